Context: an optimization exercise on an open-source flow, tuned for small area. The choices shown serve that exercise and are no tape-out recipe. Where RTL was checked, it was by simulation tests only, not by an equivalence proof against the original. Order is by start time. A run may have started before the one above it ended, and the first run may already hold edits. Not every run is shown, and edits may drop behaviour that the tests do not exercise. No functional check of the RTL was part of runs 3 to 6, 15 and 16. No activity file was given, so power comes from the tool's default toggle rates. The clock port is modelled as an ideal driver; clocking choices that lean on that would not hold on a real chip.

$ cat design/flow/config.mk
export PLATFORM = sky130hd
export DESIGN_NAME = modbus_slave
export DESIGN_NICKNAME = modbus_slave
export VERILOG_FILES = /design/flow/design.v
export SDC_FILE = /design/flow/constraint.sdc
export NUM_CORES = 4
export LEC_CHECK = 0
export CAP_MARGIN = 20
export CORE_MARGIN = 2
export CORE_UTILIZATION = 40
export SLEW_MARGIN = 20
$ cat design/flow/constraint.sdc
create_clock -name core_clock -period 10.0 [get_ports {clk}]
set_input_delay 2.0000 -clock core_clock [delete_from_list [all_inputs] [get_ports {clk}]]
set_output_delay 2.0000 -clock core_clock [all_outputs]
set_load 0.01 [all_outputs]
$ cat design/flow/design.v
module modbus_crc16 (
    input  wire [15:0] crc_in,
    input  wire [7:0]  data,
    output reg  [15:0] crc_out
);
    integer b;
    always @(*) begin
        crc_out = crc_in ^ {8'h00, data};
        for (b = 0; b < 8; b = b + 1) begin
            if (crc_out[0])
                crc_out = (crc_out >> 1) ^ 16'hA001;
            else
                crc_out = crc_out >> 1;
        end
    end
endmodule
module modbus_div (
    input  wire        clk,
    input  wire        rst,
    input  wire        start,
    input  wire [31:0] dividend,
    input  wire [31:0] divisor,
    output wire        busy,
    output reg  [31:0] quotient
);
    reg [32:0] rem;
    reg [5:0]  count;
    wire [32:0] rem_shift = {rem[31:0], quotient[31]};
    wire        fits      = rem_shift >= {1'b0, divisor};
    assign busy = (count != 6'd0);
    always @(posedge clk) begin
        if (rst) begin
            count <= 6'd0;
        end else if (start) begin
            rem      <= 33'd0;
            quotient <= dividend;
            count    <= 6'd32;
        end else if (busy) begin
            rem      <= fits ? rem_shift - {1'b0, divisor} : rem_shift;
            quotient <= {quotient[30:0], fits};
            count    <= count - 6'd1;
        end
    end
endmodule
module modbus_slave (
    input  wire        clk,
    input  wire        rst,
    input  wire [31:0] cfg_baud,
    input  wire [7:0]  cfg_slave_id,
    input  wire [15:0] cfg_base,
    input  wire [15:0] cfg_size,
    input  wire [31:0] cfg_timeout,
    input  wire        poll_req,
    output wire        poll_done,
    output wire [7:0]  alarm_code,
    output wire        busy,
    output wire        fault,
    input  wire        rx_avail,
    input  wire [7:0]  rx_data,
    output wire        rx_pop,
    output wire        tx_push,
    output wire [7:0]  tx_data,
    output wire        tx_flush_req,
    input  wire        tx_flush_done,
    input  wire [31:0] clk_now,
    input  wire        tick_us,
    input  wire        dir_set,
    output reg         de,
    output reg         de_oe,
    output reg  [15:0] st_idx,
    output wire        st_rd,
    input  wire [15:0] st_rdata,
    output wire        st_wr,
    output reg  [15:0] st_wdata
);
    localparam BUF_CAP  = 64;
    localparam RESP_CAP = 64;
    localparam [7:0] ALARM_LOST_CODE = 8'h01;
    localparam [4:0]
        S_INIT     = 5'd0,
        S_DIV15    = 5'd1,
        S_DIV35    = 5'd2,
        S_IDLE     = 5'd3,
        S_PSTART   = 5'd4,
        S_AREAD    = 5'd5,
        S_AGAP     = 5'd6,
        S_ASAMPLE  = 5'd7,
        S_VCHECK   = 5'd8,
        S_VCRC     = 5'd9,
        S_DEXEC    = 5'd10,
        S_RHR_RD   = 5'd11,
        S_RHR_DATA = 5'd12,
        S_PMR_WR   = 5'd13,
        S_EXC      = 5'd14,
        S_RCRC     = 5'd15,
        S_TDEON    = 5'd16,
        S_TWRITE   = 5'd17,
        S_TFLUSH   = 5'd18,
        S_TDEOFF   = 5'd19,
        S_THOLD    = 5'd20,
        S_WCHECK   = 5'd21,
        S_DONE     = 5'd22,
        S_FAULT    = 5'd23;
    reg [4:0] state;
    reg [31:0] baud_q;
    reg [7:0]  slave_id_q;
    reg [15:0] base_q;
    reg [15:0] size_q;
    reg [31:0] timeout_q;
    reg [31:0] t15;
    reg [31:0] t35;
    reg [7:0] buf_mem  [0:BUF_CAP-1];
    reg [7:0] resp_mem [0:RESP_CAP-1];
    reg [5:0] cur;
    reg [5:0] len;
    reg [6:0] resp_len;
    reg [6:0] txi;
    reg        alarm;
    reg [31:0] last_act;
    reg [31:0] sil_cnt;
    reg        dir_en;
    reg [15:0] crc;
    reg [6:0]  crc_pos;      
    reg [6:0]  crc_end;      
    reg        exc_order;    
    reg        success;      
    reg [7:0]  exc_code;
    reg [15:0] reg_i;        
    wire [7:0]  req_id   = buf_mem[0];
    wire [7:0]  req_fc   = buf_mem[1];
    wire [15:0] req_addr = {buf_mem[2], buf_mem[3]};
    wire [15:0] req_qty  = {buf_mem[4], buf_mem[5]};
    wire [7:0]  req_bc   = buf_mem[6];
    wire [15:0] addr_off = req_addr - base_q;
    wire [16:0] reg_idx  = {1'b0, addr_off} + {1'b0, reg_i};
    wire        idx_out  = reg_idx >= {1'b0, size_q};
    wire [16:0] pay_pos  = 17'd7 + {reg_i, 1'b0};
    wire        pay_out  = (pay_pos + 17'd1) >= BUF_CAP;
    wire [7:0]  pay_hi   = buf_mem[pay_pos[5:0]];
    wire [7:0]  pay_lo   = buf_mem[pay_pos[5:0] + 6'd1];
    wire [6:0]  rhr_pos  = 7'd3 + {reg_i[5:0], 1'b0};
    wire [7:0]  crc_byte = (state == S_VCRC) ? buf_mem[crc_pos[5:0]] : resp_mem[crc_pos[5:0]];
    wire [15:0] crc_next;
    modbus_crc16 u_crc (.crc_in(crc), .data(crc_byte), .crc_out(crc_next));
    reg         div_start;
    reg  [31:0] div_dividend;
    wire        div_busy;
    wire [31:0] div_q;
    modbus_div u_div (
        .clk(clk), .rst(rst), .start(div_start), .dividend(div_dividend),
        .divisor(baud_q), .busy(div_busy), .quotient(div_q)
    );
    wire [31:0] elapsed = clk_now - last_act;
    assign busy         = (state != S_IDLE) && (state != S_FAULT);
    assign fault        = (state == S_FAULT);
    assign poll_done    = (state == S_DONE);
    assign alarm_code   = alarm ? ALARM_LOST_CODE : 8'h00;
    assign rx_pop       = (state == S_AREAD);
    assign tx_push      = (state == S_TWRITE);
    assign tx_data      = resp_mem[txi[5:0]];
    assign tx_flush_req = (state == S_TFLUSH);
    assign st_rd        = (state == S_RHR_RD) && (reg_i != req_qty) && !idx_out;
    assign st_wr        = ((state == S_DEXEC) && (req_fc == 8'h06) && (req_addr >= base_q) && !idx_out) ||
                          ((state == S_PMR_WR) && (reg_i != req_qty) && !pay_out && !idx_out);
    always @(*) begin
        st_idx   = reg_idx[15:0];
        st_wdata = (state == S_PMR_WR) ? {pay_hi, pay_lo} : req_qty;
    end
    always @(*) begin
        div_start    = 1'b0;
        div_dividend = 32'd15000000;
        if (state == S_INIT && baud_q <= 32'd19200)
            div_start = 1'b1;
        if (state == S_DIV15 && !div_busy) begin
            div_start    = 1'b1;
            div_dividend = 32'd35000000;
        end
    end
    integer k;
    always @(posedge clk) begin
        if (rst) begin
            state      <= S_INIT;
            baud_q     <= cfg_baud;
            slave_id_q <= cfg_slave_id;
            base_q     <= cfg_base;
            size_q     <= cfg_size;
            timeout_q  <= cfg_timeout;
            last_act   <= clk_now;
            alarm      <= 1'b0;
            dir_en     <= 1'b0;
            de         <= 1'b0;
            de_oe      <= 1'b0;
            cur        <= 6'd0;
            len        <= 6'd0;
            sil_cnt    <= 32'd0;
            resp_len   <= 7'd0;
            txi        <= 7'd0;
            success    <= 1'b0;
        end else begin
            case (state)
            S_INIT: begin
                if (baud_q > 32'd19200) begin
                    t15   <= 32'd750;
                    t35   <= 32'd1750;
                    state <= S_IDLE;
                end else begin
                    state <= S_DIV15;
                end
            end
            S_DIV15: begin
                if (!div_busy) begin
                    t15   <= div_q;
                    state <= S_DIV35;
                end
            end
            S_DIV35: begin
                if (!div_busy) begin
                    t35   <= div_q;
                    state <= S_IDLE;
                end
            end
            S_IDLE: begin
                if (dir_set && !dir_en) begin
                    dir_en <= 1'b1;
                    de_oe  <= 1'b1;
                    de     <= 1'b0;
                end
                if (poll_req)
                    state <= S_PSTART;
            end
            S_PSTART: begin
                success <= 1'b0;
                if (rx_avail) begin
                    last_act <= clk_now;
                    cur      <= 6'd0;
                    state    <= S_AREAD;
                end else begin
                    state <= S_WCHECK;
                end
            end
            S_AREAD: begin
                buf_mem[cur] <= rx_data;
                cur          <= cur + 6'd1;      
                sil_cnt      <= t15;
                state        <= S_AGAP;
            end
            S_AGAP: begin
                if (sil_cnt == 32'd0)
                    state <= S_ASAMPLE;
                else if (tick_us)
                    sil_cnt <= sil_cnt - 32'd1;
            end
            S_ASAMPLE: begin
                if (rx_avail) begin
                    state <= S_AREAD;
                end else begin
                    len   <= cur;
                    state <= S_VCHECK;
                end
            end
            S_VCHECK: begin
                if (len <= 6'd7 || req_id != slave_id_q) begin
                    state <= S_DONE;
                end else begin
                    crc     <= 16'hFFFF;
                    crc_pos <= 7'd0;
                    crc_end <= {1'b0, len} - 7'd2;
                    reg_i   <= 16'd0;
                    state   <= S_VCRC;
                end
            end
            S_VCRC: begin
                if (crc_pos == crc_end) begin
                    if (crc == {buf_mem[len - 6'd1], buf_mem[len - 6'd2]})
                        state <= S_DEXEC;
                    else
                        state <= S_DONE;
                end else begin
                    crc     <= crc_next;
                    crc_pos <= crc_pos + 7'd1;
                end
            end
            S_DEXEC: begin
                case (req_fc)
                8'h03: begin
                    if (req_addr < base_q) begin
                        exc_code <= 8'h02;
                        state    <= S_EXC;
                    end else if (req_qty > size_q) begin
                        exc_code <= 8'h03;
                        state    <= S_EXC;
                    end else if ({1'b0, req_qty, 1'b0} + 18'd5 > RESP_CAP) begin
                        state <= S_FAULT;
                    end else begin
                        resp_mem[0] <= buf_mem[0];
                        resp_mem[1] <= buf_mem[1];
                        resp_mem[2] <= {req_qty[6:0], 1'b0};
                        state       <= S_RHR_RD;
                    end
                end
                8'h06: begin
                    if (req_addr < base_q) begin
                        exc_code <= 8'h02;
                        state    <= S_EXC;
                    end else if (idx_out) begin
                        state <= S_FAULT;
                    end else begin
                        for (k = 0; k < 6; k = k + 1)
                            resp_mem[k] <= buf_mem[k];
                        crc       <= 16'hFFFF;
                        crc_pos   <= 7'd0;
                        crc_end   <= 7'd6;
                        exc_order <= 1'b0;
                        success   <= 1'b1;
                        state     <= S_RCRC;
                    end
                end
                8'h10: begin
                    if (req_addr < base_q) begin
                        exc_code <= 8'h02;
                        state    <= S_EXC;
                    end else if (req_qty > size_q) begin
                        exc_code <= 8'h03;
                        state    <= S_EXC;
                    end else if ({2'b00, req_bc} + 10'd9 != {4'b0000, len}) begin
                        state <= S_DONE;             
                    end else begin
                        state <= S_PMR_WR;
                    end
                end
                default: begin
                    exc_code <= 8'h01;
                    state    <= S_EXC;
                end
                endcase
            end
            S_RHR_RD: begin
                if (reg_i == req_qty) begin
                    crc       <= 16'hFFFF;
                    crc_pos   <= 7'd0;
                    crc_end   <= rhr_pos;
                    exc_order <= 1'b0;
                    success   <= 1'b1;
                    state     <= S_RCRC;
                end else if (idx_out) begin
                    state <= S_FAULT;
                end else begin
                    state <= S_RHR_DATA;         
                end
            end
            S_RHR_DATA: begin
                resp_mem[rhr_pos[5:0]]         <= st_rdata[15:8];
                resp_mem[rhr_pos[5:0] + 6'd1]  <= st_rdata[7:0];
                reg_i                          <= reg_i + 16'd1;
                state                          <= S_RHR_RD;
            end
            S_PMR_WR: begin
                if (reg_i == req_qty) begin
                    for (k = 0; k < 6; k = k + 1)
                        resp_mem[k] <= buf_mem[k];
                    crc       <= 16'hFFFF;
                    crc_pos   <= 7'd0;
                    crc_end   <= 7'd6;
                    exc_order <= 1'b0;
                    success   <= 1'b1;
                    state     <= S_RCRC;
                end else if (pay_out || idx_out) begin
                    state <= S_FAULT;
                end else begin
                    reg_i <= reg_i + 16'd1;      
                end
            end
            S_EXC: begin
                resp_mem[0] <= buf_mem[0];
                resp_mem[1] <= 8'h80 | buf_mem[1];
                resp_mem[2] <= exc_code;
                crc         <= 16'hFFFF;
                crc_pos     <= 7'd0;
                crc_end     <= 7'd3;
                exc_order   <= 1'b1;
                state       <= S_RCRC;
            end
            S_RCRC: begin
                if (crc_pos == crc_end) begin
                    if (exc_order) begin
                        resp_mem[crc_end[5:0]]        <= crc[15:8];
                        resp_mem[crc_end[5:0] + 6'd1] <= crc[7:0];
                    end else begin
                        resp_mem[crc_end[5:0]]        <= crc[7:0];
                        resp_mem[crc_end[5:0] + 6'd1] <= crc[15:8];
                    end
                    resp_len <= crc_end + 7'd2;
                    state    <= S_TDEON;
                end else begin
                    crc     <= crc_next;
                    crc_pos <= crc_pos + 7'd1;
                end
            end
            S_TDEON: begin
                if (dir_en)
                    de <= 1'b1;
                txi   <= 7'd0;
                state <= S_TWRITE;
            end
            S_TWRITE: begin
                txi <= txi + 7'd1;
                if (txi == resp_len - 7'd1)
                    state <= S_TFLUSH;
            end
            S_TFLUSH: begin
                if (tx_flush_done)
                    state <= S_TDEOFF;
            end
            S_TDEOFF: begin
                if (dir_en)
                    de <= 1'b0;
                sil_cnt <= t35;
                state   <= S_THOLD;
            end
            S_THOLD: begin
                if (sil_cnt == 32'd0) begin
                    if (success)
                        alarm <= 1'b0;
                    state <= S_DONE;
                end else if (tick_us) begin
                    sil_cnt <= sil_cnt - 32'd1;
                end
            end
            S_WCHECK: begin
                if (elapsed > timeout_q)
                    alarm <= 1'b1;
                state <= S_DONE;
            end
            S_DONE: begin
                state <= S_IDLE;
            end
            S_FAULT: begin
                state <= S_FAULT;
            end
            default: state <= S_FAULT;
            endcase
        end
    end
endmodule
$ cat design/flow/run.sh
#!/bin/bash
# synth_recipe.tcl (not shown) runs the flow's synth.tcl, then flattens the netlist and writes it again
# the make line also repeats each setting of config.mk as NAME=value (left out here)
make -C /OpenROAD-flow-scripts/flow DESIGN_CONFIG=/design/flow/config.mk WORK_HOME=/design/flow/orfs CLKGATE_MAP_FILE= SYNTH_SCRIPT=/design/flow/synth_recipe.tcl finish
==> metrics.md, run 1 <==
| Metric | Value |
|---|---|
| Nets | around 7100 |
| Top_reg_cell synth | edfxtp_1 |
| Dpl hpwl | 219000 µm |
| Total gr overflow | 0 |
| CTS Buf Count | about 160 |
| Final period util | roughly 93% |
| Core Rows | approximately 170 |
| Max VDD drop | ~0.15 mV |
| Cell count after synthesis | between 6000 and 7000 |
| R2r worst-path depth | 30 |
| Sw frac | a little under a third |
| Unrepaired setup endpoints after global routing | false |
| Routed len/inst | around 34 µm |
| Cell Area, Synth | 87200 µm² |
| Dpl ws | between 1500 and 2000 ps |
| Clock Skew | approximately 37 ps |
| Starting Density | between 40% and 50% |
| #FFs+latches synth | 1422 |
| CTS tree | done |
| First-pass DRT Iterations | 7 |
| Die extent in y | around 470 µm |
| Worst Hold End | sil_cnt[22] |
| Worst Setup Start Kind | flip-flop |
| Vias per cell | around 6.7 |
| Rel. slew slack | roughly 9.9% |
| Final WL | roughly 330000 µm |
| Minimum clock period | 9350 ps |
| Core Box Area | between 200000 and 250000 µm² |
| MaxCap Viol Count | 0 |
| Ratio of cells with drive above 1 in the final layout | a little over a fifth |
| WP data required | around 8000 ps |
| Post-CTS setup buffer count | 0 |
| P per Cell Area | approximately 170 nW/µm² |
| Slew Viols, Final | 0 |
| Root buffer cell | clkbuf_16 |
| Static leakage | 32.4 nW |
| CP arrival | 7350 ps |
| Sequential power share | about 42% |
| CTS max path bufs | 3 |
| Final Hold Viols | 0 |
| Setup WS post-layout | ~650 ps |
| R2R Path End | crc[1] |
| Yosys Warn Count | 3 |
| Clk pin slew, worst setup/hold paths | approximately 60 ps |
| Cell internal pwr | 0.0118 W |
| Largest stage delay, worst path | ~630 ps |
| Number of synthesized flops with an enable pin | between 1000 and 1500 |
| Endpoints failing setup | 0 |
| CTS resizes | 0 |
| Hold buffer count at CTS | 0 |
| CP max stage cell | clkdlybuf4s50_1 |
| CP max FO | 7 |
| Fin Hold WS | just under 500 ps |
| Clock net sink count | around 1400 |
| Post-route setup TNS | 0 ps |
| Async SR Flop Fraction | 0% |
| Clk latency of the worst-skew pair | 830 ps |
| Remaining antenna violation count | 0 |
| Worst hold stages | 2 |
| Clock power frac | between 30% and 40% |
| Final Wtd Congestion | just under 1 |
| Die width | 471 µm |
| Port bufs | 217 |
| DP Area | around 93000 µm² |
| Ports | approximately 230 |
| Critical Path End Type | output pin |
| Pwr Total | between 0.015 and 0.02 W |
| Starting DRT DRC Count | 9822 |
| Crit Path Category | reg2out |
| Reg2reg start | buf_mem[3][1] |
| FMAX | approximately 0.11 GHz |
| H-tree depth | 4 |
| # DRC | 0 |
| Status | timing/DRC/antenna clean |
| Switch Pwr | ~0.0052 W |
| R2r setup slk | 2390 ps |
| Fill count | around 19000 |
| Global-route wire length before repair | about 460000 µm |
| Min-Delay Path Class | reg2reg |
| Fin area | 97900 µm² |
| Unique masters post-synth | 90 |
| Hold_sp | sil_cnt[22] |
| Die area | ~220000 µm² |
| Vias in the first global route | between 60000 and 70000 |
| Syn_area_per_cell | 13.0 µm² |
| Largest net degree at the start of global routing | about 140 |
| Sequential area share after synthesis | 48.0% |
| Global Route Usage Sum | 29.0% |
| Least-Margin Pin Slew | between 1000 and 1500 ps |
| Vias | 65000 |
| P&R area growth vs syn | 12.2% |
| Comb power frac | between 20% and 30% |
| Most used cell, CP | o21ai_0 |
| Initial antenna violation count | 27 |
area by class of cell:
class	instances	area [µm²]	area share, %
Clock buffer	181	4110	4.20
Inverter	189	709	0.725
Multi-Input combinational cell	4568	42700	43.6
Timing Repair Buffer	430	3890	3.98
Clock inverter	108	997	1.02
Antenna cell	4	10.0	0.0102
Tap cell	2854	3570	3.65
Sequential cell	1422	41900	42.8
synthesized netlist by cell type (52+ instances only):
library cell | number | area (µm²)
nand2_1 | 741 | 2780
edfxtp_1 | 1337 | 40100
buf_1 | 60 | 225
a211oi_1 | 52 | 390
nor2b_1 | 52 | 325
a21o_1 | 66 | 495
a21oi_1 | 238 | 1190
mux2i_1 | 170 | 1700
xnor2_1 | 130 | 1140
ha_1 | 174 | 2180
o21ai_0 | 632 | 3160
inv_1 | 187 | 702
nor2_1 | 463 | 1740
nand3_1 | 97 | 485
dfxtp_1 | 85 | 1700
buf_2 | 88 | 440
and3_1 | 95 | 594
clkbuf_1 | 354 | 1330
nor3_1 | 84 | 420
mux4_2 | 900 | 20300
xor2_1 | 100 | 876
metal layers:
metal | part of all wire [%] | GRT usage, %
met3 | 14 | 9.47
met5 | 0.069 | 0
met1 | 36 | 38.1
met4 | 5.7 | 13.7
met2 | 44 | 43.4
worst max path at each step:
stage	start	to	slack (ps)	cells past startpoint
floorplan	buf_mem[3][1]	reg_i[0]	2240	27
global placement	buf_mem[3][1]	st_wr	1590	27
detailed placement	buf_mem[3][1]	st_wr	1520	27
CTS	buf_mem[3][1]	st_wr	600	27
global route	buf_mem[3][1]	st_wr	90	28
finish	buf_mem[3][1]	st_wr	650	27
power by group through the flow:
stage	clock [W]	sequential, W	combinational, W
6_report	0.00595	0.00717	0.00388
5_1_grt	0.00618	0.00720	0.00422
4_1_cts	0.00597	0.00717	0.00381
3_5_place_dp	0	0.00729	0.00379
3_3_place_gp	0	0.00728	0.00374
2_1_floorplan	0	0.00720	0.00265
critical path: cells and delay by family, from the launching register on:
family | cells | cell delay, ps
XOR/XNOR | 2 | 300
AND/OR/NAND/NOR | 8 | 1190
buffers and inverters | 1 | 630
AO/OA/AOI/OAI | 13 | 2880
adder cells (fa/ha/maj) | 3 | 1000
flip-flops | 1 | 550
metrics by stage:
| stage | instances | utilization [%] |
|---|---|---|
| 2_1_floorplan | 6734 | - |
| 3_3_place_gp | 9454 | 42.7 |
| 3_5_place_dp | 9456 | 42.7 |
| 4_1_cts | 9745 | 45.0 |
| 5_1_grt | 9752 | 45.1 |
| 6_report | 9756 | 45.1 |
cells in the final DEF, fill, tap and decap left out, types with 171 or more instances in the layout:
cell type / Yosys / layout
edfxtp_1: 1337 / 1337
buf_4: 32 / 201
ha_1: 174 / 171
mux4_2: 900 / 900
inv_1: 187 / 186
a21oi_1: 238 / 221
nor2_1: 463 / 446
clkdlybuf4s50_1: 0 / 208
nand2_1: 741 / 741
o21ai_0: 632 / 620
registers in the layout, summed over array words and instances (netlist names), 32 cells and up, named ones only:
name            flops
baud_q             32
buf_mem           512
last_act           32
resp_mem          512
sil_cnt            32
t15                32
t35                32
timeout_q          32
u_div.quotient     32
u_div.rem          32
cell families after synthesis:
family / share of synthesized area [%]
XOR/XNOR: 2.39
flip-flops: 48.0
multiplexers: 25.5
AND/OR/NAND/NOR: 8.94
other: 0.00430
buffers and inverters: 3.64
AO/OA/AOI/OAI: 8.93
adder cells (fa/ha/maj): 2.59
==> inputs of run 2 (changes only) <==
==> design/flow/design.v (replaced) <==
module modbus_crc16 (
    input  wire [15:0] crc_in,
    input  wire [7:0]  data,
    output reg  [15:0] crc_out
);
    integer b;
    always @(*) begin
        crc_out = crc_in ^ {8'h00, data};
        for (b = 0; b < 8; b = b + 1) begin
            if (crc_out[0])
                crc_out = (crc_out >> 1) ^ 16'hA001;
            else
                crc_out = crc_out >> 1;
        end
    end
endmodule
module modbus_slave (
    input  wire        clk,
    input  wire        rst,
    input  wire [31:0] cfg_baud,
    input  wire [7:0]  cfg_slave_id,
    input  wire [15:0] cfg_base,
    input  wire [15:0] cfg_size,
    input  wire [31:0] cfg_timeout,
    input  wire        poll_req,
    output wire        poll_done,
    output wire [7:0]  alarm_code,
    output wire        busy,
    output wire        fault,
    input  wire        rx_avail,
    input  wire [7:0]  rx_data,
    output wire        rx_pop,
    output wire        tx_push,
    output reg  [7:0]  tx_data,
    output wire        tx_flush_req,
    input  wire        tx_flush_done,
    input  wire [31:0] clk_now,
    input  wire        tick_us,
    input  wire        dir_set,
    output wire        de,
    output wire        de_oe,
    output wire [15:0] st_idx,
    output wire        st_rd,
    input  wire [15:0] st_rdata,
    output wire        st_wr,
    output wire [15:0] st_wdata
);
    localparam L = 63;                       
    localparam [4:0]
        S_IDLE  = 5'd0,
        S_PSTART= 5'd1,
        S_RXA   = 5'd2,      
        S_RXB   = 5'd3,      
        S_RXC   = 5'd4,      
        S_DISP  = 5'd5,
        S_DRY   = 5'd6,      
        S_PMR   = 5'd7,
        S_W06   = 5'd8,
        S_TXW   = 5'd9,
        S_TXH   = 5'd10,
        S_RD    = 5'd11,
        S_HI    = 5'd12,
        S_LO    = 5'd13,
        S_CRC1  = 5'd14,
        S_CRC2  = 5'd15,
        S_FLUSH = 5'd16,
        S_HOLD  = 5'd17,
        S_DONE  = 5'd18,
        S_FAULT = 5'd19;
    reg [4:0]  state;
    reg [8*L-1:0] ring;
    reg [5:0]  ph;
    reg [5:0]  cur;
    reg [26:0] acc;
    reg [31:0] last_act;
    reg [15:0] crc;
    reg [16:0] idx;
    reg [4:0]  rem;
    reg [2:0]  md;           
    reg        alarm;
    reg        dir_en;
    wire [7:0] r1 = ring[8*(L-1) +: 8];      
    wire [7:0] r2 = ring[8*(L-2) +: 8];      
    wire [7:0] r3 = ring[8*(L-3) +: 8];
    wire [7:0] r4 = ring[8*(L-4) +: 8];
    wire [7:0] r5 = ring[8*(L-5) +: 8];
    wire [7:0] r6 = ring[8*(L-6) +: 8];
    wire [7:0] r7 = ring[8*(L-7) +: 8];
    wire [7:0]  f_id   = r1;
    wire [7:0]  f_fc   = r2;
    wire [15:0] f_addr = {r3, r4};
    wire [15:0] f_qty  = {r5, r6};
    wire [7:0]  f_bc   = r7;
    wire [16:0] sub     = {1'b0, f_addr} - {1'b0, cfg_base};
    wire        addr_lt = sub[16];
    wire        qty_gt  = f_qty > cfg_size;
    wire        qty_gt29= f_qty > 16'd29;
    wire [4:0]  qty_sat = (f_qty[15:5] != 11'd0) ? 5'd31 : f_qty[4:0];
    wire        bc_ok   = ({2'b00, f_bc} + 10'd9) == {4'b0000, cur};
    wire        frame_ok= (cur > 6'd7) && (f_id == cfg_slave_id) && (crc == 16'd0);
    wire        idx_out = idx >= {1'b0, cfg_size};
    wire        fast    = cfg_baud > 32'd19200;
    wire [14:0] b       = fast ? 15'd20000 : cfg_baud[14:0];
    wire        done    = acc[26];
    wire        exc     = md[2];
    wire        is03    = (md == 3'b001);
    wire        pop     = (state == S_RXC) && done;
    wire        cap     = (state == S_RXA) && rx_avail && (ph == cur);
    reg ld0, ld15, ld35;
    always @(*) begin
        ld0  = (state == S_PSTART);
        ld15 = pop;
        ld35 = (state == S_FLUSH) && tx_flush_done;
    end
    wire        ld   = ld0 | ld15 | ld35;
    wire [26:0] acc_a = ld0  ? 27'h4000000 :
                        ld15 ? 27'd52108863 :
                        ld35 ? 27'd32108863 : acc;
    wire [26:0] acc_n = acc_a + {12'd0, (tick_us | ld) ? b : 15'd0};
    wire [15:0] crc_next;
    modbus_crc16 u_crc (.crc_in(crc), .data(tx_data), .crc_out(crc_next));
    wire [31:0] elapsed = clk_now - last_act;
    wire txh_last = (md[2] | md[0]) ? (ph == 6'd2) : (ph == 6'd5);
    assign busy         = (state != S_IDLE) && (state != S_FAULT);
    assign fault        = (state == S_FAULT);
    assign poll_done    = (state == S_DONE);
    assign alarm_code   = {7'd0, alarm};
    assign rx_pop       = pop;
    assign tx_push      = (state == S_TXH) || (state == S_HI) || (state == S_LO) ||
                          (state == S_CRC1) || (state == S_CRC2);
    assign tx_flush_req = (state == S_FLUSH);
    assign de_oe        = dir_en;
    assign de           = dir_en && ((state == S_TXH) || (state == S_RD) || (state == S_HI) ||
                                     (state == S_LO) || (state == S_CRC1) || (state == S_CRC2) ||
                                     (state == S_FLUSH));
    assign st_idx       = idx[15:0];
    assign st_wdata     = {r1, r2};
    assign st_rd        = (state == S_RD) && (rem != 5'd0);
    wire   pmr_slot     = ph[0] && (ph >= 6'd7) && (ph != 6'd63);
    assign st_wr        = !idx_out && (((state == S_W06) && (ph == 6'd4)) ||
                                       ((state == S_PMR) && (rem != 5'd0) && pmr_slot));
    always @(*) begin
        case (state)
        S_HI:   tx_data = st_rdata[15:8];
        S_LO:   tx_data = st_rdata[7:0];
        S_CRC1: tx_data = exc ? crc[15:8] : crc[7:0];
        S_CRC2: tx_data = exc ? crc[7:0]  : crc[15:8];
        S_TXH: begin
            if (ph == 6'd2 && exc)
                tx_data = {6'd0, md[1:0]};
            else if (ph == 6'd2 && is03)
                tx_data = {r4[6:0], 1'b0};           
            else
                tx_data = {r1[7] | (exc && ph == 6'd1), r1[6:0]};
        end
        default: tx_data = r1;
        endcase
    end
    always @(posedge clk) begin
        ring <= {ring[8*(L-1)-1:0], cap ? rx_data : r1};
        ph   <= (ph == L-1 || rst) ? 6'd0 : ph + 6'd1;
        acc  <= acc_n;
        if ((state == S_DISP || state == S_TXH) && ph == 6'd0) begin
            idx <= sub;
            rem <= qty_sat;
        end
        if (state == S_PSTART || (pop && cur == 6'd63) || (state == S_TXW && ph == L-1))
            crc <= 16'hFFFF;
        else if (((state == S_RXB) && (ph == cur)) ||
                 (state == S_TXH) || (state == S_HI) || (state == S_LO))
            crc <= crc_next;
        if (rst) begin
            state    <= S_IDLE;
            last_act <= clk_now;
            alarm    <= 1'b0;
            dir_en   <= 1'b0;
        end else begin
            case (state)
            S_IDLE: begin
                if (dir_set)
                    dir_en <= 1'b1;
                if (poll_req)
                    state <= S_PSTART;
            end
            S_PSTART: begin
                cur <= 6'd0;
                if (rx_avail) begin
                    last_act <= clk_now;
                    state    <= S_RXA;
                end else begin
                    if (elapsed > cfg_timeout)
                        alarm <= 1'b1;
                    state <= S_DONE;
                end
            end
            S_RXA: begin
                if (rx_avail) begin
                    if (cur == 6'd63)
                        state <= S_RXC;
                    else if (ph == cur)
                        state <= S_RXB;
                end else if (done) begin
                    state <= S_DISP;         
                end
            end
            S_RXB: begin
                if (ph == cur)
                    state <= S_RXC;
            end
            S_RXC: begin
                if (done) begin
                    cur   <= cur + 6'd1;
                    state <= S_RXA;
                end
            end
            S_DISP: begin
                if (ph == 6'd0) begin
                    if (!frame_ok)
                        state <= S_DONE;
                    else if (f_fc == 8'h03) begin
                        if (addr_lt) begin
                            md <= 3'b110; state <= S_TXW;
                        end else if (qty_gt) begin
                            md <= 3'b111; state <= S_TXW;
                        end else if (qty_gt29)
                            state <= S_FAULT;
                        else begin
                            md <= 3'b001; state <= S_DRY;
                        end
                    end else if (f_fc == 8'h06) begin
                        if (addr_lt) begin
                            md <= 3'b110; state <= S_TXW;
                        end else begin
                            md <= 3'b000; state <= S_W06;
                        end
                    end else if (f_fc == 8'h10) begin
                        if (addr_lt) begin
                            md <= 3'b110; state <= S_TXW;
                        end else if (qty_gt) begin
                            md <= 3'b111; state <= S_TXW;
                        end else if (!bc_ok)
                            state <= S_DONE;
                        else begin
                            md <= 3'b000; state <= S_PMR;
                        end
                    end else begin
                        md <= 3'b101; state <= S_TXW;
                    end
                end
            end
            S_DRY: begin
                if (rem == 5'd0)
                    state <= S_TXW;
                else if (idx_out)
                    state <= S_FAULT;
                else begin
                    idx <= idx + 17'd1;
                    rem <= rem - 5'd1;
                end
            end
            S_W06: begin
                if (ph == 6'd4)
                    state <= idx_out ? S_FAULT : S_TXW;
            end
            S_PMR: begin
                if (rem == 5'd0)
                    state <= S_TXW;
                else if (ph == L-1)
                    state <= S_FAULT;            
                else if (pmr_slot) begin
                    if (idx_out)
                        state <= S_FAULT;
                    else begin
                        idx <= idx + 17'd1;
                        rem <= rem - 5'd1;
                    end
                end
            end
            S_TXW: begin
                if (ph == L-1)
                    state <= S_TXH;
            end
            S_TXH: begin
                if (txh_last)
                    state <= is03 ? S_RD : S_CRC1;
            end
            S_RD: begin
                state <= (rem == 5'd0) ? S_CRC1 : S_HI;
            end
            S_HI: state <= S_LO;
            S_LO: begin
                idx   <= idx + 17'd1;
                rem   <= rem - 5'd1;
                state <= S_RD;
            end
            S_CRC1: state <= S_CRC2;
            S_CRC2: state <= S_FLUSH;
            S_FLUSH: begin
                if (tx_flush_done)
                    state <= S_HOLD;
            end
            S_HOLD: begin
                if (done) begin
                    if (!exc)
                        alarm <= 1'b0;
                    state <= S_DONE;
                end
            end
            S_DONE:  state <= S_IDLE;
            S_FAULT: state <= S_FAULT;
            default: state <= S_FAULT;
            endcase
        end
    end
endmodule
==> run 2 against run 1 <==
Synthesized area is 75% lower; core utilization rose by 4.1 points; non-clock buffer count fell by 206; largest cell class is now flip-flops and latches; clock skew shrank 15 ps; design area shrank 73%; sequential share of layout area rose by 5.6 points; synthesized cell count shrank 71%; routed wire length down 85%; still clean on timing, DRC and antenna; via count shrank 77%; clock power shrank 63%; register-to-register slack improved by 2200 ps.
==> metrics.md, run 2 <==
| Metric | Value |
|---|---|
| Yosys Warn Count | 2 (was 3) |
| Starting Density | 40.7% (was 40.2%) |
| Commonest non-fill, non-tap cell in the layout | dfxtp_1 (was edfxtp_1) |
| Ports | 225 (unchanged) |
| Slew Viols, Final | 0 (unchanged) |
| Synth area leaders | dfxtp_1 (53%), ha_1 (7.6%), edfxtp_1 (5.6%) (was edfxtp_1 (46%), mux4_2 (23%), o21ai_0 (3.6%)) |
| WP data required | 8000 ps (about the same) |
| Total gr overflow | 0 (unchanged) |
| Dpl ws | 3190 ps (was 1520 ps) |
| Die width | 238 µm (was 471 µm) |
| Top_reg_cell synth | dfxtp_1 (was edfxtp_1) |
| N_diodes | 0 (was 4) |
| Worst Setup Start Kind | primary input (was flip-flop) |
| P&R area growth vs syn | 21.0% (was 12.2%) |
| # DRC | 0 (unchanged) |
| CP arrival | 4800 ps (was 7350 ps) |
| Pwr Total | 0.00621 W (was 0.0170 W) |
| CTS max path bufs | 3 (unchanged) |
| DP Area | 24600 µm² (was 92600 µm²) |
| Vias per cell | 5.08 (was 6.66) |
| Post-route setup TNS | 0 ps (unchanged) |
| Async SR Flop Fraction | 0% (unchanged) |
| Commonest non-fill, non-tap cells in the layout | dfxtp_1 (582), clkdlybuf4s50_1 (217), ha_1 (134), inv_1 (132), nor2_1 (122) (was edfxtp_1 (1337), mux4_2 (900), nand2_1 (741), o21ai_0 (620), nor2_1 (446)) |
| FMAX | 0.147 GHz (was 0.107 GHz) |
| CTS tree | done (unchanged) |
| Sequential area share after synthesis | 58.6% (was 48.0%) |
| Post-CTS setup buffer count | 0 (unchanged) |
| Unique masters post-synth | 93 (was 90) |
| Largest net degree at the start of global routing | 33 (was 138) |
| Largest registers | ring: 504 flops, last_act: 32 flops, acc: 27 flops (was buf_mem: 512 flops, resp_mem: 512 flops) |
| Clk pin slew, worst setup/hold paths | 60 ps (about the same) |
| P per Cell Area | 233 nW/µm² (was 174 nW/µm²) |
| Syn_area_per_cell | 11.1 µm² (was 13.0 µm²) |
| Clock net sink count | 623 (was 1422) |
| Dominant cell type by area after synthesis | dfxtp_1 (was edfxtp_1) |
| Final period util | 68.0% (was 93.5%) |
| Top-area cell type share of the netlist area | 53.0% (was 46.0%) |
| Final Hold Viols | 0 (unchanged) |
| H-tree depth | 2 (was 4) |
| Reg with most FFs | ring |
| Core Box Area | 54000 µm² (was 217000 µm²) |
| Vias in the first global route | 14600 (was 62000) |
| Die area | 56900 µm² (was 222000 µm²) |
| Least-Margin Pin Slew | 1110 ps (was 1350 ps) |
| Cell count after synthesis | 1984 (was 6728) |
| Port bufs | 217 (unchanged) |
| Die extent in y | 238 µm (was 471 µm) |
| Fin Hold WS | 313 ps (was 484 ps) |
| CP max FO | 12 (was 7) |
| Core Rows | 85 (was 171) |
| Crit Path Category | in2out (was reg2out) |
| Most frequent cell after synthesis | dfxtp_1 (was edfxtp_1) |
| #FFs+latches synth | 623 (was 1422) |
| Number of synthesized flops with an enable pin | 41 (was 1337) |
| First-pass DRT Iterations | 5 (was 7) |
| Vias | 14900 (was 65000) |
| Fin area | 26600 µm² (was 97900 µm²) |
| Max VDD drop | 0.144 mV (was 0.148 mV) |
| Final WL | 49300 µm (was 328000 µm) |
| Final Wtd Congestion | 0.881 (was 0.981) |
| Post-synth top cells | dfxtp_1 (582), ha_1 (134), inv_1 (132) (was edfxtp_1 (1337), mux4_2 (900), nand2_1 (741)) |
| Dpl hpwl | 36300 µm (was 219000 µm) |
| Critical Path End Type | output pin (unchanged) |
| Static leakage | 11.2 nW (was 32.4 nW) |
| Root buffer cell | clkbuf_16 (unchanged) |
| Nets | 2501 (was 7114) |
| Setup WS post-layout | 3200 ps (was 652 ps) |
| Routed len/inst | 16.8 µm (was 33.6 µm) |
| Number of flip-flops under the largest register name | 504 |
| Status | timing/DRC/antenna clean (unchanged) |
| Cell Area, Synth | 22000 µm² (was 87200 µm²) |
| Initial antenna violation count | 3 (was 27) |
| Remaining antenna violation count | 0 (unchanged) |
| Hold buffer count at CTS | 0 (unchanged) |
| Ratio of cells with drive above 1 in the final layout | 6.24% (was 21.5%) |
| Endpoints failing setup | 0 (unchanged) |
| Clk latency of the worst-skew pair | 620 ps (was 830 ps) |
| Global Route Usage Sum | 17.4% (was 29.0%) |
| Clock Skew | 22.8 ps (was 37.4 ps) |
| Rel. slew slack | 26.1% (was 9.94%) |
| Global-route wire length before repair | 78100 µm (was 464000 µm) |
| Minimum clock period | 6800 ps (was 9350 ps) |
| CTS Buf Count | 60 (was 158) |
| MaxCap Viol Count | 0 (unchanged) |
| Unrepaired setup endpoints after global routing | false (unchanged) |
| Min-Delay Path Class | reg2reg (unchanged) |
| CTS resizes | 0 (unchanged) |
| Starting DRT DRC Count | 1010 (was 9822) |
-- run 2: cell count changes after synthesis, sizes merged, moves of 56 or more --
cell	before	now
mux2i	170	13
and3	95	23
nor2	463	124
clkbuf	358	27
o21ai	634	67
buf	197	52
nor3	84	28
xor2	102	39
edfxtp	1337	41
xnor2	131	66
mux4	908	0
dfxtp	85	582
a21oi	238	104
nand2	742	105
-- run 2: metal layers --
metal / routed length (µm) / up-vias / share of wire (%) / global-route usage (%)
met4: 1360 / 4 / 2.8 / 5.98
met5: 25 / - / 0.051 / 0
met2: 21200 / 474 / 43 / 26.6
li1: - / 7301 / - / -
met1: 23200 / 7048 / 47 / 24.5
met3: 3400 / 95 / 6.9 / 3.41
-- run 2: final cells by class --
class,count,area [µm²]
timing repair buffer,224,2220
tap,696,871
sequential,623,12900
fill,4875,27400
clock inverter,27,279
inverter,136,510
multi-input combinational,1152,8140
clock buffer,82,1700
-- run 2: through the flow --
step,utilization [%],std cells
global placement,45.6,2831
global route,49.2,2940
floorplan,-,1990
finish,49.2,2940
detailed placement,45.6,2831
CTS,49.2,2940
-- run 2: final timing paths --
kind | start | end | slack [ps] | cells past startpoint
setup reg to reg | state[2] | acc[24] | 4570 | 19
hold reg to reg | ring[247] | ring[255] | 310 | 0
setup / recovery | cfg_size[1] | st_wr | 3200 | 12
hold / removal | ring[247] | ring[255] | 310 | 0
-- run 2: critical path, stage by stage --
cell and delay [ps]:
clkdlybuf4s50_1 460, inv_1 60, ha_1 310, nor2b_1 140, o21a_1 160, o21a_1 160
o21a_1 160, o21ai_1 120, a21oi_1 70, o21a_1 370, a21oi_1 200, clkdlybuf4s50_1 610
-- run 2: kinds of logic (layout without fill, tap and decap cells) --
| family | Yosys count | in the layout | share of synthesized area, % |
|---|---|---|---|
| AOI/OAI and AO/OA | 396 | 396 | 12.2 |
| and+or+nand+nor | 478 | 478 | 11.0 |
| muxes | 27 | 27 | 1.31 |
| DFF | 623 | 623 | 58.6 |
| buffers and inverters | 215 | 469 | 4.50 |
| other | 1 | 7 | 0.0171 |
| adders and majority gates | 137 | 137 | 7.90 |
| xor gates and xnor gates | 107 | 107 | 4.50 |
-- run 2: report_power, final --
part           leakage (nW)  switching [W]  internal, W  total, W
Combinational          5.13       0.000662     0.000558   0.00122
Sequential             5.10       0.000132      0.00264   0.00277
Clock                 0.972       0.000945      0.00127   0.00222
==> inputs of run 3 (changes only) <==
--- a/design/flow/design.v
+++ b/design/flow/design.v
@@ -54,2 +54,4 @@
         S_RXC   = 5'd4,      
+        S_WD0   = 5'd20,     
+        S_WD1   = 5'd21,     
         S_DISP  = 5'd5,
@@ -81,2 +83,6 @@
     reg        dir_en;
+    reg        first;        
+    reg [4:0]  wph;          
+    reg        wbr;          
+    reg        wgt;          
     wire [7:0] r1 = ring[8*(L-1) +: 8];      
@@ -106,13 +112,8 @@
     wire        is03    = (md == 3'b001);
-    wire        pop     = (state == S_RXC) && done;
+    wire        pop     = (state == S_RXC) && (done || first);
     wire        cap     = (state == S_RXA) && rx_avail && (ph == cur);
-    reg ld0, ld15, ld35;
-    always @(*) begin
-        ld0  = (state == S_PSTART);
-        ld15 = pop;
-        ld35 = (state == S_FLUSH) && tx_flush_done;
-    end
-    wire        ld   = ld0 | ld15 | ld35;
-    wire [26:0] acc_a = ld0  ? 27'h4000000 :
-                        ld15 ? 27'd52108863 :
+    wire        ld15 = pop;
+    wire        ld35 = (state == S_FLUSH) && tx_flush_done;
+    wire        ld   = ld15 | ld35;
+    wire [26:0] acc_a = ld15 ? 27'd52108863 :
                         ld35 ? 27'd32108863 : acc;
@@ -121,3 +122,10 @@
     modbus_crc16 u_crc (.crc_in(crc), .data(tx_data), .crc_out(crc_next));
-    wire [31:0] elapsed = clk_now - last_act;
+    wire        w_n   = clk_now[wph];
+    wire        w_l   = last_act[0];
+    wire        w_t   = cfg_timeout[wph];
+    wire        w_bi  = (wph != 5'd0) && wbr;
+    wire        w_gi  = (wph != 5'd0) && wgt;
+    wire        w_e   = w_n ^ w_l ^ w_bi;
+    wire        w_bo  = (~w_n & w_l) | (~(w_n ^ w_l) & w_bi);
+    wire        w_go  = (w_e & ~w_t) | (~(w_e ^ w_t) & w_gi);
     wire txh_last = (md[2] | md[0]) ? (ph == 6'd2) : (ph == 6'd5);
@@ -162,2 +170,15 @@
         acc  <= acc_n;
+        wbr  <= w_bo;
+        wgt  <= w_go;
+        if (rst || (state == S_PSTART && rx_avail)) begin
+            last_act <= clk_now;
+            wph      <= 5'd0;
+        end else begin
+            last_act <= {last_act[0], last_act[31:1]};
+            wph      <= wph + 5'd1;
+        end
+        if (state == S_PSTART)
+            first <= 1'b1;
+        else if (pop)
+            first <= 1'b0;
         if ((state == S_DISP || state == S_TXH) && ph == 6'd0) begin
@@ -173,3 +194,2 @@
             state    <= S_IDLE;
-            last_act <= clk_now;
             alarm    <= 1'b0;
@@ -186,7 +206,11 @@
                 cur <= 6'd0;
-                if (rx_avail) begin
-                    last_act <= clk_now;
-                    state    <= S_RXA;
-                end else begin
-                    if (elapsed > cfg_timeout)
+                state <= rx_avail ? S_RXA : S_WD0;
+            end
+            S_WD0: begin
+                if (wph == 5'd31)
+                    state <= S_WD1;
+            end
+            S_WD1: begin
+                if (wph == 5'd31) begin
+                    if (w_go)
                         alarm <= 1'b1;
@@ -210,3 +234,3 @@
             S_RXC: begin
-                if (done) begin
+                if (pop) begin
                     cur   <= cur + 6'd1;
--- a/design/flow/config.mk
+++ b/design/flow/config.mk
@@ -9,3 +9,4 @@
 export CORE_MARGIN = 2
-export CORE_UTILIZATION = 40
+export CORE_UTILIZATION = 55
+export CTS_BUF_LIST = sky130_fd_sc_hd__clkbuf_8
 export SLEW_MARGIN = 20
==> run 3 against run 2 <==
Register-to-register slack lost 830 ps; worst hold slack lost 6.6 ps; total power shrank 4.1%; core utilization grew 18 points; critical endpoint unchanged; largest cell class unchanged.
==> metrics.md, run 3 <==
| Metric | Value |
|---|---|
| Status | timing/DRC/antenna clean (unchanged) |
| CTS tree | done (unchanged) |
| WP data required | 8000 ps (about the same) |
| Static leakage | 10.6 nW (was 11.2 nW) |
| Clock net sink count | 631 (was 623) |
| Max Used Layer | met4 (was met5) |
| Minimum clock period | 7350 ps (was 6800 ps) |
| Reg2reg start | state[0] (was state[2]) |
| Core Rows | 71 (was 85) |
| Global-route wire length before repair | 73000 µm (was 78100 µm) |
| Die extent in y | 198 µm (was 238 µm) |
| Critical path origin | cfg_size[10] (was cfg_size[1]) |
| Mux share of post-synthesis cell area | 3.34% (was 1.31%) |
| Number of synthesized flops with an enable pin | 9 (was 41) |
| Critical-path cell list | clkdlybuf4s50_1, inv_1, ha_1, a21o_1, a21o_1, a211oi_1, o21ai_0, a211oi_1, nand2_1, nor2_1, clkdlybuf4s50_1 (was clkdlybuf4s50_1, inv_1, ha_1, nor2b_1, o21a_1, o21a_1, o21a_1, o21ai_1, a21oi_1, o21a_1, a21oi_1, clkdlybuf4s50_1) |
| Commonest non-fill, non-tap cells in the layout | dfxtp_1 (622), clkdlybuf4s50_1 (217), nand2_1 (195), nor2_1 (121), inv_1 (112) (was dfxtp_1 (582), clkdlybuf4s50_1 (217), ha_1 (134), inv_1 (132), nor2_1 (122)) |
| Slew Viols, Final | 0 (unchanged) |
| Crit Path Category | in2out (unchanged) |
| CTS max path bufs | 3 (unchanged) |
| Final period util | 73.5% (was 68.0%) |
| Dpl hpwl | 32700 µm (was 36300 µm) |
| Hold buffer count at CTS | 0 (unchanged) |
| Min-Delay Path Class | reg2reg (unchanged) |
| Reg with most FFs | ring (unchanged) |
| Met1 wire length | 20300 µm (was 23200 µm) |
| First-pass DRT Iterations | 6 (was 5) |
| CP max stage cell | clkdlybuf4s50_1 (unchanged) |
| MaxCap Viol Count | 0 (unchanged) |
| Compound-Gate Fraction of Synth Area | 9.59% (was 12.2%) |
| CP max FO | 6 (was 12) |
| Rel. slew slack | 34.7% (was 26.1%) |
| Core Box Area | 37500 µm² (was 54000 µm²) |
| Final Wtd Congestion | 0.912 (was 0.881) |
| # DRC | 0 (unchanged) |
| Hold_sp | ring[220] (was ring[247]) |
| Die width | 198 µm (was 238 µm) |
| Nets | 2366 (was 2501) |
| Endpoints failing setup | 0 (unchanged) |
| Most frequent cell after synthesis | dfxtp_1 (unchanged) |
| Sequential area share after synthesis | 61.2% (was 58.6%) |
| Simple-Gate Fraction of Synth Area | 12.9% (was 11.0%) |
| Synth area leaders | dfxtp_1 (60%), ha_1 (4.5%), nand2_1 (3.5%) (was dfxtp_1 (53%), ha_1 (7.6%), edfxtp_1 (5.6%)) |
| Post-route setup TNS | 0 ps (unchanged) |
| Number of flip-flops under the largest register name | 504 (unchanged) |
| Cell Area, Synth | 20800 µm² (was 22000 µm²) |
| Critical Path End Type | output pin (unchanged) |
| Dominant cell type by area after synthesis | dfxtp_1 (unchanged) |
| Pwr Total | 0.00595 W (was 0.00621 W) |
| Clk latency of the worst-skew pair | 670 ps (was 620 ps) |
| Largest registers | ring: 504 flops, last_act: 32 flops, acc: 27 flops (unchanged) |
| Main combinational cell family by area after synthesis | simple AND/OR/NAND/NOR gates (was compound AO/OA/AOI/OAI gates) |
| H-tree depth | 3 (was 2) |
| Largest stage delay, worst path | 600 ps (was 610 ps) |
| Max VDD drop | 0.133 mV (was 0.144 mV) |
| Vias in the first global route | 14100 (was 14600) |
| Top-area cell type share of the netlist area | 59.9% (was 53.0%) |
| Post-CTS setup buffer count | 0 (unchanged) |
| Clk pin slew, worst setup/hold paths | 70 ps (was 60 ps) |
| Ratio of cells with drive above 1 in the final layout | 9.70% (was 6.24%) |
| Final WL | 46100 µm (was 49300 µm) |
| P&R area growth vs syn | 21.0% (about the same) |
| Vias | 14000 (was 14900) |
| Top_reg_cell synth | dfxtp_1 (unchanged) |
| Die area | 39400 µm² (was 56900 µm²) |
| Remaining antenna violation count | 0 (unchanged) |
| Met3 wire length | 2870 µm (was 3400 µm) |
| Commonest non-fill, non-tap cell in the layout | dfxtp_1 (unchanged) |
| Post-synth top cells | dfxtp_1 (622), nand2_1 (195), nor2_1 (122) (was dfxtp_1 (582), ha_1 (134), inv_1 (132)) |
| Root buffer cell | clkbuf_8 (was clkbuf_16) |
| Starting Density | 55.5% (was 40.7%) |
| Async SR Flop Fraction | 0% (unchanged) |
| Worst Setup Start Kind | primary input (unchanged) |
| Total gr overflow | 0 (unchanged) |
| Syn_area_per_cell | 11.0 µm² (was 11.1 µm²) |
| Port bufs | 217 (unchanged) |
| FMAX | 0.136 GHz (was 0.147 GHz) |
| Largest net degree at the start of global routing | 41 (was 33) |
| CP arrival | 5350 ps (was 4800 ps) |
| Starting DRT DRC Count | 713 (was 1010) |
| CTS resizes | 0 (unchanged) |
| Vias per cell | 5.17 (was 5.08) |
| Yosys Warn Count | 2 (unchanged) |
| Met2 WL post-DR | 21500 µm (was 21200 µm) |
| CTS Buf Count | 92 (was 60) |
| Final Hold Viols | 0 (unchanged) |
| Routed len/inst | 17.0 µm (was 16.8 µm) |
| Least-Margin Pin Slew | 979 ps (was 1110 ps) |
| Adder-Cell Fraction of Synth Area | 4.80% (was 7.90%) |
| Unique masters post-synth | 92 (was 93) |
| Unrepaired setup endpoints after global routing | false (unchanged) |
| #FFs+latches synth | 631 (was 623) |
| P per Cell Area | 237 nW/µm² (was 233 nW/µm²) |
| Initial antenna violation count | 1 (was 3) |
| Cell count after synthesis | 1885 (was 1984) |
| Global Route Usage Sum | 23.8% (was 17.4%) |
| Clock Skew | 38.3 ps (was 22.8 ps) |
| Post-synthesis xor/xnor area fraction | 4.10% (was 4.50%) |
| Ports | 225 (unchanged) |
-- run 3: worst paths after layout --
check / slack [ps] / end / cells past startpoint
min reg2reg: 310 / ring[228] / 0
max: 2650 / st_wr / 11
max reg2reg: 3740 / acc[26] / 23
min: 310 / ring[228] / 0
-- run 3: layout make-up --
| type | count | area (µm²) |
|---|---|---|
| well taps | 511 | 639 |
| inverters | 82 | 308 |
| multi-input cells | 1083 | 7270 |
| repair buffers | 231 | 2280 |
| clock buffers | 108 | 1490 |
| diodes | 1 | 2.50 |
| fillers | 2929 | 12300 |
| flip-flops and latches | 631 | 12700 |
| clock inverters | 61 | 453 |
-- run 3: kinds of logic after synthesis --
logic type               after synthesis
flip-flops                           631
buffers and inverters                177
AO/OA/AOI/OAI                        295
other                                  1
XOR/XNOR                              92
AND/OR/NAND/NOR                      561
adder cells (fa/ha/maj)               78
multiplexers                          50
-- run 3: routing by layer --
| metal | track usage (%) | vias up |
|---|---|---|
| met4 | 9.56 | 0 |
| met3 | 5.71 | 91 |
| met2 | 39.3 | 409 |
| li1 | - | 6914 |
| met1 | 30.3 | 6587 |
| met5 | 0 | - |
-- run 3: power breakdown --
part / switching, W / total, W / internal [W]
Clock: 0.000957 / 0.00209 / 0.00113
Sequential: 0.000139 / 0.00281 / 0.00267
Combinational: 0.000557 / 0.00105 / 0.000495
-- run 3: critical path: cells and delay by family --
| family | cells | cell delay, ps |
|---|---|---|
| buffers and inverters | 3 | 1120 |
| AOI/OAI and AO/OA | 5 | 1270 |
| and+or+nand+nor | 2 | 630 |
| adders and majority gates | 1 | 320 |
-- run 3: through the flow --
| stage | worst slack [ps] | hold WS (ps) | instance area [µm²] | instances | util, % |
|---|---|---|---|---|---|
| 6_report | 2650 | 306 | 25200 | 2708 | 67.1 |
| 5_1_grt | 2480 | 295 | 25200 | 2707 | 67.1 |
| 4_1_cts | 2680 | 303 | 25200 | 2707 | 67.1 |
| 3_5_place_dp | 2670 | 312 | 23200 | 2538 | 61.9 |
| 3_3_place_gp | 2770 | 311 | 23200 | 2538 | 61.9 |
| 2_1_floorplan | 3890 | 310 | 20800 | 1891 | - |
==> inputs of run 4 (changes only) <==
--- a/design/flow/config.mk
+++ b/design/flow/config.mk
@@ -10,3 +10,3 @@
 export CORE_UTILIZATION = 55
-export CTS_BUF_LIST = sky130_fd_sc_hd__clkbuf_8
+export CTS_BUF_LIST = sky130_fd_sc_hd__clkbuf_4
 export SLEW_MARGIN = 20
==> run 4 against run 3 <==
Worst hold slack got worse by 5.5 ps; global-route usage about the same; largest cell class unchanged; sequential power about the same; via count increased by 2.8%; synthesized area unchanged; non-clock buffer count unchanged.
==> metrics.md, run 4 <==
| Metric | Value |
|---|---|
| Status | timing/DRC/antenna clean (unchanged) |
| Commonest non-fill, non-tap cell in the layout | dfxtp_1 (unchanged) |
| Final Wtd Congestion | 0.912 (unchanged) |
| Post-CTS setup buffer count | 0 (unchanged) |
| Die width | 198 µm (unchanged) |
| Starting DRT DRC Count | 694 (was 713) |
| Hold buffer count at CTS | 0 (unchanged) |
| Worst Hold End | ring[11] (was ring[228]) |
| Initial antenna violation count | 2 (was 1) |
| Routed len/inst | 16.6 µm (was 17.0 µm) |
| Post-synth top cells | dfxtp_1 (622), nand2_1 (195), nor2_1 (122) (unchanged) |
| Post-route setup TNS | 0 ps (unchanged) |
| FMAX | 0.136 GHz (about the same) |
| R2r setup slk | 3800 ps (was 3740 ps) |
| Die area | 39400 µm² (unchanged) |
| Top-area cell type share of the netlist area | 59.9% (unchanged) |
| Reg2reg start | state[0] (unchanged) |
| Critical path origin | cfg_size[10] (unchanged) |
| First-pass DRT Iterations | 5 (was 6) |
| Minimum clock period | 7360 ps (was 7350 ps) |
| Worst hold stages | 0 (unchanged) |
| Rel. slew slack | 33.5% (was 34.7%) |
| CTS tree | done (unchanged) |
| Syn_area_per_cell | 11.0 µm² (unchanged) |
| Final WL | 46100 µm (about the same) |
| Compound-Gate Fraction of Synth Area | 9.59% (unchanged) |
| Least-Margin Pin Slew | 997 ps (was 979 ps) |
| CTS max path bufs | 3 (unchanged) |
| Static leakage | 10.5 nW (was 10.6 nW) |
| Simple-Gate Fraction of Synth Area | 12.9% (unchanged) |
| Global Route met1 Usage | 30.0% (was 30.3%) |
| Largest net degree at the start of global routing | 41 (unchanged) |
| Clk pin slew, worst setup/hold paths | 60 ps (was 70 ps) |
| CP max FO | 6 (unchanged) |
| CTS Buf Count | 147 (was 92) |
| Slew Viols, Final | 0 (unchanged) |
| Total gr overflow | 0 (unchanged) |
| Number of flip-flops under the largest register name | 504 (unchanged) |
| Global routing's busiest layer | met2 (unchanged) |
| Nets | 2421 (was 2366) |
| MaxCap Viol Count | 0 (unchanged) |
| Ratio of cells with drive above 1 in the final layout | 13.0% (was 9.70%) |
| H-tree depth | 4 (was 3) |
| Number of synthesized flops with an enable pin | 9 (unchanged) |
| Synth area leaders | dfxtp_1 (60%), ha_1 (4.5%), nand2_1 (3.5%) (unchanged) |
| Adder-Cell Fraction of Synth Area | 4.80% (unchanged) |
| Vias per cell | 5.17 (about the same) |
| CTS resizes | 0 (unchanged) |
| Core Box Area | 37500 µm² (unchanged) |
| Fill count | 2979 (was 2929) |
| Unrepaired setup endpoints after global routing | false (unchanged) |
| Root buffer cell | clkbuf_4 (was clkbuf_8) |
| Clk latency of the worst-skew pair | 830 ps (was 670 ps) |
| Global-route wire length before repair | 73300 µm (was 73000 µm) |
| Ports | 225 (unchanged) |
| WP data required | 8000 ps (about the same) |
| Min-Delay Path Class | reg2reg (unchanged) |
| Critical Path End Type | output pin (unchanged) |
| Vias in the first global route | 14600 (was 14100) |
| Crit Path Category | in2out (unchanged) |
| Vias | 14400 (was 14000) |
| Final period util | 73.6% (was 73.5%) |
| Clock net sink count | 631 (unchanged) |
| Largest registers | ring: 504 flops, last_act: 32 flops, acc: 27 flops (unchanged) |
| GRT met2 Usage | 39.2% (was 39.3%) |
| CP arrival | 5360 ps (was 5350 ps) |
| Reg with most FFs | ring (unchanged) |
| P per Cell Area | 234 nW/µm² (was 237 nW/µm²) |
| Async SR Flop Fraction | 0% (unchanged) |
| Mux share of post-synthesis cell area | 3.34% (unchanged) |
| Die extent in y | 198 µm (unchanged) |
| R2R Path End | acc[26] (unchanged) |
| Unique masters post-synth | 92 (unchanged) |
| Starting Density | 55.5% (unchanged) |
| Cell Area, Synth | 20800 µm² (unchanged) |
| Global Route Usage Sum | 23.8% (about the same) |
| M3 GR Usage | 6.21% (was 5.71%) |
| Core Rows | 71 (unchanged) |
| Dpl hpwl | 32700 µm (unchanged) |
| Final Hold Viols | 0 (unchanged) |
| #FFs+latches synth | 631 (unchanged) |
| Remaining antenna violation count | 0 (unchanged) |
| P&R area growth vs syn | 20.5% (was 21.0%) |
| # DRC | 0 (unchanged) |
| Most frequent cell after synthesis | dfxtp_1 (unchanged) |
| R2r worst-path depth | 23 (unchanged) |
| Worst Setup Start Kind | primary input (unchanged) |
| Dominant cell type by area after synthesis | dfxtp_1 (unchanged) |
| Commonest non-fill, non-tap cells in the layout | dfxtp_1 (622), clkdlybuf4s50_1 (217), clkbuf_4 (201), nand2_1 (195), nor2_1 (121) (was dfxtp_1 (622), clkdlybuf4s50_1 (217), nand2_1 (195), nor2_1 (121), inv_1 (112)) |
| Main combinational cell family by area after synthesis | simple AND/OR/NAND/NOR gates (unchanged) |
| Port bufs | 217 (unchanged) |
| Sequential area share after synthesis | 61.2% (unchanged) |
| Top_reg_cell synth | dfxtp_1 (unchanged) |
| Hold_sp | ring[3] (was ring[220]) |
| Yosys Warn Count | 2 (unchanged) |
| Max VDD drop | 0.120 mV (was 0.133 mV) |
| Cell count after synthesis | 1885 (unchanged) |
| Clock Skew | 55.1 ps (was 38.3 ps) |
| Post-synthesis xor/xnor area fraction | 4.10% (unchanged) |
| Fin Hold WS | 301 ps (was 306 ps) |
| Endpoints failing setup | 0 (unchanged) |
[run 4: changes by cell type in the layout (fill, tap and decap cells not counted)]
cell / delta
inv_8: -4
diode_2: +1
clkinv_1: +24
clkinv_8: -1
clkbuf_8: -108
clkbuf_4: +201
inv_12: -1
clkinv_2: -7
inv_2: +1
inv_1: -32
clkinvlp_4: +2
[run 4: kinds of logic (layout without fill, tap and decap cells)]
group,after synthesis,after routing
AND/OR/NAND/NOR,561,561
AO/OA/AOI/OAI,295,295
multiplexers,50,50
buffers and inverters,177,557
flip-flops,631,631
XOR/XNOR,92,92
other,1,9
adder cells (fa/ha/maj),78,78
[run 4: power breakdown]
part | leakage (nW) | switching (W) | internal, W | total (W)
sequential | 5.13 | 0.000140 | 0.00267 | 0.00281
clock | 1.08 | 0.000931 | 0.00106 | 0.00199
combinational | 4.32 | 0.000557 | 0.000495 | 0.00105
[run 4: layer usage]
metal / part of all wire, % / wire length (µm)
met1: 44 / 20400
met2: 47 / 21800
met3: 6.2 / 2860
met4: 2.2 / 1030
met5: 0 / 0
[run 4: cell type report]
class / instances / area, µm² / share of cell area (%)
multi-input combinational: 1083 / 7270 / 29.0
inverter: 82 / 308 / 1.23
sequential: 631 / 12700 / 50.8
tap: 511 / 639 / 2.55
clock inverter: 43 / 329 / 1.31
clock buffer: 201 / 1510 / 6.02
timing repair buffer: 231 / 2280 / 9.09
antenna: 2 / 5.00 / 0.0200
[run 4: worst max path at each step]
stage,slack (ps),end,cells past startpoint
floorplan,3890,acc[26],20
global placement,2770,st_wr,11
detailed placement,2670,acc[26],21
CTS,2680,st_wr,11
global route,2490,st_wr,11
finish,2640,st_wr,11
[run 4: through the flow]
stage	util (%)	power, W	instances	cell area, µm²	setup WS [ps]
after floorplan	-	0.00357	1891	20800	3890
after global placement	61.9	0.00388	2538	23200	2770
after global routing	66.8	0.00620	2783	25100	2490
final	66.8	0.00585	2784	25100	2640
after CTS	66.8	0.00592	2782	25100	2680
after detailed placement	61.9	0.00390	2538	23200	2670
[run 4: critical path, cell delays in order]
cell and delay (ps):
clkdlybuf4s50_1 460, inv_1 60, ha_1 320, a21o_1 200, a21o_1 170, a211oi_1 240, o21ai_0 140, a211oi_1 530
nand2_1 340, nor2_1 300, clkdlybuf4s50_1 600
==> inputs of run 5 (changes only) <==
--- a/design/flow/config.mk
+++ b/design/flow/config.mk
@@ -10,3 +10,5 @@
 export CORE_UTILIZATION = 55
-export CTS_BUF_LIST = sky130_fd_sc_hd__clkbuf_4
+export CTS_BUF_LIST = sky130_fd_sc_hd__clkbuf_16
+export CTS_CLUSTER_DIAMETER = 80
+export CTS_CLUSTER_SIZE = 30
 export SLEW_MARGIN = 20
==> run 5 against run 4 <==
Critical path type unchanged; via count shrank 6.1%; critical path depth is the same; synthesized area is the same; setup slack is essentially flat; global-route usage shrank 0.89 points; cell count shrank 7.3%; non-clock buffer count is the same; largest power group unchanged; still clean on timing, DRC and antenna; sequential power is essentially flat; maximum frequency is essentially flat; clock skew shrank 40 ps; highest routed layer unchanged.
==> metrics.md, run 5 <==
| Metric | Value |
|---|---|
| Hold buffer count at CTS | 0 (unchanged) |
| Yosys Warn Count | 2 (unchanged) |
| Simple-Gate Fraction of Synth Area | 12.9% (unchanged) |
| Ratio of cells with drive above 1 in the final layout | 5.65% (was 13.0%) |
| Commonest non-fill, non-tap cell in the layout | dfxtp_1 (unchanged) |
| MaxCap Viol Count | 0 (unchanged) |
| Slew Viols, Final | 0 (unchanged) |
| Cell count after synthesis | 1885 (unchanged) |
| Most frequent cell after synthesis | dfxtp_1 (unchanged) |
| Reg with most FFs | ring (unchanged) |
| Clock Skew | 14.7 ps (was 55.1 ps) |
| Final period util | 73.6% (about the same) |
| Syn_area_per_cell | 11.0 µm² (unchanged) |
| Starting Density | 55.5% (unchanged) |
| Final Hold Viols | 0 (unchanged) |
| Die width | 198 µm (unchanged) |
| Largest registers | ring: 504 flops, last_act: 32 flops, acc: 27 flops (unchanged) |
| Least-Margin Pin Slew | 979 ps (was 997 ps) |
| Min-Delay Path Class | reg2reg (unchanged) |
| Cell Area, Synth | 20800 µm² (unchanged) |
| CTS Buf Count | 29 (was 147) |
| Final Util | 64.4% (was 66.8%) |
| Initial antenna violation count | 1 (was 2) |
| Minimum clock period | 7360 ps (about the same) |
| Pwr Total | 0.00523 W (was 0.00585 W) |
| Static leakage | 9.90 nW (was 10.5 nW) |
| Mux share of post-synthesis cell area | 3.34% (unchanged) |
| Dpl hpwl | 32700 µm (unchanged) |
| Unrepaired setup endpoints after global routing | false (unchanged) |
| Rel. slew slack | 34.7% (was 33.5%) |
| Vias | 13500 (was 14400) |
| Post-route setup TNS | 0 ps (unchanged) |
| CTS tree | done (unchanged) |
| Routed len/inst | 17.5 µm (was 16.6 µm) |
| Final Wtd Congestion | 0.912 (unchanged) |
| Critical Path End Type | output pin (unchanged) |
| Clk pin slew, worst setup/hold paths | 100 ps (was 60 ps) |
| Number of flip-flops under the largest register name | 504 (unchanged) |
| Adder-Cell Fraction of Synth Area | 4.80% (unchanged) |
| P per Cell Area | 217 nW/µm² (was 234 nW/µm²) |
| CTS max path bufs | 3 (unchanged) |
| Synth area leaders | dfxtp_1 (60%), ha_1 (4.5%), nand2_1 (3.5%) (unchanged) |
| Number of synthesized flops with an enable pin | 9 (unchanged) |
| Max VDD drop | 0.155 mV (was 0.120 mV) |
| Global Route Usage Sum | 22.9% (was 23.8%) |
| CP max FO | 6 (unchanged) |
| Top-area cell type share of the netlist area | 59.9% (unchanged) |
| Port bufs | 217 (unchanged) |
| Global-route wire length before repair | 70700 µm (was 73300 µm) |
| Endpoints failing setup | 0 (unchanged) |
| P&R area growth vs syn | 16.1% (was 20.5%) |
| Final WL | 45100 µm (was 46100 µm) |
| Vias per cell | 5.23 (was 5.17) |
| Top_reg_cell synth | dfxtp_1 (unchanged) |
| Status | timing/DRC/antenna clean (unchanged) |
| Root buffer cell | clkbuf_16 (was clkbuf_4) |
| Sequential area share after synthesis | 61.2% (unchanged) |
| Dominant cell type by area after synthesis | dfxtp_1 (unchanged) |
| Nets | 2303 (was 2421) |
| Largest net degree at the start of global routing | 41 (unchanged) |
| Commonest non-fill, non-tap cells in the layout | dfxtp_1 (622), clkdlybuf4s50_1 (217), nand2_1 (195), nor2_1 (121), inv_1 (81) (was dfxtp_1 (622), clkdlybuf4s50_1 (217), clkbuf_4 (201), nand2_1 (195), nor2_1 (121)) |
| Ports | 225 (unchanged) |
| Post-synth top cells | dfxtp_1 (622), nand2_1 (195), nor2_1 (122) (unchanged) |
| WP data required | 8000 ps (about the same) |
| Clk latency of the worst-skew pair | 600 ps (was 830 ps) |
| Post-synthesis xor/xnor area fraction | 4.10% (unchanged) |
| Starting DRT DRC Count | 738 (was 694) |
| Clock net sink count | 631 (unchanged) |
| Remaining antenna violation count | 0 (unchanged) |
| FMAX | 0.136 GHz (about the same) |
| CP arrival | 5360 ps (about the same) |
| Vias in the first global route | 13500 (was 14600) |
| Core Rows | 71 (unchanged) |
| Main combinational cell family by area after synthesis | simple AND/OR/NAND/NOR gates (unchanged) |
| #FFs+latches synth | 631 (unchanged) |
| H-tree depth | 1 (was 4) |
| # DRC | 0 (unchanged) |
| Die area | 39400 µm² (unchanged) |
| CTS resizes | 0 (unchanged) |
| Post-CTS setup buffer count | 0 (unchanged) |
| Total gr overflow | 0 (unchanged) |
| Die extent in y | 198 µm (unchanged) |
| Worst Setup Start Kind | primary input (unchanged) |
| Async SR Flop Fraction | 0% (unchanged) |
| Unique masters post-synth | 92 (unchanged) |
| Crit Path Category | in2out (unchanged) |
| Compound-Gate Fraction of Synth Area | 9.59% (unchanged) |
| Core Box Area | 37500 µm² (unchanged) |
| First-pass DRT Iterations | 5 (unchanged) |
[run 5: cell counts after synthesis]
No cell type changed its count.
[run 5: critical path, cell delays in order]
cell             delay (ps)
clkdlybuf4s50_1         460
inv_1                    60
ha_1                    320
a21o_1                  200
a21o_1                  170
a211oi_1                230
o21ai_0                 150
a211oi_1                530
nand2_1                 340
nor2_1                  300
clkdlybuf4s50_1         600
[run 5: cell type report]
cell class              instances  area, µm²
clock inverters                13        199
flip-flops and latches        631      12700
clock buffers                  29        726
inverters                      82        308
well taps                     511        639
fillers                      3043      13300
multi-input cells            1083       7270
repair buffers                231       2280
diodes                          1       2.50
[run 5: metal layers]
layer | share of wire (%) | up-vias | track usage [%] | wire length (µm)
met3 | 6.7 | 73 | 4.53 | 3040
met1 | 44 | 6300 | 29.8 | 19800
met5 | 0 | - | 0 | 0
li1 | - | 6739 | - | -
met4 | 3.1 | 0 | 7.21 | 1380
met2 | 46 | 399 | 38.5 | 20800
[run 5: cell families after synthesis]
family	after synthesis
buffers and inverters	177
adder cells (fa/ha/maj)	78
AND/OR/NAND/NOR	561
other	1
AO/OA/AOI/OAI	295
multiplexers	50
flip-flops	631
XOR/XNOR	92
[run 5: report_power, final]
part           internal [W]  total, W  switching [W]
registers           0.00267   0.00281       0.000139
clock network      0.000566   0.00138       0.000811
logic              0.000495   0.00105       0.000554
total               0.00373   0.00523        0.00150
[run 5: worst paths after layout]
path / from / end / slack [ps] / cells after the start
worst max-delay path: cfg_size[10] / st_wr / 2640 / 11
worst min-delay path: ring[14] / ring[22] / 330 / 0
worst max register to register: state[0] / acc[26] / 3870 / 23
worst min register to register: ring[14] / ring[22] / 330 / 0
[run 5: through the flow]
stage	hold slack, ps	instances	worst slack [ps]	cell area (µm²)
CTS	334	2580	2680	24100
global route	338	2580	2480	24100
finish	331	2581	2640	24100
floorplan	310	1891	3890	20800
global placement	311	2538	2770	23200
detailed placement	312	2538	2670	23200
==> inputs of run 6 (changes only) <==
--- a/design/flow/config.mk
+++ b/design/flow/config.mk
@@ -10,5 +10,5 @@
 export CORE_UTILIZATION = 55
-export CTS_BUF_LIST = sky130_fd_sc_hd__clkbuf_16
-export CTS_CLUSTER_DIAMETER = 80
-export CTS_CLUSTER_SIZE = 30
+export CTS_BUF_LIST = sky130_fd_sc_hd__clkbuf_8
+export CTS_CLUSTER_DIAMETER = 60
+export CTS_CLUSTER_SIZE = 20
 export SLEW_MARGIN = 20
==> run 6 against run 5 <==
Still clean on timing, DRC and antenna; design area is 0.13% lower; setup slack worse by 6.0 ps; synthesized area stayed put; clock power is 4% lower; non-clock buffer count stayed put; register-to-register slack worse by 30 ps; combinational power hardly changed; sequential power hardly changed; cell count is 0.85% higher.
==> metrics.md, run 6 <==
| Metric | Value |
|---|---|
| Status | timing/DRC/antenna clean (unchanged) |
| Global-route wire length before repair | 70900 µm (was 70700 µm) |
| CTS resizes | 0 (unchanged) |
| CTS Buf Count | 45 (was 29) |
| Main combinational cell family by area after synthesis | simple AND/OR/NAND/NOR gates (unchanged) |
| Post-route setup TNS | 0 ps (unchanged) |
| Mux share of post-synthesis cell area | 3.34% (unchanged) |
| Compound-Gate Fraction of Synth Area | 9.59% (unchanged) |
| Cell count after synthesis | 1885 (unchanged) |
| Number of flip-flops under the largest register name | 504 (unchanged) |
| Switch Pwr | 0.00152 W (was 0.00150 W) |
| Top_reg_cell synth | dfxtp_1 (unchanged) |
| Commonest non-fill, non-tap cells in the layout | dfxtp_1 (622), clkdlybuf4s50_1 (217), nand2_1 (195), nor2_1 (121), inv_1 (81) (unchanged) |
| Yosys Warn Count | 2 (unchanged) |
| Worst hold stages | 0 (unchanged) |
| Endpoints failing setup | 0 (unchanged) |
| Least-Margin Pin Slew | 985 ps (was 979 ps) |
| Async SR Flop Fraction | 0% (unchanged) |
| P per Cell Area | 215 nW/µm² (was 217 nW/µm²) |
| Clk latency of the worst-skew pair | 620 ps (was 600 ps) |
| Vias per cell | 5.23 (about the same) |
| Post-synthesis xor/xnor area fraction | 4.10% (unchanged) |
| Total gr overflow | 0 (unchanged) |
| Root buffer cell | clkbuf_8 (was clkbuf_16) |
| Top-area cell type share of the netlist area | 59.9% (unchanged) |
| H-tree depth | 2 (was 1) |
| # DRC | 0 (unchanged) |
| Crit Path Category | in2out (unchanged) |
| P&R area growth vs syn | 15.9% (was 16.1%) |
| Commonest non-fill, non-tap cell in the layout | dfxtp_1 (unchanged) |
| Starting Density | 55.5% (unchanged) |
| Remaining antenna violation count | 0 (unchanged) |
| Cell Area, Synth | 20800 µm² (unchanged) |
| Rel. slew slack | 34.3% (was 34.7%) |
| Die width | 198 µm (unchanged) |
| Clock net sink count | 631 (unchanged) |
| Clock power frac | 25.6% (was 26.3%) |
| Worst Setup Start Kind | primary input (unchanged) |
| Global Route Usage Sum | 23.0% (was 22.9%) |
| Final Wtd Congestion | 0.912 (unchanged) |
| Starting DRT DRC Count | 733 (was 738) |
| Static leakage | 9.91 nW (was 9.90 nW) |
| Most frequent cell after synthesis | dfxtp_1 (unchanged) |
| Dominant cell type by area after synthesis | dfxtp_1 (unchanged) |
| Comb power frac | 20.3% (was 20.0%) |
| Unrepaired setup endpoints after global routing | false (unchanged) |
| CP arrival | 5370 ps (was 5360 ps) |
| Dpl hpwl | 32700 µm (unchanged) |
| Sw frac | 29.4% (was 28.7%) |
| Largest net degree at the start of global routing | 41 (unchanged) |
| Critical Path End Type | output pin (unchanged) |
| R2r worst-path depth | 23 (unchanged) |
| Fin area | 24100 µm² (about the same) |
| R2R Path End | acc[26] (unchanged) |
| First-pass DRT Iterations | 5 (unchanged) |
| Post-synth top cells | dfxtp_1 (622), nand2_1 (195), nor2_1 (122) (unchanged) |
| Number of synthesized flops with an enable pin | 9 (unchanged) |
| CTS tree | done (unchanged) |
| Hold_sp | ring[392] (was ring[14]) |
| Ratio of cells with drive above 1 in the final layout | 6.65% (was 5.65%) |
| CTS max path bufs | 3 (unchanged) |
| Final period util | 73.7% (was 73.6%) |
| Worst Hold End | ring[400] (was ring[22]) |
| Simple-Gate Fraction of Synth Area | 12.9% (unchanged) |
| Core Rows | 71 (unchanged) |
| Post-CTS setup buffer count | 0 (unchanged) |
| Cell internal pwr | 0.00366 W (was 0.00373 W) |
| Core Box Area | 37500 µm² (unchanged) |
| Clk pin slew, worst setup/hold paths | 120 ps (was 100 ps) |
| Sequential area share after synthesis | 61.2% (unchanged) |
| Port bufs | 217 (unchanged) |
| Vias | 13600 (was 13500) |
| Initial antenna violation count | 1 (unchanged) |
| CP max FO | 6 (unchanged) |
| Final Hold Viols | 0 (unchanged) |
| Die area | 39400 µm² (unchanged) |
| Sequential power share | 54.2% (was 53.6%) |
| Fill count | 3025 (was 3043) |
| Reg area | 12700 µm² (unchanged) |
| Area occupied by multi-input gates | 7270 µm² (unchanged) |
| DP Area | 23200 µm² (unchanged) |
| R2r setup slk | 3840 ps (was 3870 ps) |
| FMAX | 0.136 GHz (about the same) |
| Synth area leaders | dfxtp_1 (60%), ha_1 (4.5%), nand2_1 (3.5%) (unchanged) |
| Nets | 2319 (was 2303) |
| Die extent in y | 198 µm (unchanged) |
| Syn_area_per_cell | 11.0 µm² (unchanged) |
| Reg2reg start | state[0] (unchanged) |
| Vias in the first global route | 13600 (was 13500) |
| Clock Skew | 34.8 ps (was 14.7 ps) |
| Unique masters post-synth | 92 (unchanged) |
| Routed len/inst | 17.4 µm (was 17.5 µm) |
| Largest registers | ring: 504 flops, last_act: 32 flops, acc: 27 flops (unchanged) |
| Slew Viols, Final | 0 (unchanged) |
| Min-Delay Path Class | reg2reg (unchanged) |
| WP data required | 8000 ps (about the same) |
| Max VDD drop | 0.145 mV (was 0.155 mV) |
| MaxCap Viol Count | 0 (unchanged) |
| Hold buffer count at CTS | 0 (unchanged) |
| #FFs+latches synth | 631 (unchanged) |
| Minimum clock period | 7370 ps (was 7360 ps) |
| Adder-Cell Fraction of Synth Area | 4.80% (unchanged) |
| Ports | 225 (unchanged) |
| Final WL | 45200 µm (was 45100 µm) |
| Reg with most FFs | ring (unchanged) |
[run 6: cell counts after synthesis]
Identical to the previous run, type by type.
[run 6: area by class of cell]
type / instances / share of cell area (%)
Antenna cell: 1 / 0.0104
Sequential cell: 631 / 52.8
Clock buffer: 46 / 2.63
Inverter: 82 / 1.28
Timing Repair Buffer: 231 / 9.44
Multi-Input combinational cell: 1083 / 30.2
Clock inverter: 18 / 1.07
Tap cell: 511 / 2.65
[run 6: cells by family after synthesis]
kind of cell	Yosys count
AO/OA/AOI/OAI	295
XOR/XNOR	92
adder cells (fa/ha/maj)	78
buffers and inverters	177
flip-flops	631
multiplexers	50
other	1
AND/OR/NAND/NOR	561
[run 6: worst max-delay path by stage]
stage               endpoint         start  cells after the start
floorplan            acc[26]  cfg_baud[22]                     20
global placement       st_wr  cfg_size[10]                     11
detailed placement   acc[26]  cfg_baud[26]                     21
CTS                    st_wr  cfg_size[10]                     11
global route           st_wr  cfg_size[10]                     11
finish                 st_wr  cfg_size[10]                     11
[run 6: routing by layer]
metal,vias up,GRT usage (%),wire length [µm]
li1,6764,-,-
met1,6396,30.0,20300
met2,382,38.4,21000
met3,76,4.71,2670
met4,0,7.63,1230
met5,-,0,0
[run 6: stage by stage]
step	worst slack, ps	instances	total power, W	hold slack (ps)	utilization (%)
finish	2630	2603	0.00518	313	64.3
global route	2480	2602	0.00547	318	64.3
CTS	2680	2602	0.00522	316	64.3
detailed placement	2670	2538	0.00390	312	61.9
global placement	2770	2538	0.00388	311	61.9
floorplan	3890	1891	0.00357	310	-
[run 6: power groups by stage]
stage,registers [W],clock network [W],logic [W]
after detailed placement,0.00286,0,0.00104
final,0.00281,0.00132,0.00105
after floorplan,0.00280,0,0.000767
after CTS,0.00280,0.00137,0.00105
after global routing,0.00283,0.00146,0.00117
after global placement,0.00286,0,0.00103
[run 6: worst max-delay path: stages]
cell and delay [ps]:
clkdlybuf4s50_1 460, inv_1 60, ha_1 320, a21o_1 200, a21o_1 170, a211oi_1 230
o21ai_0 150, a211oi_1 530, nand2_1 340, nor2_1 310, clkdlybuf4s50_1 600
==> inputs of run 7 (changes only) <==
--- a/design/flow/design.v
+++ b/design/flow/design.v
@@ -101,3 +101,13 @@
     wire        addr_lt = sub[16];
-    wire        qty_gt  = f_qty > cfg_size;
+    function automatic gt16(input [15:0] a, input [15:0] b, input cin);
+        integer k;
+        reg c;
+        begin
+            c = cin;
+            for (k = 0; k < 16; k = k + 1)
+                c = (a[k] & ~b[k]) | (~(a[k] ^ b[k]) & c);
+            gt16 = c;
+        end
+    endfunction
+    wire        qty_gt  = gt16(f_qty, cfg_size, 1'b0);
     wire        qty_gt29= f_qty > 16'd29;
@@ -106,3 +116,3 @@
     wire        frame_ok= (cur > 6'd7) && (f_id == cfg_slave_id) && (crc == 16'd0);
-    wire        idx_out = idx >= {1'b0, cfg_size};
+    wire        idx_out = idx[16] | gt16(idx[15:0], cfg_size, 1'b1);
     wire        fast    = cfg_baud > 32'd19200;
--- a/design/flow/config.mk
+++ b/design/flow/config.mk
@@ -10,5 +10,5 @@
 export CORE_UTILIZATION = 55
-export CTS_BUF_LIST = sky130_fd_sc_hd__clkbuf_8
-export CTS_CLUSTER_DIAMETER = 60
-export CTS_CLUSTER_SIZE = 20
+export CTS_BUF_LIST = sky130_fd_sc_hd__clkbuf_16
+export CTS_CLUSTER_DIAMETER = 80
+export CTS_CLUSTER_SIZE = 30
 export SLEW_MARGIN = 20
==> run 7 against run 6 <==
Sequential cell count unchanged; non-clock buffer count unchanged; still clean; core utilization increased by 0.72 points.
==> metrics.md, run 7 <==
| Metric | Value |
|---|---|
| Global Route Usage Sum | 22.9% (was 23.0%) |
| Core Box Area | 36800 µm² (was 37500 µm²) |
| Slew Viols, Final | 0 (unchanged) |
| Simple-Gate Fraction of Synth Area | 9.54% (was 12.9%) |
| Cell Area, Synth | 20600 µm² (was 20800 µm²) |
| Vias | 13100 (was 13600) |
| Comb power frac | 20.4% (was 20.3%) |
| Setup WS post-layout | 3290 ps (was 2630 ps) |
| Port bufs | 217 (unchanged) |
| Post-synthesis xor/xnor area fraction | 4.59% (was 4.10%) |
| Sw frac | 28.4% (was 29.4%) |
| WP data required | 8000 ps (about the same) |
| # DRC | 0 (unchanged) |
| Die width | 198 µm (about the same) |
| Worst hold stages | 0 (unchanged) |
| Critical Path End Type | output pin (unchanged) |
| Rel. slew slack | 33.4% (was 34.3%) |
| CTS tree | done (unchanged) |
| MaxCap Viol Count | 0 (unchanged) |
| Syn_area_per_cell | 11.7 µm² (was 11.0 µm²) |
| Status | timing/DRC/antenna clean (unchanged) |
| Nets | 2187 (was 2319) |
| Yosys Warn Count | 2 (unchanged) |
| CP arrival | 4710 ps (was 5370 ps) |
| Synth area leaders | dfxtp_1 (60%), ha_1 (4.4%), mux2_2 (2.2%) (was dfxtp_1 (60%), ha_1 (4.5%), nand2_1 (3.5%)) |
| Reg area | 12700 µm² (unchanged) |
| Starting DRT DRC Count | 793 (was 733) |
| Clock power frac | 25.8% (was 25.6%) |
| R2r setup slk | 4220 ps (was 3840 ps) |
| Adder-Cell Fraction of Synth Area | 4.72% (was 4.80%) |
| Compound-Gate Fraction of Synth Area | 10.2% (was 9.59%) |
| Vias in the first global route | 12700 (was 13600) |
| Crit Path Category | in2out (unchanged) |
| Post-synth top cells | dfxtp_1 (622), nand2_1 (104), nor2_1 (93) (was dfxtp_1 (622), nand2_1 (195), nor2_1 (122)) |
| P&R area growth vs syn | 16.1% (was 15.9%) |
| Ports | 225 (unchanged) |
| Area occupied by multi-input gates | 7160 µm² (was 7270 µm²) |
| Cell internal pwr | 0.00373 W (was 0.00366 W) |
| Endpoints failing setup | 0 (unchanged) |
| Unrepaired setup endpoints after global routing | false (unchanged) |
| Reg with most FFs | ring (unchanged) |
| Top-area cell type share of the netlist area | 60.4% (was 59.9%) |
| Switch Pwr | 0.00148 W (was 0.00152 W) |
| Vias per cell | 5.42 (was 5.23) |
| Final period util | 67.1% (was 73.7%) |
| Clock Skew | 17.8 ps (was 34.8 ps) |
| Unique masters post-synth | 95 (was 92) |
| Dominant cell type by area after synthesis | dfxtp_1 (unchanged) |
| Top_reg_cell synth | dfxtp_1 (unchanged) |
| #FFs+latches synth | 631 (unchanged) |
| Ratio of cells with drive above 1 in the final layout | 7.73% (was 6.65%) |
| Most frequent cell after synthesis | dfxtp_1 (unchanged) |
| Least-Margin Pin Slew | 984 ps (was 985 ps) |
| FMAX | 0.149 GHz (was 0.136 GHz) |
| Worst Hold End | ring[344] (was ring[400]) |
| Total gr overflow | 0 (unchanged) |
| Largest net degree at the start of global routing | 38 (was 41) |
| Sequential area share after synthesis | 61.7% (was 61.2%) |
| Hold buffer count at CTS | 0 (unchanged) |
| Root buffer cell | clkbuf_16 (was clkbuf_8) |
| Routed len/inst | 18.7 µm (was 17.4 µm) |
| R2R Path End | acc[25] (was acc[26]) |
| Fin Hold WS | 322 ps (was 313 ps) |
| Largest registers | ring: 504 flops, last_act: 32 flops, acc: 27 flops (unchanged) |
| Die area | 39000 µm² (was 39400 µm²) |
| Main combinational cell family by area after synthesis | compound AO/OA/AOI/OAI gates (was simple AND/OR/NAND/NOR gates) |
| R2r worst-path depth | 20 (was 23) |
| Final Wtd Congestion | 0.905 (was 0.912) |
| Post-CTS setup buffer count | 0 (unchanged) |
| Cell count after synthesis | 1764 (was 1885) |
| Starting Density | 56.0% (was 55.5%) |
| Async SR Flop Fraction | 0% (unchanged) |
| H-tree depth | 1 (was 2) |
| Dpl ws | 2960 ps (was 2670 ps) |
| Minimum clock period | 6710 ps (was 7370 ps) |
| Commonest non-fill, non-tap cell in the layout | dfxtp_1 (unchanged) |
| Mux share of post-synthesis cell area | 5.45% (was 3.34%) |
| Initial antenna violation count | 3 (was 1) |
| Post-route setup TNS | 0 ps (unchanged) |
| Final WL | 45300 µm (was 45200 µm) |
| Worst Setup Start Kind | primary input (unchanged) |
| P per Cell Area | 218 nW/µm² (was 215 nW/µm²) |
| Global-route wire length before repair | 69300 µm (was 70900 µm) |
| Die extent in y | 198 µm (about the same) |
| Commonest non-fill, non-tap cells in the layout | dfxtp_1 (622), clkdlybuf4s50_1 (217), nand2_1 (104), nor2_1 (93), a21oi_1 (85) (was dfxtp_1 (622), clkdlybuf4s50_1 (217), nand2_1 (195), nor2_1 (121), inv_1 (81)) |
| Number of synthesized flops with an enable pin | 9 (unchanged) |
| Final Hold Viols | 0 (unchanged) |
| Static leakage | 9.67 nW (was 9.91 nW) |
| Sequential power share | 53.8% (was 54.2%) |
| Hold_sp | ring[336] (was ring[392]) |
| Dpl hpwl | 32800 µm (was 32700 µm) |
| Remaining antenna violation count | 0 (unchanged) |
| CTS resizes | 0 (unchanged) |
| CTS Buf Count | 28 (was 45) |
| Reg2reg start | state[4] (was state[0]) |
| Number of flip-flops under the largest register name | 504 (unchanged) |
| Clk latency of the worst-skew pair | 590 ps (was 620 ps) |
| Clk pin slew, worst setup/hold paths | 110 ps (was 120 ps) |
| Max VDD drop | 0.189 mV (was 0.145 mV) |
| Fill count | 2899 (was 3025) |
| CTS max path bufs | 3 (unchanged) |
| CP max FO | 6 (unchanged) |
| Clock net sink count | 631 (unchanged) |
| Min-Delay Path Class | reg2reg (unchanged) |
| Core Rows | 70 (was 71) |
| First-pass DRT Iterations | 5 (unchanged) |
## run 7: cell count changes after synthesis, sizes merged, moves of 14 or more
| cell | change |
|---|---|
| a21oi | +17 |
| mux2 | +27 |
| nand2 | -88 |
| nor2 | -27 |
| nor2b | -14 |
| nor3 | -19 |
## run 7: worst max-delay path: stages
cell and delay [ps]:
clkdlybuf4s50_1 450, inv_1 60, ha_1 300, and3_1 210, a22o_1 240, nor4_1 410, o41ai_2 150, buf_4 190
a21oi_1 130, clkdlybuf4s50_1 560
## run 7: power groups by stage
stage          Clock, W  Sequential, W  Combinational, W
6_report        0.00135        0.00280           0.00106
4_1_cts         0.00138        0.00280           0.00105
3_5_place_dp          0        0.00286           0.00104
3_3_place_gp          0        0.00285           0.00103
5_1_grt         0.00146        0.00282           0.00117
2_1_floorplan         0        0.00280          0.000771
## run 7: per-layer routing
metal	routed length [µm]	GRT usage, %	up-vias	part of all wire (%)
li1	-	-	6424	-
met1	20600	31.3	6182	45
met2	20300	36.7	442	45
met3	2900	4.03	80	6.4
met4	1570	7.99	2	3.5
met5	13	0	-	0.029
## run 7: metrics by stage
step,utilization [%],cells,total power [W],cell area (µm²)
6_report,65.0,2423,0.00521,23900
5_1_grt,65.0,2422,0.00545,23900
4_1_cts,64.9,2421,0.00523,23900
3_5_place_dp,62.5,2381,0.00390,23000
3_3_place_gp,62.5,2381,0.00388,23000
2_1_floorplan,-,1770,0.00357,20600
## run 7: cell families after synthesis
| family | after synthesis |
|---|---|
| flops | 631 |
| simple gates | 393 |
| compound gates | 321 |
| buf+inv | 161 |
| xor+xnor | 99 |
| mux | 82 |
| fa+ha+maj | 76 |
| other cells | 1 |
## run 7: final cells by class
type                    count  share of cell area, %
diodes                      1                 0.0105
clock buffers              29                   3.03
clock inverters            11                  0.633
inverters                  74                   1.16
multi-input cells         978                   29.9
flip-flops and latches    631                   53.2
well taps                 468                   2.45
repair buffers            231                   9.60
## run 7: worst max path at each step
stage / from / endpoint / cells after the start
6_report: cfg_size[15] / st_wr / 10
5_1_grt: cfg_baud[19] / acc[25] / 19
4_1_cts: cfg_size[15] / st_wr / 10
3_5_place_dp: cfg_baud[19] / acc[25] / 19
3_3_place_gp: cfg_baud[19] / acc[23] / 19
2_1_floorplan: cfg_baud[19] / acc[23] / 18
==> inputs of run 8 (changes only) <==
==> design/flow/flow/run.sh (new file) <==
#!/bin/bash
# Layout flow: the standard ORFS flow (standard.sh: unchanged synthesis,
# floorplan, placement, routing), except that clock-tree synthesis is run
# without dummy load cells. Each tool's full output stays in orfs/logs/;
# make's own output goes to flow_make.log in the work folder.
set -euo pipefail
CTS="-sink_clustering_enable -repair_clock_nets -dont_use_dummy_load"
CTS="$CTS -buf_list sky130_fd_sc_hd__clkbuf_16 -sink_clustering_size 30 -sink_clustering_max_diameter 80"
bash standard.sh "CTS_ARGS=$CTS" finish > flow_make.log 2>&1
==> design/flow/standard.sh (new file) <==
#!/bin/bash
# synth_recipe.tcl (not shown) runs the flow's synth.tcl, then flattens the netlist and writes it again
# the make line also repeats each setting of config.mk as NAME=value (left out here)
make -C /OpenROAD-flow-scripts/flow DESIGN_CONFIG=/design/flow/config.mk WORK_HOME=/design/flow/orfs CLKGATE_MAP_FILE= SYNTH_SCRIPT=/design/flow/synth_recipe.tcl "${@:-finish}"
removed: design/flow/run.sh
==> run 8 against run 7 <==
Still clean; routed wire length decreased by 0.49%; maximum frequency is essentially flat; sequential cell count is the same; setup slack got worse by 1.4 ps; sequential power is essentially flat; core utilization down 0.48 points; largest power group unchanged.
==> metrics.md, run 8 <==
| Metric | Value |
|---|---|
| Setup WS post-layout | 3290 ps (about the same) |
| Starting Density | 56.0% (unchanged) |
| H-tree depth | 1 (unchanged) |
| Synth area leaders | dfxtp_1 (60%), ha_1 (4.4%), mux2_2 (2.2%) (unchanged) |
| Largest registers | ring: 504 flops, last_act: 32 flops, acc: 27 flops (unchanged) |
| Commonest non-fill, non-tap cells in the layout | dfxtp_1 (622), clkdlybuf4s50_1 (217), nand2_1 (104), nor2_1 (93), a21oi_1 (85) (unchanged) |
| Static leakage | 9.58 nW (was 9.67 nW) |
| Global-route wire length before repair | 69100 µm (was 69300 µm) |
| Post-route setup TNS | 0 ps (unchanged) |
| Most frequent cell after synthesis | dfxtp_1 (unchanged) |
| Reg with most FFs | ring (unchanged) |
| Slew Viols, Final | 0 (unchanged) |
| Number of flip-flops under the largest register name | 504 (unchanged) |
| Final Wtd Congestion | 0.905 (unchanged) |
| Core Rows | 70 (unchanged) |
| Die extent in y | 198 µm (unchanged) |
| Vias in the first global route | 12700 (about the same) |
| Unique masters post-synth | 95 (unchanged) |
| Syn_area_per_cell | 11.7 µm² (unchanged) |
| Max VDD drop | 0.189 mV (about the same) |
| CP max FO | 6 (unchanged) |
| MaxCap Viol Count | 0 (unchanged) |
| Clk pin slew, worst setup/hold paths | 100 ps (was 110 ps) |
| #FFs+latches synth | 631 (unchanged) |
| Status | timing/DRC/antenna clean (unchanged) |
| Ratio of cells with drive above 1 in the final layout | 7.26% (was 7.73%) |
| Port bufs | 217 (unchanged) |
| Largest net degree at the start of global routing | 38 (unchanged) |
| Crit Path Category | in2out (unchanged) |
| Sequential area share after synthesis | 61.7% (unchanged) |
| Minimum clock period | 6710 ps (about the same) |
| Dominant cell type by area after synthesis | dfxtp_1 (unchanged) |
| Dpl hpwl | 32800 µm (unchanged) |
| # DRC | 0 (unchanged) |
| Critical Path End Type | output pin (unchanged) |
| Ports | 225 (unchanged) |
| Clock net sink count | 631 (unchanged) |
| Die area | 39000 µm² (unchanged) |
| Routed len/inst | 18.7 µm (about the same) |
| Die width | 198 µm (unchanged) |
| Async SR Flop Fraction | 0% (unchanged) |
| Top-area cell type share of the netlist area | 60.4% (unchanged) |
| Final WL | 45100 µm (was 45300 µm) |
| Endpoints failing setup | 0 (unchanged) |
| Min-Delay Path Class | reg2reg (unchanged) |
| Dpl ws | 2960 ps (unchanged) |
| Final Hold Viols | 0 (unchanged) |
| Final period util | 67.1% (about the same) |
| Nets | 2187 (unchanged) |
| Worst Setup Start Kind | primary input (unchanged) |
| Post-CTS setup buffer count | 0 (unchanged) |
| Clock Skew | 48.8 ps (was 17.8 ps) |
| P per Cell Area | 214 nW/µm² (was 218 nW/µm²) |
| Cell Area, Synth | 20600 µm² (unchanged) |
| Yosys Warn Count | 2 (unchanged) |
| CP max stage cell | clkdlybuf4s50_1 (unchanged) |
| Total gr overflow | 0 (unchanged) |
| Number of synthesized flops with an enable pin | 9 (unchanged) |
| Starting DRT DRC Count | 842 (was 793) |
| Critical-path cell list | clkdlybuf4s50_1, inv_1, ha_1, and3_1, a22o_1, nor4_1, o41ai_2, buf_4, a21oi_1, clkdlybuf4s50_1 (unchanged) |
| Vias per cell | 5.43 (was 5.42) |
| CTS tree | done (unchanged) |
| Core Box Area | 36800 µm² (unchanged) |
| WP data required | 8000 ps (about the same) |
| Rel. slew slack | 34.7% (was 33.4%) |
| Top_reg_cell synth | dfxtp_1 (unchanged) |
| CTS resizes | 0 (unchanged) |
| Root buffer cell | clkbuf_16 (unchanged) |
| Post-synth top cells | dfxtp_1 (622), nand2_1 (104), nor2_1 (93) (unchanged) |
| FMAX | 0.149 GHz (about the same) |
| First-pass DRT Iterations | 5 (unchanged) |
| Least-Margin Pin Slew | 964 ps (was 984 ps) |
| CTS Buf Count | 28 (unchanged) |
| P&R area growth vs syn | 15.2% (was 16.1%) |
| Hold buffer count at CTS | 0 (unchanged) |
| Largest stage delay, worst path | 560 ps (about the same) |
| Vias | 13100 (about the same) |
| Commonest non-fill, non-tap cell in the layout | dfxtp_1 (unchanged) |
| CTS max path bufs | 3 (unchanged) |
| Most used cell, CP | clkdlybuf4s50_1 (unchanged) |
| Global Route Usage Sum | 22.8% (was 22.9%) |
| Unrepaired setup endpoints after global routing | false (unchanged) |
| Clk latency of the worst-skew pair | 590 ps (about the same) |
| Initial antenna violation count | 3 (unchanged) |
| Cell count after synthesis | 1764 (unchanged) |
| Remaining antenna violation count | 0 (unchanged) |
| CP arrival | 4710 ps (about the same) |
run 8: per-layer routing:
layer / global-route usage, % / share of wire (%) / wire, µm
met1: 31.2 / 45 / 20300
met2: 36.7 / 45 / 20200
met3: 4.01 / 6.8 / 3070
met4: 7.91 / 3.4 / 1540
met5: 0 / 0.029 / 13
run 8: worst paths after layout:
path | cells after the start | end | slack [ps] | startpoint
min | 0 | ring[344] | 320 | ring[336]
max | 10 | st_wr | 3290 | cfg_size[15]
min reg2reg | 0 | ring[344] | 320 | ring[336]
max reg2reg | 20 | acc[25] | 4230 | state[4]
run 8: critical path, delay by kind of cell:
family,cells,cell delay [ps]
and+or+nand+nor,2,620
adders and majority gates,1,300
AOI/OAI and AO/OA,3,510
buffers and inverters,4,1260
run 8: area by class of cell:
type,count,area [µm²]
Antenna cell,1,2.50
Clock buffer,28,701
Tap cell,468,586
Sequential cell,631,12700
Multi-Input combinational cell,978,7160
Fill cell,2903,13000
Inverter,74,278
Timing Repair Buffer,231,2300
run 8: per-stage QoR:
step           hold slack [ps]  total power, W  area, µm²  std cells  utilization, %
2_1_floorplan              310         0.00357      20600       1770               -
3_3_place_gp               309         0.00388      23000       2381            62.5
3_5_place_dp               312         0.00390      23000       2381            62.5
4_1_cts                    310         0.00509      23700       2409            64.5
5_1_grt                    331         0.00531      23700       2410            64.5
6_report                   321         0.00507      23700       2411            64.6
run 8: where the power goes:
group | internal, W | total [W] | switching (W)
registers | 0.00267 | 0.00280 | 0.000136
logic | 0.000506 | 0.00106 | 0.000555
clock network | 0.000501 | 0.00121 | 0.000709
total | 0.00367 | 0.00507 | 0.00140
run 8: cell families after synthesis:
group / count (synthesis) / share of synthesized area [%]
xor gates and xnor gates: 99 / 4.59
and+or+nand+nor: 393 / 9.54
DFF: 631 / 61.7
buffers and inverters: 161 / 3.75
other: 1 / 0.0182
muxes: 82 / 5.45
adders and majority gates: 76 / 4.72
AOI/OAI and AO/OA: 321 / 10.2
==> inputs of run 9 (changes only) <==
--- a/design/flow/design.v
+++ b/design/flow/design.v
@@ -94,2 +94,14 @@
     wire [7:0] r7 = ring[8*(L-7) +: 8];
+    function automatic [27:0] add27(input [26:0] a, input [26:0] b, input cin);
+        integer k;
+        reg c;
+        begin
+            c = cin;
+            for (k = 0; k < 27; k = k + 1) begin
+                add27[k] = a[k] ^ b[k] ^ c;
+                c = (a[k] & b[k]) | (c & (a[k] ^ b[k]));
+            end
+            add27[27] = c;
+        end
+    endfunction
     wire [7:0]  f_id   = r1;
@@ -99,3 +111,4 @@
     wire [7:0]  f_bc   = r7;
-    wire [16:0] sub     = {1'b0, f_addr} - {1'b0, cfg_base};
+    wire [27:0] sub_w   = add27({11'd0, f_addr}, {11'd0, ~cfg_base}, 1'b1);
+    wire [16:0] sub     = {~sub_w[16], sub_w[15:0]};      
     wire        addr_lt = sub[16];
@@ -112,8 +125,9 @@
     wire        qty_gt  = gt16(f_qty, cfg_size, 1'b0);
-    wire        qty_gt29= f_qty > 16'd29;
+    wire        qty_gt29= (f_qty[15:5] != 11'd0) || (f_qty[4:1] == 4'b1111);
     wire [4:0]  qty_sat = (f_qty[15:5] != 11'd0) ? 5'd31 : f_qty[4:0];
-    wire        bc_ok   = ({2'b00, f_bc} + 10'd9) == {4'b0000, cur};
-    wire        frame_ok= (cur > 6'd7) && (f_id == cfg_slave_id) && (crc == 16'd0);
+    wire [27:0] bc9     = add27({19'd0, f_bc}, 27'd9, 1'b0);
+    wire        bc_ok   = (bc9[9:0] == {4'b0000, cur});
+    wire        frame_ok= (cur[5:3] != 3'd0) && (f_id == cfg_slave_id) && (crc == 16'd0);
     wire        idx_out = idx[16] | gt16(idx[15:0], cfg_size, 1'b1);
-    wire        fast    = cfg_baud > 32'd19200;
+    wire        fast    = (cfg_baud[31:15] != 17'd0) || gt16({1'b0, cfg_baud[14:0]}, 16'd19200, 1'b0);
     wire [14:0] b       = fast ? 15'd20000 : cfg_baud[14:0];
@@ -129,3 +143,9 @@
                         ld35 ? 27'd32108863 : acc;
-    wire [26:0] acc_n = acc_a + {12'd0, (tick_us | ld) ? b : 15'd0};
+    wire [27:0] acc_w = add27(acc_a, {12'd0, (tick_us | ld) ? b : 15'd0}, 1'b0);
+    wire [26:0] acc_n = acc_w[26:0];
+    wire [27:0] ph_inc  = add27({21'd0, ph},  27'd0, 1'b1);
+    wire [27:0] wph_inc = add27({22'd0, wph}, 27'd0, 1'b1);
+    wire [27:0] cur_inc = add27({21'd0, cur}, 27'd0, 1'b1);
+    wire [27:0] idx_inc = add27({10'd0, idx}, 27'd0, 1'b1);
+    wire [27:0] rem_dec = add27({22'd0, rem}, {22'd0, 5'b11111}, 1'b0);
     wire [15:0] crc_next;
@@ -156,3 +176,3 @@
     assign st_rd        = (state == S_RD) && (rem != 5'd0);
-    wire   pmr_slot     = ph[0] && (ph >= 6'd7) && (ph != 6'd63);
+    wire   pmr_slot     = ph[0] && ((ph[5:3] != 3'd0) || (ph[2:1] == 2'b11));
     assign st_wr        = !idx_out && (((state == S_W06) && (ph == 6'd4)) ||
@@ -178,3 +198,3 @@
         ring <= {ring[8*(L-1)-1:0], cap ? rx_data : r1};
-        ph   <= (ph == L-1 || rst) ? 6'd0 : ph + 6'd1;
+        ph   <= (ph == L-1 || rst) ? 6'd0 : ph_inc[5:0];
         acc  <= acc_n;
@@ -187,3 +207,3 @@
             last_act <= {last_act[0], last_act[31:1]};
-            wph      <= wph + 5'd1;
+            wph      <= wph_inc[4:0];
         end
@@ -245,3 +265,3 @@
                 if (pop) begin
-                    cur   <= cur + 6'd1;
+                    cur   <= cur_inc[5:0];
                     state <= S_RXA;
@@ -290,4 +310,4 @@
                 else begin
-                    idx <= idx + 17'd1;
-                    rem <= rem - 5'd1;
+                    idx <= idx_inc[16:0];
+                    rem <= rem_dec[4:0];
                 end
@@ -307,4 +327,4 @@
                     else begin
-                        idx <= idx + 17'd1;
-                        rem <= rem - 5'd1;
+                        idx <= idx_inc[16:0];
+                        rem <= rem_dec[4:0];
                     end
@@ -325,4 +345,4 @@
             S_LO: begin
-                idx   <= idx + 17'd1;
-                rem   <= rem - 5'd1;
+                idx   <= idx_inc[16:0];
+                rem   <= rem_dec[4:0];
                 state <= S_RD;
==> design/flow/run.sh (new file) <==
#!/bin/bash
# synth_recipe.tcl (not shown) runs the flow's synth.tcl, then flattens the netlist and writes it again
# the make line also repeats each setting of config.mk as NAME=value (left out here)
make -C /OpenROAD-flow-scripts/flow DESIGN_CONFIG=/design/flow/config.mk WORK_HOME=/design/flow/orfs CLKGATE_MAP_FILE= SYNTH_SCRIPT=/design/flow/synth_recipe.tcl finish
--- a/design/flow/config.mk
+++ b/design/flow/config.mk
@@ -9,3 +9,3 @@
 export CORE_MARGIN = 2
-export CORE_UTILIZATION = 55
+export CORE_UTILIZATION = 58
 export CTS_BUF_LIST = sky130_fd_sc_hd__clkbuf_16
removed: design/flow/flow/run.sh
removed: design/flow/standard.sh
==> run 9 against run 8 <==
Core utilization grew 4.9 points; sequential cell count did not move; sequential share of layout area increased by 0.93 points; non-clock buffer count increased by 13; setup slack lost 3100 ps; register-to-register slack got worse by 2900 ps; first-iteration DRC count decreased by 27%; via count down 13%; clock-buffer cell count is 1 lower; clock power grew 7%; global-route usage shrank 0.86 points; synthesized cell count decreased by 12%; critical path type is now in2reg; largest cell class unchanged; highest routed layer is now met4.
==> metrics.md, run 9 <==
| Metric | Value |
|---|---|
| CTS tree | done (unchanged) |
| Status | timing/DRC/antenna clean (unchanged) |
| Worst Hold End | ring[26] (was ring[344]) |
| Sequential area share after synthesis | 64.1% (was 61.7%) |
| R2r worst-path depth | 34 (was 20) |
| Syn_area_per_cell | 12.7 µm² (was 11.7 µm²) |
| Unrepaired setup endpoints after global routing | true (was false) |
| Critical Path End Type | flip-flop (was output pin) |
| Global-route wire length before repair | 62100 µm (was 69100 µm) |
| Ports | 225 (unchanged) |
| Clk latency of the worst-skew pair | 590 ps (about the same) |
| Die width | 189 µm (was 198 µm) |
| Dpl hpwl | 28400 µm (was 32800 µm) |
| Vias per cell | 5.19 (was 5.43) |
| Largest delay share family, worst path | adder cells (was buffers and inverters) |
| Synth area leaders | dfxtp_1 (63%), ha_1 (5.4%), mux2_2 (3.8%) (was dfxtp_1 (60%), ha_1 (4.4%), mux2_2 (2.2%)) |
| R2r setup slk | 1380 ps (was 4230 ps) |
| CTS max path bufs | 3 (unchanged) |
| Cell count after synthesis | 1559 (was 1764) |
| H-tree depth | 1 (unchanged) |
| Slew Viols, Final | 0 (unchanged) |
| Comb power frac | 21.0% (was 20.9%) |
| Nets | 2033 (was 2187) |
| Starting Density | 59.0% (was 56.0%) |
| CTS Buf Count | 26 (was 28) |
| Switch Pwr | 0.00139 W (was 0.00140 W) |
| Endpoints failing setup | 0 (unchanged) |
| Final WL | 39300 µm (was 45100 µm) |
| Reg with most FFs | ring (unchanged) |
| R2R Path End | acc[26] (was acc[25]) |
| Remaining antenna violation count | 0 (unchanged) |
| Global Route Usage Sum | 22.0% (was 22.8%) |
| Post-synth top cells | dfxtp_1 (622), ha_1 (85), inv_1 (78) (was dfxtp_1 (622), nand2_1 (104), nor2_1 (93)) |
| Most frequent cell after synthesis | dfxtp_1 (unchanged) |
| #FFs+latches synth | 631 (unchanged) |
| Final Hold Viols | 0 (unchanged) |
| Top_reg_cell synth | dfxtp_1 (unchanged) |
| MaxCap Viol Count | 0 (unchanged) |
| Clock net sink count | 631 (unchanged) |
| DP Area | 22300 µm² (was 23000 µm²) |
| Cell internal pwr | 0.00375 W (was 0.00367 W) |
| Number of synthesized flops with an enable pin | 9 (unchanged) |
| Rel. slew slack | 44.7% (was 34.7%) |
| Unique masters post-synth | 77 (was 95) |
| First-pass DRT Iterations | 5 (unchanged) |
| FMAX | 0.102 GHz (was 0.149 GHz) |
| Vias in the first global route | 11500 (was 12700) |
| Clock power frac | 25.2% (was 23.8%) |
| Core Box Area | 33600 µm² (was 36800 µm²) |
| Final period util | 98.0% (was 67.1%) |
| Dpl ws | -779 ps (was 2960 ps) |
| CP max FO | 3 (was 6) |
| Largest net degree at the start of global routing | 39 (was 38) |
| CP max stage cell | or4_4 (was clkdlybuf4s50_1) |
| Fill count | 2456 (was 2903) |
| CP arrival | 10320 ps (was 4710 ps) |
| Setup WS post-layout | 198 ps (was 3290 ps) |
| Static leakage | 9.61 nW (was 9.58 nW) |
| Commonest non-fill, non-tap cell in the layout | dfxtp_1 (unchanged) |
| Vias | 11500 (was 13100) |
| Least-Margin Pin Slew | 822 ps (was 964 ps) |
| WP data required | 10510 ps (was 8000 ps) |
| Clk pin slew, worst setup/hold paths | 110 ps (was 100 ps) |
| Port bufs | 217 (unchanged) |
| Starting DRT DRC Count | 615 (was 842) |
| Buf/Inv on CP | 3 (was 4) |
| Die extent in y | 189 µm (was 198 µm) |
| N_diodes | 0 (was 1) |
| Worst Setup Start Kind | primary input (unchanged) |
| Largest stage delay, worst path | 440 ps (was 560 ps) |
| Fin area | 23300 µm² (was 23700 µm²) |
| Sw frac | 27.1% (was 27.6%) |
| P per Cell Area | 220 nW/µm² (was 214 nW/µm²) |
| Fin Hold WS | 324 ps (was 321 ps) |
| Minimum clock period | 9800 ps (was 6710 ps) |
| Largest registers | ring: 504 flops, last_act: 32 flops, acc: 27 flops (unchanged) |
| Initial antenna violation count | 0 (was 3) |
| Post-route setup TNS | 0 ps (unchanged) |
| Hold_sp | ring[18] (was ring[336]) |
| Cell Area, Synth | 19800 µm² (was 20600 µm²) |
| Dominant cell type by area after synthesis | dfxtp_1 (unchanged) |
| Reg2reg start | state[3] (was state[4]) |
| # DRC | 0 (unchanged) |
| Number of flip-flops under the largest register name | 504 (unchanged) |
| Core Rows | 67 (was 70) |
| Top-area cell type share of the netlist area | 62.7% (was 60.4%) |
| Commonest non-fill, non-tap cells in the layout | dfxtp_1 (622), clkdlybuf4s50_1 (214), inv_1 (81), nor2_1 (76) (was dfxtp_1 (622), clkdlybuf4s50_1 (217), nand2_1 (104), nor2_1 (93), a21oi_1 (85)) |
| Root buffer cell | clkbuf_16 (unchanged) |
| Min-Delay Path Class | reg2reg (unchanged) |
| Die area | 35700 µm² (was 39000 µm²) |
| Async SR Flop Fraction | 0% (unchanged) |
| Ratio of cells with drive above 1 in the final layout | 11.0% (was 7.26%) |
| Sequential power share | 53.8% (was 55.2%) |
| Routed len/inst | 17.8 µm (was 18.7 µm) |
| Most used cell, CP | fa_2 (was clkdlybuf4s50_1) |
| Yosys Warn Count | 2 (unchanged) |
| Max VDD drop | 0.241 mV (was 0.189 mV) |
| Hold buffer count at CTS | 0 (unchanged) |
| Worst hold stages | 0 (unchanged) |
| Total gr overflow | 0 (unchanged) |
| Clock Skew | 22.2 ps (was 48.8 ps) |
| P&R area growth vs syn | 17.6% (was 15.2%) |
| Crit Path Category | in2reg (was in2out) |
| Final Wtd Congestion | 0.863 (was 0.905) |
==> run 9: cell types whose count changed after synthesis, moves of 10 or more <==
cell      change
a211oi_1     +16
a21o_1       -12
a21oi_1      -35
a31oi_1      -13
and2_1       -10
fa_1         +27
ha_1         +12
mux2_2       +26
nand2_1      -30
nand3_1      -28
nor2_1       -16
o21ai_0      -42
xnor2_1      -23
xor2_1       -22
==> run 9: how the worst max path moves through the flow <==
stage / from / end / slack, ps / cells past startpoint
CTS: cfg_baud[17] / acc[26] / -3 / 36
global route: cfg_baud[19] / acc[26] / -20 / 36
floorplan: cfg_baud[23] / acc[25] / 20 / 34
detailed placement: cfg_baud[26] / acc[26] / -780 / 36
global placement: cfg_baud[26] / acc[25] / -640 / 35
finish: cfg_baud[17] / acc[26] / 200 / 36
==> run 9: power groups by stage <==
stage / Combinational [W] / Sequential (W) / Clock [W]
CTS: 0.00105 / 0.00277 / 0.00133
detailed placement: 0.00103 / 0.00283 / 0
finish: 0.00108 / 0.00277 / 0.00129
floorplan: 0.000728 / 0.00279 / 0
global route: 0.00121 / 0.00279 / 0.00142
global placement: 0.00101 / 0.00282 / 0
==> run 9: kinds of logic after synthesis <==
| group | after synthesis | share of synthesized area [%] |
|---|---|---|
| other cells | 1 | 0.0189 |
| buf+inv | 167 | 3.96 |
| xor+xnor | 51 | 2.56 |
| simple gates | 287 | 7.08 |
| mux | 105 | 6.98 |
| compound gates | 202 | 6.92 |
| flops | 631 | 64.1 |
| fa+ha+maj | 115 | 8.38 |
==> run 9: worst register-to-register path, delay by kind of cell (launching register included) <==
family                   cells  cell delay, ps
flip-flops                   1             340
AND/OR/NAND/NOR              4            1230
buffers and inverters        3             530
XOR/XNOR                     1             110
adder cells (fa/ha/maj)     26            6340
==> run 9: final cells by class <==
| type | count | area [µm²] | area share (%) |
|---|---|---|---|
| clock buffers | 27 | 676 | 2.89 |
| clock inverters | 10 | 131 | 0.563 |
| inverters | 81 | 304 | 1.30 |
| multi-input cells | 767 | 6550 | 28.0 |
| flip-flops and latches | 631 | 12700 | 54.5 |
| well taps | 448 | 561 | 2.40 |
| repair buffers | 244 | 2400 | 10.3 |
==> run 9: what timing repair did <==
item | in CTS | in global routing
setup endpoints to repair | 3 | 4
resized for setup | 7 | 27
pin swaps | 5 | 5
setup buffers | 1 | 2
==> run 9: through the flow <==
step,std cells,util [%],total power [W]
floorplan,1565,-,0.00352
global placement,2167,66.4,0.00383
detailed placement,2167,66.4,0.00386
CTS,2205,68.9,0.00515
global route,2208,69.4,0.00541
finish,2208,69.4,0.00514
==> run 9: layer usage <==
metal	global-route usage, %	part of all wire, %	up-vias
li1	-	-	5652
met5	0	0	-
met4	6.07	2.9	0
met3	3.56	5.0	65
met2	36.2	46	288
met1	30.3	46	5448
==> inputs of run 10 (changes only) <==
==> design/flow/flow/run.sh (new file) <==
#!/bin/bash
# Layout flow: the standard ORFS flow (standard.sh: unchanged synthesis,
# floorplan, placement, routing), except that
#  - every input and output port still gets its own buffer, but a
#    sky130_fd_sc_hd__buf_1 (the resizer upsizes or rebuffers where needed);
#  - clock-tree synthesis runs without dummy load cells.
# Each tool's full output stays in orfs/logs/; make's own output goes to
# flow_make.log in the work folder.
set -euo pipefail
CTS="-sink_clustering_enable -repair_clock_nets -dont_use_dummy_load"
CTS="$CTS -buf_list sky130_fd_sc_hd__clkbuf_16 -sink_clustering_size 30 -sink_clustering_max_diameter 80"
bash standard.sh "CTS_ARGS=$CTS" "BUFFER_PORTS_ARGS=-buffer_cell sky130_fd_sc_hd__buf_1" finish > flow_make.log 2>&1
==> design/flow/standard.sh (new file) <==
#!/bin/bash
# synth_recipe.tcl (not shown) runs the flow's synth.tcl, then flattens the netlist and writes it again
# the make line also repeats each setting of config.mk as NAME=value (left out here)
make -C /OpenROAD-flow-scripts/flow DESIGN_CONFIG=/design/flow/config.mk WORK_HOME=/design/flow/orfs CLKGATE_MAP_FILE= SYNTH_SCRIPT=/design/flow/synth_recipe.tcl "${@:-finish}"
removed: design/flow/run.sh
==> run 10 against run 9 <==
First-iteration DRC count is 27% higher; combinational power is 13% lower; register-to-register slack worse by 40 ps; critical path type unchanged.
==> metrics.md, run 10 <==
| Metric | Value |
|---|---|
| Commonest non-fill, non-tap cells in the layout | dfxtp_1 (622), buf_1 (217), ha_1 (85), inv_1 (78), nor2_1 (76) (was dfxtp_1 (622), clkdlybuf4s50_1 (214), inv_1 (81), nor2_1 (76)) |
| Unique masters post-synth | 77 (unchanged) |
| Root buffer cell | clkbuf_16 (unchanged) |
| Remaining antenna violation count | 0 (unchanged) |
| Initial antenna violation count | 2 (was 0) |
| Minimum clock period | 9590 ps (was 9800 ps) |
| H-tree depth | 1 (unchanged) |
| Worst Setup Start Kind | primary input (unchanged) |
| Clk latency of the worst-skew pair | 570 ps (was 590 ps) |
| Reg with most FFs | ring (unchanged) |
| Largest stage delay, worst path | 440 ps (about the same) |
| Dpl hpwl | 27700 µm (was 28400 µm) |
| FMAX | 0.104 GHz (was 0.102 GHz) |
| Die width | 189 µm (unchanged) |
| Sequential area share after synthesis | 64.1% (unchanged) |
| Cell Area, Synth | 19800 µm² (unchanged) |
| P&R area growth vs syn | 9.08% (was 17.6%) |
| WP data required | 10460 ps (was 10510 ps) |
| Critical Path End Type | flip-flop (unchanged) |
| CP max stage cell | or4_4 (unchanged) |
| Vias in the first global route | 11200 (was 11500) |
| #FFs+latches synth | 631 (unchanged) |
| Clk pin slew, worst setup/hold paths | 110 ps (about the same) |
| Top-area cell type share of the netlist area | 62.7% (unchanged) |
| MaxCap Viol Count | 0 (unchanged) |
| Least-Margin Pin Slew | 888 ps (was 822 ps) |
| Final period util | 95.9% (was 98.0%) |
| Top_reg_cell synth | dfxtp_1 (unchanged) |
| Cell count after synthesis | 1559 (unchanged) |
| Ports | 225 (unchanged) |
| Routed len/inst | 17.1 µm (was 17.8 µm) |
| Vias | 11400 (was 11500) |
| Post-route setup TNS | 0 ps (unchanged) |
| Status | timing/DRC/antenna clean (unchanged) |
| Crit Path Category | in2reg (unchanged) |
| Die area | 35700 µm² (unchanged) |
| Syn_area_per_cell | 12.7 µm² (unchanged) |
| Unrepaired setup endpoints after global routing | false (was true) |
| Max VDD drop | 0.186 mV (was 0.241 mV) |
| Rel. slew slack | 40.4% (was 44.7%) |
| Largest registers | ring: 504 flops, last_act: 32 flops, acc: 27 flops (unchanged) |
| CP max FO | 4 (was 3) |
| Port bufs | 217 (unchanged) |
| Final WL | 37500 µm (was 39300 µm) |
| Most used cell, CP | ha_1 (was fa_2) |
| Post-synth top cells | dfxtp_1 (622), ha_1 (85), inv_1 (78) (unchanged) |
| Ratio of cells with drive above 1 in the final layout | 9.30% (was 11.0%) |
| Nets | 2025 (was 2033) |
| Async SR Flop Fraction | 0% (unchanged) |
| CTS max path bufs | 3 (unchanged) |
| Number of synthesized flops with an enable pin | 9 (unchanged) |
| CTS Buf Count | 26 (unchanged) |
| Starting Density | 59.0% (unchanged) |
| Core Box Area | 33600 µm² (unchanged) |
| Total gr overflow | 0 (unchanged) |
| Min-Delay Path Class | reg2reg (unchanged) |
| Synth area leaders | dfxtp_1 (63%), ha_1 (5.4%), mux2_2 (3.8%) (unchanged) |
| Endpoints failing setup | 0 (unchanged) |
| Yosys Warn Count | 2 (unchanged) |
| Largest net degree at the start of global routing | 39 (unchanged) |
| Most frequent cell after synthesis | dfxtp_1 (unchanged) |
| Pwr Total | 0.00487 W (was 0.00514 W) |
| Dpl ws | -415 ps (was -779 ps) |
| Number of flip-flops under the largest register name | 504 (unchanged) |
| Static leakage | 8.89 nW (was 9.61 nW) |
| Fin Hold WS | 299 ps (was 324 ps) |
| Final Wtd Congestion | 0.894 (was 0.863) |
| Final Hold Viols | 0 (unchanged) |
| Dominant cell type by area after synthesis | dfxtp_1 (unchanged) |
| Starting DRT DRC Count | 779 (was 615) |
| Vias per cell | 5.19 (about the same) |
| Clock Skew | 35.8 ps (was 22.2 ps) |
| Global-route wire length before repair | 60000 µm (was 62100 µm) |
| Setup WS post-layout | 412 ps (was 198 ps) |
| P per Cell Area | 225 nW/µm² (was 220 nW/µm²) |
| Core Rows | 67 (unchanged) |
| CTS tree | done (unchanged) |
| First-pass DRT Iterations | 5 (unchanged) |
| # DRC | 0 (unchanged) |
| Clock net sink count | 631 (unchanged) |
| Die extent in y | 189 µm (unchanged) |
| Slew Viols, Final | 0 (unchanged) |
| Commonest non-fill, non-tap cell in the layout | dfxtp_1 (unchanged) |
| Global Route Usage Sum | 21.1% (was 22.0%) |
| CP arrival | 10040 ps (was 10320 ps) |
==> run 10: cell counts after synthesis <==
Identical to the previous run, type by type.
==> run 10: report_power, final <==
group          internal [W]  leakage [nW]  switching, W
logic              0.000409          3.45      0.000530
registers           0.00268          5.12     0.0000990
clock network      0.000467         0.320      0.000687
==> run 10: final timing paths <==
check | startpoint | end | slack (ps) | cells past startpoint
worst max-delay path | cfg_baud[23] | acc[25] | 410 | 35
worst min register to register | ring[243] | ring[251] | 300 | 0
worst min-delay path | ring[243] | ring[251] | 300 | 0
worst max register to register | state[0] | acc[25] | 1340 | 32
==> run 10: worst max-delay path, delay by kind of cell <==
| family | cells | cell delay [ps] |
|---|---|---|
| fa+ha+maj | 26 | 6560 |
| simple gates | 5 | 1110 |
| compound gates | 1 | 200 |
| buf+inv | 3 | 180 |
==> run 10: per-layer routing <==
layer	vias to the layer above	routed length [µm]	track usage (%)	part of all wire, %
li1	5612	-	-	-
met1	5402	17800	29.9	47
met2	284	17000	34.4	45
met3	67	1620	2.56	4.3
met4	0	1110	6.07	3.0
met5	-	0	0	0
==> run 10: final cells by class <==
class	instances	area [µm²]
Multi-Input combinational cell	767	6430
Timing Repair Buffer	236	977
Tap cell	448	561
Clock buffer	26	651
Fill cell	2689	12000
Antenna cell	1	2.50
Inverter	81	304
Sequential cell	631	12700
==> run 10: through the flow <==
step	utilization (%)	area [µm²]	instances
2_1_floorplan	-	19900	1565
5_1_grt	64.4	21600	2189
3_3_place_gp	62.3	20900	2161
3_5_place_dp	62.3	20900	2161
6_report	64.4	21600	2190
4_1_cts	64.2	21600	2187
==> run 10: what timing repair did <==
item,CTS,global route
setup buffers,0,1
endpoints found under the hold margin,0,0
hold buffers,0,0
gates resized for setup,0,7
endpoints found under the setup margin,0,4
==> run 10: kinds of logic after synthesis <==
| kind of cell | share of synthesized area, % |
|---|---|
| buffers and inverters | 3.96 |
| other | 0.0189 |
| and+or+nand+nor | 7.08 |
| adders and majority gates | 8.38 |
| xor gates and xnor gates | 2.56 |
| AOI/OAI and AO/OA | 6.92 |
| DFF | 64.1 |
| muxes | 6.98 |
==> inputs of run 11 (changes only) <==
--- a/design/flow/design.v
+++ b/design/flow/design.v
@@ -76,6 +76,7 @@
     reg [26:0] acc;
+    reg        acc_c;
     reg [31:0] last_act;
     reg [15:0] crc;
-    reg [16:0] idx;
-    reg [4:0]  rem;
+    wire [16:0] idx = acc[16:0];
+    wire [4:0]  rem = cur[4:0];
     reg [2:0]  md;           
@@ -127,4 +128,4 @@
     wire [4:0]  qty_sat = (f_qty[15:5] != 11'd0) ? 5'd31 : f_qty[4:0];
-    wire [27:0] bc9     = add27({19'd0, f_bc}, 27'd9, 1'b0);
-    wire        bc_ok   = (bc9[9:0] == {4'b0000, cur});
+    wire [27:0] lenm9   = add27({21'd0, cur}, 27'd55, 1'b0);   
+    wire        bc_ok   = (f_bc[7:6] == 2'd0) && (f_bc[5:0] == lenm9[5:0]) && (cur != 6'd8);
     wire        frame_ok= (cur[5:3] != 3'd0) && (f_id == cfg_slave_id) && (crc == 16'd0);
@@ -141,6 +142,2 @@
     wire        ld   = ld15 | ld35;
-    wire [26:0] acc_a = ld15 ? 27'd52108863 :
-                        ld35 ? 27'd32108863 : acc;
-    wire [27:0] acc_w = add27(acc_a, {12'd0, (tick_us | ld) ? b : 15'd0}, 1'b0);
-    wire [26:0] acc_n = acc_w[26:0];
     wire [27:0] ph_inc  = add27({21'd0, ph},  27'd0, 1'b1);
@@ -148,3 +145,2 @@
     wire [27:0] cur_inc = add27({21'd0, cur}, 27'd0, 1'b1);
-    wire [27:0] idx_inc = add27({10'd0, idx}, 27'd0, 1'b1);
     wire [27:0] rem_dec = add27({22'd0, rem}, {22'd0, 5'b11111}, 1'b0);
@@ -179,2 +175,14 @@
                                        ((state == S_PMR) && (rem != 5'd0) && pmr_slot));
+    wire        ldsub = (state == S_DISP || state == S_TXH) && ph == 6'd0;
+    wire        step  = (state == S_DRY) || ((state == S_PMR) && pmr_slot) || (state == S_LO);
+    wire        cnt   = (state == S_RXA) || (state == S_RXB) || (state == S_RXC) || (state == S_HOLD);
+    localparam [26:0] K15 = 27'd52108863;    
+    localparam [26:0] K35 = 27'd32108863;    
+    wire [16:0] acc_a = ld15  ? K15[16:0] :
+                        ld35  ? K35[16:0] :
+                        ldsub ? sub : acc[16:0];
+    wire [16:0] acc_b = (ld | (tick_us & cnt)) ? {2'd0, b} : {16'd0, step};
+    wire [27:0] acc_w = add27({10'd0, acc_a}, {10'd0, acc_b}, 1'b0);
+    wire [27:0] acc_h = add27({17'd0, acc[26:17]}, 27'd0, acc_c);
+    wire [26:0] acc_n = {ld15 ? K15[26:17] : ld35 ? K35[26:17] : acc_h[9:0], acc_w[16:0]};
     always @(*) begin
@@ -200,2 +208,3 @@
         acc  <= acc_n;
+        acc_c <= acc_w[17];
         wbr  <= w_bo;
@@ -213,6 +222,6 @@
             first <= 1'b0;
-        if ((state == S_DISP || state == S_TXH) && ph == 6'd0) begin
-            idx <= sub;
-            rem <= qty_sat;
-        end
+        if (ldsub)
+            cur <= {1'b0, qty_sat};
+        else if (step)
+            cur <= {1'b0, rem_dec[4:0]};
         if (state == S_PSTART || (pop && cur == 6'd63) || (state == S_TXW && ph == L-1))
@@ -310,4 +319,2 @@
                 else begin
-                    idx <= idx_inc[16:0];
-                    rem <= rem_dec[4:0];
                 end
@@ -327,4 +334,2 @@
                     else begin
-                        idx <= idx_inc[16:0];
-                        rem <= rem_dec[4:0];
                     end
@@ -345,4 +350,2 @@
             S_LO: begin
-                idx   <= idx_inc[16:0];
-                rem   <= rem_dec[4:0];
                 state <= S_RD;
==> design/flow/run.sh (new file) <==
#!/bin/bash
# synth_recipe.tcl (not shown) runs the flow's synth.tcl, then flattens the netlist and writes it again
# the make line also repeats each setting of config.mk as NAME=value (left out here)
make -C /OpenROAD-flow-scripts/flow DESIGN_CONFIG=/design/flow/config.mk WORK_HOME=/design/flow/orfs CLKGATE_MAP_FILE= SYNTH_SCRIPT=/design/flow/synth_recipe.tcl finish
removed: design/flow/flow/run.sh
removed: design/flow/standard.sh
==> run 11 against run 10 <==
Synthesized area shrank 5.4%; total power is 2.7% higher; combinational power up 4.7%; sequential share of layout area shrank 3.0 points; first-iteration DRC count shrank 18%; global-route usage up 1.8 points; critical path depth fell by 7; synthesized cell count is 5.4% lower; core utilization up 4.8 points; critical endpoint is now acc[16]; largest cell class unchanged.
==> metrics.md, run 11 <==
| Metric | Value |
|---|---|
| WP data required | 10470 ps (was 10460 ps) |
| #FFs+latches synth | 610 (was 631) |
| Clk latency of the worst-skew pair | 580 ps (was 570 ps) |
| # DRC | 0 (unchanged) |
| Reg area | 12200 µm² (was 12700 µm²) |
| Slew Viols, Final | 0 (unchanged) |
| Core Rows | 65 (was 67) |
| Commonest non-fill, non-tap cell in the layout | dfxtp_1 (unchanged) |
| Dominant cell type by area after synthesis | dfxtp_1 (unchanged) |
| Post-synth top cells | dfxtp_1 (607), nand2_1 (75), inv_1 (65) (was dfxtp_1 (622), ha_1 (85), inv_1 (78)) |
| CTS resizes | 0 (unchanged) |
| CP max FO | 10 (was 4) |
| Reg with most FFs | ring (unchanged) |
| Cell count after synthesis | 1475 (was 1559) |
| Rel. slew slack | 29.2% (was 40.4%) |
| Critical Path End Type | flip-flop (unchanged) |
| Mux share of post-synthesis cell area | 5.76% (was 6.98%) |
| Synth area leaders | dfxtp_1 (65%), ha_1 (4.3%), fa_1 (3.2%) (was dfxtp_1 (63%), ha_1 (5.4%), mux2_2 (3.8%)) |
| Number of synthesized flops with an enable pin | 3 (was 9) |
| Adder-Cell Fraction of Synth Area | 7.46% (was 8.38%) |
| CTS tree | done (unchanged) |
| Vias in the first global route | 11000 (was 11200) |
| Compound-Gate Fraction of Synth Area | 7.50% (was 6.92%) |
| Commonest non-fill, non-tap cells in the layout | dfxtp_1 (607), clkdlybuf4s50_1 (217), nand2_1 (75), inv_1 (66), ha_1 (64) (was dfxtp_1 (622), buf_1 (217), ha_1 (85), inv_1 (78), nor2_1 (76)) |
| Min-Delay Path Class | reg2reg (unchanged) |
| Setup WS post-layout | 1190 ps (was 412 ps) |
| Post-synthesis xor/xnor area fraction | 2.33% (was 2.56%) |
| H-tree depth | 1 (unchanged) |
| Syn_area_per_cell | 12.7 µm² (about the same) |
| Ports | 225 (unchanged) |
| Static leakage | 8.93 nW (was 8.89 nW) |
| Global-route wire length before repair | 59900 µm (was 60000 µm) |
| Most frequent cell after synthesis | dfxtp_1 (unchanged) |
| N_diodes | 0 (was 1) |
| Clock net sink count | 610 (was 631) |
| Top_reg_cell synth | dfxtp_1 (unchanged) |
| Area occupied by multi-input gates | 5840 µm² (was 6430 µm²) |
| Least-Margin Pin Slew | 1060 ps (was 888 ps) |
| Hold buffer count at CTS | 0 (unchanged) |
| Starting Density | 59.2% (was 59.0%) |
| CTS Buf Count | 27 (was 26) |
| Post-CTS setup buffer count | 0 (unchanged) |
| Worst Setup Start Kind | primary input (unchanged) |
| MaxCap Viol Count | 0 (unchanged) |
| Unrepaired setup endpoints after global routing | false (unchanged) |
| Minimum clock period | 8810 ps (was 9590 ps) |
| Pwr Total | 0.00500 W (was 0.00487 W) |
| Simple-Gate Fraction of Synth Area | 7.84% (was 7.08%) |
| Final WL | 38300 µm (was 37500 µm) |
| Number of flip-flops under the largest register name | 504 (unchanged) |
| Max VDD drop | 0.177 mV (was 0.186 mV) |
| Remaining antenna violation count | 0 (unchanged) |
| Yosys Warn Count | 2 (unchanged) |
| Largest net degree at the start of global routing | 38 (was 39) |
| Dpl ws | 620 ps (was -415 ps) |
| Endpoints failing setup | 0 (unchanged) |
| CP arrival | 9280 ps (was 10040 ps) |
| Final Hold Viols | 0 (unchanged) |
| Async SR Flop Fraction | 0% (unchanged) |
| Fill count | 2271 (was 2689) |
| First-pass DRT Iterations | 5 (unchanged) |
| Global Route Usage Sum | 22.9% (was 21.1%) |
| Vias per cell | 5.30 (was 5.19) |
| Die area | 33800 µm² (was 35700 µm²) |
| Starting DRT DRC Count | 641 (was 779) |
| Routed len/inst | 18.5 µm (was 17.1 µm) |
| CTS max path bufs | 3 (unchanged) |
| Port bufs | 217 (unchanged) |
| Total gr overflow | 0 (unchanged) |
| Root buffer cell | clkbuf_16 (unchanged) |
| Post-route setup TNS | 0 ps (unchanged) |
| Ratio of cells with drive above 1 in the final layout | 7.21% (was 9.30%) |
| Crit Path Category | in2reg (unchanged) |
| R2r worst-path depth | 26 (was 32) |
| Initial antenna violation count | 0 (was 2) |
| DP Area | 21100 µm² (was 20900 µm²) |
| Nets | 1920 (was 2025) |
| Fin area | 21900 µm² (was 21600 µm²) |
| Die extent in y | 184 µm (was 189 µm) |
| Final period util | 88.1% (was 95.9%) |
| Main combinational cell family by area after synthesis | simple AND/OR/NAND/NOR gates (was adder cells) |
| Clock Skew | 22.5 ps (was 35.8 ps) |
| P per Cell Area | 228 nW/µm² (was 225 nW/µm²) |
| Status | timing/DRC/antenna clean (unchanged) |
| Sequential area share after synthesis | 65.2% (was 64.1%) |
| Largest registers | ring: 504 flops, last_act: 32 flops, acc: 27 flops (unchanged) |
| Unique masters post-synth | 74 (was 77) |
| R2r setup slk | 1410 ps (was 1340 ps) |
| FMAX | 0.114 GHz (was 0.104 GHz) |
| Dpl hpwl | 27700 µm (about the same) |
| Core Box Area | 31700 µm² (was 33600 µm²) |
| Die width | 184 µm (was 189 µm) |
| Vias | 11000 (was 11400) |
| Cell Area, Synth | 18800 µm² (was 19800 µm²) |
| P&R area growth vs syn | 16.8% (was 9.08%) |
| Clk pin slew, worst setup/hold paths | 110 ps (about the same) |
| Worst hold stages | 0 (unchanged) |
| Top-area cell type share of the netlist area | 64.7% (was 62.7%) |
| Final Wtd Congestion | 0.920 (was 0.894) |
## run 11: changes by cell type after synthesis, moves of 10 or more
cell	previous run	this run
o21ai_0	27	54
dfxtp_1	622	607
and2_1	12	22
ha_1	85	64
o22ai_1	13	3
inv_1	78	65
a211oi_1	19	6
mux2_2	67	40
nor2_1	77	61
## run 11: cell families after synthesis
family / after synthesis
compound gates: 210
xor+xnor: 45
fa+ha+maj: 94
buf+inv: 149
flops: 610
mux: 78
other cells: 1
simple gates: 288
## run 11: final timing paths
| check | end | start |
|---|---|---|
| max | acc[16] | cfg_baud[7] |
| min | ring[56] | ring[48] |
| max reg2reg | acc[16] | state[4] |
| min reg2reg | ring[56] | ring[48] |
## run 11: area by class of cell
class	count	area share, %
clock buffer	27	3.08
sequential	610	55.8
inverter	67	1.15
timing repair buffer	231	10.5
multi-input combinational	722	26.6
clock inverter	8	0.576
tap	402	2.29
## run 11: report_power, final
| part | switching (W) | internal (W) | total [W] |
|---|---|---|---|
| Combinational | 0.000498 | 0.000484 | 0.000983 |
| Clock | 0.000743 | 0.000516 | 0.00126 |
| Sequential | 0.000146 | 0.00261 | 0.00276 |
## run 11: metrics by stage
step / cells / hold slack (ps) / utilization, %
after global placement: 2031 / 311 / 66.5
after CTS: 2066 / 330 / 69.1
after global routing: 2067 / 331 / 69.2
final: 2067 / 328 / 69.2
after detailed placement: 2031 / 312 / 66.5
after floorplan: 1481 / 310 / -
## run 11: worst max-delay path, stage by stage
cell,delay (ps)
clkdlybuf4s50_1,490
nor4_1,80
a21oi_1,160
o21ai_0,90
nand2_1,60
a21o_1,180
a21oi_1,60
buf_4,180
a21o_1,180
ha_1,190
fa_1,380
fa_1,400
fa_1,390
fa_1,400
fa_1,400
fa_1,390
fa_1,390
fa_1,390
fa_1,400
fa_1,390
fa_1,390
fa_1,370
inv_1,70
fa_1,170
fa_1,160
inv_1,40
ha_1,190
ha_1,290
## run 11: per-layer routing
layer | wire length, µm | part of all wire, % | vias up | global-route usage [%]
met1 | 17000 | 44 | 5253 | 30.4
met3 | 2360 | 6.2 | 54 | 4.24
li1 | - | - | 5313 | -
met5 | 0 | 0 | - | 0
met4 | 986 | 2.6 | 0 | 6.05
met2 | 17900 | 47 | 332 | 38.8
==> inputs of run 12 (changes only) <==
==> design/flow/flow/run.sh (new file) <==
#!/bin/bash
# Layout flow: the standard ORFS flow (standard.sh: unchanged synthesis,
# floorplan, placement, routing), except that
#  - every input and output port still gets its own buffer, but a
#    sky130_fd_sc_hd__buf_1 (the resizer upsizes or rebuffers where needed);
#  - clock-tree synthesis runs without dummy load cells.
# Each tool's full output stays in orfs/logs/; make's own output goes to
# flow_make.log in the work folder.
set -euo pipefail
CTS="-sink_clustering_enable -repair_clock_nets -dont_use_dummy_load"
CTS="$CTS -buf_list sky130_fd_sc_hd__clkbuf_16 -sink_clustering_size 30 -sink_clustering_max_diameter 80"
bash standard.sh "CTS_ARGS=$CTS" "BUFFER_PORTS_ARGS=-buffer_cell sky130_fd_sc_hd__buf_1" finish > flow_make.log 2>&1
==> design/flow/standard.sh (new file) <==
#!/bin/bash
# synth_recipe.tcl (not shown) runs the flow's synth.tcl, then flattens the netlist and writes it again
# the make line also repeats each setting of config.mk as NAME=value (left out here)
make -C /OpenROAD-flow-scripts/flow DESIGN_CONFIG=/design/flow/config.mk WORK_HOME=/design/flow/orfs CLKGATE_MAP_FILE= SYNTH_SCRIPT=/design/flow/synth_recipe.tcl "${@:-finish}"
removed: design/flow/run.sh
==> run 12 against run 11 <==
Clock skew rose by 24 ps; total power fell by 4.3%; sequential cell count did not move; cell count fell by 0.44%.
==> metrics.md, run 12 <==
| Metric | Value |
|---|---|
| Status | timing/DRC/antenna clean (unchanged) |
| Top-area cell type share of the netlist area | 64.7% (unchanged) |
| Clk latency of the worst-skew pair | 570 ps (was 580 ps) |
| Top_reg_cell synth | dfxtp_1 (unchanged) |
| Finished Layout Cells | 2058 (was 2067) |
| Final Hold Viols | 0 (unchanged) |
| Clock Skew | 46.4 ps (was 22.5 ps) |
| H-tree depth | 1 (unchanged) |
| Synth area leaders | dfxtp_1 (65%), ha_1 (4.3%), fa_1 (3.2%) (unchanged) |
| Worst Setup Start Kind | flip-flop (was primary input) |
| Fin Hold WS | 317 ps (was 328 ps) |
| Placed Instances | 2031 (unchanged) |
| Die area | 33800 µm² (unchanged) |
| Least-Margin Pin Slew | 1040 ps (was 1060 ps) |
| # DRC | 0 (unchanged) |
| Reg with most FFs | ring (unchanged) |
| Crit Path Category | reg2reg (was in2reg) |
| Commonest non-fill, non-tap cell in the layout | dfxtp_1 (unchanged) |
| First-pass DRT Iterations | 6 (was 5) |
| P&R area growth vs syn | 8.81% (was 16.8%) |
| Unrepaired setup endpoints after global routing | false (unchanged) |
| Die extent in y | 184 µm (unchanged) |
| Core Box Area | 31700 µm² (unchanged) |
| Critical Path End Type | flip-flop (unchanged) |
| Dominant cell type by area after synthesis | dfxtp_1 (unchanged) |
| Port bufs | 217 (unchanged) |
| Core Rows | 65 (unchanged) |
| Dpl hpwl | 26300 µm (was 27700 µm) |
| Max VDD drop | 0.198 mV (was 0.177 mV) |
| Starting DRT DRC Count | 607 (was 641) |
| Number of synthesized flops with an enable pin | 3 (unchanged) |
| Minimum clock period | 8600 ps (was 8810 ps) |
| Post-synth top cells | dfxtp_1 (607), nand2_1 (75), inv_1 (65) (unchanged) |
| Sequential area share after synthesis | 65.2% (unchanged) |
| N_diodes | 0 (unchanged) |
| CTS Buf Count | 26 (was 27) |
| Endpoints failing setup | 0 (unchanged) |
| Final period util | 86.0% (was 88.1%) |
| Starting Density | 59.2% (unchanged) |
| Ratio of cells with drive above 1 in the final layout | 6.76% (was 7.21%) |
| Yosys Warn Count | 2 (unchanged) |
| Max Used Layer | met4 (unchanged) |
| CTS max path bufs | 3 (unchanged) |
| Syn_area_per_cell | 12.7 µm² (unchanged) |
| WP data required | 10430 ps (was 10470 ps) |
| FMAX | 0.116 GHz (was 0.114 GHz) |
| Die width | 184 µm (unchanged) |
| Post-route setup TNS | 0 ps (unchanged) |
| P per Cell Area | 234 nW/µm² (was 228 nW/µm²) |
| Largest net degree at the start of global routing | 41 (was 38) |
| Clock net sink count | 610 (unchanged) |
| Nets | 1919 (was 1920) |
| Remaining antenna violation count | 0 (unchanged) |
| CTS tree | done (unchanged) |
| Reg area | 12200 µm² (unchanged) |
| Async SR Flop Fraction | 0% (unchanged) |
| Initial antenna violation count | 1 (was 0) |
| #FFs+latches synth | 610 (unchanged) |
| Min-Delay Path Class | reg2reg (unchanged) |
| Worst hold stages | 0 (unchanged) |
| CTS resizes | 0 (unchanged) |
| Clk pin slew, worst setup/hold paths | 100 ps (was 110 ps) |
| R2r worst-path depth | 25 (was 26) |
| Met2 WL post-DR | 16100 µm (was 17900 µm) |
| Total gr overflow | 0 (unchanged) |
| Final WL | 36100 µm (was 38300 µm) |
| Post-CTS setup buffer count | 0 (unchanged) |
| Number of flip-flops under the largest register name | 504 (unchanged) |
| Vias in the first global route | 10600 (was 11000) |
| Fill count | 2476 (was 2271) |
| Ports | 225 (unchanged) |
| Cell Area, Synth | 18800 µm² (unchanged) |
| Largest registers | ring: 504 flops, last_act: 32 flops, acc: 27 flops (unchanged) |
| Commonest non-fill, non-tap cells in the layout | dfxtp_1 (607), buf_1 (217), nand2_1 (75), inv_1 (65), ha_1 (64) (was dfxtp_1 (607), clkdlybuf4s50_1 (217), nand2_1 (75), inv_1 (66), ha_1 (64)) |
| Vias per cell | 5.25 (was 5.30) |
| Cell count after synthesis | 1475 (unchanged) |
| Routed len/inst | 17.5 µm (was 18.5 µm) |
| Most frequent cell after synthesis | dfxtp_1 (unchanged) |
| Met1 wire length | 17000 µm (about the same) |
| MaxCap Viol Count | 0 (unchanged) |
| Slew Viols, Final | 0 (unchanged) |
| Global Route Usage Sum | 21.4% (was 22.9%) |
| Met3 wire length | 2420 µm (was 2360 µm) |
| Final Wtd Congestion | 0.912 (was 0.920) |
| Area occupied by multi-input gates | 5840 µm² (unchanged) |
| CP max FO | 19 (was 10) |
| Vias | 10800 (was 11000) |
| Global-route wire length before repair | 56400 µm (was 59900 µm) |
| Hold buffer count at CTS | 0 (unchanged) |
| Rel. slew slack | 30.8% (was 29.2%) |
| CP arrival | 9030 ps (was 9280 ps) |
| Unique masters post-synth | 74 (unchanged) |
| Root buffer cell | clkbuf_16 (unchanged) |
| Static leakage | 8.28 nW (was 8.93 nW) |
run 12: cell counts after synthesis:
No cell type changed its count.
run 12: critical path, stage by stage, from the launching register on:
cell and delay [ps]:
dfxtp_1 800, clkinv_1 500, nand2_1 260, o21ai_0 110
o2111ai_1 430, a21oi_1 320, a21o_1 260, ha_1 190
fa_1 380, fa_1 400, fa_1 400, fa_1 390
fa_1 390, fa_1 400, fa_1 390, fa_1 390
fa_1 390, fa_1 400, fa_1 400, fa_1 370
inv_1 70, fa_1 170, fa_1 160, inv_1 40
ha_1 190, ha_1 280
run 12: path summary, 6_finish.rpt:
path	startpoint	end	slack (ps)
setup reg to reg	state[4]	acc[16]	1400
hold / removal	ring[7]	ring[15]	320
hold reg to reg	ring[7]	ring[15]	320
setup / recovery	state[4]	acc[16]	1400
run 12: stage by stage:
| stage | setup WS [ps] | area, µm² | power (W) | util [%] |
|---|---|---|---|---|
| after floorplan | 1380 | 18800 | 0.00346 | - |
| after global placement | 1060 | 19800 | 0.00368 | 62.3 |
| after detailed placement | 914 | 19800 | 0.00370 | 62.3 |
| after CTS | 1480 | 20400 | 0.00482 | 64.3 |
| after global routing | 1040 | 20400 | 0.00504 | 64.4 |
| final | 1400 | 20400 | 0.00478 | 64.4 |
run 12: per-layer routing:
layer	up-vias	track usage, %
met5	-	0
li1	5310	-
met3	39	4.04
met2	348	35.1
met1	5110	30.0
met4	0	3.97
run 12: logic make-up (layout without fill, tap and decap cells):
group	after synthesis	in the layout	share of synthesized area, %
XOR/XNOR	45	45	2.33
buffers and inverters	149	324	3.88
flip-flops	610	610	65.2
multiplexers	78	78	5.76
other	1	7	0.0200
adder cells (fa/ha/maj)	94	94	7.46
AND/OR/NAND/NOR	288	288	7.84
AO/OA/AOI/OAI	210	210	7.50
run 12: layout make-up:
type	instances	area share, %
well taps	402	2.46
clock buffers	26	3.18
inverters	67	1.23
multi-input cells	722	28.6
flip-flops and latches	610	59.9
repair buffers	231	4.60
run 12: power by group:
part,switching (W),leakage (nW),internal [W],total (W)
Clock,0.000666,0.320,0.000466,0.00113
Sequential,0.000134,4.95,0.00261,0.00275
Combinational,0.000507,3.01,0.000397,0.000904
Total,0.00131,8.28,0.00348,0.00478
==> inputs of run 13 (changes only) <==
--- a/design/flow/flow/run.sh
+++ b/design/flow/flow/run.sh
@@ -10,3 +10,3 @@
 CTS="-sink_clustering_enable -repair_clock_nets -dont_use_dummy_load"
-CTS="$CTS -buf_list sky130_fd_sc_hd__clkbuf_16 -sink_clustering_size 30 -sink_clustering_max_diameter 80"
+CTS="$CTS -buf_list sky130_fd_sc_hd__clkbuf_16 -sink_clustering_size 34 -sink_clustering_max_diameter 85"
 bash standard.sh "CTS_ARGS=$CTS" "BUFFER_PORTS_ARGS=-buffer_cell sky130_fd_sc_hd__buf_1" finish > flow_make.log 2>&1
--- a/design/flow/config.mk
+++ b/design/flow/config.mk
@@ -9,6 +9,3 @@
 export CORE_MARGIN = 2
-export CORE_UTILIZATION = 58
-export CTS_BUF_LIST = sky130_fd_sc_hd__clkbuf_16
-export CTS_CLUSTER_DIAMETER = 80
-export CTS_CLUSTER_SIZE = 30
+export CORE_UTILIZATION = 66
 export SLEW_MARGIN = 20
==> run 13 against run 12 <==
Still clean; via count rose by 2.0%; sequential cell count did not move; routed wire length rose by 8.3%; die area fell by 12%; global-route usage rose by 4.8 points; synthesized area did not move; maximum frequency rose by 1.5%; largest cell class unchanged.
==> metrics.md, run 13 <==
| Metric | Value |
|---|---|
| #FFs+latches synth | 610 (unchanged) |
| WP data required | 10450 ps (was 10430 ps) |
| Largest stage delay, worst path | 830 ps (was 800 ps) |
| Max VDD drop | 0.226 mV (was 0.198 mV) |
| Most frequent cell after synthesis | dfxtp_1 (unchanged) |
| Synth area leaders | dfxtp_1 (65%), ha_1 (4.3%), fa_1 (3.2%) (unchanged) |
| Endpoints failing setup | 0 (unchanged) |
| Number of flip-flops under the largest register name | 504 (unchanged) |
| Switch Pwr | 0.00135 W (was 0.00131 W) |
| Yosys Warn Count | 2 (unchanged) |
| Rel. slew slack | 31.3% (was 30.8%) |
| Port bufs | 217 (unchanged) |
| Number of synthesized flops with an enable pin | 3 (unchanged) |
| Cell Area, Synth | 18800 µm² (unchanged) |
| Remaining antenna violation count | 0 (unchanged) |
| Global Route Usage Sum | 26.2% (was 21.4%) |
| Syn_area_per_cell | 12.7 µm² (unchanged) |
| Minimum clock period | 8480 ps (was 8600 ps) |
| Dpl ws | 1030 ps (was 914 ps) |
| Ratio of cells with drive above 1 in the final layout | 6.54% (was 6.76%) |
| Largest registers | ring: 504 flops, last_act: 32 flops, acc: 27 flops (unchanged) |
| Initial antenna violation count | 3 (was 1) |
| Reg with most FFs | ring (unchanged) |
| Ports | 225 (unchanged) |
| Starting DRT DRC Count | 824 (was 607) |
| CP arrival | 8930 ps (was 9030 ps) |
| Fin area | 20300 µm² (was 20400 µm²) |
| Die width | 173 µm (was 184 µm) |
| CTS Buf Count | 23 (was 26) |
| Static leakage | 8.24 nW (was 8.28 nW) |
| P per Cell Area | 235 nW/µm² (was 234 nW/µm²) |
| CTS tree | done (unchanged) |
| CTS resizes | 0 (unchanged) |
| Core Rows | 61 (was 65) |
| Finished Layout Cells | 2030 (was 2058) |
| Sw frac | 28.2% (was 27.3%) |
| Sequential area share after synthesis | 65.2% (unchanged) |
| Unrepaired setup endpoints after global routing | false (unchanged) |
| Starting Density | 67.2% (was 59.2%) |
| Largest delay share family, worst path | adder cells (unchanged) |
| Worst Setup Start Kind | flip-flop (unchanged) |
| Routed len/inst | 19.2 µm (was 17.5 µm) |
| Async SR Flop Fraction | 0% (unchanged) |
| # DRC | 0 (unchanged) |
| Critical Path End Type | flip-flop (unchanged) |
| Post-synth top cells | dfxtp_1 (607), nand2_1 (75), inv_1 (65) (unchanged) |
| Cell count after synthesis | 1475 (unchanged) |
| Clock Skew | 53.9 ps (was 46.4 ps) |
| Final period util | 84.8% (was 86.0%) |
| Fin Hold WS | 278 ps (was 317 ps) |
| Comb power frac | 19.2% (was 18.9%) |
| Unique masters post-synth | 74 (unchanged) |
| Setup WS post-layout | 1520 ps (was 1400 ps) |
| Hold buffer count at CTS | 0 (unchanged) |
| Clock power frac | 22.8% (was 23.7%) |
| Clock net sink count | 610 (unchanged) |
| Final Hold Viols | 0 (unchanged) |
| Global-route wire length before repair | 61500 µm (was 56400 µm) |
| Total gr overflow | 0 (unchanged) |
| Vias per cell | 5.43 (was 5.25) |
| Cell internal pwr | 0.00343 W (was 0.00348 W) |
| N_diodes | 0 (unchanged) |
| MaxCap Viol Count | 0 (unchanged) |
| Die area | 29800 µm² (was 33800 µm²) |
| Dpl hpwl | 27500 µm (was 26300 µm) |
| Commonest non-fill, non-tap cell in the layout | dfxtp_1 (unchanged) |
| Vias | 11000 (was 10800) |
| Dominant cell type by area after synthesis | dfxtp_1 (unchanged) |
| H-tree depth | 1 (unchanged) |
| Slew Viols, Final | 0 (unchanged) |
| Sequential power share | 57.9% (was 57.4%) |
| Clk latency of the worst-skew pair | 560 ps (was 570 ps) |
| Core Box Area | 27900 µm² (was 31700 µm²) |
| Die extent in y | 173 µm (was 184 µm) |
| CTS max path bufs | 3 (unchanged) |
| CP max stage cell | dfxtp_1 (unchanged) |
| Root buffer cell | clkbuf_16 (unchanged) |
| Final WL | 39100 µm (was 36100 µm) |
| Top_reg_cell synth | dfxtp_1 (unchanged) |
| Final Wtd Congestion | 0.940 (was 0.912) |
| Status | timing/DRC/antenna clean (unchanged) |
| Fill count | 1936 (was 2476) |
| Placed Instances | 2006 (was 2031) |
| Most used cell, CP | fa_1 (unchanged) |
| Vias in the first global route | 11400 (was 10600) |
| Min-Delay Path Class | reg2reg (unchanged) |
| Post-CTS setup buffer count | 0 (unchanged) |
| Nets | 1915 (was 1919) |
| CP max FO | 19 (unchanged) |
| Largest net degree at the start of global routing | 38 (was 41) |
| P&R area growth vs syn | 8.21% (was 8.81%) |
| Clk pin slew, worst setup/hold paths | 120 ps (was 100 ps) |
| Crit Path Category | reg2reg (unchanged) |
| Commonest non-fill, non-tap cells in the layout | dfxtp_1 (607), buf_1 (217), nand2_1 (75), inv_1 (65), ha_1 (64) (unchanged) |
| FMAX | 0.118 GHz (was 0.116 GHz) |
| Top-area cell type share of the netlist area | 64.7% (unchanged) |
| DP Area | 19700 µm² (was 19800 µm²) |
| Least-Margin Pin Slew | 1030 ps (was 1040 ps) |
| First-pass DRT Iterations | 6 (unchanged) |
| Buf/Inv on CP | 3 (unchanged) |
| Post-route setup TNS | 0 ps (unchanged) |
run 13: kinds of logic (layout without fill, tap and decap cells):
group / count (synthesis) / count (layout) / share of synthesized area [%]
AOI/OAI and AO/OA: 210 / 210 / 7.50
muxes: 78 / 78 / 5.76
xor gates and xnor gates: 45 / 45 / 2.33
buffers and inverters: 149 / 320 / 3.88
DFF: 610 / 610 / 65.2
and+or+nand+nor: 288 / 288 / 7.84
adders and majority gates: 94 / 94 / 7.46
other: 1 / 7 / 0.0200
run 13: power by group through the flow:
stage / Sequential (W) / Clock, W / Combinational (W)
2_1_floorplan: 0.00273 / 0 / 0.000723
3_3_place_gp: 0.00281 / 0 / 0.000872
3_5_place_dp: 0.00282 / 0 / 0.000900
4_1_cts: 0.00277 / 0.00111 / 0.000910
5_1_grt: 0.00279 / 0.00119 / 0.00102
6_report: 0.00276 / 0.00109 / 0.000918
run 13: worst paths after layout:
check | from | to | slack (ps) | cells past startpoint
worst max-delay path | state[4] | acc[16] | 1520 | 25
worst min-delay path | ring[23] | ring[31] | 280 | 0
worst min register to register | ring[23] | ring[31] | 280 | 0
worst max register to register | state[4] | acc[16] | 1520 | 25
run 13: per-layer routing:
metal  global-route usage (%)  part of all wire, %  up-vias
met3                     4.77                  6.6       84
met2                     44.7                   48      366
met5                        0                0.026        -
li1                         -                    -     5296
met1                     34.2                   42     5274
met4                     8.37                  3.3        2
run 13: cell type report:
cell class | instances | area (µm²) | share of cell area (%)
flip-flops and latches | 610 | 12200 | 60.3
multi-input cells | 722 | 5840 | 28.8
repair buffers | 230 | 932 | 4.59
clock buffers | 23 | 576 | 2.83
well taps | 378 | 473 | 2.33
inverters | 67 | 251 | 1.24
run 13: stage by stage:
step	utilization, %	power, W
detailed placement	70.6	0.00372
global route	72.7	0.00499
finish	72.7	0.00477
global placement	70.6	0.00368
floorplan	-	0.00346
CTS	72.6	0.00479
==> inputs of run 14 (changes only) <==
--- a/design/flow/flow/run.sh
+++ b/design/flow/flow/run.sh
@@ -10,3 +10,3 @@
 CTS="-sink_clustering_enable -repair_clock_nets -dont_use_dummy_load"
-CTS="$CTS -buf_list sky130_fd_sc_hd__clkbuf_16 -sink_clustering_size 34 -sink_clustering_max_diameter 85"
+CTS="$CTS -buf_list sky130_fd_sc_hd__clkbuf_4 -sink_clustering_size 12 -sink_clustering_max_diameter 40"
 bash standard.sh "CTS_ARGS=$CTS" "BUFFER_PORTS_ARGS=-buffer_cell sky130_fd_sc_hd__buf_1" finish > flow_make.log 2>&1
--- a/design/flow/config.mk
+++ b/design/flow/config.mk
@@ -9,3 +9,6 @@
 export CORE_MARGIN = 2
-export CORE_UTILIZATION = 66
+export CORE_UTILIZATION = 58
+export CTS_BUF_LIST = sky130_fd_sc_hd__clkbuf_16
+export CTS_CLUSTER_DIAMETER = 80
+export CTS_CLUSTER_SIZE = 30
 export SLEW_MARGIN = 20
==> run 14 against run 13 <==
Worst hold slack worse by 9.2 ps; die area increased by 13%; non-clock buffer count grew 1; clock power fell by 8%; still clean; first-iteration DRC count down 19%; design area about the same; core utilization is 8.7 points lower; maximum frequency fell by 0.34%; largest power group unchanged; sequential power about the same.
==> metrics.md, run 14 <==
| Metric | Value |
|---|---|
| Post-CTS setup buffer count | 0 (unchanged) |
| Number of synthesized flops with an enable pin | 3 (unchanged) |
| Commonest non-fill, non-tap cell in the layout | dfxtp_1 (unchanged) |
| Number of flip-flops under the largest register name | 504 (unchanged) |
| Final WL | 36200 µm (was 39100 µm) |
| Least-Margin Pin Slew | 1090 ps (was 1030 ps) |
| CP arrival | 9100 ps (was 8930 ps) |
| Cell count after synthesis | 1475 (unchanged) |
| CTS Buf Count | 69 (was 23) |
| P&R area growth vs syn | 8.13% (was 8.21%) |
| Port bufs | 217 (unchanged) |
| Die area | 33800 µm² (was 29800 µm²) |
| Starting Density | 59.2% (was 67.2%) |
| # DRC | 0 (unchanged) |
| CP max FO | 19 (unchanged) |
| Min-Delay Path Class | reg2reg (unchanged) |
| Cell Area, Synth | 18800 µm² (unchanged) |
| CTS tree | done (unchanged) |
| Ports | 225 (unchanged) |
| Total gr overflow | 0 (unchanged) |
| Minimum clock period | 8510 ps (was 8480 ps) |
| Core Rows | 65 (was 61) |
| Post-synth top cells | dfxtp_1 (607), nand2_1 (75), inv_1 (65) (unchanged) |
| Critical Path End Type | flip-flop (unchanged) |
| Most used cell, CP | fa_1 (unchanged) |
| Clk latency of the worst-skew pair | 720 ps (was 560 ps) |
| Static leakage | 8.28 nW (was 8.24 nW) |
| CP max stage cell | dfxtp_1 (unchanged) |
| Fill count | 2517 (was 1936) |
| P per Cell Area | 229 nW/µm² (was 235 nW/µm²) |
| Syn_area_per_cell | 12.7 µm² (unchanged) |
| Global Route Usage Sum | 21.9% (was 26.2%) |
| Nets | 1962 (was 1915) |
| Pwr Total | 0.00466 W (was 0.00477 W) |
| WP data required | 10590 ps (was 10450 ps) |
| CTS resizes | 0 (unchanged) |
| Fin area | 20300 µm² (about the same) |
| Global-route wire length before repair | 57100 µm (was 61500 µm) |
| Routed len/inst | 17.2 µm (was 19.2 µm) |
| Yosys Warn Count | 2 (unchanged) |
| Clk pin slew, worst setup/hold paths | 110 ps (was 120 ps) |
| Vias per cell | 5.28 (was 5.43) |
| Top_reg_cell synth | dfxtp_1 (unchanged) |
| MaxCap Viol Count | 0 (unchanged) |
| R2r worst-path depth | 25 (unchanged) |
| Core Box Area | 31700 µm² (was 27900 µm²) |
| Unrepaired setup endpoints after global routing | false (unchanged) |
| Status | timing/DRC/antenna clean (unchanged) |
| Top-area cell type share of the netlist area | 64.7% (unchanged) |
| Clock Skew | 126 ps (was 53.9 ps) |
| Commonest non-fill, non-tap cells in the layout | dfxtp_1 (607), buf_1 (217), nand2_1 (75), clkbuf_4 (69), inv_1 (65) (was dfxtp_1 (607), buf_1 (217), nand2_1 (75), inv_1 (65), ha_1 (64)) |
| Reg with most FFs | ring (unchanged) |
| Post-route setup TNS | 0 ps (unchanged) |
| Unique masters post-synth | 74 (unchanged) |
| Endpoints failing setup | 0 (unchanged) |
| Fin Hold WS | 268 ps (was 278 ps) |
| Largest stage delay, worst path | 800 ps (was 830 ps) |
| Crit Path Category | reg2reg (unchanged) |
| Clock net sink count | 610 (unchanged) |
| Dominant cell type by area after synthesis | dfxtp_1 (unchanged) |
| Vias in the first global route | 11000 (was 11400) |
| Final Wtd Congestion | 0.912 (was 0.940) |
| Final Hold Viols | 0 (unchanged) |
| Largest net degree at the start of global routing | 41 (was 38) |
| CTS max path bufs | 3 (unchanged) |
| #FFs+latches synth | 610 (unchanged) |
| Root buffer cell | clkbuf_4 (was clkbuf_16) |
| Dpl hpwl | 26300 µm (was 27500 µm) |
| Starting DRT DRC Count | 667 (was 824) |
| Largest registers | ring: 504 flops, last_act: 32 flops, acc: 27 flops (unchanged) |
| Max VDD drop | 0.153 mV (was 0.226 mV) |
| Slew Viols, Final | 0 (unchanged) |
| Synth area leaders | dfxtp_1 (65%), ha_1 (4.3%), fa_1 (3.2%) (unchanged) |
| Worst hold stages | 0 (unchanged) |
| Rel. slew slack | 27.5% (was 31.3%) |
| Initial antenna violation count | 2 (was 3) |
| Die extent in y | 184 µm (was 173 µm) |
| Vias | 11100 (was 11000) |
| Worst Setup Start Kind | flip-flop (unchanged) |
| DP Area | 19800 µm² (was 19700 µm²) |
| H-tree depth | 3 (was 1) |
| Async SR Flop Fraction | 0% (unchanged) |
| Final Util | 64.0% (was 72.7%) |
| Final period util | 85.1% (was 84.8%) |
| Remaining antenna violation count | 0 (unchanged) |
| Ratio of cells with drive above 1 in the final layout | 9.12% (was 6.54%) |
| First-pass DRT Iterations | 6 (unchanged) |
| FMAX | 0.118 GHz (about the same) |
| Sequential area share after synthesis | 65.2% (unchanged) |
| Die width | 184 µm (was 173 µm) |
| Most frequent cell after synthesis | dfxtp_1 (unchanged) |
| Hold buffer count at CTS | 0 (unchanged) |
[run 14: cell count changes in the layout (fill, tap and decap cells not counted)]
cell / delta
clkbuf_4: +69
clkbuf_16: -23
diode_2: +2
buf_4: +1
[run 14: critical path, delay by kind of cell, from the launching register on]
family                     cells  cell delay, ps
and+or+nand+nor                1             250
adders and majority gates     17            5690
buffers and inverters          3             600
AOI/OAI and AO/OA              4            1120
DFF                            1             800
[run 14: path summary, 6_finish.rpt]
path,end,slack (ps),from
worst min-delay path,ring[422],270,ring[414]
worst min register to register,ring[422],270,ring[414]
worst max-delay path,acc[16],1490,state[4]
worst max register to register,acc[16],1490,state[4]
[run 14: stage by stage]
stage	worst slack, ps	instances
floorplan	1380	1481
global placement	1060	2031
detailed placement	914	2031
CTS	1570	2100
global route	1110	2102
finish	1490	2103
[run 14: power breakdown]
part	total, W	internal, W	switching (W)
combinational	0.000905	0.000397	0.000509
sequential	0.00275	0.00261	0.000134
clock	0.00100	0.000319	0.000685
total	0.00466	0.00333	0.00133
[run 14: logic make-up (layout without fill, tap and decap cells)]
| family | Yosys count | in the layout | share of synthesized area, % |
|---|---|---|---|
| AOI/OAI and AO/OA | 210 | 210 | 7.50 |
| xor gates and xnor gates | 45 | 45 | 2.33 |
| adders and majority gates | 94 | 94 | 7.46 |
| buffers and inverters | 149 | 367 | 3.88 |
| DFF | 610 | 610 | 65.2 |
| muxes | 78 | 78 | 5.76 |
| other | 1 | 9 | 0.0200 |
| and+or+nand+nor | 288 | 288 | 7.84 |
[run 14: routing by layer]
layer	vias up	part of all wire (%)	track usage [%]
li1	5419	-	-
met1	5218	47	30.5
met2	380	44	34.4
met3	78	6.5	4.10
met4	0	3.0	8.03
met5	-	0	0
[run 14: area by class of cell]
cell class	instances	area, µm²	area share (%)
antenna	2	5.00	0.0247
clock buffer	69	518	2.55
tap	402	503	2.48
multi-input combinational	722	5840	28.8
sequential	610	12200	60.3
timing repair buffer	231	940	4.63
inverter	67	251	1.24
==> inputs of run 15 (changes only) <==
--- a/design/flow/design.v
+++ b/design/flow/design.v
@@ -70,3 +70,5 @@
         S_DONE  = 5'd18,
-        S_FAULT = 5'd19;
+        S_FAULT = 5'd19,
+        S_DISPQ = 5'd22,     
+        S_DISPA = 5'd23;     
     reg [4:0]  state;
@@ -112,5 +114,2 @@
     wire [7:0]  f_bc   = r7;
-    wire [27:0] sub_w   = add27({11'd0, f_addr}, {11'd0, ~cfg_base}, 1'b1);
-    wire [16:0] sub     = {~sub_w[16], sub_w[15:0]};      
-    wire        addr_lt = sub[16];
     function automatic gt16(input [15:0] a, input [15:0] b, input cin);
@@ -125,3 +124,3 @@
     endfunction
-    wire        qty_gt  = gt16(f_qty, cfg_size, 1'b0);
+    wire        qty_gt  = md[0];                 
     wire        qty_gt29= (f_qty[15:5] != 11'd0) || (f_qty[4:1] == 4'b1111);
@@ -131,4 +130,6 @@
     wire        frame_ok= (cur[5:3] != 3'd0) && (f_id == cfg_slave_id) && (crc == 16'd0);
-    wire        idx_out = idx[16] | gt16(idx[15:0], cfg_size, 1'b1);
-    wire        fast    = (cfg_baud[31:15] != 17'd0) || gt16({1'b0, cfg_baud[14:0]}, 16'd19200, 1'b0);
+    wire        idx_out = idx[16] | gt16(idx[15:0], cfg_size, state != S_DISPQ);
+    reg         fast;
+    always @(posedge clk)
+        fast <= (cfg_baud[31:15] != 17'd0) || gt16({1'b0, cfg_baud[14:0]}, 16'd19200, 1'b0);
     wire [14:0] b       = fast ? 15'd20000 : cfg_baud[14:0];
@@ -175,3 +176,4 @@
                                        ((state == S_PMR) && (rem != 5'd0) && pmr_slot));
-    wire        ldsub = (state == S_DISP || state == S_TXH) && ph == 6'd0;
+    wire        ldsub = (state == S_DISPA || state == S_TXH) && ph == 6'd0;
+    wire        ldq   = (state == S_DISP) && ph == 6'd0;
     wire        step  = (state == S_DRY) || ((state == S_PMR) && pmr_slot) || (state == S_LO);
@@ -182,5 +184,8 @@
                         ld35  ? K35[16:0] :
-                        ldsub ? sub : acc[16:0];
-    wire [16:0] acc_b = (ld | (tick_us & cnt)) ? {2'd0, b} : {16'd0, step};
-    wire [27:0] acc_w = add27({10'd0, acc_a}, {10'd0, acc_b}, 1'b0);
+                        ldsub ? {1'b0, f_addr} :
+                        ldq   ? {1'b0, f_qty} : acc[16:0];
+    wire [16:0] acc_b = ldsub ? {1'b1, ~cfg_base} :
+                        (ld | (tick_us & cnt)) ? {2'd0, b} : {16'd0, step};
+    wire [27:0] acc_w = add27({10'd0, acc_a}, {10'd0, acc_b}, ldsub);
+    wire        addr_lt = acc_w[16];
     wire [27:0] acc_h = add27({17'd0, acc[26:17]}, 27'd0, acc_c);
@@ -279,6 +284,12 @@
             S_DISP: begin
+                if (ph == 6'd0)
+                    state <= frame_ok ? S_DISPQ : S_DONE;
+            end
+            S_DISPQ: begin
+                md    <= {2'b00, idx_out};
+                state <= S_DISPA;
+            end
+            S_DISPA: begin
                 if (ph == 6'd0) begin
-                    if (!frame_ok)
-                        state <= S_DONE;
-                    else if (f_fc == 8'h03) begin
+                    if (f_fc == 8'h03) begin
                         if (addr_lt) begin
--- a/design/flow/flow/run.sh
+++ b/design/flow/flow/run.sh
@@ -10,3 +10,3 @@
 CTS="-sink_clustering_enable -repair_clock_nets -dont_use_dummy_load"
-CTS="$CTS -buf_list sky130_fd_sc_hd__clkbuf_4 -sink_clustering_size 12 -sink_clustering_max_diameter 40"
+CTS="$CTS -buf_list sky130_fd_sc_hd__clkbuf_8 -sink_clustering_size 20 -sink_clustering_max_diameter 60"
 bash standard.sh "CTS_ARGS=$CTS" "BUFFER_PORTS_ARGS=-buffer_cell sky130_fd_sc_hd__buf_1" finish > flow_make.log 2>&1
==> run 15 against run 14 <==
Core utilization rose by 0.55 points; combinational power rose by 22%; largest power group unchanged; critical path depth rose by 5; highest routed layer unchanged; largest cell class unchanged; first-iteration DRC count rose by 22%.
==> metrics.md, run 15 <==
| Metric | Value |
|---|---|
| Status | timing/DRC/antenna clean (unchanged) |
| First-pass DRT Iterations | 5 (was 6) |
| Reg with most FFs | ring (unchanged) |
| Unrepaired setup endpoints after global routing | false (unchanged) |
| P&R area growth vs syn | 9.84% (was 8.13%) |
| Syn_area_per_cell | 12.3 µm² (was 12.7 µm²) |
| Root buffer cell | clkbuf_8 (was clkbuf_4) |
| Fin Hold WS | 305 ps (was 268 ps) |
| Rel. slew slack | 36.4% (was 27.5%) |
| Clock Skew | 92.9 ps (was 126 ps) |
| Minimum clock period | 9660 ps (was 8510 ps) |
| Vias in the first global route | 11100 (was 11000) |
| #FFs+latches synth | 611 (was 610) |
| Clk latency of the worst-skew pair | 590 ps (was 720 ps) |
| Total gr overflow | 0 (unchanged) |
| Vias | 11300 (was 11100) |
| Min-Delay Path Class | reg2reg (unchanged) |
| CTS tree | done (unchanged) |
| Commonest non-fill, non-tap cell in the layout | dfxtp_1 (unchanged) |
| Die area | 33400 µm² (was 33800 µm²) |
| P per Cell Area | 241 nW/µm² (was 229 nW/µm²) |
| CP max FO | 2 (was 19) |
| Top_reg_cell synth | dfxtp_1 (unchanged) |
| Largest net degree at the start of global routing | 44 (was 41) |
| Max VDD drop | 0.153 mV (about the same) |
| Worst Setup Start Kind | primary input (was flip-flop) |
| Post-synth top cells | dfxtp_1 (608), nor2_1 (107), nand2_1 (105) (was dfxtp_1 (607), nand2_1 (75), inv_1 (65)) |
| Sequential area share after synthesis | 66.1% (was 65.2%) |
| Ports | 225 (unchanged) |
| Core Box Area | 31600 µm² (was 31700 µm²) |
| Remaining antenna violation count | 0 (unchanged) |
| Fill count | 2480 (was 2517) |
| Ratio of cells with drive above 1 in the final layout | 10.8% (was 9.12%) |
| Critical Path End Type | flip-flop (unchanged) |
| DP Area | 19700 µm² (was 19800 µm²) |
| Nets | 1957 (was 1962) |
| FMAX | 0.104 GHz (was 0.118 GHz) |
| Fin area | 20400 µm² (was 20300 µm²) |
| Starting DRT DRC Count | 815 (was 667) |
| Final Wtd Congestion | 0.934 (was 0.912) |
| Top-area cell type share of the netlist area | 65.6% (was 64.7%) |
| # DRC | 0 (unchanged) |
| Unique masters post-synth | 81 (was 74) |
| Port bufs | 217 (unchanged) |
| Number of flip-flops under the largest register name | 504 (unchanged) |
| Routed len/inst | 18.8 µm (was 17.2 µm) |
| Post-route setup TNS | 0 ps (unchanged) |
| Endpoints failing setup | 0 (unchanged) |
| CP arrival | 10070 ps (was 9100 ps) |
| CTS max path bufs | 3 (unchanged) |
| Crit Path Category | in2reg (was reg2reg) |
| Vias per cell | 5.30 (was 5.28) |
| Starting Density | 58.8% (was 59.2%) |
| Static leakage | 8.16 nW (was 8.28 nW) |
| Most frequent cell after synthesis | dfxtp_1 (unchanged) |
| CTS Buf Count | 41 (was 69) |
| Die extent in y | 183 µm (was 184 µm) |
| Global Route Usage Sum | 23.9% (was 21.9%) |
| Async SR Flop Fraction | 0% (unchanged) |
| Dpl hpwl | 29800 µm (was 26300 µm) |
| Least-Margin Pin Slew | 950 ps (was 1090 ps) |
| WP data required | 10410 ps (was 10590 ps) |
| Synth area leaders | dfxtp_1 (66%), ha_1 (3.1%), mux2_2 (2.6%) (was dfxtp_1 (65%), ha_1 (4.3%), fa_1 (3.2%)) |
| Initial antenna violation count | 1 (was 2) |
| H-tree depth | 2 (was 3) |
| Clock net sink count | 611 (was 610) |
| Global-route wire length before repair | 61200 µm (was 57100 µm) |
| Cell Area, Synth | 18500 µm² (was 18800 µm²) |
| Final WL | 39900 µm (was 36200 µm) |
| Slew Viols, Final | 0 (unchanged) |
| Core Rows | 65 (unchanged) |
| MaxCap Viol Count | 0 (unchanged) |
| Clk pin slew, worst setup/hold paths | 110 ps (about the same) |
| N_diodes | 0 (was 2) |
| Final period util | 96.6% (was 85.1%) |
| Pwr Total | 0.00490 W (was 0.00466 W) |
| Largest registers | ring: 504 flops, last_act: 32 flops, acc: 27 flops (unchanged) |
| Largest stage delay, worst path | 490 ps (was 800 ps) |
| Number of synthesized flops with an enable pin | 3 (unchanged) |
| Yosys Warn Count | 2 (unchanged) |
| Commonest non-fill, non-tap cells in the layout | dfxtp_1 (608), buf_1 (216), nor2_1 (107), nand2_1 (103), inv_1 (52) (was dfxtp_1 (607), buf_1 (217), nand2_1 (75), clkbuf_4 (69), inv_1 (65)) |
| CP max stage cell | fa_2 (was dfxtp_1) |
| Final Hold Viols | 0 (unchanged) |
| Die width | 183 µm (was 184 µm) |
| Dominant cell type by area after synthesis | dfxtp_1 (unchanged) |
| Most used cell, CP | fa_1 (unchanged) |
| Cell count after synthesis | 1504 (was 1475) |
## run 15: cell types whose count changed in the layout (fill, tap and decap cells not counted), sizes merged, moves of 15 or more
cell,previous run,this run
nand2,75,105
nor2,61,108
clkbuf,69,42
nor3,21,36
ha,64,46
buf,231,259
## run 15: per-layer routing
metal	up-vias	share of wire, %	track usage [%]	wire length [µm]
li1	5489	-	-	-
met2	410	45	38.2	17800
met3	61	6.9	4.90	2740
met1	5313	46	33.3	18400
met4	0	2.2	6.62	884
met5	-	0	0	0
## run 15: final cells by class
type / count / area (µm²) / area share, %
sequential: 611 / 12300 / 60.2
multi-input combinational: 756 / 5670 / 27.8
timing repair buffer: 260 / 1160 / 5.71
clock buffer: 41 / 564 / 2.77
tap: 402 / 503 / 2.47
inverter: 56 / 210 / 1.03
## run 15: repair_timing
item | 4_1_cts | 5_1_grt
hold buffers | 0 | 0
setup buffers | 0 | 2
endpoints found under the setup margin | 0 | 3
gates resized for setup | 0 | 6
hold endpoints to repair | 0 | 0
## run 15: through the flow
step / instances / setup WS [ps] / util, %
3_3_place_gp: 2082 / -296 / 62.6
3_5_place_dp: 2082 / -400 / 62.6
2_1_floorplan: 1510 / 76.1 / -
5_1_grt: 2126 / 19.5 / 64.6
4_1_cts: 2123 / 127 / 64.4
6_report: 2126 / 342 / 64.6
## run 15: worst paths after layout
path	cells after the start	endpoint	slack (ps)	from
hold reg to reg	0	ring[365]	310	ring[357]
setup / recovery	30	state[1]	340	tx_flush_done
setup reg to reg	31	state[1]	450	state[4]
hold / removal	0	ring[365]	310	ring[357]
## run 15: power breakdown
part	switching, W	internal [W]	total [W]
sequential	0.000134	0.00264	0.00277
combinational	0.000629	0.000467	0.00110
clock	0.000669	0.000369	0.00104
total	0.00143	0.00347	0.00490
## run 15: cell families after synthesis
group / Yosys count / synth area share, %
buffers and inverters: 143 / 3.79
XOR/XNOR: 46 / 2.54
multiplexers: 78 / 5.85
AO/OA/AOI/OAI: 200 / 7.29
flip-flops: 611 / 66.1
AND/OR/NAND/NOR: 361 / 9.35
adder cells (fa/ha/maj): 64 / 5.05
other: 1 / 0.0202
## run 15: critical path, delay by kind of cell
kind | cells | cell delay (ps)
AND/OR/NAND/NOR | 5 | 620
buffers and inverters | 2 | 190
AO/OA/AOI/OAI | 6 | 750
adder cells (fa/ha/maj) | 17 | 6470
==> inputs of run 16 (changes only) <==
--- a/design/flow/design.v
+++ b/design/flow/design.v
@@ -72,3 +72,4 @@
         S_DISPQ = 5'd22,     
-        S_DISPA = 5'd23;     
+        S_DISPA = 5'd23,     
+        S_DISPB = 5'd24;     
     reg [4:0]  state;
@@ -110,3 +111,3 @@
     wire [7:0]  f_id   = r1;
-    wire [7:0]  f_fc   = r2;
+    wire [7:0]  f_fc   = r1;                 
     wire [15:0] f_addr = {r3, r4};
@@ -125,6 +126,9 @@
     wire        qty_gt  = md[0];                 
-    wire        qty_gt29= (f_qty[15:5] != 11'd0) || (f_qty[4:1] == 4'b1111);
+    wire [15:0] f_qty1  = {r4, r5};          
+    wire        qty_gt29= (f_qty1[15:5] != 11'd0) || (f_qty1[4:1] == 4'b1111);
     wire [4:0]  qty_sat = (f_qty[15:5] != 11'd0) ? 5'd31 : f_qty[4:0];
     wire [27:0] lenm9   = add27({21'd0, cur}, 27'd55, 1'b0);   
-    wire        bc_ok   = (f_bc[7:6] == 2'd0) && (f_bc[5:0] == lenm9[5:0]) && (cur != 6'd8);
+    wire [7:0]  f_bc1   = r6;                
+    wire        bc_ok_1 = (f_bc1[7:6] == 2'd0) && (f_bc1[5:0] == lenm9[5:0]) && (cur != 6'd8);
+    wire        bc_ok   = md[1];             
     wire        frame_ok= (cur[5:3] != 3'd0) && (f_id == cfg_slave_id) && (crc == 16'd0);
@@ -189,3 +193,3 @@
     wire [27:0] acc_w = add27({10'd0, acc_a}, {10'd0, acc_b}, ldsub);
-    wire        addr_lt = acc_w[16];
+    wire        addr_lt = acc[16];           
     wire [27:0] acc_h = add27({17'd0, acc[26:17]}, 27'd0, acc_c);
@@ -288,3 +292,3 @@
             S_DISPQ: begin
-                md    <= {2'b00, idx_out};
+                md    <= {1'b0, bc_ok_1, idx_out};
                 state <= S_DISPA;
@@ -292,3 +296,7 @@
             S_DISPA: begin
-                if (ph == 6'd0) begin
+                if (ph == 6'd0)
+                    state <= S_DISPB;
+            end
+            S_DISPB: begin
+                begin
                     if (f_fc == 8'h03) begin
==> run 16 against run 15 <==
Still clean; sequential cell count stayed put; global-route usage hardly changed; via count is 2.1% higher; die area is 1.4% higher; critical path type is now reg2reg.
==> metrics.md, run 16 <==
| Metric | Value |
|---|---|
| CP max stage cell | dfxtp_1 (was fa_2) |
| Synth area leaders | dfxtp_1 (65%), ha_1 (3.1%), mux2_2 (2.6%) (was dfxtp_1 (66%), ha_1 (3.1%), mux2_2 (2.6%)) |
| Clock net sink count | 611 (unchanged) |
| MaxCap Viol Count | 0 (unchanged) |
| Endpoints failing setup | 0 (unchanged) |
| Die extent in y | 184 µm (was 183 µm) |
| Async SR Flop Fraction | 0% (unchanged) |
| CP arrival | 9550 ps (was 10070 ps) |
| CTS tree | done (unchanged) |
| Port bufs | 217 (unchanged) |
| Min-Delay Path Class | reg2reg (unchanged) |
| Reg with most FFs | ring (unchanged) |
| GRT met2 Usage | 38.2% (about the same) |
| H-tree depth | 2 (unchanged) |
| Final Wtd Congestion | 0.922 (was 0.934) |
| Die width | 184 µm (was 183 µm) |
| Crit Path Category | reg2reg (was in2reg) |
| Global Route Usage Sum | 23.8% (was 23.9%) |
| Post-route setup TNS | 0 ps (unchanged) |
| Rel. slew slack | 44.6% (was 36.4%) |
| Commonest non-fill, non-tap cells in the layout | dfxtp_1 (608), buf_1 (217), nor2_1 (91), nand2_1 (74), a21oi_1 (69) (was dfxtp_1 (608), buf_1 (216), nor2_1 (107), nand2_1 (103), inv_1 (52)) |
| Ports | 225 (unchanged) |
| #FFs+latches synth | 611 (unchanged) |
| Commonest non-fill, non-tap cell in the layout | dfxtp_1 (unchanged) |
| Global-route wire length before repair | 61600 µm (was 61200 µm) |
| CTS resizes | 0 (unchanged) |
| Starting DRT DRC Count | 871 (was 815) |
| Least-Margin Pin Slew | 830 ps (was 950 ps) |
| Largest delay share family, worst path | adder cells (unchanged) |
| Dpl hpwl | 29600 µm (was 29800 µm) |
| Cell Area, Synth | 18800 µm² (was 18500 µm²) |
| FMAX | 0.110 GHz (was 0.104 GHz) |
| Unrepaired setup endpoints after global routing | false (unchanged) |
| Core Box Area | 31700 µm² (was 31600 µm²) |
| Nets | 1959 (was 1957) |
| Top_reg_cell synth | dfxtp_1 (unchanged) |
| Static leakage | 8.06 nW (was 8.16 nW) |
| Final WL | 40200 µm (was 39900 µm) |
| Initial antenna violation count | 2 (was 1) |
| Final period util | 91.0% (was 96.6%) |
| # DRC | 0 (unchanged) |
| Remaining antenna violation count | 0 (unchanged) |
| Post-synth top cells | dfxtp_1 (608), nor2_1 (91), nand2_1 (74) (was dfxtp_1 (608), nor2_1 (107), nand2_1 (105)) |
| WP data required | 10450 ps (was 10410 ps) |
| Global routing's busiest layer | met2 (unchanged) |
| CP max FO | 20 (was 2) |
| P per Cell Area | 237 nW/µm² (was 241 nW/µm²) |
| Buf/Inv on CP | 1 (was 2) |
| Core Rows | 65 (unchanged) |
| Largest net degree at the start of global routing | 38 (was 44) |
| Status | timing/DRC/antenna clean (unchanged) |
| Clk latency of the worst-skew pair | 600 ps (was 590 ps) |
| Routed len/inst | 18.9 µm (was 18.8 µm) |
| Number of flip-flops under the largest register name | 504 (unchanged) |
| Vias per cell | 5.40 (was 5.30) |
| Final Hold Viols | 0 (unchanged) |
| Number of synthesized flops with an enable pin | 3 (unchanged) |
| Total gr overflow | 0 (unchanged) |
| Ratio of cells with drive above 1 in the final layout | 9.10% (was 10.8%) |
| Vias in the first global route | 11100 (about the same) |
| Critical Path End Type | flip-flop (unchanged) |
| Root buffer cell | clkbuf_8 (unchanged) |
| Top-area cell type share of the netlist area | 64.7% (was 65.6%) |
| Clock Skew | 83.0 ps (was 92.9 ps) |
| Die area | 33900 µm² (was 33400 µm²) |
| CTS max path bufs | 3 (unchanged) |
| Most frequent cell after synthesis | dfxtp_1 (unchanged) |
| Yosys Warn Count | 2 (unchanged) |
| Clk pin slew, worst setup/hold paths | 110 ps (about the same) |
| Fin Hold WS | 309 ps (was 305 ps) |
| Largest stage delay, worst path | 850 ps (was 490 ps) |
| Syn_area_per_cell | 12.3 µm² (about the same) |
| Hold buffer count at CTS | 0 (unchanged) |
| Max VDD drop | 0.186 mV (was 0.153 mV) |
| Post-CTS setup buffer count | 0 (unchanged) |
| P&R area growth vs syn | 8.67% (was 9.84%) |
| M3 GR Usage | 4.85% (was 4.90%) |
| Cell count after synthesis | 1529 (was 1504) |
| Minimum clock period | 9100 ps (was 9660 ps) |
| Dominant cell type by area after synthesis | dfxtp_1 (unchanged) |
| Global Route met1 Usage | 32.9% (was 33.3%) |
| Starting Density | 59.3% (was 58.8%) |
| Largest registers | ring: 504 flops, last_act: 32 flops, acc: 27 flops (unchanged) |
| Slew Viols, Final | 0 (unchanged) |
| Unique masters post-synth | 82 (was 81) |
| CTS Buf Count | 43 (was 41) |
| Worst Setup Start Kind | flip-flop (was primary input) |
| First-pass DRT Iterations | 5 (unchanged) |
| Most used cell, CP | fa_1 (unchanged) |
| Vias | 11500 (was 11300) |
| Sequential area share after synthesis | 65.2% (was 66.1%) |
==> run 16: cell types whose count changed after synthesis, moves of 11 or more <==
| cell | change |
|---|---|
| a21oi_1 | +26 |
| inv_1 | +13 |
| nor4_1 | +11 |
| nor2_1 | -16 |
| mux2i_1 | +13 |
| nand2_1 | -31 |
==> run 16: power breakdown <==
part	switching (W)	leakage (nW)	total, W	internal (W)
Clock	0.000676	0.309	0.00106	0.000387
Combinational	0.000574	2.80	0.00101	0.000434
Sequential	0.000144	4.95	0.00278	0.00263
==> run 16: cells by family after synthesis <==
kind of cell    count (synthesis)  share of synthesized area (%)
compound gates                232                           8.09
xor+xnor                       47                           2.45
fa+ha+maj                      64                           4.98
buf+inv                       163                           4.24
flops                         611                           65.2
mux                            92                           6.52
other cells                     1                         0.0199
simple gates                  319                           8.51
==> run 16: worst reg2reg max path: stages (launching register included) <==
cell      delay [ps]
dfxtp_1          850
nand2_1          230
nor2_1           360
nand2_1          320
o21ai_0          320
a31oi_1          150
nor2_1           300
a211oi_1         140
fa_1             390
fa_1             400
fa_1             400
fa_1             390
fa_1             390
fa_1             390
fa_1             400
fa_1             400
fa_1             390
fa_1             400
fa_1             390
fa_1             390
fa_1             400
fa_1             370
inv_1             70
fa_1             180
fa_1             190
fa_1             420
==> run 16: area by class of cell <==
class | instances | area, µm²
timing repair buffer | 245 | 1040
inverter | 66 | 248
antenna | 1 | 2.50
multi-input combinational | 761 | 5790
sequential | 611 | 12300
clock buffer | 43 | 592
tap | 402 | 503
fill | 2490 | 11300
==> run 16: per-stage QoR <==
stage / utilization (%) / cell area, µm² / setup slack [ps] / total power, W / std cells
3_3_place_gp: 62.5 / 19800 / 744 / 0.00382 / 2084
5_1_grt: 64.4 / 20400 / 539 / 0.00511 / 2128
3_5_place_dp: 62.5 / 19800 / 608 / 0.00383 / 2084
2_1_floorplan: - / 18800 / 819 / 0.00353 / 1535
4_1_cts: 64.3 / 20400 / 1040 / 0.00488 / 2127
6_report: 64.4 / 20400 / 898 / 0.00485 / 2129
==> run 16: layer usage <==
layer | vias to the layer above | part of all wire [%]
met4 | 0 | 2.6
li1 | 5560 | -
met1 | 5424 | 45
met5 | - | 0
met3 | 80 | 7.7
met2 | 441 | 45
==> run 16: final timing paths <==
path	start	endpoint	slack, ps	depth (start not counted)
setup / recovery	state[2]	acc[16]	900	25
hold / removal	ring[44]	ring[52]	310	0
setup reg to reg	state[2]	acc[16]	900	25
hold reg to reg	ring[44]	ring[52]	310	0
==> inputs of run 17 (changes only) <==
==> design/flow/design.v: back to that of run 11 <==
--- a/design/flow/config.mk
+++ b/design/flow/config.mk
@@ -9,6 +9,3 @@
 export CORE_MARGIN = 2
-export CORE_UTILIZATION = 58
-export CTS_BUF_LIST = sky130_fd_sc_hd__clkbuf_16
-export CTS_CLUSTER_DIAMETER = 80
-export CTS_CLUSTER_SIZE = 30
+export CORE_UTILIZATION = 66
 export SLEW_MARGIN = 20
==> run 17 against run 16 <==
Largest cell class unchanged; non-clock buffer count down 15; total power fell by 2.7%; clock power is essentially flat; combinational power shrank 9.9%; global-route usage rose by 1.7 points; still clean; core utilization rose by 8.2 points; critical path type unchanged.
==> metrics.md, run 17 <==
| Metric | Value |
|---|---|
| FMAX | 0.118 GHz (was 0.110 GHz) |
| # DRC | 0 (unchanged) |
| Cell internal pwr | 0.00338 W (was 0.00345 W) |
| Setup WS post-layout | 1550 ps (was 898 ps) |
| Hold buffer count at CTS | 0 (unchanged) |
| P&R area growth vs syn | 8.15% (was 8.67%) |
| Most frequent cell after synthesis | dfxtp_1 (unchanged) |
| Cell Area, Synth | 18800 µm² (about the same) |
| Starting DRT DRC Count | 713 (was 871) |
| Sw frac | 28.4% (was 28.8%) |
| Clock power frac | 22.2% (was 21.9%) |
| Clock net sink count | 610 (was 611) |
| First-pass DRT Iterations | 7 (was 5) |
| Number of flip-flops under the largest register name | 504 (unchanged) |
| CP arrival | 8900 ps (was 9550 ps) |
| Vias | 11200 (was 11500) |
| CTS tree | done (unchanged) |
| Final WL | 38000 µm (was 40200 µm) |
| Static leakage | 8.25 nW (was 8.06 nW) |
| Critical Path End Type | flip-flop (unchanged) |
| Comb power frac | 19.3% (was 20.8%) |
| Core Box Area | 27900 µm² (was 31700 µm²) |
| Dpl hpwl | 27500 µm (was 29600 µm) |
| Crit Path Category | reg2reg (unchanged) |
| Die area | 29800 µm² (was 33900 µm²) |
| Syn_area_per_cell | 12.7 µm² (was 12.3 µm²) |
| Clk pin slew, worst setup/hold paths | 120 ps (was 110 ps) |
| Top-area cell type share of the netlist area | 64.7% (about the same) |
| Vias in the first global route | 11500 (was 11100) |
| Dominant cell type by area after synthesis | dfxtp_1 (unchanged) |
| Starting Density | 67.2% (was 59.3%) |
| Ratio of cells with drive above 1 in the final layout | 7.54% (was 9.10%) |
| Nets | 1933 (was 1959) |
| Least-Margin Pin Slew | 1040 ps (was 830 ps) |
| Dpl ws | 1030 ps (was 608 ps) |
| Largest registers | ring: 504 flops, last_act: 32 flops, acc: 27 flops (unchanged) |
| CP max stage cell | dfxtp_1 (unchanged) |
| MaxCap Viol Count | 0 (unchanged) |
| Global Route Usage Sum | 25.6% (was 23.8%) |
| Clock Skew | 72.5 ps (was 83.0 ps) |
| CTS Buf Count | 41 (was 43) |
| Max VDD drop | 0.173 mV (was 0.186 mV) |
| Fin area | 20300 µm² (was 20400 µm²) |
| H-tree depth | 2 (unchanged) |
| Rel. slew slack | 30.4% (was 44.6%) |
| CTS resizes | 0 (unchanged) |
| Final Hold Viols | 0 (unchanged) |
| DP Area | 19700 µm² (was 19800 µm²) |
| Post-CTS setup buffer count | 0 (unchanged) |
| Minimum clock period | 8450 ps (was 9100 ps) |
| Finished Layout Cells | 2048 (was 2129) |
| Post-synth top cells | dfxtp_1 (607), nand2_1 (75), inv_1 (65) (was dfxtp_1 (608), nor2_1 (91), nand2_1 (74)) |
| Sequential area share after synthesis | 65.2% (about the same) |
| Placed Instances | 2006 (was 2084) |
| Clk latency of the worst-skew pair | 580 ps (was 600 ps) |
| Synth area leaders | dfxtp_1 (65%), ha_1 (4.3%), fa_1 (3.2%) (was dfxtp_1 (65%), ha_1 (3.1%), mux2_2 (2.6%)) |
| Unique masters post-synth | 74 (was 82) |
| Min-Delay Path Class | reg2reg (unchanged) |
| N_diodes | 0 (was 1) |
| Largest stage delay, worst path | 820 ps (was 850 ps) |
| Commonest non-fill, non-tap cell in the layout | dfxtp_1 (unchanged) |
| Largest net degree at the start of global routing | 38 (unchanged) |
| Initial antenna violation count | 4 (was 2) |
| Fin Hold WS | 289 ps (was 309 ps) |
| Endpoints failing setup | 0 (unchanged) |
| Switch Pwr | 0.00134 W (was 0.00139 W) |
| Total gr overflow | 0 (unchanged) |
| Unrepaired setup endpoints after global routing | false (unchanged) |
| Root buffer cell | clkbuf_8 (unchanged) |
| Buf/Inv on CP | 3 (was 1) |
| Yosys Warn Count | 2 (unchanged) |
| Final period util | 84.5% (was 91.0%) |
| Commonest non-fill, non-tap cells in the layout | dfxtp_1 (607), buf_1 (217), nand2_1 (75), inv_1 (65), ha_1 (64) (was dfxtp_1 (608), buf_1 (217), nor2_1 (91), nand2_1 (74), a21oi_1 (69)) |
| Post-route setup TNS | 0 ps (unchanged) |
| CP max FO | 19 (was 20) |
| Number of synthesized flops with an enable pin | 3 (unchanged) |
| Async SR Flop Fraction | 0% (unchanged) |
| Most used cell, CP | fa_1 (unchanged) |
| CTS max path bufs | 3 (unchanged) |
| Top_reg_cell synth | dfxtp_1 (unchanged) |
| Slew Viols, Final | 0 (unchanged) |
| Die width | 173 µm (was 184 µm) |
| Cell count after synthesis | 1475 (was 1529) |
| Global-route wire length before repair | 60300 µm (was 61600 µm) |
| Routed len/inst | 18.5 µm (was 18.9 µm) |
| Core Rows | 61 (was 65) |
| Die extent in y | 173 µm (was 184 µm) |
| Vias per cell | 5.46 (was 5.40) |
| R2r setup slk | 1550 ps (was 900 ps) |
| #FFs+latches synth | 610 (was 611) |
| Reg with most FFs | ring (unchanged) |
| Largest delay share family, worst path | adder cells (unchanged) |
| Remaining antenna violation count | 0 (unchanged) |
| Worst Setup Start Kind | flip-flop (unchanged) |
| Status | timing/DRC/antenna clean (unchanged) |
| Port bufs | 217 (unchanged) |
| Sequential power share | 58.5% (was 57.3%) |
| WP data required | 10450 ps (about the same) |
| Ports | 225 (unchanged) |
| Final Wtd Congestion | 0.940 (was 0.922) |
| P per Cell Area | 232 nW/µm² (was 237 nW/µm²) |
run 17: cell count changes after synthesis, sizes merged, moves of 11 or more:
cell	before	now
fa	18	30
o21ai	43	54
a21oi	70	42
ha	46	64
nor2	91	61
run 17: stage by stage:
step / power [W] / utilization [%]
after floorplan: 0.00346 / -
after global placement: 0.00368 / 70.6
after detailed placement: 0.00372 / 70.6
after CTS: 0.00474 / 72.6
after global routing: 0.00495 / 72.7
final: 0.00472 / 72.7
run 17: routing by layer:
metal	track usage (%)	wire [µm]
met2	42.7	17900
met5	0	10
met4	7.98	1120
met1	34.1	16300
met3	4.82	2580
run 17: path summary, 6_finish.rpt:
path                                start         to  depth (start not counted)
worst min register to register  ring[482]  ring[490]                          0
worst min-delay path            ring[482]  ring[490]                          0
worst max-delay path             state[4]    acc[16]                         25
worst max register to register   state[4]    acc[16]                         25
run 17: kinds of logic after synthesis:
| family | synth area share [%] |
|---|---|
| DFF | 65.2 |
| and+or+nand+nor | 7.84 |
| AOI/OAI and AO/OA | 7.50 |
| buffers and inverters | 3.88 |
| adders and majority gates | 7.46 |
| muxes | 5.76 |
| xor gates and xnor gates | 2.33 |
| other | 0.0200 |
run 17: cell type report:
cell class	count	area (µm²)
timing repair buffer	230	932
inverter	67	251
fill	1946	7630
clock buffer	41	564
multi-input combinational	722	5840
sequential	610	12200
tap	378	473
run 17: power by group through the flow:
stage	Combinational (W)	Clock, W	Sequential [W]
after detailed placement	0.000900	0	0.00282
after CTS	0.000907	0.00108	0.00276
after global routing	0.00101	0.00116	0.00278
final	0.000910	0.00105	0.00276
after global placement	0.000872	0	0.00281
after floorplan	0.000723	0	0.00273
==> inputs of run 18 (changes only) <==
--- a/design/flow/config.mk
+++ b/design/flow/config.mk
@@ -9,3 +9,6 @@
 export CORE_MARGIN = 2
-export CORE_UTILIZATION = 66
+export CORE_UTILIZATION = 58
+export CTS_BUF_LIST = sky130_fd_sc_hd__clkbuf_16
+export CTS_CLUSTER_DIAMETER = 80
+export CTS_CLUSTER_SIZE = 30
 export SLEW_MARGIN = 20
==> run 18 against run 17 <==
Still clean on timing, DRC and antenna; sequential power hardly changed; worst hold slack lost 18 ps; global-route usage down 4.1 points; clock-buffer cell count unchanged; design area rose by 0.18%; first-iteration DRC count is 16% lower; clock skew grew 11 ps; critical path type unchanged; largest power group unchanged.
==> metrics.md, run 18 <==
| Metric | Value |
|---|---|
| Sequential area share after synthesis | 65.2% (unchanged) |
| Async SR Flop Fraction | 0% (unchanged) |
| Met2 WL post-DR | 15800 µm (was 17900 µm) |
| Sequential power share | 58.6% (was 58.5%) |
| Hold_sp | ring[15] (was ring[482]) |
| CTS Buf Count | 41 (unchanged) |
| Number of flip-flops under the largest register name | 504 (unchanged) |
| Global Route Usage Sum | 21.5% (was 25.6%) |
| P&R area growth vs syn | 8.35% (was 8.15%) |
| Core Box Area | 31700 µm² (was 27900 µm²) |
| Endpoints failing setup | 0 (unchanged) |
| Min-Delay Path Class | reg2reg (unchanged) |
| Crit Path Category | reg2reg (unchanged) |
| Final period util | 85.6% (was 84.5%) |
| Final Hold Viols | 0 (unchanged) |
| Vias in the first global route | 10600 (was 11500) |
| Final Wtd Congestion | 0.912 (was 0.940) |
| Met1 wire length | 17100 µm (was 16300 µm) |
| Clock net sink count | 610 (unchanged) |
| CTS resizes | 0 (unchanged) |
| CP arrival | 9000 ps (was 8900 ps) |
| Die width | 184 µm (was 173 µm) |
| Clock power frac | 22.1% (was 22.2%) |
| Post-route setup TNS | 0 ps (unchanged) |
| Dominant cell type by area after synthesis | dfxtp_1 (unchanged) |
| R2R Path End | acc[16] (unchanged) |
| Least-Margin Pin Slew | 1050 ps (was 1040 ps) |
| Ratio of cells with drive above 1 in the final layout | 7.60% (was 7.54%) |
| Vias per cell | 5.25 (was 5.46) |
| Ports | 225 (unchanged) |
| # DRC | 0 (unchanged) |
| Post-CTS setup buffer count | 0 (unchanged) |
| Die area | 33800 µm² (was 29800 µm²) |
| Starting DRT DRC Count | 598 (was 713) |
| Yosys Warn Count | 2 (unchanged) |
| Unrepaired setup endpoints after global routing | false (unchanged) |
| Met3 wire length | 2370 µm (was 2580 µm) |
| Cell count after synthesis | 1475 (unchanged) |
| Largest registers | ring: 504 flops, last_act: 32 flops, acc: 27 flops (unchanged) |
| Post-synth top cells | dfxtp_1 (607), nand2_1 (75), inv_1 (65) (unchanged) |
| Clk pin slew, worst setup/hold paths | 110 ps (was 120 ps) |
| Area occupied by multi-input gates | 5840 µm² (unchanged) |
| Comb power frac | 19.3% (about the same) |
| Syn_area_per_cell | 12.7 µm² (unchanged) |
| Worst Setup Start Kind | flip-flop (unchanged) |
| Commonest non-fill, non-tap cells in the layout | dfxtp_1 (607), buf_1 (217), nand2_1 (75), inv_1 (65), ha_1 (64) (unchanged) |
| H-tree depth | 2 (unchanged) |
| Reg with most FFs | ring (unchanged) |
| Global-route wire length before repair | 56200 µm (was 60300 µm) |
| Most frequent cell after synthesis | dfxtp_1 (unchanged) |
| N_diodes | 0 (unchanged) |
| Worst hold stages | 0 (unchanged) |
| Clock Skew | 83.4 ps (was 72.5 ps) |
| R2r setup slk | 1440 ps (was 1550 ps) |
| Pwr Total | 0.00469 W (was 0.00472 W) |
| P per Cell Area | 231 nW/µm² (was 232 nW/µm²) |
| Die extent in y | 184 µm (was 173 µm) |
| Rel. slew slack | 30.3% (was 30.4%) |
| WP data required | 10440 ps (was 10450 ps) |
| Root buffer cell | clkbuf_8 (unchanged) |
| Final WL | 36000 µm (was 38000 µm) |
| Cell Area, Synth | 18800 µm² (unchanged) |
| Hold buffer count at CTS | 0 (unchanged) |
| FMAX | 0.117 GHz (was 0.118 GHz) |
| Reg2reg start | state[4] (unchanged) |
| Routed len/inst | 17.3 µm (was 18.5 µm) |
| Unique masters post-synth | 74 (unchanged) |
| Max Used Layer | met4 (was met5) |
| Worst Hold End | ring[23] (was ring[490]) |
| Number of synthesized flops with an enable pin | 3 (unchanged) |
| Sw frac | 27.9% (was 28.4%) |
| CP max FO | 19 (unchanged) |
| Max VDD drop | 0.142 mV (was 0.173 mV) |
| R2r worst-path depth | 25 (unchanged) |
| Top_reg_cell synth | dfxtp_1 (unchanged) |
| Clk latency of the worst-skew pair | 580 ps (about the same) |
| Port bufs | 217 (unchanged) |
| Remaining antenna violation count | 0 (unchanged) |
| Starting Density | 59.2% (was 67.2%) |
| Final Util | 64.1% (was 72.7%) |
| Dpl hpwl | 26300 µm (was 27500 µm) |
| Switch Pwr | 0.00131 W (was 0.00134 W) |
| Minimum clock period | 8560 ps (was 8450 ps) |
| Top-area cell type share of the netlist area | 64.7% (unchanged) |
| MaxCap Viol Count | 0 (unchanged) |
| Commonest non-fill, non-tap cell in the layout | dfxtp_1 (unchanged) |
| CTS tree | done (unchanged) |
| Static leakage | 8.25 nW (about the same) |
| First-pass DRT Iterations | 5 (was 7) |
| Total gr overflow | 0 (unchanged) |
| CTS max path bufs | 3 (unchanged) |
| Reg area | 12200 µm² (unchanged) |
| Synth area leaders | dfxtp_1 (65%), ha_1 (4.3%), fa_1 (3.2%) (unchanged) |
| #FFs+latches synth | 610 (unchanged) |
| Status | timing/DRC/antenna clean (unchanged) |
| Core Rows | 65 (was 61) |
| Nets | 1934 (was 1933) |
| Cell internal pwr | 0.00338 W (about the same) |
| Vias | 10900 (was 11200) |
| Critical Path End Type | flip-flop (unchanged) |
| Slew Viols, Final | 0 (unchanged) |
| Fill count | 2482 (was 1946) |
| Initial antenna violation count | 1 (was 4) |
| Largest net degree at the start of global routing | 41 (was 38) |
==> run 18: worst max path at each step <==
stage	endpoint	from	depth (start not counted)
floorplan	acc[16]	tx_flush_done	23
global placement	acc[16]	tx_flush_done	25
detailed placement	acc[16]	tx_flush_done	25
CTS	acc[16]	tx_flush_done	25
global route	acc[16]	state[4]	27
finish	acc[16]	state[4]	25
==> run 18: layout make-up <==
type                       count  share of cell area [%]
clock buffer                  41                    2.77
sequential                   610                    60.2
timing repair buffer         231                    4.62
tap                          402                    2.47
inverter                      67                    1.24
multi-input combinational    722                    28.7
==> run 18: cell families (layout without fill, tap and decap cells) <==
group,count (synthesis),count (layout),synth area share [%]
other cells,1,7,0.0200
compound gates,210,210,7.50
buf+inv,149,339,3.88
mux,78,78,5.76
xor+xnor,45,45,2.33
simple gates,288,288,7.84
fa+ha+maj,94,94,7.46
flops,610,610,65.2
==> run 18: per-layer routing <==
layer,up-vias,global-route usage [%]
li1,5338,-
met1,5141,30.0
met2,351,34.2
met3,52,4.54
met4,0,5.57
met5,-,0
==> run 18: power by group through the flow <==
| stage | sequential [W] | clock (W) | combinational [W] |
|---|---|---|---|
| 2_1_floorplan | 0.00273 | 0 | 0.000723 |
| 4_1_cts | 0.00275 | 0.00108 | 0.000901 |
| 5_1_grt | 0.00277 | 0.00117 | 0.00102 |
| 3_3_place_gp | 0.00280 | 0 | 0.000885 |
| 3_5_place_dp | 0.00280 | 0 | 0.000896 |
| 6_report | 0.00275 | 0.00104 | 0.000907 |
==> run 18: stage by stage <==
stage / hold WS, ps / setup slack [ps] / cells / area, µm²
after floorplan: 310 / 1380 / 1481 / 18800
after global placement: 310 / 1060 / 2031 / 19800
after detailed placement: 312 / 914 / 2031 / 19800
after CTS: 244 / 1500 / 2072 / 20300
after global routing: 245 / 1070 / 2073 / 20300
final: 272 / 1440 / 2073 / 20300
==> run 18: critical path, stage by stage (launching register included) <==
cell,delay [ps]
dfxtp_1,790
clkinv_1,500
nand2_1,260
o21ai_0,110
o2111ai_1,430
a21oi_1,320
a21o_1,260
ha_1,190
fa_1,380
fa_1,400
fa_1,400
fa_1,390
fa_1,390
fa_1,400
fa_1,390
fa_1,390
fa_1,390
fa_1,400
fa_1,400
fa_1,370
inv_1,70
fa_1,170
fa_1,160
inv_1,40
ha_1,190
ha_1,280
==> inputs of run 19 (changes only) <==
--- a/design/flow/config.mk
+++ b/design/flow/config.mk
@@ -10,5 +10,3 @@
 export CORE_UTILIZATION = 58
-export CTS_BUF_LIST = sky130_fd_sc_hd__clkbuf_16
-export CTS_CLUSTER_DIAMETER = 80
-export CTS_CLUSTER_SIZE = 30
+export GPL_TIMING_DRIVEN = 0
 export SLEW_MARGIN = 20
==> run 19 against run 18 <==
Still clean; cell count rose by 3.2%; design area rose by 1.7%; register-to-register slack got worse by 1000 ps; global-route usage rose by 0.76 points; clock skew fell by 36 ps; core utilization rose by 1.1 points; largest cell class unchanged.
==> metrics.md, run 19 <==
| Metric | Value |
|---|---|
| CP max stage cell | nor2_1 (was dfxtp_1) |
| Rel. slew slack | 26.3% (was 30.3%) |
| Final Hold Viols | 0 (unchanged) |
| Critical path origin | state[0] (was state[4]) |
| WP data required | 10420 ps (was 10440 ps) |
| Remaining antenna violation count | 0 (unchanged) |
| Global-route wire length before repair | 58200 µm (was 56200 µm) |
| Unique masters post-synth | 74 (unchanged) |
| Post-CTS setup buffer count | 0 (unchanged) |
| Nets | 2001 (was 1934) |
| Cell Area, Synth | 18800 µm² (unchanged) |
| Core Rows | 65 (unchanged) |
| Largest delay share family, worst path | adder cells (unchanged) |
| Ports | 225 (unchanged) |
| Top-area cell type share of the netlist area | 64.7% (unchanged) |
| Most used cell, CP | fa_1 (unchanged) |
| Clk pin slew, worst setup/hold paths | 110 ps (about the same) |
| Commonest non-fill, non-tap cell in the layout | dfxtp_1 (unchanged) |
| Largest registers | ring: 504 flops, last_act: 32 flops, acc: 27 flops (unchanged) |
| Unrepaired setup endpoints after global routing | false (unchanged) |
| P per Cell Area | 229 nW/µm² (was 231 nW/µm²) |
| Min-Delay Path Class | reg2reg (unchanged) |
| CTS max path bufs | 3 (unchanged) |
| Ratio of cells with drive above 1 in the final layout | 9.15% (was 7.60%) |
| FMAX | 0.104 GHz (was 0.117 GHz) |
| Global routing's busiest layer | met2 (unchanged) |
| Crit Path Category | reg2reg (unchanged) |
| Routed len/inst | 17.3 µm (about the same) |
| Synth area leaders | dfxtp_1 (65%), ha_1 (4.3%), fa_1 (3.2%) (unchanged) |
| H-tree depth | 2 (unchanged) |
| Status | timing/DRC/antenna clean (unchanged) |
| CTS resizes | 0 (unchanged) |
| Minimum clock period | 9580 ps (was 8560 ps) |
| Most frequent cell after synthesis | dfxtp_1 (unchanged) |
| Critical Path End Type | flip-flop (unchanged) |
| Async SR Flop Fraction | 0% (unchanged) |
| Core Box Area | 31700 µm² (unchanged) |
| CTS Buf Count | 41 (unchanged) |
| Number of flip-flops under the largest register name | 504 (unchanged) |
| Setup WS post-layout | 425 ps (was 1440 ps) |
| Top_reg_cell synth | dfxtp_1 (unchanged) |
| Die extent in y | 184 µm (unchanged) |
| First-pass DRT Iterations | 5 (unchanged) |
| Die width | 184 µm (unchanged) |
| Static leakage | 8.46 nW (was 8.25 nW) |
| Commonest non-fill, non-tap cells in the layout | dfxtp_1 (607), buf_1 (220), nand2_1 (75), inv_1 (65), ha_1 (64) (was dfxtp_1 (607), buf_1 (217), nand2_1 (75), inv_1 (65), ha_1 (64)) |
| Yosys Warn Count | 2 (unchanged) |
| Largest net degree at the start of global routing | 21 (was 41) |
| Root buffer cell | clkbuf_8 (unchanged) |
| Die area | 33800 µm² (unchanged) |
| Clock net sink count | 610 (unchanged) |
| Total gr overflow | 0 (unchanged) |
| GRT met2 Usage | 34.6% (was 34.2%) |
| Post-route setup TNS | 0 ps (unchanged) |
| Starting Density | 59.2% (unchanged) |
| Global Route Usage Sum | 22.2% (was 21.5%) |
| Port bufs | 216 (was 217) |
| N_diodes | 0 (unchanged) |
| Clock Skew | 47.6 ps (was 83.4 ps) |
| MaxCap Viol Count | 0 (unchanged) |
| Fin Hold WS | 325 ps (was 272 ps) |
| Cell count after synthesis | 1475 (unchanged) |
| # DRC | 0 (unchanged) |
| Fill count | 2488 (was 2482) |
| Max VDD drop | 0.166 mV (was 0.142 mV) |
| Final Util | 65.2% (was 64.1%) |
| Worst Setup Start Kind | flip-flop (unchanged) |
| Post-synth top cells | dfxtp_1 (607), nand2_1 (75), inv_1 (65) (unchanged) |
| Sequential area share after synthesis | 65.2% (unchanged) |
| Vias per cell | 5.24 (was 5.25) |
| Syn_area_per_cell | 12.7 µm² (unchanged) |
| Dpl hpwl | 27800 µm (was 26300 µm) |
| Hold_sp | ring[82] (was ring[15]) |
| #FFs+latches synth | 610 (unchanged) |
| Least-Margin Pin Slew | 1100 ps (was 1050 ps) |
| Reg with most FFs | ring (unchanged) |
| Vias | 11200 (was 10900) |
| Buf/Inv on CP | 6 (was 3) |
| Initial antenna violation count | 0 (was 1) |
| Starting DRT DRC Count | 612 (was 598) |
| Vias in the first global route | 10800 (was 10600) |
| Largest stage delay, worst path | 770 ps (was 790 ps) |
| Reg2reg start | state[0] (was state[4]) |
| Slew Viols, Final | 0 (unchanged) |
| Endpoints failing setup | 0 (unchanged) |
| Clk latency of the worst-skew pair | 560 ps (was 580 ps) |
| Dominant cell type by area after synthesis | dfxtp_1 (unchanged) |
| Final WL | 37100 µm (was 36000 µm) |
| Final Wtd Congestion | 0.914 (was 0.912) |
| M3 GR Usage | 4.85% (was 4.54%) |
| Number of synthesized flops with an enable pin | 3 (unchanged) |
| Hold buffer count at CTS | 0 (unchanged) |
| CP max FO | 10 (was 19) |
| Final period util | 95.8% (was 85.6%) |
| Dpl ws | 343 ps (was 914 ps) |
| CP arrival | 9990 ps (was 9000 ps) |
| P&R area growth vs syn | 10.2% (was 8.35%) |
| CTS tree | done (unchanged) |
| Global Route met1 Usage | 31.0% (was 30.0%) |
## run 19: cell counts after synthesis
No cell type changed its count.
## run 19: cell families (layout without fill, tap and decap cells)
group | after synthesis | in the layout | share of synthesized area (%)
XOR/XNOR | 45 | 45 | 2.33
AND/OR/NAND/NOR | 288 | 288 | 7.84
buffers and inverters | 149 | 406 | 3.88
adder cells (fa/ha/maj) | 94 | 94 | 7.46
AO/OA/AOI/OAI | 210 | 210 | 7.50
flip-flops | 610 | 610 | 65.2
multiplexers | 78 | 78 | 5.76
other | 1 | 7 | 0.0200
## run 19: power by group
group	switching, W	internal [W]	leakage, nW
Combinational	0.000562	0.000427	3.21
Clock	0.000662	0.000370	0.295
Sequential	0.0000966	0.00261	4.95
## run 19: final cells by class
cell class	instances	area (µm²)	share of cell area, %
Timing Repair Buffer	216	811	3.92
Inverter	67	251	1.22
Clock buffer	41	564	2.73
Tap cell	402	503	2.43
Buffer	82	477	2.31
Sequential cell	610	12200	59.2
Multi-Input combinational cell	722	5830	28.2
## run 19: layer usage
metal | wire (µm) | vias up
li1 | - | 5458
met1 | 17100 | 5258
met2 | 16100 | 410
met3 | 2740 | 78
met4 | 1130 | 0
met5 | 0 | -
## run 19: worst register-to-register path: cells and delay by family, from the launching register on
kind / cells / cell delay (ps)
adders and majority gates: 17 / 5750
AOI/OAI and AO/OA: 3 / 1010
DFF: 1 / 300
and+or+nand+nor: 3 / 1020
buffers and inverters: 6 / 1350
## run 19: path summary, 6_finish.rpt
path                   end  slack [ps]  cells past startpoint
setup / recovery   acc[16]         420                     29
hold / removal    ring[90]         330                      0
setup reg to reg   acc[16]         420                     29
hold reg to reg   ring[90]         330                      0
## run 19: per-stage QoR
step	std cells	instance area (µm²)	power [W]
2_1_floorplan	1481	18800	0.00346
3_3_place_gp	2099	20100	0.00373
3_5_place_dp	2099	20100	0.00375
4_1_cts	2140	20700	0.00478
5_1_grt	2140	20700	0.00501
6_report	2140	20700	0.00473
==> inputs of run 20 (changes only) <==
--- a/design/flow/design.v
+++ b/design/flow/design.v
@@ -47,3 +47,3 @@
 );
-    localparam L = 63;                       
+    localparam L = 64;                       
     localparam [4:0]
@@ -85,3 +85,3 @@
     reg        first;        
-    reg [4:0]  wph;          
+    wire [4:0] wph = ph[4:0];    
     reg        wbr;          
@@ -143,3 +143,2 @@
     wire [27:0] ph_inc  = add27({21'd0, ph},  27'd0, 1'b1);
-    wire [27:0] wph_inc = add27({22'd0, wph}, 27'd0, 1'b1);
     wire [27:0] cur_inc = add27({21'd0, cur}, 27'd0, 1'b1);
@@ -172,3 +171,3 @@
     assign st_rd        = (state == S_RD) && (rem != 5'd0);
-    wire   pmr_slot     = ph[0] && ((ph[5:3] != 3'd0) || (ph[2:1] == 2'b11));
+    wire   pmr_slot     = ph[0] && ((ph[5:3] != 3'd0) || (ph[2:1] == 2'b11)) && (ph != 6'd63);
     assign st_wr        = !idx_out && (((state == S_W06) && (ph == 6'd4)) ||
@@ -206,3 +205,3 @@
         ring <= {ring[8*(L-1)-1:0], cap ? rx_data : r1};
-        ph   <= (ph == L-1 || rst) ? 6'd0 : ph_inc[5:0];
+        ph   <= rst ? 6'd0 : ph_inc[5:0];
         acc  <= acc_n;
@@ -211,13 +210,10 @@
         wgt  <= w_go;
-        if (rst || (state == S_PSTART && rx_avail)) begin
+        if (rst || (first && wph == 5'd31))
             last_act <= clk_now;
-            wph      <= 5'd0;
-        end else begin
+        else
             last_act <= {last_act[0], last_act[31:1]};
-            wph      <= wph_inc[4:0];
-        end
-        if (state == S_PSTART)
-            first <= 1'b1;
-        else if (pop)
+        if (rst || pop)
             first <= 1'b0;
+        else if (state == S_PSTART && rx_avail)
+            first <= 1'b1;
         if (ldsub)
@@ -260,5 +256,3 @@
                 if (rx_avail) begin
-                    if (cur == 6'd63)
-                        state <= S_RXC;
-                    else if (ph == cur)
+                    if (ph == cur)
                         state <= S_RXB;
--- a/design/flow/config.mk
+++ b/design/flow/config.mk
@@ -10,3 +10,5 @@
 export CORE_UTILIZATION = 58
-export GPL_TIMING_DRIVEN = 0
+export CTS_BUF_LIST = sky130_fd_sc_hd__clkbuf_16
+export CTS_CLUSTER_DIAMETER = 80
+export CTS_CLUSTER_SIZE = 30
 export SLEW_MARGIN = 20
==> run 20 against run 19 <==
Via count shrank 3.2%; clock-buffer cell count shrank 1; routed wire length grew 1.1%; cell count shrank 3.6%; non-clock buffer count shrank 67; setup slack gained 1100 ps; core utilization shrank 1.2 points; synthesized cell count shrank 0.68%; clock power is essentially flat; register-to-register slack gained 1100 ps; synthesized area shrank 0.11%; sequential power grew 1%.
==> metrics.md, run 20 <==
| Metric | Value |
|---|---|
| Status | timing/DRC/antenna clean (unchanged) |
| Cell count after synthesis | 1465 (was 1475) |
| Cell Area, Synth | 18800 µm² (about the same) |
| Unique masters post-synth | 86 (was 74) |
| Synth area leaders | dfxtp_1 (65%), ha_1 (4.0%), fa_1 (3.2%) (was dfxtp_1 (65%), ha_1 (4.3%), fa_1 (3.2%)) |
| Starting DRT DRC Count | 656 (was 612) |
| Post-CTS setup buffer count | 0 (unchanged) |
| Ports | 225 (unchanged) |
| Max VDD drop | 0.191 mV (was 0.166 mV) |
| Vias per cell | 5.26 (was 5.24) |
| CP max FO | 21 (was 10) |
| Core Rows | 65 (unchanged) |
| Top_reg_cell synth | dfxtp_1 (unchanged) |
| P per Cell Area | 227 nW/µm² (was 229 nW/µm²) |
| Largest registers | ring: 512 flops, last_act: 32 flops, acc: 27 flops (was ring: 504 flops, last_act: 32 flops, acc: 27 flops) |
| Routed len/inst | 18.2 µm (was 17.3 µm) |
| Die area | 33800 µm² (about the same) |
| Vias | 10800 (was 11200) |
| WP data required | 10440 ps (was 10420 ps) |
| Nets | 1919 (was 2001) |
| Reg with most FFs | ring (unchanged) |
| CP max stage cell | dfxtp_1 (was nor2_1) |
| Max Used Layer | met5 (was met4) |
| Die width | 184 µm (about the same) |
| CP arrival | 8950 ps (was 9990 ps) |
| Most frequent cell after synthesis | dfxtp_1 (unchanged) |
| Final period util | 85.0% (was 95.8%) |
| CTS max path bufs | 3 (unchanged) |
| Dominant cell type by area after synthesis | dfxtp_1 (unchanged) |
| CTS resizes | 0 (unchanged) |
| Critical Path End Type | flip-flop (unchanged) |
| #FFs+latches synth | 613 (was 610) |
| N_diodes | 0 (unchanged) |
| Initial antenna violation count | 2 (was 0) |
| Post-synth top cells | dfxtp_1 (610), nand2_1 (81), inv_1 (64), nor2_1 (64), ha_1 (60) (was dfxtp_1 (607), nand2_1 (75), inv_1 (65)) |
| Total gr overflow | 0 (unchanged) |
| Port bufs | 217 (was 216) |
| First-pass DRT Iterations | 5 (unchanged) |
| Least-Margin Pin Slew | 1020 ps (was 1100 ps) |
| Number of flip-flops under the largest register name | 512 (was 504) |
| FMAX | 0.118 GHz (was 0.104 GHz) |
| Static leakage | 8.28 nW (was 8.46 nW) |
| Die extent in y | 184 µm (about the same) |
| Clock Skew | 104 ps (was 47.6 ps) |
| Vias in the first global route | 10500 (was 10800) |
| Pwr Total | 0.00461 W (was 0.00473 W) |
| Rel. slew slack | 31.7% (was 26.3%) |
| Core Box Area | 31700 µm² (unchanged) |
| Remaining antenna violation count | 0 (unchanged) |
| Global Route Usage Sum | 22.1% (was 22.2%) |
| Ratio of cells with drive above 1 in the final layout | 8.01% (was 9.15%) |
| Top-area cell type share of the netlist area | 65.1% (was 64.7%) |
| Met1 wire length | 18000 µm (was 17100 µm) |
| Minimum clock period | 8500 ps (was 9580 ps) |
| Endpoints failing setup | 0 (unchanged) |
| # DRC | 0 (unchanged) |
| Most used cell, CP | fa_1 (unchanged) |
| Largest net degree at the start of global routing | 33 (was 21) |
| Clk latency of the worst-skew pair | 610 ps (was 560 ps) |
| Yosys Warn Count | 2 (unchanged) |
| P&R area growth vs syn | 8.18% (was 10.2%) |
| Worst Setup Start Kind | flip-flop (unchanged) |
| Unrepaired setup endpoints after global routing | false (unchanged) |
| Root buffer cell | clkbuf_8 (unchanged) |
| H-tree depth | 2 (unchanged) |
| Final Wtd Congestion | 0.909 (was 0.914) |
| Commonest non-fill, non-tap cells in the layout | dfxtp_1 (610), buf_1 (217), nand2_1 (81), inv_1 (64), nor2_1 (64) (was dfxtp_1 (607), buf_1 (220), nand2_1 (75), inv_1 (65), ha_1 (64)) |
| Final Hold Viols | 0 (unchanged) |
| Largest stage delay, worst path | 790 ps (was 770 ps) |
| Async SR Flop Fraction | 0% (unchanged) |
| CTS tree | done (unchanged) |
| Dpl hpwl | 28000 µm (was 27800 µm) |
| Global-route wire length before repair | 57000 µm (was 58200 µm) |
| Commonest non-fill, non-tap cell in the layout | dfxtp_1 (unchanged) |
| Clk pin slew, worst setup/hold paths | 120 ps (was 110 ps) |
| Starting Density | 59.1% (was 59.2%) |
| Met2 WL post-DR | 16500 µm (was 16100 µm) |
| Post-route setup TNS | 0 ps (unchanged) |
| Sequential area share after synthesis | 65.6% (was 65.2%) |
| Met3 wire length | 2280 µm (was 2740 µm) |
| Slew Viols, Final | 0 (unchanged) |
| Crit Path Category | reg2reg (unchanged) |
| Hold buffer count at CTS | 0 (unchanged) |
| CTS Buf Count | 40 (was 41) |
| Syn_area_per_cell | 12.8 µm² (was 12.7 µm²) |
| Number of synthesized flops with an enable pin | 3 (unchanged) |
| Final WL | 37500 µm (was 37100 µm) |
| Clock net sink count | 613 (was 610) |
| MaxCap Viol Count | 0 (unchanged) |
| Min-Delay Path Class | reg2reg (unchanged) |
run 20: worst paths after layout:
check / cells after the start / from / end / slack, ps
worst max-delay path: 28 / state[4] / acc[16] / 1500
worst min-delay path: 0 / ring[231] / ring[239] / 250
worst max register to register: 28 / state[4] / acc[16] / 1500
worst min register to register: 0 / ring[231] / ring[239] / 250
run 20: per-stage QoR:
| stage | util, % | hold WS [ps] | cell area, µm² | cells | worst slack [ps] |
|---|---|---|---|---|---|
| after floorplan | - | 310 | 18800 | 1471 | 1250 |
| after global placement | 62.2 | 309 | 19700 | 2022 | 1100 |
| after detailed placement | 62.2 | 312 | 19700 | 2022 | 1040 |
| after CTS | 64.0 | 240 | 20300 | 2062 | 1520 |
| after global routing | 64.0 | 234 | 20300 | 2062 | 1120 |
| final | 64.0 | 251 | 20300 | 2062 | 1500 |
run 20: area by class of cell:
class                      instances  area [µm²]
multi-input combinational        710        5770
tap                              402         503
timing repair buffer             231         920
sequential                       613       12300
fill                            2545       11400
clock buffer                      40         551
inverter                          66         248
run 20: logic make-up after synthesis:
family                   after synthesis  share of synthesized area, %
multiplexers                          81                          6.00
other                                  1                        0.0200
flip-flops                           613                          65.6
adder cells (fa/ha/maj)               90                          7.21
buffers and inverters                148                          3.88
AO/OA/AOI/OAI                        202                          7.35
AND/OR/NAND/NOR                      286                          7.64
XOR/XNOR                              44                          2.32
run 20: where the power goes:
group          switching (W)  internal, W  total [W]
clock               0.000664     0.000361    0.00102
combinational       0.000481     0.000358   0.000839
sequential          0.000132      0.00262    0.00275
run 20: per-layer routing:
| metal | GRT usage [%] | up-vias |
|---|---|---|
| met2 | 35.0 | 339 |
| met1 | 31.8 | 5143 |
| met4 | 5.70 | 2 |
| met3 | 3.47 | 54 |
| li1 | - | 5311 |
| met5 | 0 | - |
run 20: critical path: cells and delay by family, from the launching register on:
family          cells  cell delay, ps
compound gates      1              80
fa+ha+maj          17            5730
buf+inv             4             690
flops               1             790
simple gates        6            1120

## re-timing with driven ports
In the flow no input, the clock included, has a driving cell. The finished layouts below were timed again as built, in two steps.
Step 1: set_driving_cell puts a clkbuf_16 on clk and a buf_2 on each other input, an assumption about the parent block.
Step 2 times the ports against the registers' clock, not the clock port: input delays grow and output delays shrink by t, the midpoint of the rising clock arrivals with the driver on.
a / b / c = ideal ports / drivers / drivers and shift; a / b = the first two.
run	t, ns	setup slack, ns	worst setup path at the end	clock arrival spread, ns	worst data-port slew with drivers (ns)
run 1	0.908	0.652 / 0.556 / 1.464	register to output	0.038 / 0.038	0.10
run 2	0.661	3.200 / 3.168 / 3.168	input to output	0.027 / 0.027	0.12
run 3	0.703	2.651 / 2.626 / 2.537	input to register	0.042 / 0.041	0.07
run 4	0.849	2.638 / 2.613 / 2.588	input to register	0.057 / 0.057	0.07
run 5	0.645	2.638 / 2.613 / 2.613	input to output	0.014 / 0.015	0.07
run 6	0.652	2.632 / 2.607 / 2.607	input to output	0.038 / 0.038	0.07
run 7	0.635	3.294 / 3.267 / 2.907	input to register	0.020 / 0.020	0.07
run 8	0.617	3.293 / 3.265 / 2.878	input to register	0.049 / 0.050	0.07
run 9	0.629	0.198 / 0.228 / -0.401	input to register	0.025 / 0.024	0.09
run 10	0.603	0.412 / 0.444 / -0.159	input to register	0.037 / 0.037	0.07
run 11	0.617	1.192 / 1.217 / 0.600	input to register	0.026 / 0.026	0.06
run 12	0.595	1.399 / 1.399 / 0.890	input to register	0.047 / 0.047	0.05
run 13	0.587	1.523 / 1.523 / 1.056	input to register	0.058 / 0.057	0.06
run 14	0.708	1.494 / 1.494 / 0.948	input to register	0.127 / 0.127	0.05
run 15	0.598	0.342 / 0.371 / -0.227	input to register	0.095 / 0.096	0.07
run 16	0.607	0.898 / 0.898 / 0.608	input to register	0.083 / 0.083	0.06
run 17	0.586	1.552 / 1.552 / 1.053	input to register	0.076 / 0.076	0.06
run 18	0.591	1.440 / 1.440 / 0.903	input to register	0.091 / 0.091	0.05
run 19	0.589	0.425 / 0.425 / 0.311	input to register	0.053 / 0.052	0.05
run 20	0.598	1.498 / 1.498 / 1.010	input to register	0.124 / 0.124	0.08
Met with ideal ports but missed after step 2: setup timing in run 9, run 10 and run 15. For run 9, which loses most, drivers alone change the setup slack by +0.030 ns; drivers and shift together by -0.599 ns.
